Source: an optimization exercise on an open RTL-to-GDS flow (aim: small area, a short achievable clock period and few clock cycles). Production flows keep margins and buffers that such runs may drop.
Function was checked by simulation only, so behaviour that the tests miss may differ from the original.
Order is by start time. A run may have started before the one above it ended, and the first run may already hold edits.
Not every run is shown, and edits may drop behaviour that the tests do not exercise.
Power figures rest on the tool's default switching activity, not on a simulated workload.

--- flow/design.v ---
module sbcodec (
    input  wire        clk,
    input  wire        rst,
    input  wire        reg_wr,
    input  wire [3:0]  reg_addr,
    input  wire [63:0] reg_wdata,
    output reg  [63:0] reg_rdata,
    output wire        busy,
    input  wire        in_valid,
    input  wire [7:0]  in_data,
    output wire        in_ready,
    output wire        out_valid,
    output wire [7:0]  out_data,
    input  wire        out_ready
);
    localparam [3:0] C_OK = 4'd0, C_MAL = 4'd1, C_HTL = 4'd2, C_BADH = 4'd3,
                     C_UNDER = 4'd4, C_OFULL = 4'd5, C_ERANGE = 4'd6,
                     C_EXPR = 4'd8, C_ILL = 4'd9;
    localparam [3:0] OP_ENCU = 4'h1, OP_DECU = 4'h2, OP_ENCS = 4'h3, OP_DECS = 4'h4,
                     OP_ENCD = 4'h7, OP_DECD = 4'h8, OP_HDRE = 4'h9, OP_HDRD = 4'hA,
                     OP_SRST = 4'hF;
    localparam [3:0] S_IDLE = 4'd0, S_START = 4'd1, S_EMIT = 4'd2, S_SCAN = 4'd3,
                     S_DIV = 4'd4, S_HDRE_CHK = 4'd5, S_EMIT_A = 4'd6,
                     S_PARSE = 4'd7, S_ENCD_CHK = 4'd8, S_PARSE_END = 4'd9;
    reg [63:0] val_r, rval_r, mant_r;
    reg [7:0]  expo_r;
    reg [5:0]  cfg_r;
    reg [3:0]  st_code;
    reg        st_nf, st_ovl;
    reg [7:0]  st_cnt;
    reg [9:0]  sticky_r;
    reg [7:0]  inq  [0:31];
    reg [4:0]  in_head;
    reg [5:0]  in_cnt;
    reg [7:0]  outq [0:31];
    reg [4:0]  out_head;
    reg [5:0]  out_cnt;
    reg [3:0]  state;
    reg [3:0]  op_r;
    reg [1:0]  wsel_r;
    reg [76:0] esh;         
    reg [3:0]  eleft;       
    reg [7:0]  ecnt;        
    reg [3:0]  sidx;        
    reg        s_off;       
    reg [3:0]  s_max;       
    reg        s_sgn;       
    reg [71:0] acc;         
    reg [63:0] dx;          
    reg [3:0]  drem;        
    reg [2:0]  dstep;       
    reg [63:0] mabs;        
    reg        msgn;        
    reg [8:0]  e9;          
    reg [79:0] dbuf;        
    reg [4:0]  ndig;        
    reg [5:0]  aidx;        
    reg [1:0]  aph;         
    reg        abig;        
    reg        abad;        
    assign busy      = (state != S_IDLE);
    assign in_ready  = !busy && (in_cnt < 6'd32);
    assign out_valid = !busy && (out_cnt != 6'd0);
    assign out_data  = outq[out_head];
    wire [5:0] hwidth = {1'b0, cfg_r[5:1]} + 6'd1;
    function [6:0] width_of;   
        input [1:0] ws;
        begin
            case (ws)
                2'd0: width_of = 7'd8;
                2'd1: width_of = 7'd16;
                2'd2: width_of = 7'd32;
                default: width_of = 7'd64;
            endcase
        end
    endfunction
    function [3:0] bound_of;   
        input [1:0] ws;
        begin
            case (ws)
                2'd0: bound_of = 4'd2;
                2'd1: bound_of = 4'd3;
                2'd2: bound_of = 4'd5;
                default: bound_of = 4'd10;
            endcase
        end
    endfunction
    function [3:0] glen;
        input [69:0] x;
        input        sgn;
        integer k, j;
        reg fits;
        begin
            glen = 4'd10;
            for (k = 9; k >= 1; k = k - 1) begin
                fits = 1'b1;
                for (j = 0; j < 70; j = j + 1) begin
                    if (sgn) begin
                        if (j >= 7*k - 1 && x[j] != x[69]) fits = 1'b0;
                    end else begin
                        if (j >= 7*k && x[j]) fits = 1'b0;
                    end
                end
                if (fits) glen = k[3:0];
            end
        end
    endfunction
    wire [15:0] cw = reg_wdata[15:0];
    wire [3:0]  cw_op = cw[3:0];
    reg         cw_legal;
    always @(*) begin
        case (cw_op)
            OP_ENCU, OP_DECU, OP_ENCS, OP_DECS: cw_legal = (cw[15:6] == 10'd0);
            OP_ENCD, OP_DECD, OP_HDRE, OP_HDRD, OP_SRST: cw_legal = (cw[15:4] == 12'd0);
            default: cw_legal = 1'b0;
        endcase
    end
    wire [6:0]  W_r     = width_of(wsel_r);
    wire        is_sgn_enc = (op_r == OP_ENCS);
    wire [63:0] wmask   = (W_r == 7'd64) ? {64{1'b1}} : ((64'd1 << W_r) - 64'd1);
    wire        encu_bad = (val_r & ~wmask) != 64'd0;
    wire [63:0] sext_lo  = (W_r == 7'd64) ? val_r :
                           (((val_r & wmask) ^ (64'd1 << (W_r - 7'd1))) - (64'd1 << (W_r - 7'd1)));
    wire        encs_bad = (sext_lo != val_r);
    wire [69:0] enc_ext  = {{6{is_sgn_enc & val_r[63]}}, val_r};
    wire [3:0]  enc_n    = glen(enc_ext, is_sgn_enc);
    wire [6:0]  out_free = 7'd32 - {1'b0, out_cnt};
    wire [63:0] m_fin   = msgn ? (64'd0 - mabs) : mabs;
    wire [69:0] m_ext   = {{6{m_fin[63]}}, m_fin};
    wire [3:0]  m_n     = glen(m_ext, 1'b1);
    wire [4:0] scan_pos  = {4'd0, s_off} + {1'b0, sidx};
    wire [7:0] scan_byte = inq[in_head + scan_pos];
    wire [7:0] in0       = inq[in_head];
    wire [7:0] abyte     = inq[in_head + aidx[4:0]];
    wire        fold_seed = (sidx == 4'd0) ? (s_sgn & scan_byte[6]) : 1'b0;
    wire [71:0] acc_base  = (sidx == 4'd0) ? {72{fold_seed}} : acc;
    wire [71:0] acc_next  = {acc_base[64:0], scan_byte[6:0]};
    wire [6:0]  W_s       = (op_r == OP_DECU || op_r == OP_DECS) ? width_of(wsel_r) : 7'd64;
    reg         fold_ovl;
    reg  [63:0] fold_val;
    integer fi;
    always @(*) begin
        fold_ovl = 1'b0;
        for (fi = 0; fi < 72; fi = fi + 1) begin
            if (s_sgn) begin
                if (fi >= W_s - 1 && acc_next[fi] != acc_next[W_s - 1]) fold_ovl = 1'b1;
            end else begin
                if (fi >= W_s && acc_next[fi]) fold_ovl = 1'b1;
            end
        end
        for (fi = 0; fi < 64; fi = fi + 1) begin
            if (fi < W_s) fold_val[fi] = acc_next[fi];
            else          fold_val[fi] = s_sgn & acc_next[W_s - 1];
        end
    end
    reg [3:0]  dv_r;
    reg [7:0]  dv_q;
    integer di;
    reg [4:0]  dv_t;
    always @(*) begin
        dv_r = drem;
        for (di = 7; di >= 0; di = di - 1) begin
            dv_t = {dv_r, dx[56 + di]};
            if (dv_t >= 5'd10) begin
                dv_r = dv_t[3:0] - 4'd10;
                dv_q[di] = 1'b1;
            end else begin
                dv_r = dv_t[3:0];
                dv_q[di] = 1'b0;
            end
        end
    end
    wire [63:0] dx_next = {dx[55:0], dv_q};
    wire        a_isdig = (abyte >= 8'h30) && (abyte <= 8'h39);
    wire        a_ispad = (abyte == 8'h00) || (abyte == 8'h20);
    wire [67:0] a_mul   = {1'b0, acc[63:0], 3'b000} + {3'b000, acc[63:0], 1'b0} + {64'd0, abyte[3:0]};
    integer qi;
    always @(posedge clk) begin
        if (rst) begin
            val_r <= 64'd0; rval_r <= 64'd0; mant_r <= 64'd0; expo_r <= 8'd0;
            cfg_r <= 6'h12;
            st_code <= C_OK; st_nf <= 1'b0; st_ovl <= 1'b0; st_cnt <= 8'd0;
            sticky_r <= 10'd0;
            in_head <= 5'd0; in_cnt <= 6'd0;
            out_head <= 5'd0; out_cnt <= 6'd0;
            state <= S_IDLE;
            op_r <= 4'd0; wsel_r <= 2'd0;
        end else begin
            case (state)
            S_IDLE: begin
                if (in_valid && in_ready) begin
                    inq[in_head + in_cnt[4:0]] <= in_data;
                end
                if (out_valid && out_ready) begin
                    out_head <= out_head + 5'd1;
                end
                in_cnt  <= in_cnt  + ((in_valid && in_ready) ? 6'd1 : 6'd0);
                out_cnt <= out_cnt - ((out_valid && out_ready) ? 6'd1 : 6'd0);
                if (reg_wr) begin
                    case (reg_addr)
                        4'd0: begin
                            if (!cw_legal) begin
                                st_code <= C_ILL; st_nf <= 1'b0; st_ovl <= 1'b0; st_cnt <= 8'd0;
                                sticky_r[C_ILL] <= 1'b1;
                            end else if (cw_op == OP_SRST) begin
                                val_r <= 64'd0; rval_r <= 64'd0; mant_r <= 64'd0; expo_r <= 8'd0;
                                cfg_r <= 6'h12;
                                st_code <= C_OK; st_nf <= 1'b0; st_ovl <= 1'b0; st_cnt <= 8'd0;
                                sticky_r <= 10'd0;
                                in_head <= 5'd0; in_cnt <= 6'd0;
                                out_head <= 5'd0; out_cnt <= 6'd0;
                            end else begin
                                op_r   <= cw_op;
                                wsel_r <= cw[5:4];
                                state  <= S_START;
                            end
                        end
                        4'd2: sticky_r <= sticky_r & ~(reg_wdata[9:0] & 10'h3CE);
                        4'd3: cfg_r  <= reg_wdata[5:0];
                        4'd4: val_r  <= reg_wdata;
                        4'd5: rval_r <= reg_wdata;
                        4'd6: mant_r <= reg_wdata;
                        4'd7: expo_r <= reg_wdata[7:0];
                        default: ;
                    endcase
                end
            end
            S_START: begin
                case (op_r)
                    OP_ENCU, OP_ENCS: begin
                        if ((op_r == OP_ENCU) ? encu_bad : encs_bad) begin
                            finish(C_ERANGE, 8'd0, 1'b0, 1'b0);
                        end else if (out_free < {3'd0, enc_n}) begin
                            finish(C_OFULL, 8'd0, 1'b0, 1'b0);
                        end else begin
                            esh   <= {enc_ext << (7 * (10 - enc_n)), 7'd0};
                            eleft <= enc_n;
                            ecnt  <= {4'd0, enc_n};
                            state <= S_EMIT;
                        end
                    end
                    OP_HDRE: begin
                        if (!cfg_r[0]) begin
                            if (out_free < {3'd0, glen({6'd0, val_r}, 1'b0)}) begin
                                finish(C_OFULL, 8'd0, 1'b0, 1'b0);
                            end else begin
                                esh   <= {{6'd0, val_r} << (7 * (10 - glen({6'd0, val_r}, 1'b0))), 7'd0};
                                eleft <= glen({6'd0, val_r}, 1'b0);
                                ecnt  <= {4'd0, glen({6'd0, val_r}, 1'b0)};
                                state <= S_EMIT;
                            end
                        end else begin
                            dx    <= val_r;
                            drem  <= 4'd0;
                            dstep <= 3'd0;
                            ndig  <= 5'd0;
                            dbuf  <= 80'd0;
                            state <= S_DIV;
                        end
                    end
                    OP_ENCD: begin
                        msgn <= mant_r[63];
                        mabs <= mant_r[63] ? (64'd0 - mant_r) : mant_r;
                        dx   <= mant_r[63] ? (64'd0 - mant_r) : mant_r;
                        drem <= 4'd0;
                        dstep <= 3'd0;
                        e9   <= {expo_r[7], expo_r};
                        state <= (mant_r == 64'd0) ? S_ENCD_CHK : S_DIV;
                    end
                    OP_DECU, OP_DECS: begin
                        s_off <= 1'b0;
                        s_max <= bound_of(wsel_r);
                        s_sgn <= (op_r == OP_DECS);
                        sidx  <= 4'd0;
                        state <= S_SCAN;
                    end
                    OP_DECD: begin
                        if (in_cnt == 6'd0) begin
                            finish(C_UNDER, 8'd0, 1'b0, 1'b0);
                        end else if (in0 == 8'hFF) begin
                            drop_in(6'd1);
                            finish(C_OK, 8'd1, 1'b1, 1'b0);
                        end else if (in0[7]) begin
                            drop_in(6'd1);
                            mant_r <= 64'd0;
                            expo_r <= {in0[6], in0[6:0]};
                            finish(C_OK, 8'd1, 1'b0, 1'b0);
                        end else begin
                            s_off <= 1'b1;
                            s_max <= 4'd10;
                            s_sgn <= 1'b1;
                            sidx  <= 4'd0;
                            state <= S_SCAN;
                        end
                    end
                    OP_HDRD: begin
                        if (!cfg_r[0]) begin
                            s_off <= 1'b0;
                            s_max <= 4'd10;
                            s_sgn <= 1'b0;
                            sidx  <= 4'd0;
                            state <= S_SCAN;
                        end else if (in_cnt < hwidth) begin
                            finish(C_UNDER, 8'd0, 1'b0, 1'b0);
                        end else begin
                            aidx  <= 6'd0;
                            aph   <= 2'd0;
                            abig  <= 1'b0;
                            abad  <= 1'b0;
                            acc   <= 72'd0;
                            state <= S_PARSE;
                        end
                    end
                    default: finish(C_ILL, 8'd0, 1'b0, 1'b0);
                endcase
            end
            S_EMIT: begin
                outq[out_head + out_cnt[4:0]] <= {(eleft == 4'd1), esh[76:70]};
                out_cnt <= out_cnt + 6'd1;
                esh     <= {esh[69:0], 7'd0};
                eleft   <= eleft - 4'd1;
                if (eleft == 4'd1) finish(C_OK, ecnt, 1'b0, 1'b0);
            end
            S_SCAN: begin
                if ({1'b0, scan_pos} >= in_cnt) begin
                    finish(C_UNDER, 8'd0, 1'b0, 1'b0);
                end else begin
                    acc <= acc_next;
                    if (scan_byte[7]) begin
                        drop_in({1'b0, scan_pos} + 6'd1);
                        if (op_r == OP_DECD) begin
                            mant_r <= fold_val;
                            expo_r <= {in0[6], in0[6:0]};
                        end else begin
                            val_r <= fold_val;
                        end
                        finish(C_OK, {3'd0, scan_pos} + 8'd1, 1'b0, fold_ovl);
                    end else if (sidx + 4'd1 == s_max) begin
                        drop_in({1'b0, scan_pos} + 6'd1);
                        finish((op_r == OP_HDRD) ? C_HTL : C_MAL, {3'd0, scan_pos} + 8'd1, 1'b0, 1'b0);
                    end else begin
                        sidx <= sidx + 4'd1;
                    end
                end
            end
            S_DIV: begin
                dstep <= dstep + 3'd1;
                if (dstep != 3'd7) begin
                    dx   <= dx_next;
                    drem <= dv_r;
                end else if (op_r == OP_HDRE) begin
                    dbuf <= {dbuf[75:0], dv_r};
                    ndig <= ndig + 5'd1;
                    dx   <= dx_next;
                    drem <= 4'd0;
                    if (dx_next == 64'd0) state <= S_HDRE_CHK;
                end else begin
                    if (dv_r == 4'd0) begin
                        mabs <= dx_next;
                        e9   <= e9 + 9'd1;
                        dx   <= dx_next;
                        drem <= 4'd0;
                    end else begin
                        state <= S_ENCD_CHK;
                    end
                end
            end
            S_HDRE_CHK: begin
                if ({1'b0, ndig} > hwidth) begin
                    finish(C_ERANGE, 8'd0, 1'b0, 1'b0);
                end else if (out_free < {1'b0, hwidth}) begin
                    finish(C_OFULL, 8'd0, 1'b0, 1'b0);
                end else begin
                    aidx  <= 6'd0;
                    state <= S_EMIT_A;
                end
            end
            S_EMIT_A: begin
                if (aidx < {1'b0, ndig}) begin
                    outq[out_head + out_cnt[4:0]] <= {4'h3, dbuf[3:0]};
                    dbuf <= {4'd0, dbuf[79:4]};
                end else begin
                    outq[out_head + out_cnt[4:0]] <= 8'h00;
                end
                out_cnt <= out_cnt + 6'd1;
                aidx    <= aidx + 6'd1;
                if (aidx + 6'd1 == hwidth) finish(C_OK, {2'd0, hwidth}, 1'b0, 1'b0);
            end
            S_ENCD_CHK: begin
                if ($signed(e9) < -9'sd64 || $signed(e9) > 9'sd63) begin
                    finish(C_EXPR, 8'd0, 1'b0, 1'b0);
                end else if (out_free < {3'd0, m_n} + 7'd1) begin
                    finish(C_OFULL, 8'd0, 1'b0, 1'b0);
                end else begin
                    esh    <= {e9[6:0], m_ext << (7 * (10 - m_n))};
                    eleft  <= m_n + 4'd1;
                    ecnt   <= {4'd0, m_n} + 8'd1;
                    mant_r <= m_fin;
                    expo_r <= e9[7:0];
                    state  <= S_EMIT;
                end
            end
            S_PARSE: begin
                case (aph)
                    2'd0: begin
                        if (a_isdig) begin
                            aph <= 2'd1;
                            acc <= {68'd0, abyte[3:0]};
                        end else if (abyte != 8'h20) begin
                            abad <= 1'b1;
                        end
                    end
                    2'd1: begin
                        if (a_isdig) begin
                            acc <= {8'd0, a_mul[63:0]};
                            if (a_mul[67:64] != 4'd0) abig <= 1'b1;
                        end else if (a_ispad) begin
                            aph <= 2'd2;
                        end else begin
                            abad <= 1'b1;
                        end
                    end
                    default: begin
                        if (!a_ispad) abad <= 1'b1;
                    end
                endcase
                aidx <= aidx + 6'd1;
                if (aidx + 6'd1 == hwidth) state <= S_PARSE_END;
            end
            S_PARSE_END: begin
                drop_in(hwidth);
                if (abad || abig || aph == 2'd0 || acc[63:0] == {64{1'b1}}) begin
                    finish(C_BADH, {2'd0, hwidth}, 1'b0, 1'b0);
                end else begin
                    val_r <= acc[63:0];
                    finish(C_OK, {2'd0, hwidth}, 1'b0, 1'b0);
                end
            end
            default: state <= S_IDLE;
            endcase
        end
    end
    task finish;
        input [3:0] code;
        input [7:0] cnt;
        input       nf;
        input       ovl;
        begin
            st_code <= code;
            st_cnt  <= cnt;
            st_nf   <= nf;
            st_ovl  <= ovl;
            if (code == C_MAL || code == C_HTL || code == C_BADH || code == C_ERANGE ||
                code == C_EXPR || code == C_ILL)
                sticky_r[code] <= 1'b1;
            state <= S_IDLE;
        end
    endtask
    task drop_in;
        input [5:0] c;
        begin
            in_head <= in_head + c[4:0];
            in_cnt  <= in_cnt - c;
        end
    endtask
    always @(*) begin
        case (reg_addr)
            4'd1: reg_rdata = {48'd0, st_cnt, 2'b00, st_ovl, st_nf, st_code};
            4'd2: reg_rdata = {54'd0, sticky_r & 10'h3CE};
            4'd3: reg_rdata = {58'd0, cfg_r};
            4'd4: reg_rdata = val_r;
            4'd5: reg_rdata = rval_r;
            4'd6: reg_rdata = mant_r;
            4'd7: reg_rdata = {{56{expo_r[7]}}, expo_r};
            4'd8: reg_rdata = {58'd0, in_cnt};
            4'd9: reg_rdata = {58'd0, out_cnt};
            default: reg_rdata = 64'd0;
        endcase
    end
endmodule
--- flow/run.sh ---
#!/bin/bash
# synth_recipe.tcl (not shown) runs the flow's synth.tcl, then flattens the netlist and writes it again
# the make line also repeats each setting of config.mk as NAME=value (left out here)
make -C /OpenROAD-flow-scripts/flow DESIGN_CONFIG=/design/flow/config.mk WORK_HOME=/design/flow/orfs CLKGATE_MAP_FILE= SYNTH_SCRIPT=/design/flow/synth_recipe.tcl finish
--- flow/config.mk ---
export PLATFORM = sky130hd
export DESIGN_NAME = sbcodec
export DESIGN_NICKNAME = sbcodec
export VERILOG_FILES = /design/flow/design.v
export SDC_FILE = /design/flow/constraint.sdc
export NUM_CORES = 8
export LEC_CHECK = 0
export CAP_MARGIN = 20
export CORE_MARGIN = 2
export CORE_UTILIZATION = 40
export SLEW_MARGIN = 20
--- flow/constraint.sdc ---
create_clock -name core_clock -period 12.0 [get_ports {clk}]
set_input_delay 2.4000 -clock core_clock [delete_from_list [all_inputs] [get_ports {clk}]]
set_output_delay 2.4000 -clock core_clock [all_outputs]
set_load 0.01 [all_outputs]
==> impl_metrics.py, run 1 <==
metrics = {
    "status": {
        "outcome": "timing/DRC/antenna clean",
    },
    "timing": {
        "fin_ws_ns": 1.23,
        "hold_viol_final": 0,
        "maxSlewHeadroom_pct": 13.2,
        "holdWs_ns": 0.459,
        "rsz0062_at_grt": "no",
        "worstMarginPinSlew_ns": 1.30,
        "slew_viol_final": 0,
        "final.setup_skew_ns": 0.0425,
        "fin_crit_ns": 10.77,
        "clock.fmax_mhz": 92.9,
        "setup_viol_count_final": 0,
        "timing.final.crit_share_pct": 89.7,
        "tns_ns": 0,
    },
    "floorplanning": {
        "die_area_um2": 218000,
        "die_w_um": 467,
        "placement_rows": 169,
        "num_io_pins": 156,
        "fp.dieH_um": 467,
        "start_util_pct": 40.3,
        "core_area_um2": 212000,
    },
    "grt": {
        "track_usage_pct": 34.7,
        "grt_max_degree": 100,
        "grt_overflow": 0,
        "grtUsageMet3_pct": 9.92,
        "use_met2_pct": 49.4,
        "antenna_found_initial": 27,
        "use_met1_pct": 47.5,
        "grt_pass1_wl_mm": 548,
        "grt_pass1_vias": 72800,
        "grt_most_used_layer": "met2",
    },
    "logic_synthesis": {
        "yosys.area.top_type_share_pct": 32.0,
        "synth.most_common_cell": "nor2_1",
        "async_flop_share_pct": 0,
        "ys_seq_area_share_pct": 38.3,
        "ys_ff_latch": 1180,
        "yosysTopAreaCell": "edfxtp_1",
        "syn_area_per_cell_um2": 9.81,
        "synth_cells": 8721,
        "syn_area_um2": 85600,
        "ys_types": 103,
        "synth_area_leaders": "edfxtp_1, mux4_2, dfxtp_1, nor2_1, ha_1",
        "synth_edf_count": 913,
        "yosysWarnings": 1,
        "synthTopCellsByCount": "nor2_1, edfxtp_1, nand2_1",
        "synth_flop_cell": "edfxtp_1",
    },
    "place": {
        "portBuffers": 155,
        "place_ws_ns": 1.52,
        "dpl.hpwl_mm": 285,
        "gp_congestion": 1.03,
    },
    "clock_network": {
        "cts_hold_buf": 0,
        "clk_pin_slew_worst_paths_ns": 0.06,
        "postCtsSetupRepairBufs": 0,
        "cts_buffers": 138,
        "clk_path_buf_depth": 3,
        "ctsResizeCount": 0,
        "clock-root-buffer": "clkbuf_16",
        "insertion_delay_ns": 0.82,
        "cts_tree": "done",
        "clock_sinks": 1180,
        "htree_levels": 4,
    },
    "finish": {
        "drive_gt1_share_pct": 12.9,
        "area_growth_syn_to_layout_pct": 10.7,
        "nets": 8887,
        "regArea_um2": 32800,
        "fillerInstances": 20300,
        "multi_input_area_um2": 49900,
    },
    "routing": {
        "route.detailed.drc": 0,
        "num_vias": 78800,
        "drtIter0Drc": 13900,
        "antenna_left": 0,
        "drt_wl_total_mm": 390,
        "avgViaCountPerCell": 6.87,
        "first_pass_iters": 10,
        "wl_per_cell_um": 34.0,
    },
    "worst_hold_path": {
        "min_path_type": "reg2reg",
    },
    "run": {
        "maxCapViolations": 0,
    },
    "critical_path": {
        "critical_path.most_common_cell": "ha_1",
        "cp-end-kind": "register",
        "cp_max_fo": 17,
        "critPathRequiredTime_ns": 12.50,
        "critical_path_buf_inv_count": 7,
        "cp.arrival_ns": 11.26,
        "critPathTopFamily": "compound AO/OA/AOI/OAI gates",
        "critical_path_class": "reg2reg",
        "cpMaxStageDelayCell": "nor3_4",
        "startpoint_type": "register",
        "cpPeakStageDelay_ns": 0.70,
    },
}
-- state kept, by name (all words and copies together), names as in the netlist, 6 cells and up, named ones only --
signal    flops
acc          65
dx           64
mabs         64
rval_r       64
inq         256
outq        256
e9            9
val_r        64
st_cnt        6
in_cnt        6
esh          77
sticky_r      7
expo_r        8
mant_r       64
out_cnt       6
aidx          6
cfg_r         6
dbuf         80
-- metal layers --
layer	vias up	share of wire (%)
li1	33400	-
met1	39000	40
met2	5449	42
met3	1010	12
met4	22	6.3
met5	-	0.035
-- tightest hold or removal path, delay by kind of cell, from the launching register on --
kind	cells	cell delay, ns
AND/OR/NAND/NOR	1	0.05
AO/OA/AOI/OAI	1	0.05
flip-flops	1	0.31
-- final cells by class --
type / instances / share of cell area, %
Inverter: 189 / 0.751
Multi-Input combinational cell: 6628 / 52.7
Tap cell: 2821 / 3.73
Sequential cell: 1180 / 34.6
Clock inverter: 67 / 0.692
Timing Repair Buffer: 391 / 3.49
Clock buffer: 186 / 4.01
Antenna cell: 10 / 0.0264
-- final timing paths --
path               from          to  slack, ns  cells past startpoint
max             drem[1]    mabs[21]       1.23                     44
min          st_code[2]  st_code[2]       0.46                      2
max reg2reg     drem[1]    mabs[21]       1.23                     44
min reg2reg  st_code[2]  st_code[2]       0.46                      2
-- stage by stage --
stage	area (um^2)	util [%]	std cells
2_1_floorplan	85600	-	8725
3_3_place_gp	90100	42.4	11200
3_5_place_dp	90100	42.5	11200
4_1_cts	94600	44.6	11500
5_1_grt	94700	44.6	11500
6_report	94700	44.6	11500
-- logic make-up after synthesis --
logic type | Yosys count | share of synthesized area, %
AND/OR/NAND/NOR | 2723 | 14.5
AO/OA/AOI/OAI | 2517 | 19.5
flip-flops | 1180 | 38.3
buffers and inverters | 917 | 4.06
multiplexers | 774 | 16.1
XOR/XNOR | 330 | 3.38
adder cells (fa/ha/maj) | 278 | 4.22
other | 2 | 0.00878
-- cells in the final DEF (no fill, tap or decap), types with 80 or more instances in the layout --
cell	count
clkdlybuf4s50_1	148
ha_1	256
nor4_1	80
mux2i_1	254
nand3_1	201
a221oi_1	139
a22oi_1	144
a211oi_1	215
inv_1	176
a21oi_1	560
a21o_1	83
xor2_1	176
o22ai_1	86
nor3_1	191
nand2_1	829
clkbuf_16	143
nor2_1	921
edfxtp_1	913
buf_4	229
mux4_2	474
a22o_1	88
dfxtp_1	261
xnor2_1	139
o21ai_0	578
Testbench counts, summed over its fixed seeds: cycles 102,348.
Power of run 1 is not shown: default switching activity piles up to over one toggle a cycle in this logic, so the estimate is an artifact.
==> inputs of run 2 (changes only) <==
==> flow/design.v (replaced) <==
module sbcodec (
    input  wire        clk,
    input  wire        rst,
    input  wire        reg_wr,
    input  wire [3:0]  reg_addr,
    input  wire [63:0] reg_wdata,
    output reg  [63:0] reg_rdata,
    output wire        busy,
    input  wire        in_valid,
    input  wire [7:0]  in_data,
    output wire        in_ready,
    output wire        out_valid,
    output wire [7:0]  out_data,
    input  wire        out_ready
);
    localparam [3:0] C_OK = 4'd0, C_MAL = 4'd1, C_HTL = 4'd2, C_BADH = 4'd3,
                     C_UNDER = 4'd4, C_OFULL = 4'd5, C_ERANGE = 4'd6,
                     C_EXPR = 4'd8, C_ILL = 4'd9;
    localparam [1:0] E_ENCD = 2'd0, E_HGEN = 2'd1, E_HEMIT = 2'd2, E_HPARSE = 2'd3;
    reg [63:0] val_r, rval_r, mant_r;
    reg [7:0]  expo_r;
    reg [5:0]  cfg_r;
    reg [3:0]  st_code;
    reg        st_nf, st_ovl;
    reg [5:0]  st_cnt;
    reg        sk1, sk2, sk3, sk6, sk8, sk9;
    reg [255:0] inq;              
    reg [4:0]   in_head, in_tail;
    reg [5:0]   in_cnt;
    reg [255:0] outq;
    reg [4:0]   out_head, out_tail;
    reg [5:0]   out_cnt;
    reg         busy_r;
    reg [1:0]   eng;
    reg [63:0]  x;            
    reg         msgn;         
    reg [8:0]   e9;           
    reg [79:0]  dbuf;         
    reg [4:0]   ndig;         
    reg [5:0]   wleft;        
    reg [1:0]   aph;          
    reg         abad, abig;
    assign busy      = busy_r;
    assign in_ready  = !busy_r && !in_cnt[5];
    assign out_valid = !busy_r && (out_cnt != 6'd0);
    assign out_data  = outq[{out_head, 3'b000} +: 8];
    wire [5:0] hwidth = {1'b0, cfg_r[5:1]} + 6'd1;
    wire       hmode  = cfg_r[0];
    wire [15:0] cw    = reg_wdata[15:0];
    wire [3:0]  cw_op = cw[3:0];
    wire [1:0]  ws    = cw[5:4];
    wire        cmd   = !busy_r && reg_wr && (reg_addr == 4'd0);
    wire        hi0_6 = (cw[15:6] == 10'd0);
    wire        hi0_4 = hi0_6 && (cw[5:4] == 2'd0);
    wire op_encu = (cw_op == 4'h1) && hi0_6;
    wire op_decu = (cw_op == 4'h2) && hi0_6;
    wire op_encs = (cw_op == 4'h3) && hi0_6;
    wire op_decs = (cw_op == 4'h4) && hi0_6;
    wire op_encd = (cw_op == 4'h7) && hi0_4;
    wire op_decd = (cw_op == 4'h8) && hi0_4;
    wire op_hdre = (cw_op == 4'h9) && hi0_4;
    wire op_hdrd = (cw_op == 4'hA) && hi0_4;
    wire op_srst = (cw_op == 4'hF) && hi0_4;
    wire op_ill  = !(op_encu | op_decu | op_encs | op_decs | op_encd | op_decd |
                     op_hdre | op_hdrd | op_srst);
    wire ws8 = (ws == 2'd0), ws16 = (ws == 2'd1), ws32 = (ws == 2'd2), ws64 = (ws == 2'd3);
    function [4:0] oh5;
        input [3:0] n;
        reg [79:0] t;
        begin
            t = 80'hc104106082083041041;
            oh5 = t[5*n +: 5];
        end
    endfunction
    function [4:0] add5;
        input [4:0] a, b;
        integer k;
        begin
            for (k = 0; k < 5; k = k + 1)
                add5[k] = (a[0] & b[k % 5]) | (a[1] & b[(k + 4) % 5]) | (a[2] & b[(k + 3) % 5]) |
                          (a[3] & b[(k + 2) % 5]) | (a[4] & b[(k + 1) % 5]);
        end
    endfunction
    function [3:0] qn;   
        input [4:0] r;
        input [3:0] n;
        reg [63:0] t0, t1, t2, t3, t4;
        begin
            t0 = 64'h3222221111100000; t1 = 64'h6655555444443333; t2 = 64'h9998888877777666;
            t3 = 64'hccccbbbbbaaaaa99; t4 = 64'hfffffeeeeedddddc;
            qn = ({4{r[0]}} & t0[4*n +: 4]) | ({4{r[1]}} & t1[4*n +: 4]) | ({4{r[2]}} & t2[4*n +: 4]) |
                 ({4{r[3]}} & t3[4*n +: 4]) | ({4{r[4]}} & t4[4*n +: 4]);
        end
    endfunction
    wire [63:0] dy = {1'b0, x[63:1]};
    wire [4:0]  ps [0:4][0:15];
    genvar gi, gk;
    generate
        for (gi = 0; gi < 16; gi = gi + 1) begin : g_ps0
            assign ps[0][gi] = oh5(dy[4*gi +: 4]);
        end
        for (gk = 0; gk < 4; gk = gk + 1) begin : g_psk
            for (gi = 0; gi < 16; gi = gi + 1) begin : g_psi
                if (((gi >> gk) & 1) == 0)
                    assign ps[gk+1][gi] = add5(ps[gk][gi], ps[gk][((gi >> gk) | 1) << gk]);
                else
                    assign ps[gk+1][gi] = ps[gk][gi];
            end
        end
    endgenerate
    wire [63:0] dq;
    generate
        for (gi = 0; gi < 16; gi = gi + 1) begin : g_q
            if (gi == 15) assign dq[63:60] = qn(5'b00001, dy[63:60]);
            else          assign dq[4*gi +: 4] = qn(ps[4][gi+1], dy[4*gi +: 4]);
        end
    endgenerate
    wire [4:0] r5oh = ps[4][0];
    wire [3:0] dr   = {r5oh[4], r5oh[3] | r5oh[2], r5oh[3] | r5oh[1], x[0]};    
    wire       dq_zero = (dq == 64'd0);
    wire [63:0] m_enc  = x ^ {64{msgn}};
    wire [63:0] esrc   = busy_r ? m_enc : val_r;
    wire [63:0] esx    = esrc ^ {64{esrc[63]}};
    reg  [3:0]  n_u, n_s;
    integer k;
    always @(*) begin
        n_u = 4'd10;
        n_s = 4'd10;
        for (k = 9; k >= 1; k = k - 1) begin
            if ((esrc >> (7 * k)) == 64'd0) n_u = k[3:0];
            if ((esx >> (7 * k - 1)) == 64'd0) n_s = k[3:0];
        end
    end
    wire        e_sgn  = busy_r | op_encs;
    wire [3:0]  e_n    = e_sgn ? n_s : n_u;
    wire [69:0] e_ext  = {{6{e_sgn & esrc[63]}}, esrc};
    wire encu_bad = ws8  ? (val_r[63:8]  != 56'd0) :
                    ws16 ? (val_r[63:16] != 48'd0) :
                    ws32 ? (val_r[63:32] != 32'd0) : 1'b0;
    wire encs_bad = ws8  ? !((val_r[63:7]  == 57'd0) || (val_r[63:7]  == {57{1'b1}})) :
                    ws16 ? !((val_r[63:15] == 49'd0) || (val_r[63:15] == {49{1'b1}})) :
                    ws32 ? !((val_r[63:31] == 33'd0) || (val_r[63:31] == {33{1'b1}})) : 1'b0;
    wire [5:0]  out_free = 6'd32 - out_cnt;
    reg  [87:0] wslot;        
    reg  [3:0]  wr_lo, wr_hi;
    reg         wr_en;
    reg  [5:0]  wr_cnt;
    wire [7:0]  ebyte = {1'b0, e9[6:0]};
    wire [5:0]  h_c   = (wleft > 6'd11) ? 6'd11 : wleft;
    integer j;
    always @(*) begin
        if (busy_r && eng == E_HEMIT) begin
            for (j = 0; j < 11; j = j + 1)
                wslot[8*j +: 8] = (j < ndig) ? {4'h3, dbuf[4*j +: 4]} : 8'h00;
            wr_lo = 4'd0;
            wr_hi = h_c[3:0] - 4'd1;
        end else begin
            wslot[7:0] = ebyte;
            for (j = 1; j < 10; j = j + 1)
                wslot[8*j +: 8] = (busy_r && (j == 10 - e_n)) ? ebyte : {1'b0, e_ext[7*(10-j) +: 7]};
            wslot[87:80] = {1'b1, e_ext[6:0]};
            wr_lo = busy_r ? (4'd10 - e_n) : (4'd11 - e_n);
            wr_hi = 4'd10;
        end
    end
    wire [4:0] wbase = out_tail - {1'b0, wr_lo};
    wire [8:0] wv [0:5][0:31];
    generate
        for (gi = 0; gi < 32; gi = gi + 1) begin : g_w0
            if (gi < 11) assign wv[0][gi] = {(gi >= wr_lo) && (gi <= wr_hi), wslot[8*gi +: 8]};
            else         assign wv[0][gi] = 9'd0;
        end
        for (gk = 0; gk < 5; gk = gk + 1) begin : g_wk
            for (gi = 0; gi < 32; gi = gi + 1) begin : g_wi
                assign wv[gk+1][gi] = wbase[gk] ? wv[gk][(gi + 32 - (1 << gk)) % 32] : wv[gk][gi];
            end
        end
    endgenerate
    wire [7:0] rv [0:5][0:31];
    generate
        for (gi = 0; gi < 32; gi = gi + 1) begin : g_r0
            assign rv[0][gi] = inq[8*gi +: 8];
        end
        for (gk = 0; gk < 5; gk = gk + 1) begin : g_rk
            for (gi = 0; gi < 32; gi = gi + 1) begin : g_ri
                assign rv[gk+1][gi] = in_head[4-gk] ? rv[gk][(gi + (16 >> gk)) % 32] : rv[gk][gi];
            end
        end
    endgenerate
    wire [7:0] win [0:10];
    generate
        for (gi = 0; gi < 11; gi = gi + 1) begin : g_win
            assign win[gi] = rv[5][gi];
        end
    endgenerate
    reg  [10:0] stp, fs;
    reg  [76:0] G;
    reg  [69:0] V, tm0, tm1;
    reg  [3:0]  p;
    reg         anys;
    integer i;
    always @(*) begin
        for (i = 0; i < 11; i = i + 1) begin
            stp[i] = win[i][7] && (i < in_cnt);
            G[7*(10-i) +: 7] = win[i][6:0];
        end
        anys = 1'b0;
        for (i = 0; i < 11; i = i + 1) begin
            fs[i] = stp[i] && !anys;
            anys  = anys | stp[i];
        end
        V = 70'd0;
        p = 4'd0;
        for (i = 0; i < 11; i = i + 1) begin
            if (fs[i]) begin
                V = V | (G >> (7 * (10 - i)));
                p = p | i[3:0];
            end
        end
        for (i = 0; i < 70; i = i + 1) begin
            tm0[i] = 1'b0;
            tm1[i] = 1'b0;
            for (j = 0; j < 11; j = j + 1) begin
                if (i < 7 * (j + 1)) tm0[i] = tm0[i] | fs[j];
                if (i < 7 * j)       tm1[i] = tm1[i] | fs[j];
            end
        end
    end
    wire        d_sgn  = op_decs | op_decd;
    wire        sgnbit = op_decd ? win[1][6] : (op_decs & win[0][6]);
    wire [69:0] tm     = op_decd ? tm1 : tm0;
    wire [69:0] S      = (V & tm) | ({70{sgnbit}} & ~tm);
    wire [1:0]  dws    = (op_decu | op_decs) ? ws : 2'd3;
    reg  [63:0] dval;
    reg         dovl;
    always @(*) begin
        case (dws)
            2'd0: begin
                dval = {{56{d_sgn & S[7]}}, S[7:0]};
                dovl = d_sgn ? !((S[69:7] == 63'd0) || (S[69:7] == {63{1'b1}})) : (S[69:8] != 62'd0);
            end
            2'd1: begin
                dval = {{48{d_sgn & S[15]}}, S[15:0]};
                dovl = d_sgn ? !((S[69:15] == 55'd0) || (S[69:15] == {55{1'b1}})) : (S[69:16] != 54'd0);
            end
            2'd2: begin
                dval = {{32{d_sgn & S[31]}}, S[31:0]};
                dovl = d_sgn ? !((S[69:31] == 39'd0) || (S[69:31] == {39{1'b1}})) : (S[69:32] != 38'd0);
            end
            default: begin
                dval = S[63:0];
                dovl = d_sgn ? !((S[69:63] == 7'd0) || (S[69:63] == {7{1'b1}})) : (S[69:64] != 6'd0);
            end
        endcase
    end
    wire [3:0] dbound = (op_decu | op_decs) ? (ws8 ? 4'd2 : ws16 ? 4'd3 : ws32 ? 4'd5 : 4'd10) : 4'd10;
    wire       found  = op_decd ? (fs[10:1] != 10'd0) :
                        (op_decu | op_decs) ? (ws8 ? (fs[1:0] != 2'd0) : ws16 ? (fs[2:0] != 3'd0) :
                                               ws32 ? (fs[4:0] != 5'd0) : (fs[9:0] != 10'd0)) :
                        (fs[9:0] != 10'd0);
    wire [4:0] mlen   = {1'b0, dbound} + {4'd0, op_decd};    
    wire       mal    = !found && ({1'b0, in_cnt} >= {2'b00, mlen});
    wire [7:0]  ab      = win[0];
    wire        a_isdig = (ab[7:4] == 4'h3) && (ab[3:0] <= 4'd9);
    wire        a_issp  = (ab == 8'h20);
    wire        a_ispad = (ab == 8'h00) || a_issp;
    wire [1:0]  aph_i   = busy_r ? aph  : 2'd0;
    wire        abad_i  = busy_r ? abad : 1'b0;
    wire        abig_i  = busy_r ? abig : 1'b0;
    wire [67:0] a_mul   = {1'b0, x, 3'b000} + {3'b000, x, 1'b0} + {64'd0, ab[3:0]};
    reg  [1:0]  aph_n;
    reg         abad_n, abig_n;
    reg  [63:0] acc_n;
    always @(*) begin
        aph_n = aph_i; abad_n = abad_i; abig_n = abig_i; acc_n = x;
        case (aph_i)
            2'd0: begin
                if (a_isdig) begin aph_n = 2'd1; acc_n = {60'd0, ab[3:0]}; end
                else if (!a_issp) abad_n = 1'b1;
            end
            2'd1: begin
                if (a_isdig) begin acc_n = a_mul[63:0]; if (a_mul[67:64] != 4'd0) abig_n = 1'b1; end
                else if (a_ispad) aph_n = 2'd2;
                else abad_n = 1'b1;
            end
            default: if (!a_ispad) abad_n = 1'b1;
        endcase
    end
    wire a_ok = !abad_n && !abig_n && (aph_n != 2'd0) && (acc_n != {64{1'b1}});
    wire encd_div = msgn ? (dr == 4'd9) : ((dr == 4'd0) && (x != 64'd0));
    wire e9_bad   = ($signed(e9) < -9'sd64) || ($signed(e9) > 9'sd63);
    reg [3:0] f_code;
    reg [5:0] f_cnt;
    reg       f_nf, f_ovl, f_en;
    reg       wr_go;
    reg [5:0] in_rem;
    integer qi;
    always @(posedge clk) begin
        if (rst) begin
            val_r <= 64'd0; rval_r <= 64'd0; mant_r <= 64'd0; expo_r <= 8'd0;
            cfg_r <= 6'h12;
            st_code <= C_OK; st_nf <= 1'b0; st_ovl <= 1'b0; st_cnt <= 6'd0;
            {sk1, sk2, sk3, sk6, sk8, sk9} <= 6'd0;
            in_head <= 5'd0; in_tail <= 5'd0; in_cnt <= 6'd0;
            out_head <= 5'd0; out_tail <= 5'd0; out_cnt <= 6'd0;
            busy_r <= 1'b0;
        end else begin
            f_en = 1'b0; f_code = C_OK; f_cnt = 6'd0; f_nf = 1'b0; f_ovl = 1'b0;
            wr_go = 1'b0; wr_cnt = 6'd0; in_rem = 6'd0;
            if (!busy_r) begin
                if (in_valid && !in_cnt[5]) begin
                    for (qi = 0; qi < 32; qi = qi + 1)
                        if (in_tail == qi) inq[8*qi +: 8] <= in_data;
                    in_tail <= in_tail + 5'd1;
                end
                if (out_ready && out_cnt != 6'd0) out_head <= out_head + 5'd1;
                if (reg_wr) begin
                    case (reg_addr)
                        4'd2: begin
                            if (reg_wdata[1]) sk1 <= 1'b0;
                            if (reg_wdata[2]) sk2 <= 1'b0;
                            if (reg_wdata[3]) sk3 <= 1'b0;
                            if (reg_wdata[6]) sk6 <= 1'b0;
                            if (reg_wdata[8]) sk8 <= 1'b0;
                            if (reg_wdata[9]) sk9 <= 1'b0;
                        end
                        4'd3: cfg_r  <= reg_wdata[5:0];
                        4'd4: val_r  <= reg_wdata;
                        4'd5: rval_r <= reg_wdata;
                        4'd6: mant_r <= reg_wdata;
                        4'd7: expo_r <= reg_wdata[7:0];
                        default: ;
                    endcase
                end
                if (cmd) begin
                    if (op_ill) begin
                        f_en = 1'b1; f_code = C_ILL;
                    end else if (op_srst) begin
                        val_r <= 64'd0; rval_r <= 64'd0; mant_r <= 64'd0; expo_r <= 8'd0;
                        cfg_r <= 6'h12;
                        {sk1, sk2, sk3, sk6, sk8, sk9} <= 6'd0;
                        f_en = 1'b1; f_code = C_OK;
                    end else if (op_encu || op_encs || (op_hdre && !hmode)) begin
                        if (op_encu ? encu_bad : (op_encs ? encs_bad : 1'b0)) begin
                            f_en = 1'b1; f_code = C_ERANGE;
                        end else if (out_free < {2'd0, e_n}) begin
                            f_en = 1'b1; f_code = C_OFULL;
                        end else begin
                            wr_go = 1'b1; wr_cnt = {2'd0, e_n};
                            f_en = 1'b1; f_code = C_OK; f_cnt = {2'd0, e_n};
                        end
                    end else if (op_hdre) begin
                        x <= val_r; ndig <= 5'd0;
                        eng <= E_HGEN; busy_r <= 1'b1;
                    end else if (op_encd) begin
                        x <= mant_r ^ {64{mant_r[63]}};
                        msgn <= mant_r[63];
                        e9 <= {expo_r[7], expo_r};
                        eng <= E_ENCD; busy_r <= 1'b1;
                    end else if (op_decd && in_cnt == 6'd0) begin
                        f_en = 1'b1; f_code = C_UNDER;
                    end else if (op_decd && win[0] == 8'hFF) begin
                        in_rem = 6'd1;
                        f_en = 1'b1; f_code = C_OK; f_cnt = 6'd1; f_nf = 1'b1;
                    end else if (op_decd && win[0][7]) begin
                        in_rem = 6'd1;
                        mant_r <= 64'd0;
                        expo_r <= {win[0][6], win[0][6:0]};
                        f_en = 1'b1; f_code = C_OK; f_cnt = 6'd1;
                    end else if (op_decu || op_decs || op_decd || (op_hdrd && !hmode)) begin
                        if (found) begin
                            in_rem = {2'd0, p} + 6'd1;
                            if (op_decd) begin
                                mant_r <= dval;
                                expo_r <= {win[0][6], win[0][6:0]};
                            end else begin
                                val_r <= dval;
                            end
                            f_en = 1'b1; f_code = C_OK; f_cnt = {2'd0, p} + 6'd1; f_ovl = dovl;
                        end else if (mal) begin
                            in_rem = {1'b0, mlen};
                            f_en = 1'b1; f_code = op_hdrd ? C_HTL : C_MAL; f_cnt = {1'b0, mlen};
                        end else begin
                            f_en = 1'b1; f_code = C_UNDER;
                        end
                    end else begin
                        if (in_cnt < hwidth) begin
                            f_en = 1'b1; f_code = C_UNDER;
                        end else begin
                            in_rem = 6'd1;
                            x <= acc_n; aph <= aph_n; abad <= abad_n; abig <= abig_n;
                            if (hwidth == 6'd1) begin
                                if (a_ok) val_r <= acc_n;
                                f_en = 1'b1; f_code = a_ok ? C_OK : C_BADH; f_cnt = 6'd1;
                            end else begin
                                wleft <= hwidth - 6'd1;
                                eng <= E_HPARSE; busy_r <= 1'b1;
                            end
                        end
                    end
                end
            end else begin
                case (eng)
                    E_ENCD: begin
                        if (encd_div) begin
                            x  <= dq;
                            e9 <= e9 + 9'd1;
                        end else if (e9_bad) begin
                            f_en = 1'b1; f_code = C_EXPR;
                        end else if ({1'b0, out_free} < {3'd0, e_n} + 7'd1) begin
                            f_en = 1'b1; f_code = C_OFULL;
                        end else begin
                            wr_go = 1'b1; wr_cnt = {2'd0, e_n} + 6'd1;
                            mant_r <= m_enc;
                            expo_r <= e9[7:0];
                            f_en = 1'b1; f_code = C_OK; f_cnt = {2'd0, e_n} + 6'd1;
                        end
                    end
                    E_HGEN: begin
                        x    <= dq;
                        dbuf <= {dbuf[75:0], dr};
                        ndig <= ndig + 5'd1;
                        if (dq_zero) begin
                            if ({1'b0, ndig} + 6'd1 > hwidth) begin
                                f_en = 1'b1; f_code = C_ERANGE;
                            end else if (out_free < hwidth) begin
                                f_en = 1'b1; f_code = C_OFULL;
                            end else begin
                                wleft <= hwidth;
                                eng <= E_HEMIT;
                            end
                        end
                    end
                    E_HEMIT: begin
                        wr_go = 1'b1; wr_cnt = h_c;
                        dbuf  <= {44'd0, dbuf[79:44]};
                        ndig  <= (ndig > 5'd11) ? ndig - 5'd11 : 5'd0;
                        wleft <= wleft - h_c;
                        if (wleft <= 6'd11) begin
                            f_en = 1'b1; f_code = C_OK; f_cnt = hwidth;
                        end
                    end
                    default: begin   
                        in_rem = 6'd1;
                        x <= acc_n; aph <= aph_n; abad <= abad_n; abig <= abig_n;
                        wleft <= wleft - 6'd1;
                        if (wleft == 6'd1) begin
                            if (a_ok) val_r <= acc_n;
                            f_en = 1'b1; f_code = a_ok ? C_OK : C_BADH; f_cnt = hwidth;
                        end
                    end
                endcase
            end
            if (wr_go) begin
                for (qi = 0; qi < 32; qi = qi + 1)
                    if (wv[5][qi][8]) outq[8*qi +: 8] <= wv[5][qi][7:0];
                out_tail <= out_tail + wr_cnt[4:0];
            end
            out_cnt <= out_cnt + wr_cnt - {5'd0, (!busy_r && out_ready && out_cnt != 6'd0)};
            in_head <= in_head + in_rem[4:0];
            in_cnt  <= in_cnt - in_rem + {5'd0, (!busy_r && in_valid && !in_cnt[5])};
            if (f_en) begin
                st_code <= f_code; st_cnt <= f_cnt; st_nf <= f_nf; st_ovl <= f_ovl;
                case (f_code)
                    C_MAL:    sk1 <= 1'b1;
                    C_HTL:    sk2 <= 1'b1;
                    C_BADH:   sk3 <= 1'b1;
                    C_ERANGE: sk6 <= 1'b1;
                    C_EXPR:   sk8 <= 1'b1;
                    C_ILL:    sk9 <= 1'b1;
                    default: ;
                endcase
                busy_r <= 1'b0;
            end
            if (cmd && op_srst) begin
                in_head <= 5'd0; in_tail <= 5'd0; in_cnt <= 6'd0;
                out_head <= 5'd0; out_tail <= 5'd0; out_cnt <= 6'd0;
            end
        end
    end
    always @(*) begin
        case (reg_addr)
            4'd1: reg_rdata = {48'd0, 2'b00, st_cnt, 2'b00, st_ovl, st_nf, st_code};
            4'd2: reg_rdata = {54'd0, sk9, sk8, 1'b0, sk6, 1'b0, 1'b0, sk3, sk2, sk1, 1'b0};
            4'd3: reg_rdata = {58'd0, cfg_r};
            4'd4: reg_rdata = val_r;
            4'd5: reg_rdata = rval_r;
            4'd6: reg_rdata = mant_r;
            4'd7: reg_rdata = {{56{expo_r[7]}}, expo_r};
            4'd8: reg_rdata = {58'd0, in_cnt};
            4'd9: reg_rdata = {58'd0, out_cnt};
            default: reg_rdata = 64'd0;
        endcase
    end
endmodule
==> run 2 against run 1 <==
Compared with the run above:
- clock skew increased by 0.042 ns
- count of clock-buffer cells in the layout decreased by 34
- setup slack improved by 0.64 ns
- still clean on timing, DRC and antenna
- fmax increased by 6.3%
- non-clock buffer count increased by 151
- via count increased by 20%
- wire length increased by 19%
- register-to-register slack improved by 0.64 ns
==> impl_metrics.py, run 2 <==
metrics = {
    "routing": {
        "route.detailed.drc": 0,
        "wl_per_cell_um": 35.3,
        "first_pass_iters": 14,
        "drt_wl_total_mm": 465,
        "avgViaCountPerCell": 7.19,
        "antenna_left": 0,
        "drtIter0Drc": 17100,
        "num_vias": 94700,
    },
    "logic_synthesis": {
        "synth_flop_cell": "edfxtp_1",
        "yosysWarnings": 1,
        "synth_cells": 10500,
        "synth_edf_count": 683,
        "ys_ff_latch": 940,
        "ys_seq_area_share_pct": 29.1,
        "synthTopCellsByCount": "nand2_1, nor2_1, a21oi_1",
        "yosys.area.top_type_share_pct": 23.3,
        "synth.most_common_cell": "nand2_1",
        "yosysTopAreaCell": "edfxtp_1",
        "ys_types": 106,
        "syn_area_um2": 88100,
        "async_flop_share_pct": 0,
        "syn_area_per_cell_um2": 8.40,
        "synth_area_leaders": "edfxtp_1, mux4_2, dfxtp_1, a21oi_1, mux2i_1",
    },
    "floorplanning": {
        "core_area_um2": 219000,
        "num_io_pins": 156,
        "placement_rows": 172,
        "start_util_pct": 40.2,
        "die_area_um2": 224000,
        "fp.dieH_um": 473,
        "die_w_um": 473,
    },
    "finish": {
        "final_common_cell": "nand2_1",
        "drive_gt1_share_pct": 11.8,
        "final_cell_mix": "nand2_1, nor2_1, a21oi_1",
        "nets": 10500,
        "fillerInstances": 21400,
        "area_growth_syn_to_layout_pct": 9.91,
        "fin_util_pct": 44.1,
    },
    "grt": {
        "grt_overflow": 0,
        "track_usage_pct": 39.7,
        "grt_pass1_vias": 86200,
        "grt_max_degree": 171,
        "antenna_found_initial": 41,
        "grt_pass1_wl_mm": 652,
    },
    "critical_path": {
        "r2r_start": "msgn",
        "cpMaxStageDelayCell": "nor4_1",
        "cp_max_fo": 23,
        "path_cells": "buf_4 -> xnor2_1 -> a21oi_2 -> buf_4 -> inv_1 -> nor4_1 -> mux2i_1 -> nor4_1 -> o211a_1 -> o21ai_0 -> a21oi_1 -> nor2_1 -> buf_4 -> ha_1 -> inv_1 -> o22ai_1 -> inv_1 -> fa_4 -> xnor2_2 -> nand2_1 -> nor2_1 -> a21oi_1 -> nor2_1",
        "startpoint_type": "register",
        "r2r_cells": 23,
        "r2r_slack_ns": 1.87,
        "critPathTopFamily": "simple AND/OR/NAND/NOR gates",
        "critical_path_class": "reg2reg",
        "critical_path_buf_inv_count": 6,
        "cp-end-kind": "register",
        "cp.arrival_ns": 10.50,
        "r2r-end": "outq[26]",
        "critPathRequiredTime_ns": 12.37,
        "cpPeakStageDelay_ns": 1.03,
    },
    "run": {
        "maxCapViolations": 0,
    },
    "timing": {
        "clock.fmax_mhz": 98.7,
        "rsz0062_at_grt": "no",
        "timing.final.crit_share_pct": 84.4,
        "maxSlewHeadroom_pct": 9.36,
        "final.setup_skew_ns": 0.0840,
        "setup_viol_count_final": 0,
        "tns_ns": 0,
        "slew_viol_final": 0,
        "fin_crit_ns": 10.13,
        "hold_viol_final": 0,
        "fin_ws_ns": 1.87,
        "holdWs_ns": 0.453,
        "worstMarginPinSlew_ns": 1.35,
    },
    "power": {
        "p_per_area_nw_per_um2": 132,
        "leakagePower_nw": 33.6,
        "total_power_mw": 12.7,
        "ir_worst_vdd_mv": 0.175,
    },
    "place": {
        "gp_congestion": 1.07,
        "dpl.hpwl_mm": 350,
        "portBuffers": 155,
        "place_ws_ns": 1.78,
    },
    "worst_hold_path": {
        "whs_path_depth": 2,
        "whs_endpoint": "rval_r[62]",
        "hold_path_startpoint": "rval_r[62]",
        "min_path_type": "reg2reg",
    },
    "clock_network": {
        "clk_pin_slew_worst_paths_ns": 0.06,
        "clock-root-buffer": "clkbuf_16",
        "clk_path_buf_depth": 3,
        "clock_sinks": 940,
        "postCtsSetupRepairBufs": 0,
        "ctsResizeCount": 0,
        "insertion_delay_ns": 0.82,
        "cts_tree": "done",
        "cts_buffers": 110,
        "cts_hold_buf": 0,
        "htree_levels": 3,
    },
    "status": {
        "outcome": "timing/DRC/antenna clean",
    },
}
## run 2: changes by cell type after synthesis, moves of 168 or more
cell      previous run  this run
o22ai_1             86       254
edfxtp_1           913       683
mux2i_1            254       445
nand2_1            831      1173
a21oi_1            561       929
mux4_2             474       255
## run 2: tightest hold or removal path, delay by kind of cell, from the launching register on
family	cells	cell delay [ns]
AO/OA/AOI/OAI	1	0.05
flip-flops	1	0.31
AND/OR/NAND/NOR	1	0.05
## run 2: metrics by stage
stage	instance area, um^2	cells
2_1_floorplan	88100	10500
3_3_place_gp	92800	12900
3_5_place_dp	92900	12900
4_1_cts	96700	13200
5_1_grt	96700	13200
6_report	96800	13200
## run 2: kinds of logic after synthesis
logic type	after synthesis	synth area share (%)
flip-flops	940	29.1
XOR/XNOR	273	2.72
AND/OR/NAND/NOR	3417	18.2
adder cells (fa/ha/maj)	238	3.42
multiplexers	880	13.9
AO/OA/AOI/OAI	3567	27.5
buffers and inverters	1169	5.21
## run 2: how the worst max path moves through the flow
stage               cells past startpoint     startpoint  slack, ns         to
floorplan                              31     in_head[4]       3.95  val_r[33]
global placement                       18  reg_wdata[13]       2.06  outq[147]
CTS                                    20          x[56]       2.45   wleft[0]
detailed placement                     21   reg_wdata[7]       1.78   outq[28]
global route                           20          x[56]       1.57        sk9
finish                                 23           msgn       1.87   outq[26]
## run 2: power breakdown
group / switching [mW] / total [mW] / internal (mW)
combinational: 3.88 / 5.44 / 1.56
sequential: 0.118 / 3.71 / 3.59
clock: 1.60 / 3.60 / 2.00
total: 5.59 / 12.7 / 7.15
## run 2: metal layers
layer / part of all wire [%] / wire (um) / track usage [%]
met4: 6.0 / 27900 / 19.6
met5: 0.18 / 822 / 0
met1: 39 / 182000 / 52.6
met2: 41 / 191000 / 56.8
met3: 14 / 63300 / 14.2
## run 2: layout make-up
class / instances / area [um^2] / share of cell area (%)
timing repair buffer: 542 / 4520 / 4.67
tap: 2871 / 3590 / 3.71
sequential: 940 / 25700 / 26.5
antenna: 22 / 55.1 / 0.0569
clock buffer: 152 / 3180 / 3.28
multi-input combinational: 8375 / 58300 / 60.2
inverter: 219 / 822 / 0.849
clock inverter: 55 / 633 / 0.654
Testbench counts for the RTL of run 2, summed over its fixed seeds: cycles 34,627.
==> inputs of run 3 (changes only) <==
==> flow/design.v (replaced) <==
module sbcodec (
    input  wire        clk,
    input  wire        rst,
    input  wire        reg_wr,
    input  wire [3:0]  reg_addr,
    input  wire [63:0] reg_wdata,
    output reg  [63:0] reg_rdata,
    output wire        busy,
    input  wire        in_valid,
    input  wire [7:0]  in_data,
    output wire        in_ready,
    output wire        out_valid,
    output wire [7:0]  out_data,
    input  wire        out_ready
);
    localparam [3:0] C_OK = 4'd0, C_MAL = 4'd1, C_HTL = 4'd2, C_BADH = 4'd3,
                     C_UNDER = 4'd4, C_OFULL = 4'd5, C_ERANGE = 4'd6,
                     C_EXPR = 4'd8, C_ILL = 4'd9;
    localparam [2:0] E_ENCD = 3'd0, E_HGEN = 3'd1, E_INS = 3'd2, E_HPARSE = 3'd3,
                     E_WAIT = 3'd4;
    reg [63:0] val_r, rval_r, mant_r;
    reg [7:0]  expo_r;
    reg [5:0]  cfg_r;
    reg [3:0]  st_code;
    reg        st_nf, st_ovl;
    reg [5:0]  st_cnt;
    reg        sk1, sk2, sk3, sk6, sk8, sk9;
    reg [255:0] inq;              
    reg [5:0]   in_cnt;
    reg [3:0]   in_rm;            
    reg [255:0] outq;             
    reg [5:0]   out_cnt;
    reg         busy_r;
    reg [2:0]   eng;
    reg [3:0]   op_r;         
    reg [1:0]   ws_r;
    reg [63:0]  x;            
    reg         xs;           
    reg         msgn;         
    reg [8:0]   e9;           
    reg [4:0]   ndig;         
    reg [5:0]   wleft;        
    reg [1:0]   aph;          
    reg         abad, abig;
    reg [3:0]   nleft;        
    reg         addexp;       
    reg         first;        
    reg [5:0]   icnt;         
    assign busy      = busy_r;
    assign in_ready  = !busy_r && !in_cnt[5];
    assign out_valid = !busy_r && (out_cnt != 6'd0);
    assign out_data  = outq[7:0];
    wire [5:0] hwidth = {1'b0, cfg_r[5:1]} + 6'd1;
    wire       hmode  = cfg_r[0];
    wire [15:0] cw    = reg_wdata[15:0];
    wire [3:0]  cw_op = cw[3:0];
    wire        cmd   = !busy_r && reg_wr && (reg_addr == 4'd0);
    wire        hi0_6 = (cw[15:6] == 10'd0);
    wire        hi0_4 = hi0_6 && (cw[5:4] == 2'd0);
    wire op_encu = (cw_op == 4'h1) && hi0_6;
    wire op_encs = (cw_op == 4'h3) && hi0_6;
    wire op_encd = (cw_op == 4'h7) && hi0_4;
    wire op_hdre = (cw_op == 4'h9) && hi0_4;
    wire op_srst = (cw_op == 4'hF) && hi0_4;
    wire op_dec  = (((cw_op == 4'h2) || (cw_op == 4'h4)) && hi0_6) ||
                   (((cw_op == 4'h8) || (cw_op == 4'hA)) && hi0_4);
    wire op_ill  = !(op_encu | op_encs | op_encd | op_hdre | op_srst | op_dec);
    wire [1:0] ws = cw[5:4];
    wire ws8 = (ws == 2'd0), ws16 = (ws == 2'd1), ws32 = (ws == 2'd2);
    wire [3:0] dop   = busy_r ? op_r : cw_op;
    wire [1:0] dws   = busy_r ? ws_r : ws;
    wire dop_decu = (dop == 4'h2);
    wire dop_decs = (dop == 4'h4);
    wire dop_decd = (dop == 4'h8);
    wire dop_hdrd = (dop == 4'hA);
    wire dint     = dop_decu | dop_decs;
    function [4:0] oh5;
        input [3:0] n;
        reg [79:0] t;
        begin
            t = 80'hc104106082083041041;
            oh5 = t[5*n +: 5];
        end
    endfunction
    function [4:0] add5;
        input [4:0] a, b;
        integer k;
        begin
            for (k = 0; k < 5; k = k + 1)
                add5[k] = (a[0] & b[k % 5]) | (a[1] & b[(k + 4) % 5]) | (a[2] & b[(k + 3) % 5]) |
                          (a[3] & b[(k + 2) % 5]) | (a[4] & b[(k + 1) % 5]);
        end
    endfunction
    function [3:0] qn;   
        input [4:0] r;
        input [3:0] n;
        reg [63:0] t0, t1, t2, t3, t4;
        begin
            t0 = 64'h3222221111100000; t1 = 64'h6655555444443333; t2 = 64'h9998888877777666;
            t3 = 64'hccccbbbbbaaaaa99; t4 = 64'hfffffeeeeedddddc;
            qn = ({4{r[0]}} & t0[4*n +: 4]) | ({4{r[1]}} & t1[4*n +: 4]) | ({4{r[2]}} & t2[4*n +: 4]) |
                 ({4{r[3]}} & t3[4*n +: 4]) | ({4{r[4]}} & t4[4*n +: 4]);
        end
    endfunction
    wire [63:0] dy = {1'b0, x[63:1]};
    wire [4:0]  r0 [0:15];
    wire [4:0]  sg [0:15];    
    wire [4:0]  S5 [0:15];    
    wire [4:0]  gt [0:3];     
    genvar gi;
    generate
        for (gi = 0; gi < 16; gi = gi + 1) begin : g_r0
            assign r0[gi] = oh5(dy[4*gi +: 4]);
            if ((gi % 4) == 3) assign sg[gi] = r0[gi];
            else               assign sg[gi] = add5(r0[gi], sg[gi+1]);
        end
        for (gi = 0; gi < 4; gi = gi + 1) begin : g_gt
            if (gi == 3) assign gt[gi] = sg[12];
            else         assign gt[gi] = add5(sg[4*gi], gt[gi+1]);
        end
        for (gi = 0; gi < 16; gi = gi + 1) begin : g_s5
            if (gi >= 12) assign S5[gi] = sg[gi];
            else          assign S5[gi] = add5(sg[gi], gt[gi/4 + 1]);
        end
    endgenerate
    wire [63:0] dq;
    generate
        for (gi = 0; gi < 16; gi = gi + 1) begin : g_q
            if (gi == 15) assign dq[63:60] = qn(5'b00001, dy[63:60]);
            else          assign dq[4*gi +: 4] = qn(S5[gi+1], dy[4*gi +: 4]);
        end
    endgenerate
    wire [4:0] r5oh = S5[0];
    wire [3:0] dr   = {r5oh[4], r5oh[3] | r5oh[2], r5oh[3] | r5oh[1], x[0]};    
    wire       x_lt10  = (x[63:4] == 60'd0) && (x[3:0] <= 4'd9);    
    wire [63:0] vx = val_r ^ {64{val_r[63]}};
    reg  [9:0]  fu, fsg, fx;         
    integer k;
    always @(*) begin
        for (k = 1; k < 10; k = k + 1) begin
            fu[k-1]  = (val_r >> (7 * k)) == 64'd0;          
            fsg[k-1] = (vx >> (7 * k - 1)) == 64'd0;         
            fx[k-1]  = (x >> (7 * k - 1)) == 64'd0;          
        end
        fu[9] = 1'b1; fsg[9] = 1'b1; fx[9] = 1'b1;
    end
    wire [9:0] nu_oh = fu  & ~{fu[8:0],  1'b0};
    wire [9:0] ns_oh = fsg & ~{fsg[8:0], 1'b0};
    wire [9:0] nx_oh = fx  & ~{fx[8:0],  1'b0};
    wire [9:0] nc_oh = op_encs ? ns_oh : nu_oh;         
    wire [9:0] n_oh  = busy_r ? nx_oh : nc_oh;
    function [3:0] ohbin;    
        input [9:0] oh;
        integer t;
        begin
            ohbin = 4'd0;
            for (t = 0; t < 10; t = t + 1) if (oh[t]) ohbin = ohbin | (t + 1);
        end
    endfunction
    wire [3:0]  e_n    = ohbin(n_oh);
    wire [63:0] m_enc  = x ^ {64{msgn}};
    wire        e_sgn  = busy_r ? msgn : (op_encs & val_r[63]);
    wire [69:0] e_ext  = {{6{e_sgn}}, busy_r ? m_enc : val_r};
    reg  [69:0] T;
    integer j;
    always @(*) begin
        for (j = 0; j < 10; j = j + 1) begin
            T[7*j +: 7] = 7'd0;
            for (k = j + 1; k <= 10; k = k + 1)
                T[7*j +: 7] = T[7*j +: 7] | ({7{n_oh[k-1]}} & e_ext[7*(k-1-j) +: 7]);
        end
    end
    wire encu_bad = ws8  ? (val_r[63:8]  != 56'd0) :
                    ws16 ? (val_r[63:16] != 48'd0) :
                    ws32 ? (val_r[63:32] != 32'd0) : 1'b0;
    wire encs_bad = ws8  ? !((val_r[63:7]  == 57'd0) || (val_r[63:7]  == {57{1'b1}})) :
                    ws16 ? !((val_r[63:15] == 49'd0) || (val_r[63:15] == {49{1'b1}})) :
                    ws32 ? !((val_r[63:31] == 33'd0) || (val_r[63:31] == {33{1'b1}})) : 1'b0;
    reg  [87:0] wslot;
    always @(*) begin
        if (busy_r) begin
            wslot[7:0] = {1'b0, e9[6:0]};
            for (j = 1; j < 11; j = j + 1)
                wslot[8*j +: 8] = {n_oh[j-1], T[7*(j-1) +: 7]};
        end else begin
            for (j = 0; j < 10; j = j + 1)
                wslot[8*j +: 8] = {n_oh[j], T[7*j +: 7]};
            wslot[87:80] = 8'h00;
        end
    end
    reg [10:0] full_k;
    always @(*) for (k = 1; k <= 11; k = k + 1) full_k[k-1] = ({1'b0, out_cnt} + k) > 7'd32;
    wire ofull_c = (nc_oh & full_k[9:0]) != 10'd0;      
    wire ofull_x = (nx_oh & full_k[10:1]) != 10'd0;     
    wire [5:0] out_free = 6'd32 - out_cnt;
    wire [3:0] nx1      = ohbin(nx_oh) + 4'd1;
    wire [5:0] fast_cnt = busy_r ? {2'd0, nx1} : {2'd0, ohbin(nc_oh)};
    wire [7:0] win [0:10];
    genvar gw;
    generate
        for (gw = 0; gw < 11; gw = gw + 1) begin : g_win
            assign win[gw] = inq[8*gw +: 8];
        end
    endgenerate
    reg  [10:0] stp, fs;
    reg  [76:0] G;
    reg  [69:0] V, tm0, tm1;
    reg  [3:0]  p;
    reg         anys;
    integer i;
    always @(*) begin
        for (i = 0; i < 11; i = i + 1) begin
            stp[i] = win[i][7] && (i < in_cnt);
            G[7*(10-i) +: 7] = win[i][6:0];
        end
        anys = 1'b0;
        for (i = 0; i < 11; i = i + 1) begin
            fs[i] = stp[i] && !anys;
            anys  = anys | stp[i];
        end
        V = 70'd0;
        p = 4'd0;
        for (i = 0; i < 11; i = i + 1) begin
            if (fs[i]) begin
                V = V | (G >> (7 * (10 - i)));
                p = p | i[3:0];
            end
        end
        for (i = 0; i < 70; i = i + 1) begin
            tm0[i] = 1'b0;
            tm1[i] = 1'b0;
            for (j = 0; j < 11; j = j + 1) begin
                if (i < 7 * (j + 1)) tm0[i] = tm0[i] | fs[j];
                if (i < 7 * j)       tm1[i] = tm1[i] | fs[j];
            end
        end
    end
    wire        d_sgn  = dop_decs | dop_decd;
    wire        sgnbit = dop_decd ? win[1][6] : (dop_decs & win[0][6]);
    wire [69:0] tm     = dop_decd ? tm1 : tm0;
    wire [69:0] S      = (V & tm) | ({70{sgnbit}} & ~tm);
    wire [1:0]  dw     = dint ? dws : 2'd3;
    reg  [63:0] dval;
    reg         dovl;
    always @(*) begin
        case (dw)
            2'd0: begin
                dval = {{56{d_sgn & S[7]}}, S[7:0]};
                dovl = d_sgn ? !((S[69:7] == 63'd0) || (S[69:7] == {63{1'b1}})) : (S[69:8] != 62'd0);
            end
            2'd1: begin
                dval = {{48{d_sgn & S[15]}}, S[15:0]};
                dovl = d_sgn ? !((S[69:15] == 55'd0) || (S[69:15] == {55{1'b1}})) : (S[69:16] != 54'd0);
            end
            2'd2: begin
                dval = {{32{d_sgn & S[31]}}, S[31:0]};
                dovl = d_sgn ? !((S[69:31] == 39'd0) || (S[69:31] == {39{1'b1}})) : (S[69:32] != 38'd0);
            end
            default: begin
                dval = S[63:0];
                dovl = d_sgn ? !((S[69:63] == 7'd0) || (S[69:63] == {7{1'b1}})) : (S[69:64] != 6'd0);
            end
        endcase
    end
    wire [3:0] dbound = (dw == 2'd0) ? 4'd2 : (dw == 2'd1) ? 4'd3 : (dw == 2'd2) ? 4'd5 : 4'd10;
    wire       found  = dop_decd ? (fs[10:1] != 10'd0) :
                        (dw == 2'd0) ? (fs[1:0] != 2'd0) : (dw == 2'd1) ? (fs[2:0] != 3'd0) :
                        (dw == 2'd2) ? (fs[4:0] != 5'd0) : (fs[9:0] != 10'd0);
    wire [4:0] mlen   = {1'b0, dbound} + {4'd0, dop_decd};    
    wire       mal    = !found && (in_cnt >= {1'b0, mlen});
    wire [7:0]  ab      = win[0];
    wire        a_isdig = (ab[7:4] == 4'h3) && (ab[3:0] <= 4'd9);
    wire        a_issp  = (ab == 8'h20);
    wire        a_ispad = (ab == 8'h00) || a_issp;
    wire        a_cont  = busy_r && (eng == E_HPARSE);
    wire [1:0]  aph_i   = a_cont ? aph  : 2'd0;
    wire        abad_i  = a_cont ? abad : 1'b0;
    wire        abig_i  = a_cont ? abig : 1'b0;
    wire [66:0] a_m5    = {3'b000, x} + {1'b0, x, ab[3] ? 2'b11 : ab[2:1]} + {66'd0, ab[3]};
    wire [67:0] a_mul   = {a_m5, ab[0]};
    reg  [1:0]  aph_n;
    reg         abad_n, abig_n;
    reg  [63:0] acc_n;
    always @(*) begin
        aph_n = aph_i; abad_n = abad_i; abig_n = abig_i; acc_n = x;
        case (aph_i)
            2'd0: begin
                if (a_isdig) begin aph_n = 2'd1; acc_n = {60'd0, ab[3:0]}; end
                else if (!a_issp) abad_n = 1'b1;
            end
            2'd1: begin
                if (a_isdig) begin acc_n = a_mul[63:0]; if (a_mul[67:64] != 4'd0) abig_n = 1'b1; end
                else if (a_ispad) aph_n = 2'd2;
                else abad_n = 1'b1;
            end
            default: if (!a_ispad) abad_n = 1'b1;
        endcase
    end
    wire a_ok = !abad_n && !abig_n && (aph_n != 2'd0) && (acc_n != {64{1'b1}});
    wire encd_div = msgn ? (dr == 4'd9) : ((dr == 4'd0) && (x != 64'd0));
    wire e9_bad   = ($signed(e9) < -9'sd64) || ($signed(e9) > 9'sd63);
    wire [7:0] ib = (busy_r && eng == E_HGEN) ? {4'h3, dr} :
                    (nleft == 4'd0) ? {1'b0, e9[6:0]} : {first, x[6:0]};
    reg [3:0] f_code;
    reg [5:0] f_cnt;
    reg       f_nf, f_ovl, f_en;
    reg       o_fast, o_ins, o_clr, o_pop, o_fins, o_finh;
    reg       i_push, i_shift, i_cons;
    reg [10:0] i_rem;        
    reg [5:0] icn;
    reg [3:0] irm;
    reg       do_dec;
    reg [5:0] i_pos;
    integer qi;
    always @(posedge clk) begin
        if (rst) begin
            val_r <= 64'd0; rval_r <= 64'd0; mant_r <= 64'd0; expo_r <= 8'd0;
            cfg_r <= 6'h12;
            st_code <= C_OK; st_nf <= 1'b0; st_ovl <= 1'b0; st_cnt <= 6'd0;
            {sk1, sk2, sk3, sk6, sk8, sk9} <= 6'd0;
            in_cnt <= 6'd0; in_rm <= 4'd0;
            out_cnt <= 6'd0;
            busy_r <= 1'b0;
        end else begin
            f_en = 1'b0; f_code = C_OK; f_cnt = 6'd0; f_nf = 1'b0; f_ovl = 1'b0;
            o_fast = 1'b0; o_ins = 1'b0; o_clr = 1'b0; o_fins = 1'b0; o_finh = 1'b0;
            o_pop  = !busy_r && out_ready && (out_cnt != 6'd0);
            i_push = !busy_r && in_valid && !in_cnt[5];
            i_cons = 1'b0; i_rem = 11'd0;
            do_dec = 1'b0;
            if (!busy_r) begin
                if (reg_wr) begin
                    case (reg_addr)
                        4'd2: begin
                            if (reg_wdata[1]) sk1 <= 1'b0;
                            if (reg_wdata[2]) sk2 <= 1'b0;
                            if (reg_wdata[3]) sk3 <= 1'b0;
                            if (reg_wdata[6]) sk6 <= 1'b0;
                            if (reg_wdata[8]) sk8 <= 1'b0;
                            if (reg_wdata[9]) sk9 <= 1'b0;
                        end
                        4'd3: cfg_r  <= reg_wdata[5:0];
                        4'd4: val_r  <= reg_wdata;
                        4'd5: rval_r <= reg_wdata;
                        4'd6: mant_r <= reg_wdata;
                        4'd7: expo_r <= reg_wdata[7:0];
                        default: ;
                    endcase
                end
                if (cmd) begin
                    if (op_ill) begin
                        f_en = 1'b1; f_code = C_ILL;
                    end else if (op_srst) begin
                        val_r <= 64'd0; rval_r <= 64'd0; mant_r <= 64'd0; expo_r <= 8'd0;
                        cfg_r <= 6'h12;
                        {sk1, sk2, sk3, sk6, sk8, sk9} <= 6'd0;
                        f_en = 1'b1; f_code = C_OK;
                    end else if (op_encu || op_encs || (op_hdre && !hmode)) begin
                        if (op_encu ? encu_bad : (op_encs ? encs_bad : 1'b0)) begin
                            f_en = 1'b1; f_code = C_ERANGE;
                        end else if (ofull_c) begin
                            f_en = 1'b1; f_code = C_OFULL;
                        end else if (out_cnt == 6'd0) begin
                            o_fast = 1'b1;
                            f_en = 1'b1; f_code = C_OK; f_cnt = fast_cnt;
                        end else begin
                            x <= val_r; xs <= op_encs & val_r[63];
                            nleft <= e_n; addexp <= 1'b0; first <= 1'b1; icnt <= {2'd0, e_n};
                            eng <= E_INS; busy_r <= 1'b1;
                        end
                    end else if (op_hdre) begin
                        x <= val_r; ndig <= 5'd0;
                        o_clr = 1'b1;
                        eng <= E_HGEN; busy_r <= 1'b1;
                    end else if (op_encd) begin
                        x <= mant_r ^ {64{mant_r[63]}};
                        msgn <= mant_r[63];
                        e9 <= {expo_r[7], expo_r};
                        eng <= E_ENCD; busy_r <= 1'b1;
                    end else begin
                        if (in_rm != 4'd0) begin
                            op_r <= cw_op; ws_r <= ws;
                            eng <= E_WAIT; busy_r <= 1'b1;
                        end else begin
                            do_dec = 1'b1;
                        end
                    end
                end
            end else begin
                case (eng)
                    E_ENCD: begin
                        if (encd_div) begin
                            x  <= dq;
                            e9 <= e9 + 9'd1;
                        end else if (e9_bad) begin
                            f_en = 1'b1; f_code = C_EXPR;
                        end else if (ofull_x) begin
                            f_en = 1'b1; f_code = C_OFULL;
                        end else begin
                            mant_r <= m_enc;
                            expo_r <= e9[7:0];
                            if (out_cnt == 6'd0) begin
                                o_fast = 1'b1;
                                f_en = 1'b1; f_code = C_OK; f_cnt = fast_cnt;
                            end else begin
                                x <= m_enc; xs <= msgn;
                                nleft <= e_n; addexp <= 1'b1; first <= 1'b1; icnt <= {2'd0, e_n} + 6'd1;
                                eng <= E_INS;
                            end
                        end
                    end
                    E_INS: begin
                        o_ins = 1'b1;
                        if (nleft != 4'd0) begin
                            x <= {{7{xs}}, x[63:7]};
                            nleft <= nleft - 4'd1;
                            first <= 1'b0;
                        end
                        if ((nleft == 4'd1 && !addexp) || nleft == 4'd0) begin
                            o_fins = 1'b1;
                            f_en = 1'b1; f_code = C_OK; f_cnt = icnt;
                        end
                    end
                    E_HGEN: begin
                        o_ins = 1'b1;
                        x    <= dq;
                        ndig <= ndig + 5'd1;
                        if (x_lt10) begin
                            if ({1'b0, ndig} + 6'd1 > hwidth) begin
                                f_en = 1'b1; f_code = C_ERANGE;
                            end else if (out_free < hwidth) begin
                                f_en = 1'b1; f_code = C_OFULL;
                            end else begin
                                o_finh = 1'b1;
                                f_en = 1'b1; f_code = C_OK; f_cnt = hwidth;
                            end
                        end
                    end
                    E_WAIT: begin
                        if (in_rm == 4'd0) do_dec = 1'b1;
                    end
                    default: begin   
                        i_cons = 1'b1;
                        x <= acc_n; aph <= aph_n; abad <= abad_n; abig <= abig_n;
                        wleft <= wleft - 6'd1;
                        if (wleft == 6'd1) begin
                            if (a_ok) val_r <= acc_n;
                            f_en = 1'b1; f_code = a_ok ? C_OK : C_BADH; f_cnt = hwidth;
                        end
                    end
                endcase
            end
            if (do_dec) begin
                if (dop_decd && in_cnt == 6'd0) begin
                    f_en = 1'b1; f_code = C_UNDER;
                end else if (dop_decd && win[0] == 8'hFF) begin
                    i_rem = 11'd1;
                    f_en = 1'b1; f_code = C_OK; f_cnt = 6'd1; f_nf = 1'b1;
                end else if (dop_decd && win[0][7]) begin
                    i_rem = 11'd1;
                    mant_r <= 64'd0;
                    expo_r <= {win[0][6], win[0][6:0]};
                    f_en = 1'b1; f_code = C_OK; f_cnt = 6'd1;
                end else if (!dop_hdrd || !hmode) begin
                    if (found) begin
                        i_rem = fs;
                        if (dop_decd) begin
                            mant_r <= dval;
                            expo_r <= {win[0][6], win[0][6:0]};
                        end else begin
                            val_r <= dval;
                        end
                        f_en = 1'b1; f_code = C_OK; f_cnt = {2'd0, p} + 6'd1; f_ovl = dovl;
                    end else if (mal) begin
                        i_rem = 11'd1 << (mlen - 5'd1);
                        f_en = 1'b1; f_code = dop_hdrd ? C_HTL : C_MAL; f_cnt = {1'b0, mlen};
                    end else begin
                        f_en = 1'b1; f_code = C_UNDER;
                    end
                end else begin
                    if (in_cnt < hwidth) begin
                        f_en = 1'b1; f_code = C_UNDER;
                    end else begin
                        i_cons = 1'b1;
                        x <= acc_n; aph <= aph_n; abad <= abad_n; abig <= abig_n;
                        if (hwidth == 6'd1) begin
                            if (a_ok) val_r <= acc_n;
                            f_en = 1'b1; f_code = a_ok ? C_OK : C_BADH; f_cnt = 6'd1;
                        end else begin
                            wleft <= hwidth - 6'd1;
                            eng <= E_HPARSE; busy_r <= 1'b1;
                        end
                    end
                end
            end
            for (qi = 0; qi < 32; qi = qi + 1) begin
                if (o_fast) begin
                    if (qi < 11) outq[8*qi +: 8] <= wslot[8*qi +: 8];
                end else if (o_ins) begin
                    if (qi > out_cnt)       outq[8*qi +: 8] <= outq[8*qi-8 +: 8];
                    else if (qi == out_cnt) outq[8*qi +: 8] <= ib;
                end else if (o_clr) begin
                    if (qi >= out_cnt) outq[8*qi +: 8] <= 8'h00;
                end else if (o_pop) begin
                    outq[8*qi +: 8] <= (qi == 31) ? 8'h00 : outq[8*qi+8 +: 8];
                end
            end
            if (o_fast)      out_cnt <= fast_cnt;      
            else if (o_fins) out_cnt <= out_cnt + icnt;
            else if (o_finh) out_cnt <= out_cnt + hwidth;
            else if (o_pop)  out_cnt <= out_cnt - 6'd1;
            i_shift = (in_rm != 4'd0) || i_cons;
            i_pos   = {2'd0, in_rm} + in_cnt - {5'd0, (in_rm != 4'd0)};
            for (qi = 0; qi < 32; qi = qi + 1) begin
                if (i_push && i_pos == qi) inq[8*qi +: 8] <= in_data;
                else if (i_shift) inq[8*qi +: 8] <= (qi == 31) ? 8'h00 : inq[8*qi+8 +: 8];
            end
            icn = 6'd0;
            irm = 4'd0;
            for (qi = 1; qi <= 11; qi = qi + 1) begin
                icn = icn | ({6{i_rem[qi-1]}} & (in_cnt - qi));
                irm = irm | ({4{i_rem[qi-1]}} & qi);
            end
            if (i_rem != 11'd0) begin        
                in_rm  <= irm;
                in_cnt <= icn;
            end else begin
                in_rm  <= in_rm - {3'd0, (in_rm != 4'd0)};
                in_cnt <= in_cnt + {5'd0, i_push} - {5'd0, i_cons};
            end
            if (f_en) begin
                st_code <= f_code; st_cnt <= f_cnt; st_nf <= f_nf; st_ovl <= f_ovl;
                case (f_code)
                    C_MAL:    sk1 <= 1'b1;
                    C_HTL:    sk2 <= 1'b1;
                    C_BADH:   sk3 <= 1'b1;
                    C_ERANGE: sk6 <= 1'b1;
                    C_EXPR:   sk8 <= 1'b1;
                    C_ILL:    sk9 <= 1'b1;
                    default: ;
                endcase
                busy_r <= 1'b0;
            end
            if (cmd && op_srst) begin
                in_cnt <= 6'd0; in_rm <= 4'd0;
                out_cnt <= 6'd0;
            end
        end
    end
    always @(*) begin
        case (reg_addr)
            4'd1: reg_rdata = {48'd0, 2'b00, st_cnt, 2'b00, st_ovl, st_nf, st_code};
            4'd2: reg_rdata = {54'd0, sk9, sk8, 1'b0, sk6, 1'b0, 1'b0, sk3, sk2, sk1, 1'b0};
            4'd3: reg_rdata = {58'd0, cfg_r};
            4'd4: reg_rdata = val_r;
            4'd5: reg_rdata = rval_r;
            4'd6: reg_rdata = mant_r;
            4'd7: reg_rdata = {{56{expo_r[7]}}, expo_r};
            4'd8: reg_rdata = {58'd0, in_cnt};
            4'd9: reg_rdata = {58'd0, out_cnt};
            default: reg_rdata = 64'd0;
        endcase
    end
endmodule
--- a/flow/config.mk
+++ b/flow/config.mk
@@ -7,2 +7,3 @@
 export LEC_CHECK = 0
+export ABC_CLOCK_PERIOD_IN_PS = 6000
 export CAP_MARGIN = 20
@@ -10,2 +11,3 @@
 export CORE_UTILIZATION = 40
+export SETUP_SLACK_MARGIN = 5
 export SLEW_MARGIN = 20
==> run 3 against run 2 <==
Compared with the run above:
- first-iteration DRC count is 1.2% higher
- count of clock-buffer cells in the layout is 24 lower
- power rose by 37%
- utilization rose by 4.2 points
- clock skew grew 0.0020 ns
- cell area shrank 2.8%
- setup slack improved by 2.8 ns
- flip-flop and latch count shrank 77
- sequential power is 22% higher
- synthesized area is 11% lower
- clock power about the same
- critical path type unchanged
==> impl_metrics.py, run 3 <==
metrics = {
    "critical_path": {
        "path_cells": "buf_4 -> inv_1 -> nor2_1 -> nor2_1 -> a22oi_1 -> o22ai_1 -> a21oi_1 -> o211ai_1 -> a22oi_1 -> nand3_1 -> a222oi_1 -> inv_1 -> a221oi_2 -> a21oi_2 -> a221o_1 -> or3_4 -> a2111oi_4 -> buf_6 -> nor2_4 -> buf_4 -> buf_16 -> a2111oi_1 -> a222oi_1",
        "cpMaxStageDelayCell": "a22oi_1",
        "r2r_start": "x[10]",
        "r2r-end": "x[9]",
        "cp_max_fo": 17,
        "cpPeakStageDelay_ns": 0.50,
        "crit_path_start": "x[10]",
        "critPathRequiredTime_ns": 12.48,
        "startpoint_type": "register",
        "cp-end-kind": "register",
        "critical_path_class": "reg2reg",
        "r2r_cells": 23,
        "r2r_slack_ns": 4.69,
        "critPathCapture": "x[9]",
        "cp.arrival_ns": 7.79,
    },
    "status": {
        "outcome": "timing/DRC/antenna clean",
    },
    "floorplanning": {
        "start_util_pct": 40.2,
        "num_io_pins": 156,
        "placement_rows": 162,
        "fp.dieH_um": 447,
        "die_w_um": 447,
        "core_area_um2": 195000,
        "die_area_um2": 199000,
    },
    "clock_network": {
        "clk_path_buf_depth": 3,
        "clk_pin_slew_worst_paths_ns": 0.06,
        "insertion_delay_ns": 0.84,
        "cts_buffers": 107,
        "cts_tree": "done",
        "htree_levels": 3,
        "clock_sinks": 863,
        "clock-root-buffer": "clkbuf_16",
    },
    "place": {
        "place_ws_ns": 1.96,
        "dpl.hpwl_mm": 303,
        "portBuffers": 155,
        "dpl_cell_area_um2": 81900,
        "gp_congestion": 1.05,
    },
    "finish": {
        "fin_util_pct": 48.3,
        "final_common_cell": "nand2_1",
        "drive_gt1_share_pct": 18.3,
        "final_cell_mix": "nand2_1, a21oi_1, o21ai_0",
        "area_growth_syn_to_layout_pct": 20.1,
        "stdcell_area_um2": 94100,
        "nets": 10500,
    },
    "logic_synthesis": {
        "synth_flop_cell": "edfxtp_1",
        "syn_area_per_cell_um2": 7.60,
        "syn_area_um2": 78300,
        "synth.most_common_cell": "nand2_1",
        "synth_edf_count": 622,
        "ys_types": 96,
        "synth_area_leaders": "edfxtp_1, nand2_1, a21oi_1, dfxtp_1, o21ai_0",
        "yosys.area.top_type_share_pct": 23.8,
        "yosysTopAreaCell": "edfxtp_1",
        "synth_cells": 10300,
        "ys_ff_latch": 863,
        "ys_seq_area_share_pct": 30.0,
        "yosysWarnings": 2,
        "synthTopCellsByCount": "nand2_1, a21oi_1, o21ai_0",
        "async_flop_share_pct": 0,
    },
    "timing": {
        "final.setup_skew_ns": 0.0860,
        "worstMarginPinSlew_ns": 1.34,
        "rsz0062_at_grt": "yes",
        "setup_viol_count_final": 0,
        "hold_viol_final": 0,
        "slew_viol_final": 0,
        "fin_crit_ns": 7.31,
        "clock.fmax_mhz": 137,
        "fin_ws_ns": 4.69,
        "timing.final.crit_share_pct": 60.9,
        "maxSlewHeadroom_pct": 8.68,
        "tns_ns": 0,
    },
    "grt": {
        "antenna_found_initial": 28,
        "track_usage_pct": 41.5,
        "grt_pass1_vias": 83200,
        "grt_pass1_wl_mm": 611,
        "grt_overflow": 0,
        "grt_max_degree": 195,
    },
    "routing": {
        "drt_wl_total_mm": 442,
        "antenna_left": 0,
        "num_vias": 92000,
        "drtIter0Drc": 17300,
        "first_pass_iters": 14,
        "avgViaCountPerCell": 7.10,
        "wl_per_cell_um": 34.0,
        "route.detailed.drc": 0,
    },
    "run": {
        "maxCapViolations": 0,
    },
    "power": {
        "ir_worst_vdd_mv": 0.176,
        "total_power_mw": 17.4,
        "p_per_area_nw_per_um2": 185,
        "leakagePower_nw": 34.1,
    },
    "worst_hold_path": {
        "min_path_type": "reg2reg",
    },
}
-- run 3: stage by stage --
stage               hold WS [ns]  std cells
finish                     0.455      13000
global route               0.468      13000
CTS                        0.453      12800
detailed placement         0.446      12300
global placement           0.441      12300
floorplan                  0.406      10300
-- run 3: power by group --
part / total (mW) / switching [mW] / internal [mW]
Clock: 3.57 / 1.56 / 2.01
Sequential: 4.52 / 0.516 / 4.01
Combinational: 9.33 / 6.15 / 3.18
Total: 17.4 / 8.23 / 9.20
-- run 3: critical path, delay by kind of cell (launching register included) --
kind                   cells  cell delay, ns
buffers and inverters      6            1.25
and+or+nand+nor            5            1.42
DFF                        1            0.32
AOI/OAI and AO/OA         12            3.98
-- run 3: logic make-up (layout without fill, tap and decap cells) --
family	Yosys count	count (layout)	synth area share, %
AO/OA/AOI/OAI	3857	3865	32.1
AND/OR/NAND/NOR	3357	3375	18.7
buffers and inverters	1262	1259	6.18
flip-flops	863	863	30.0
multiplexers	494	494	6.84
XOR/XNOR	308	308	3.44
adder cells (fa/ha/maj)	168	168	2.71
other	1	16	0.00479
-- run 3: layout make-up --
| type | instances | area [um^2] |
|---|---|---|
| Multi-Input combinational cell | 8211 | 54300 |
| Timing Repair Buffer | 839 | 8280 |
| Inverter | 218 | 852 |
| Clock inverter | 74 | 898 |
| Antenna cell | 15 | 37.5 |
| Sequential cell | 863 | 23500 |
| Clock buffer | 128 | 2870 |
| Tap cell | 2624 | 3280 |
| Fill cell | 18900 | 101000 |
-- run 3: per-layer routing --
layer  share of wire, %  vias to the layer above  track usage (%)  routed length, um
met5              0.053                        -           0.0977                233
met4                8.0                       28             25.9              35200
met3                 14                     1655             13.0              60700
met2                 40                     7346             58.8             178000
met1                 38                    44200             54.3             167000
li1                   -                    38800                -                  -
-- run 3: worst min-delay path by stage --
stage,startpoint,endpoint,slack (ns),depth (start not counted)
4_1_cts,rval_r[58],rval_r[58],0.45,2
3_3_place_gp,rval_r[59],rval_r[59],0.44,2
5_1_grt,rval_r[16],rval_r[16],0.47,2
3_5_place_dp,rval_r[58],rval_r[58],0.45,2
6_report,rval_r[6],rval_r[6],0.46,2
2_1_floorplan,mant_r[63],msgn,0.41,0
-- run 3: timing repair --
| item | CTS | global route |
|---|---|---|
| pin swaps | 80 | 167 |
| setup buffers | 181 | 144 |
| hold buffers | 0 | 0 |
| resized for setup | 379 | 679 |
| endpoints found under the setup margin | 931 | 681 |
| cloned | 31 | 42 |
Testbench counts for the RTL of run 3, summed over its fixed seeds: cycles 35,115.
==> inputs of run 4 (changes only) <==
==> flow/design.v (replaced) <==
module sbcodec (
    input  wire        clk,
    input  wire        rst,
    input  wire        reg_wr,
    input  wire [3:0]  reg_addr,
    input  wire [63:0] reg_wdata,
    output reg  [63:0] reg_rdata,
    output wire        busy,
    input  wire        in_valid,
    input  wire [7:0]  in_data,
    output wire        in_ready,
    output wire        out_valid,
    output wire [7:0]  out_data,
    input  wire        out_ready
);
    localparam [3:0] C_OK = 4'd0, C_MAL = 4'd1, C_HTL = 4'd2, C_BADH = 4'd3,
                     C_UNDER = 4'd4, C_OFULL = 4'd5, C_ERANGE = 4'd6,
                     C_EXPR = 4'd8, C_ILL = 4'd9;
    reg [63:0] val_r, rval_r, mant_r;
    reg [7:0]  expo_r;
    reg [5:0]  cfg_r;
    reg [3:0]  st_code;
    reg        st_nf, st_ovl;
    reg [5:0]  st_cnt;
    reg        sk1, sk2, sk3, sk6, sk8, sk9;
    reg [255:0] inq;              
    reg [5:0]   in_cnt;
    reg [5:0]   in_rm;            
    reg [255:0] outq;             
    reg [5:0]   out_cnt;
    reg         busy_r;
    reg         j_encd, j_hgen, j_ins, j_hparse, j_wait, j_srst;
    reg [3:0]   op_r;         
    reg [1:0]   ws_r;
    reg [63:0]  x;            
    reg         xs;           
    reg         msgn;         
    reg         xm;           
    reg [4:0]   zc;
    reg [8:0]   e9;           
    reg         hfirst;       
    reg [4:0]   ndig;         
    reg [5:0]   wleft;        
    reg         ainit;        
    reg [5:0]   bg_pos;       
    reg         bg_ok;        
    reg [7:0]   pb;
    reg         pbv, pfirst;
    reg [1:0]   aph;          
    reg         abad, abig;
    reg [3:0]   nleft;        
    reg         addexp;       
    reg         first;        
    reg [5:0]   icnt;         
    assign busy      = busy_r;
    assign in_ready  = !busy_r && !in_cnt[5];
    assign out_valid = !busy_r && (out_cnt != 6'd0);
    assign out_data  = outq[7:0];
    wire [5:0] hwidth = {1'b0, cfg_r[5:1]} + 6'd1;
    wire       hmode  = cfg_r[0];
    wire       idle   = !busy_r;
    wire [15:0] cw    = reg_wdata[15:0];
    wire [3:0]  cw_op = cw[3:0];
    wire [1:0]  ws    = cw[5:4];
    wire        cmd_w = idle && reg_wr && (reg_addr == 4'd0);
    wire        lg6   = (cw[15:6] == 10'd0);
    wire        cmd   = cmd_w && lg6;
    wire        ws0   = (ws == 2'd0);
    wire c_encu = (cw_op == 4'h1);
    wire c_decu = (cw_op == 4'h2);
    wire c_encs = (cw_op == 4'h3);
    wire c_decs = (cw_op == 4'h4);
    wire c_encd = (cw_op == 4'h7) && ws0;
    wire c_decd = (cw_op == 4'h8) && ws0;
    wire c_hdre = (cw_op == 4'h9) && ws0;
    wire c_hdrd = (cw_op == 4'hA) && ws0;
    wire c_srst = (cw_op == 4'hF) && ws0;
    wire c_ill  = !(c_encu | c_decu | c_encs | c_decs | c_encd | c_decd | c_hdre | c_hdrd | c_srst);
    wire c_dec  = c_decu | c_decs | c_decd | c_hdrd;
    wire cw_dec = (cw_op == 4'h2) | (cw_op == 4'h4) | (cw_op == 4'h8) | (cw_op == 4'hA);
    function [4:0] oh5;
        input [3:0] n;
        reg [79:0] t;
        begin
            t = 80'hc104106082083041041;
            oh5 = t[5*n +: 5];
        end
    endfunction
    function [4:0] add5;
        input [4:0] a, b;
        integer k;
        begin
            for (k = 0; k < 5; k = k + 1)
                add5[k] = (a[0] & b[k % 5]) | (a[1] & b[(k + 4) % 5]) | (a[2] & b[(k + 3) % 5]) |
                          (a[3] & b[(k + 2) % 5]) | (a[4] & b[(k + 1) % 5]);
        end
    endfunction
    function [3:0] qn;   
        input [4:0] r;
        input [3:0] n;
        reg [63:0] t0, t1, t2, t3, t4;
        begin
            t0 = 64'h3222221111100000; t1 = 64'h6655555444443333; t2 = 64'h9998888877777666;
            t3 = 64'hccccbbbbbaaaaa99; t4 = 64'hfffffeeeeedddddc;
            qn = ({4{r[0]}} & t0[4*n +: 4]) | ({4{r[1]}} & t1[4*n +: 4]) | ({4{r[2]}} & t2[4*n +: 4]) |
                 ({4{r[3]}} & t3[4*n +: 4]) | ({4{r[4]}} & t4[4*n +: 4]);
        end
    endfunction
    wire [63:0] dy = {1'b0, x[63:1]};
    wire [4:0]  ps [0:4][0:15];      
    genvar gi, gk;
    generate
        for (gi = 0; gi < 16; gi = gi + 1) begin : g_ps0
            assign ps[0][gi] = oh5(dy[4*gi +: 4]);
        end
        for (gk = 0; gk < 4; gk = gk + 1) begin : g_psk
            for (gi = 0; gi < 16; gi = gi + 1) begin : g_psi
                if (((gi >> gk) & 1) == 0)
                    assign ps[gk+1][gi] = add5(ps[gk][gi], ps[gk][((gi >> gk) | 1) << gk]);
                else
                    assign ps[gk+1][gi] = ps[gk][gi];
            end
        end
    endgenerate
    wire [63:0] dq;
    generate
        for (gi = 0; gi < 16; gi = gi + 1) begin : g_q
            if (gi == 15) assign dq[63:60] = qn(5'b00001, dy[63:60]);
            else          assign dq[4*gi +: 4] = qn(ps[4][gi+1], dy[4*gi +: 4]);
        end
    endgenerate
    wire [4:0] r5oh   = ps[4][0];
    wire [3:0] dr     = {r5oh[4], r5oh[3] | r5oh[2], r5oh[3] | r5oh[1], x[0]};    
    wire       x_lt10 = (x[63:4] == 60'd0) && (x[3:0] <= 4'd9);               
    wire       encd_div = msgn ? (r5oh[4] & x[0]) : (r5oh[0] & !x[0] & (x != 64'd0));
    wire [63:0] vx = val_r ^ {64{val_r[63]}};
    reg  [9:0]  fu, fsg, fx;         
    integer k;
    always @(*) begin
        for (k = 1; k < 10; k = k + 1) begin
            fu[k-1]  = (val_r >> (7 * k)) == 64'd0;          
            fsg[k-1] = (vx >> (7 * k - 1)) == 64'd0;         
            fx[k-1]  = (x >> (7 * k - 1)) == 64'd0;          
        end
        fu[9] = 1'b1; fsg[9] = 1'b1; fx[9] = 1'b1;
    end
    wire [9:0] nu_oh = fu  & ~{fu[8:0],  1'b0};
    wire [9:0] ns_oh = fsg & ~{fsg[8:0], 1'b0};
    wire [9:0] nx_oh = fx  & ~{fx[8:0],  1'b0};
    wire       sgn_c = (cw_op[1] & !cw_op[3]);             
    wire [9:0] nc_oh = sgn_c ? ns_oh : nu_oh;               
    wire [9:0] n_oh  = busy_r ? nx_oh : nc_oh;
    function [3:0] ohbin;    
        input [9:0] oh;
        integer t;
        begin
            ohbin = 4'd0;
            for (t = 0; t < 10; t = t + 1) if (oh[t]) ohbin = ohbin | (t + 1);
        end
    endfunction
    wire [63:0] m_enc  = x ^ {64{msgn}};
    wire        e_sgn  = busy_r ? msgn : (sgn_c & val_r[63]);
    wire [69:0] e_ext  = {{6{e_sgn}}, busy_r ? m_enc : val_r};
    reg  [69:0] T;
    integer j;
    always @(*) begin
        for (j = 0; j < 10; j = j + 1) begin
            T[7*j +: 7] = 7'd0;
            for (k = j + 1; k <= 10; k = k + 1)
                T[7*j +: 7] = T[7*j +: 7] | ({7{n_oh[k-1]}} & e_ext[7*(k-1-j) +: 7]);
        end
    end
    reg  [87:0] wslot;
    always @(*) begin
        if (busy_r) begin
            wslot[7:0] = {1'b0, e9[6:0]};
            for (j = 1; j < 11; j = j + 1)
                wslot[8*j +: 8] = {n_oh[j-1], T[7*(j-1) +: 7]};
        end else begin
            for (j = 0; j < 10; j = j + 1)
                wslot[8*j +: 8] = {n_oh[j], T[7*j +: 7]};
            wslot[87:80] = 8'h00;
        end
    end
    wire [3:0] badu = {1'b0, val_r[63:32] != 32'd0, val_r[63:16] != 48'd0, val_r[63:8] != 56'd0};
    wire [3:0] bads = {1'b0,
                       !((val_r[63:31] == 33'd0) || (val_r[63:31] == {33{1'b1}})),
                       !((val_r[63:15] == 49'd0) || (val_r[63:15] == {49{1'b1}})),
                       !((val_r[63:7]  == 57'd0) || (val_r[63:7]  == {57{1'b1}}))};
    reg [10:0] full_k;
    always @(*) for (k = 1; k <= 11; k = k + 1) full_k[k-1] = ({1'b0, out_cnt} + k) > 7'd32;
    wire ofull_u = (nu_oh & full_k[9:0]) != 10'd0;
    wire ofull_s = (ns_oh & full_k[9:0]) != 10'd0;
    wire ofull_x = (nx_oh & full_k[10:1]) != 10'd0;     
    wire oe      = (out_cnt == 6'd0);
    wire [5:0] ncnt_c = {2'd0, ohbin(nc_oh)};
    wire [5:0] ncnt_x = {2'd0, ohbin(nx_oh)} + 6'd1;
    wire [7:0] win [0:10];
    generate
        for (gi = 0; gi < 11; gi = gi + 1) begin : g_win
            assign win[gi] = inq[8*gi +: 8];
        end
    endgenerate
    reg  [10:0] stp, fs;
    reg  [76:0] G;
    reg  [69:0] V, tm0, tm1;
    reg  [3:0]  p;
    reg         anys;
    integer i;
    always @(*) begin
        for (i = 0; i < 11; i = i + 1) begin
            stp[i] = win[i][7] && (i < in_cnt);
            G[7*(10-i) +: 7] = win[i][6:0];
        end
        anys = 1'b0;
        for (i = 0; i < 11; i = i + 1) begin
            fs[i] = stp[i] && !anys;
            anys  = anys | stp[i];
        end
        V = 70'd0;
        p = 4'd0;
        for (i = 0; i < 11; i = i + 1) begin
            if (fs[i]) begin
                V = V | (G >> (7 * (10 - i)));
                p = p | i[3:0];
            end
        end
        for (i = 0; i < 70; i = i + 1) begin
            tm0[i] = 1'b0;
            tm1[i] = 1'b0;
            for (j = 0; j < 11; j = j + 1) begin
                if (i < 7 * (j + 1)) tm0[i] = tm0[i] | fs[j];
                if (i < 7 * j)       tm1[i] = tm1[i] | fs[j];
            end
        end
    end
    wire d_decu = busy_r ? (op_r == 4'h2) : c_decu;
    wire d_decs = busy_r ? (op_r == 4'h4) : c_decs;
    wire d_decd = busy_r ? (op_r == 4'h8) : c_decd;
    wire d_hdrd = busy_r ? (op_r == 4'hA) : c_hdrd;
    wire [1:0] d_ws = busy_r ? ws_r : ws;
    wire d_int  = d_decu | d_decs;
    wire [3:0] d_w  = d_int ? (4'd1 << d_ws) : 4'b1000;       
    wire        d_sgn  = d_decs | d_decd;
    wire        sgnbit = d_decd ? win[1][6] : (d_decs & win[0][6]);
    wire [69:0] tm     = d_decd ? tm1 : tm0;
    wire [69:0] S      = (V & tm) | ({70{sgnbit}} & ~tm);
    wire [63:0] dval   = ({64{d_w[0]}} & {{56{d_sgn & S[7]}},  S[7:0]})  |
                         ({64{d_w[1]}} & {{48{d_sgn & S[15]}}, S[15:0]}) |
                         ({64{d_w[2]}} & {{32{d_sgn & S[31]}}, S[31:0]}) |
                         ({64{d_w[3]}} & S[63:0]);
    wire [69:0] Su     = V & tm0;
    wire [69:0] Ss     = Su | ({70{win[0][6]}} & ~tm0);
    wire [69:0] Sd     = (V & tm1) | ({70{win[1][6]}} & ~tm1);
    wire [3:0]  ovl_u  = {Su[69:64] != 6'd0, Su[69:32] != 38'd0, Su[69:16] != 54'd0, Su[69:8] != 62'd0};
    wire [3:0]  ovl_s  = {!((Ss[69:63] == 7'd0)  || (Ss[69:63] == {7{1'b1}})),
                          !((Ss[69:31] == 39'd0) || (Ss[69:31] == {39{1'b1}})),
                          !((Ss[69:15] == 55'd0) || (Ss[69:15] == {55{1'b1}})),
                          !((Ss[69:7]  == 63'd0) || (Ss[69:7]  == {63{1'b1}}))};
    wire        ovl_d  = !((Sd[69:63] == 7'd0)  || (Sd[69:63] == {7{1'b1}}));
    wire        dovl   = d_decd ? ovl_d : (((d_decs ? ovl_s : ovl_u) & d_w) != 4'd0);
    wire [3:0] fnd_w  = {fs[9:0] != 10'd0, fs[4:0] != 5'd0, fs[2:0] != 3'd0, fs[1:0] != 2'd0};
    wire       fnd_d  = (fs[10:1] != 10'd0);
    wire [3:0] ge_w   = {in_cnt >= 6'd10, in_cnt >= 6'd5, in_cnt >= 6'd3, in_cnt >= 6'd2};
    wire       ge_d   = (in_cnt >= 6'd11);
    wire       found  = d_decd ? fnd_d : ((fnd_w & d_w) != 4'd0);
    wire       mal    = d_decd ? (!fnd_d & ge_d) : (((~fnd_w & ge_w) & d_w) != 4'd0);
    wire       b0ff   = (win[0] == 8'hFF);
    wire       b07    = win[0][7];
    wire [7:0]  ab      = busy_r ? win[0] : pb;
    wire        a_isdig = (ab[7:4] == 4'h3) && (ab[3:0] <= 4'd9);
    wire        a_issp  = (ab == 8'h20);
    wire        a_ispad = (ab == 8'h00) || a_issp;
    wire        in_e    = (in_cnt == 6'd0);
    wire        a_init  = busy_r ? ainit : pfirst;  
    wire [1:0]  aph_i   = a_init ? 2'd0 : aph;
    wire        abad_i  = !a_init & abad;
    wire        abig_i  = !a_init & abig;
    wire [66:0] a_m5    = {3'b000, x} + {1'b0, x, ab[3] ? 2'b11 : ab[2:1]} + {66'd0, ab[3]};
    wire [67:0] a_mul   = {a_m5, ab[0]};
    reg  [1:0]  aph_n;
    reg         abad_n, abig_n;
    reg  [63:0] acc_n;
    always @(*) begin
        aph_n = aph_i; abad_n = abad_i; abig_n = abig_i; acc_n = x;
        case (aph_i)
            2'd0: begin
                if (a_isdig) begin aph_n = 2'd1; acc_n = {60'd0, ab[3:0]}; end
                else if (!a_issp) abad_n = 1'b1;
            end
            2'd1: begin
                if (a_isdig) begin acc_n = a_mul[63:0]; if (a_mul[67:64] != 4'd0) abig_n = 1'b1; end
                else if (a_ispad) aph_n = 2'd2;
                else abad_n = 1'b1;
            end
            default: if (!a_ispad) abad_n = 1'b1;
        endcase
    end
    wire a_okr  = !abad && !abig && (aph != 2'd0) && (x != {64{1'b1}});    
    wire a_lt_w = (in_cnt < hwidth);
    wire bg_hit  = bg_ok & (bg_pos == hwidth);                  
    wire [5:0] bg_n = bg_pos + {5'd0, pbv};                      
    wire bg_push = !busy_r & in_valid & !in_cnt[5] & (in_e | (bg_ok & (bg_n == in_cnt) & (bg_n < hwidth)));
    wire bg_step = !busy_r & pbv;                                
    wire e9_bad = ($signed(e9) < -9'sd64) || ($signed(e9) > 9'sd63);
    wire [8:0] ez  = {expo_r[7], expo_r} + {4'd0, zc};      
    wire [8:0] ez1 = ez + 9'd1;
    wire [7:0] ib = j_hgen ? {4'h3, dr} :
                    (nleft == 4'd0) ? {1'b0, e9[6:0]} : {first, x[6:0]};
    wire e_encd   = busy_r & j_encd;
    wire e_hgen   = busy_r & j_hgen;
    wire e_ins    = busy_r & j_ins;
    wire e_hparse = busy_r & j_hparse;
    wire e_wait   = busy_r & j_wait;
    wire e_srst   = busy_r & j_srst;
    wire rm0      = (in_rm == 6'd0);
    wire zero     = rst | e_srst;                   
    wire [3:0] ws_oh = 4'd1 << ws;
    wire enc_c    = cmd & (c_encu | c_encs | (c_hdre & !hmode));
    wire enc_bad  = (c_encu & ((badu & ws_oh) != 4'd0)) | (c_encs & ((bads & ws_oh) != 4'd0));
    wire enc_full = sgn_c ? ofull_s : ofull_u;
    wire enc_go   = enc_c & !enc_bad & !enc_full;
    wire a_fast   = enc_go & oe;
    wire a_slow   = enc_go & !oe;
    wire c_wait   = !rm0 | (c_hdrd & hmode & pbv);
    wire dg       = (cmd & c_dec & !c_wait) | (e_wait & rm0);
    wire d_asc    = d_hdrd & hmode;
    wire d_var    = d_int | (d_hdrd & !hmode) | (d_decd & !in_e & !b07);    
    wire d_one    = d_decd & !in_e & b07;                                 
    wire d_ok     = d_var & found;
    wire d_mal    = d_var & !found & mal;
    wire d_under  = (d_decd & in_e) | (d_var & !found & !mal) | (d_asc & a_lt_w);
    wire d_afast  = d_asc & !a_lt_w & bg_hit;                             
    wire d_aslow  = d_asc & !a_lt_w & !bg_hit;                            
    wire b_emit   = e_encd & !encd_div;
    wire b_expr   = b_emit & e9_bad;
    wire b_full   = b_emit & !e9_bad & ofull_x;
    wire b_ok     = b_emit & !e9_bad & !ofull_x;
    wire b_fast   = b_ok & oe;
    wire i_last   = e_ins & (((nleft == 4'd1) & !addexp) | (nleft == 4'd0));
    wire h_last   = e_hgen & x_lt10;
    wire h_erange = h_last & ({1'b0, ndig} + 6'd1 > hwidth);
    wire h_full   = h_last & !h_erange & ((7'd32 - {1'b0, out_cnt}) < {1'b0, hwidth});
    wire h_ok     = h_last & !h_erange & !h_full;
    wire p_step   = e_hparse & (wleft != 6'd0);                           
    wire p_last   = e_hparse & (wleft == 6'd0);                           
    wire go_busy  = a_slow | (cmd & c_srst) | (cmd & c_hdre & hmode) | (cmd & c_encd) | (cmd & c_dec & c_wait) |
                    (cmd & dg & d_aslow);
    wire t_ill    = cmd_w & !(lg6 & !c_ill);
    wire f_cmd    = (cmd & !go_busy) | t_ill;
    wire f_busy   = e_srst | b_expr | b_full | b_fast | i_last | h_last | p_last |
                    (e_wait & dg & !d_aslow);
    wire f_en     = f_cmd | f_busy;
    wire t_er   = (enc_c & enc_bad) | h_erange;
    wire t_of   = (enc_c & !enc_bad & enc_full) | b_full | h_full;
    wire t_un   = dg & d_under;
    wire t_mal  = dg & d_mal & !d_hdrd;
    wire t_htl  = dg & d_mal & d_hdrd;
    wire t_afin = p_last | (dg & d_afast);
    wire t_badh = (p_last | (dg & d_afast)) & !a_okr;
    wire [3:0] f_code = ({4{t_ill}} & C_ILL) | ({4{t_er}} & C_ERANGE) | ({4{t_of}} & C_OFULL) |
                        ({4{b_expr}} & C_EXPR) | ({4{t_un}} & C_UNDER) | ({4{t_mal}} & C_MAL) |
                        ({4{t_htl}} & C_HTL) | ({4{t_badh}} & C_BADH);
    wire [5:0] mlen   = d_decd ? 6'd11 : ({6{d_w[0]}} & 6'd2) | ({6{d_w[1]}} & 6'd3) |
                                         ({6{d_w[2]}} & 6'd5) | ({6{d_w[3]}} & 6'd10);
    wire [5:0] f_cnt  = ({6{a_fast}} & ncnt_c) | ({6{b_fast}} & ncnt_x) | ({6{i_last}} & icnt) |
                        ({6{h_ok | t_afin}} & hwidth) | ({6{dg & d_one}} & 6'd1) |
                        ({6{dg & d_ok}} & ({2'd0, p} + 6'd1)) | ({6{dg & d_mal}} & mlen);
    wire f_nf  = dg & d_one & b0ff;
    wire f_ovl = dg & d_ok & dovl;
    wire [5:0]  rn_f  = {2'd0, p} + 6'd1;                   
    wire [5:0]  cn_f  = in_cnt - rn_f;
    wire [5:0]  rm_f  = (cn_f == 6'd0) ? 6'd0 : rn_f;
    wire [5:0]  cn_1  = in_cnt - 6'd1;                      
    wire [5:0]  rm_1  = (cn_1 == 6'd0) ? 6'd0 : 6'd1;
    reg  [5:0]  cn_m, rm_m;                                 
    always @(*) begin
        case (1'b1)
            d_decd:   begin cn_m = in_cnt - 6'd11; rm_m = 6'd11; end
            d_w[0]:   begin cn_m = in_cnt - 6'd2;  rm_m = 6'd2;  end
            d_w[1]:   begin cn_m = in_cnt - 6'd3;  rm_m = 6'd3;  end
            d_w[2]:   begin cn_m = in_cnt - 6'd5;  rm_m = 6'd5;  end
            default:  begin cn_m = in_cnt - 6'd10; rm_m = 6'd10; end
        endcase
        if (cn_m == 6'd0) rm_m = 6'd0;
    end
    wire d_rem = dg & (d_ok | d_one | d_mal);
    wire [5:0] icn = ({6{d_ok}} & cn_f) | ({6{d_one}} & cn_1) | ({6{d_mal}} & cn_m);
    wire [5:0] irm = ({6{d_ok}} & rm_f) | ({6{d_one}} & rm_1) | ({6{d_mal}} & rm_m);
    integer qi;
    wire wr_i   = idle & reg_wr;
    wire wsel   = idle & reg_addr[2];              
    wire val_en = rst | (wr_i & (reg_addr == 4'd4)) | e_srst |
                  (dg & (d_int | (d_hdrd & !hmode)) & d_ok) |
                  (a_okr & (p_last | (dg & d_afast)));
    wire a_sel  = busy_r ? (j_wait & hmode & op_r[3]) : (hmode & cw_op[3]);    
    wire mx_en  = rst | e_srst | (dg & d_decd & ((d_one & !b0ff) | d_ok)) | b_ok;
    wire m_en   = mx_en | (wr_i & (reg_addr == 4'd6));
    wire x_en   = mx_en | (wr_i & (reg_addr == 4'd7));
    always @(posedge clk) begin
        if (val_en) val_r <= zero ? 64'd0 : wsel ? reg_wdata : (e_hparse | a_sel) ? x : dval;
        if (rst | (wr_i & (reg_addr == 4'd5)) | e_srst)
            rval_r <= zero ? 64'd0 : reg_wdata;
        if (m_en) mant_r <= zero ? 64'd0 : wsel ? reg_wdata : e_encd ? m_enc : b07 ? 64'd0 : dval;
        if (x_en) expo_r <= zero ? 8'd0 : wsel ? reg_wdata[7:0] : e_encd ? e9[7:0] : {win[0][6], win[0][6:0]};
        if (rst | (wr_i & (reg_addr == 4'd3)) | e_srst)
            cfg_r <= zero ? 6'h12 : reg_wdata[5:0];
        if (rst | f_en) begin
            st_code <= rst ? C_OK : f_code;
            st_cnt  <= rst ? 6'd0 : f_cnt;
            st_nf   <= !rst & f_nf;
            st_ovl  <= !rst & f_ovl;
        end
        if (zero) begin
            {sk1, sk2, sk3, sk6, sk8, sk9} <= 6'd0;
        end else begin
            if (wr_i && reg_addr == 4'd2) begin
                if (reg_wdata[1]) sk1 <= 1'b0;
                if (reg_wdata[2]) sk2 <= 1'b0;
                if (reg_wdata[3]) sk3 <= 1'b0;
                if (reg_wdata[6]) sk6 <= 1'b0;
                if (reg_wdata[8]) sk8 <= 1'b0;
                if (reg_wdata[9]) sk9 <= 1'b0;
            end
            if (t_mal)  sk1 <= 1'b1;
            if (t_htl)  sk2 <= 1'b1;
            if (t_badh) sk3 <= 1'b1;
            if (t_er)   sk6 <= 1'b1;
            if (b_expr) sk8 <= 1'b1;
            if (t_ill)  sk9 <= 1'b1;
        end
        busy_r <= !rst & ((busy_r & !f_busy) | (cmd & go_busy));
    end
    wire o_pop = idle & out_ready & !oe;
    wire o_wr  = oe & (idle | e_encd);             
    wire o_ins = e_ins | e_hgen;
    always @(posedge clk) begin
        for (qi = 0; qi < 32; qi = qi + 1) begin
            if (o_wr && qi < 11) begin
                outq[8*qi +: 8] <= wslot[8*qi +: 8];
            end else if (o_ins) begin
                if (qi > out_cnt)       outq[8*qi +: 8] <= (e_hgen & hfirst) ? 8'h00 : outq[8*qi-8 +: 8];
                else if (qi == out_cnt) outq[8*qi +: 8] <= ib;
            end else if (o_pop) begin
                outq[8*qi +: 8] <= (qi == 31) ? 8'h00 : outq[8*qi+8 +: 8];
            end
        end
        if (zero)                  out_cnt <= 6'd0;
        else if (a_fast)           out_cnt <= ncnt_c;         
        else if (b_fast)           out_cnt <= ncnt_x;
        else if (i_last)           out_cnt <= out_cnt + icnt;
        else if (h_ok)             out_cnt <= out_cnt + hwidth;
        else if (o_pop)            out_cnt <= out_cnt - 6'd1;
    end
    wire       i_push = idle & in_valid & !in_cnt[5];
    wire [5:0] i_pos  = in_e ? 6'd0 : in_rm + in_cnt - {5'd0, !rm0};
    wire       i_shift = !rm0 | p_step;
    always @(posedge clk) begin
        for (qi = 0; qi < 32; qi = qi + 1) begin
            if (i_push && i_pos == qi) inq[8*qi +: 8] <= in_data;
            else if (i_shift)          inq[8*qi +: 8] <= (qi == 31) ? 8'h00 : inq[8*qi+8 +: 8];
        end
        if (zero) begin
            in_rm  <= 6'd0;
            in_cnt <= 6'd0;
        end else if (d_rem) begin                  
            in_rm  <= irm;
            in_cnt <= icn;
        end else if (dg & d_afast) begin           
            in_rm  <= (in_cnt == hwidth) ? 6'd0 : hwidth;
            in_cnt <= in_cnt - hwidth;
        end else begin
            in_rm  <= (in_e | (p_step & (in_cnt == 6'd1))) ? 6'd0 : in_rm - {5'd0, !rm0};
            in_cnt <= in_cnt + {5'd0, i_push} - {5'd0, p_step};
        end
    end
    always @(posedge clk) begin
        if (idle) begin
            if (cmd) begin
                if (cw_op == 4'hA) begin
                    if (bg_step) x <= acc_n;
                end else if (cw_op[2:0] == 3'b111) begin         
                    if (xm) begin
                        if (encd_div) x <= dq;
                        e9 <= encd_div ? ez1 : ez;
                    end else begin
                        x <= mant_r ^ {64{mant_r[63]}};
                        msgn <= mant_r[63];
                        e9 <= {expo_r[7], expo_r};
                    end
                end else begin
                    x <= val_r;
                end
                xm <= 1'b0;
            end else if (wr_i && reg_addr == 4'd6) begin
                x <= reg_wdata ^ {64{reg_wdata[63]}};
                msgn <= reg_wdata[63];
                zc <= 5'd0;
                xm <= 1'b1;
            end else if (bg_step) begin
                x <= acc_n;
                xm <= 1'b0;
            end else if (xm & encd_div) begin
                x <= dq;
                zc <= zc + 5'd1;
            end
            xs      <= sgn_c & val_r[63];
            hfirst  <= 1'b1;
            ndig    <= 5'd0;
            nleft   <= ohbin(nc_oh);
            addexp  <= 1'b0;
            first   <= 1'b1;
            icnt    <= ncnt_c;
            op_r    <= cw_op;
            ws_r    <= ws;
            j_encd  <= (cw_op == 4'h7);
            j_hgen  <= (cw_op == 4'h9) & hmode;
            j_ins   <= !cw_op[2] & cw_op[0] & !(cw_op[3] & hmode);    
            j_wait  <= (!rm0 | ((cw_op == 4'hA) & hmode & pbv)) & cw_dec;
            j_hparse <= (cw_op == 4'hA) & rm0 & !(hmode & pbv);
            j_srst  <= (cw_op == 4'hF);
        end else begin
            if (j_encd) begin
                if (encd_div) begin
                    x  <= dq;
                    e9 <= e9 + 9'd1;
                end else begin
                    x <= m_enc; xs <= msgn;
                    nleft <= ohbin(nx_oh); addexp <= 1'b1; icnt <= ncnt_x;
                    j_encd <= 1'b0; j_ins <= 1'b1;
                end
            end
            if (j_ins) begin
                if (nleft != 4'd0) begin
                    x <= {{7{xs}}, x[63:7]};
                    nleft <= nleft - 4'd1;
                end
                first <= 1'b0;
            end
            if (j_hgen) begin
                x <= dq;
                ndig <= ndig + 5'd1;
                hfirst <= 1'b0;
            end
            if (j_hparse & (wleft != 6'd0)) x <= acc_n;
            if (j_wait & rm0) begin
                j_wait <= 1'b0; j_hparse <= 1'b1;
            end
        end
        if (!(busy_r & j_hparse)) wleft <= hwidth;
        else                      wleft <= wleft - 6'd1;
        if (bg_step | p_step) begin
            aph <= aph_n; abad <= abad_n; abig <= abig_n;
        end
        if (bg_push) begin
            pb <= in_data; pfirst <= in_e;
        end
        pbv <= bg_push & !(wr_i && (reg_addr == 4'd3 || reg_addr == 4'd6));
        ainit <= !busy_r | j_wait;
        if (bg_push & in_e)  bg_pos <= 6'd0;
        else if (bg_step)    bg_pos <= bg_pos + 6'd1;
        if (busy_r)                              bg_ok <= bg_ok & j_wait & !rm0;
        else if (cmd)                            bg_ok <= bg_ok & (cw_op == 4'hA) & (!rm0 | (hmode & pbv));
        else if (wr_i && (reg_addr == 4'd3 || reg_addr == 4'd6)) bg_ok <= 1'b0;
        else if (bg_push & in_e)                 bg_ok <= 1'b1;
        if (rst) begin
            xm <= 1'b0; bg_ok <= 1'b0; pbv <= 1'b0;
        end
    end
    wire        rd_hi = !reg_addr[3] & reg_addr[2];
    wire [63:0] rd_m4 = reg_addr[1] ? (reg_addr[0] ? {{56{expo_r[7]}}, expo_r} : mant_r)
                                    : (reg_addr[0] ? rval_r : val_r);
    reg  [15:0] rd_lo;
    always @(*) begin
        case (reg_addr)
            4'd1: rd_lo = {2'b00, st_cnt, 2'b00, st_ovl, st_nf, st_code};
            4'd2: rd_lo = {6'd0, sk9, sk8, 1'b0, sk6, 1'b0, 1'b0, sk3, sk2, sk1, 1'b0};
            4'd3: rd_lo = {10'd0, cfg_r};
            4'd8: rd_lo = {10'd0, in_cnt};
            4'd9: rd_lo = {10'd0, out_cnt};
            default: rd_lo = 16'd0;
        endcase
        reg_rdata = ({64{rd_hi}} & rd_m4) | {48'd0, rd_lo};
    end
endmodule
==> flow/flow/run.sh (new file) <==
#!/bin/bash
# The standard layout (standard.sh: the standard synthesis, then ORFS
# floorplan to finish), with three settings changed on make's command line:
#  - BUFFER_PORTS_ARGS makes the port buffers plain buf_4 cells (the default
#    choice is a delay-type buffer);
#  - MATCH_CELL_FOOTPRINT=0 lets the resizer size cells across footprints;
#  - SETUP_SLACK_MARGIN=5.9 makes repair_timing aim for 5.9 ns of setup slack
#    at the design's 12 ns clock.
# The clock, constraints and everything else are the standard flow's. make's
# full output goes to make_finish.log; ORFS keeps each step's log under orfs/logs.
set -euo pipefail
bash standard.sh MATCH_CELL_FOOTPRINT=0 SETUP_SLACK_MARGIN=5.9 \
    "BUFFER_PORTS_ARGS=-buffer_cell sky130_fd_sc_hd__buf_4" finish > make_finish.log 2>&1
==> flow/standard.sh (new file) <==
#!/bin/bash
# synth_recipe.tcl (not shown) runs the flow's synth.tcl, then flattens the netlist and writes it again
# the make line also repeats each setting of config.mk as NAME=value (left out here)
make -C /OpenROAD-flow-scripts/flow DESIGN_CONFIG=/design/flow/config.mk WORK_HOME=/design/flow/orfs CLKGATE_MAP_FILE= SYNTH_SCRIPT=/design/flow/synth_recipe.tcl "${@:-finish}"
--- a/flow/config.mk
+++ b/flow/config.mk
@@ -7,3 +7,2 @@
 export LEC_CHECK = 0
-export ABC_CLOCK_PERIOD_IN_PS = 6000
 export CAP_MARGIN = 20
@@ -11,3 +10,2 @@
 export CORE_UTILIZATION = 40
-export SETUP_SLACK_MARGIN = 5
 export SLEW_MARGIN = 20
removed: flow/run.sh
==> run 4 against run 3 <==
Compared with the run above:
- sequential power grew 42%
- cell area grew 0.32%
- synthesized area grew 5.0%
- via count grew 1.6%
- critical path depth shrank 11
- setup slack gained 0.99 ns
- clock power grew 2%
- global-route usage shrank 2.6 points
- non-clock buffer count shrank 148
- combinational power grew 100%
- largest power group unchanged
==> impl_metrics.py, run 4 <==
metrics = {
    "clock_network": {
        "cts_hold_buf": 0,
        "cts_buffers": 109,
        "clock-root-buffer": "clkbuf_16",
        "clk_pin_slew_worst_paths_ns": 0.06,
        "htree_levels": 3,
        "cts_tree": "done",
        "clk_path_buf_depth": 3,
        "clock_sinks": 893,
        "insertion_delay_ns": 0.82,
    },
    "grt": {
        "antenna_found_initial": 51,
        "grt_pass1_wl_mm": 606,
        "track_usage_pct": 38.9,
        "grt_pass1_vias": 82700,
        "grt_overflow": 0,
        "grt_max_degree": 256,
    },
    "power": {
        "p_per_area_nw_per_um2": 305,
        "ir_worst_vdd_mv": 0.211,
        "leakagePower_nw": 33.7,
    },
    "critical_path": {
        "cpPeakStageDelay_ns": 1.09,
        "critPathRequiredTime_ns": 12.45,
        "cp-end-kind": "register",
        "critPathTopFamily": "simple AND/OR/NAND/NOR gates",
        "r2r_slack_ns": 5.79,
        "crit_cells": 12,
        "cp_max_fo": 20,
        "startpoint_type": "input pin",
        "r2r_cells": 22,
        "critical_path_class": "in2reg",
        "path_cells": "buf_6 -> nor2b_4 -> nand3_2 -> nor2_4 -> buf_4 -> buf_6 -> nor2_1 -> buf_4 -> nand2_1 -> nand2_1 -> a222oi_1 -> o311ai_0",
        "critical_path_buf_inv_count": 4,
        "cp.arrival_ns": 6.76,
        "cpMaxStageDelayCell": "a222oi_1",
    },
    "logic_synthesis": {
        "synth_mux_area_share_pct": 4.70,
        "ys_types": 125,
        "yosysTopAreaCell": "edfxtp_1",
        "synth-compound-area-share_pct": 31.3,
        "syn_area_per_cell_um2": 8.04,
        "synthAdderAreaFrac_pct": 2.75,
        "synth_flop_cell": "edfxtp_1",
        "yosysWarnings": 23,
        "synth.most_common_cell": "nand2_1",
        "synth_area_leaders": "edfxtp_1, nand2_1, a21oi_1, o21ai_0, nor2_1",
        "synth_xor_xnor_area_share_pct": 4.06,
        "synth_comb_area_leader": "compound AO/OA/AOI/OAI gates",
        "ys_seq_area_share_pct": 31.9,
        "syn_area_um2": 82300,
        "synth_edf_count": 836,
        "ys_ff_latch": 893,
        "synth_cells": 10200,
        "async_flop_share_pct": 0,
        "synthTopCellsByCount": "nand2_1, nor2_1, edfxtp_1",
        "yosys.area.top_type_share_pct": 30.5,
        "yosys.area_share.simple_pct": 19.7,
    },
    "routing": {
        "drtIter0Drc": 19500,
        "num_vias": 93500,
        "antenna_left": 0,
        "first_pass_iters": 15,
        "route.detailed.drc": 0,
        "wl_per_cell_um": 33.7,
        "drt_wl_total_mm": 434,
        "avgViaCountPerCell": 7.27,
    },
    "worst_hold_path": {
        "whs_path_depth": 2,
        "min_path_type": "reg2reg",
    },
    "timing": {
        "timing.final.crit_share_pct": 52.6,
        "fin_crit_ns": 6.32,
        "slew_viol_final": 0,
        "clock.fmax_mhz": 158,
        "fin_ws_ns": 5.68,
        "tns_ns": 0,
        "worstMarginPinSlew_ns": 1.46,
        "holdWs_ns": 0.460,
        "hold_viol_final": 0,
        "maxSlewHeadroom_pct": 2.46,
        "rsz0062_at_grt": "yes",
        "final.setup_skew_ns": 0.0516,
        "setup_viol_count_final": 0,
    },
    "floorplanning": {
        "die_w_um": 458,
        "num_io_pins": 156,
        "core_area_um2": 205000,
        "placement_rows": 166,
        "die_area_um2": 209000,
        "fp.dieH_um": 458,
        "start_util_pct": 40.2,
    },
    "place": {
        "gp_congestion": 1.09,
        "dpl.hpwl_mm": 285,
        "dpl_cell_area_um2": 85600,
        "portBuffers": 155,
        "place_ws_ns": 3.68,
    },
    "finish": {
        "drive_gt1_share_pct": 16.0,
        "fin_util_pct": 46.1,
        "stdcell_area_um2": 94400,
        "final_cell_mix": "nand2_1, nor2_1, edfxtp_1",
        "nets": 10300,
        "area_growth_syn_to_layout_pct": 14.7,
        "final_common_cell": "nand2_1",
    },
    "run": {
        "maxCapViolations": 0,
    },
    "status": {
        "outcome": "timing/DRC/antenna clean",
    },
}
-- run 4: worst register-to-register path, stage by stage, from the launching register on --
cell,delay [ns]
edfxtp_1,0.47
buf_6,0.29
nand2b_1,0.18
o22ai_1,0.17
a222oi_1,0.45
buf_4,0.24
buf_4,0.13
mux2_2,0.28
o22ai_1,0.14
a211oi_2,0.31
buf_6,0.23
nor2_1,0.09
or4_4,0.61
buf_12,0.21
a222oi_1,0.39
buf_4,0.20
buf_4,0.19
a31o_4,0.21
buf_16,0.27
a211oi_1,0.16
o22ai_1,0.25
o211ai_1,0.17
o211ai_1,0.32
-- run 4: timing repair --
| action | 4_1_cts | 5_1_grt |
|---|---|---|
| pin swaps | 52 | 67 |
| gates resized for setup | 254 | 218 |
| endpoints found under the setup margin | 633 | 494 |
| gates cloned | 24 | 18 |
| setup buffers | 114 | 107 |
-- run 4: stage by stage --
step	std cells	total power, mW
after global routing	12800	29.7
after CTS	12700	26.5
after detailed placement	12400	22.2
after global placement	12400	21.9
after floorplan	10200	16.6
final	12900	28.8
-- run 4: path summary, 6_finish.rpt --
kind,startpoint,to
setup / recovery,reg_addr[2],x[1]
hold / removal,sk1,sk1
setup reg to reg,x[59],x[38]
hold reg to reg,sk1,sk1
-- run 4: cells by family after synthesis --
logic type,Yosys count
AOI/OAI and AO/OA,3857
buffers and inverters,1165
muxes,337
adders and majority gates,176
DFF,893
other,1
xor gates and xnor gates,378
and+or+nand+nor,3431
-- run 4: where the power goes --
| group | total (mW) | switching (mW) | internal, mW |
|---|---|---|---|
| sequential | 6.43 | 1.08 | 5.35 |
| clock | 3.63 | 1.57 | 2.06 |
| combinational | 18.8 | 12.7 | 6.05 |
| total | 28.8 | 15.3 | 13.5 |
-- run 4: cell type report --
cell class / instances / area (um^2)
Tap cell: 2688 / 3360
Fill cell: 19700 / 110000
Clock inverter: 71 / 936
Inverter: 162 / 651
Clock buffer: 133 / 2850
Antenna cell: 34 / 85.1
Timing Repair Buffer: 691 / 6520
Sequential cell: 893 / 26300
Multi-Input combinational cell: 8189 / 53700
-- run 4: routing by layer --
metal | GRT usage, % | up-vias | part of all wire (%)
met5 | 1.10 | - | 0.18
met4 | 27.4 | 26 | 9.0
met3 | 15.8 | 2180 | 15
met2 | 53.2 | 7948 | 39
met1 | 49.0 | 44400 | 37
li1 | - | 38900 | -
Testbench counts for the RTL of run 4, summed over its fixed seeds: cycles 29,377.
==> inputs of run 5 (changes only) <==
--- a/flow/design.v
+++ b/flow/design.v
@@ -38,2 +38,3 @@
     reg         xm;           
+    reg         xv;           
     reg [4:0]   zc;
@@ -109,3 +110,4 @@
     wire [63:0] dy = {1'b0, x[63:1]};
-    wire [4:0]  ps [0:4][0:15];      
+    wire [4:0]  ps [0:4][0:15];
+    wire [4:0]  S5 [0:15];        
     genvar gi, gk;
@@ -123,2 +125,5 @@
         end
+        for (gi = 0; gi < 16; gi = gi + 1) begin : g_s5
+            assign S5[gi] = ps[4][gi];
+        end
     endgenerate
@@ -128,6 +133,6 @@
             if (gi == 15) assign dq[63:60] = qn(5'b00001, dy[63:60]);
-            else          assign dq[4*gi +: 4] = qn(ps[4][gi+1], dy[4*gi +: 4]);
+            else          assign dq[4*gi +: 4] = qn(S5[gi+1], dy[4*gi +: 4]);
         end
     endgenerate
-    wire [4:0] r5oh   = ps[4][0];
+    wire [4:0] r5oh   = S5[0];
     wire [3:0] dr     = {r5oh[4], r5oh[3] | r5oh[2], r5oh[3] | r5oh[1], x[0]};    
@@ -265,4 +270,2 @@
     wire       ge_d   = (in_cnt >= 6'd11);
-    wire       found  = d_decd ? fnd_d : ((fnd_w & d_w) != 4'd0);
-    wire       mal    = d_decd ? (!fnd_d & ge_d) : (((~fnd_w & ge_w) & d_w) != 4'd0);
     wire       b0ff   = (win[0] == 8'hFF);
@@ -280,2 +283,5 @@
     wire [67:0] a_mul   = {a_m5, ab[0]};
+    localparam [63:0] A_K = 64'd1844674407370955161;      
+    wire        a_xeqk  = (x == A_K);
+    wire        a_ovf   = (x > A_K) || (a_xeqk && ab[3:0] >= 4'd6);
     reg  [1:0]  aph_n;
@@ -291,3 +297,3 @@
             2'd1: begin
-                if (a_isdig) begin acc_n = a_mul[63:0]; if (a_mul[67:64] != 4'd0) abig_n = 1'b1; end
+                if (a_isdig) begin acc_n = a_mul[63:0]; if (a_ovf) abig_n = 1'b1; end
                 else if (a_ispad) aph_n = 2'd2;
@@ -299,4 +305,8 @@
     wire a_okr  = !abad && !abig && (aph != 2'd0) && (x != {64{1'b1}});    
+    wire a_ones_n = (aph_i == 2'd1 && a_isdig) ? (a_xeqk && ab[3:0] == 4'd5) :
+                    (aph_i == 2'd0 && a_isdig) ? 1'b0 : (x == {64{1'b1}});
+    wire a_ok_n = !abad_n && !abig_n && (aph_n != 2'd0) && !a_ones_n;
+    wire a_okf  = bg_step ? a_ok_n : a_okr;      
     wire a_lt_w = (in_cnt < hwidth);
-    wire bg_hit  = bg_ok & (bg_pos == hwidth);                  
+    wire bg_hit  = bg_ok & (bg_n == hwidth);
     wire [5:0] bg_n = bg_pos + {5'd0, pbv};                      
@@ -324,12 +334,45 @@
     wire a_slow   = enc_go & !oe;
-    wire c_wait   = !rm0 | (c_hdrd & hmode & pbv);
-    wire dg       = (cmd & c_dec & !c_wait) | (e_wait & rm0);
-    wire d_asc    = d_hdrd & hmode;
-    wire d_var    = d_int | (d_hdrd & !hmode) | (d_decd & !in_e & !b07);    
-    wire d_one    = d_decd & !in_e & b07;                                 
-    wire d_ok     = d_var & found;
-    wire d_mal    = d_var & !found & mal;
-    wire d_under  = (d_decd & in_e) | (d_var & !found & !mal) | (d_asc & a_lt_w);
-    wire d_afast  = d_asc & !a_lt_w & bg_hit;                             
-    wire d_aslow  = d_asc & !a_lt_w & !bg_hit;                            
+    wire c_wait   = !rm0;
+    wire dg_c     = cmd & c_dec & rm0;
+    wire dg_w     = e_wait & rm0;
+    wire        oc_int  = (cw_op == 4'h2) | (cw_op == 4'h4);
+    wire        oc_decd = (cw_op == 4'h8) & (ws == 2'd0);
+    wire        oc_hdrd = (cw_op == 4'hA) & (ws == 2'd0);
+    wire [3:0]  oc_w    = oc_int ? (4'd1 << ws) : 4'b1000;
+    wire        oc_fnd  = oc_decd ? fnd_d : ((fnd_w & oc_w) != 4'd0);
+    wire        oc_mal0 = oc_decd ? (!fnd_d & ge_d) : (((~fnd_w & ge_w) & oc_w) != 4'd0);
+    wire        oc_asc  = oc_hdrd & hmode;
+    wire        oc_var  = oc_int | (oc_hdrd & !hmode) | (oc_decd & !in_e & !b07);
+    wire        oc_one  = oc_decd & !in_e & b07;
+    wire        oc_ok   = oc_var & oc_fnd;
+    wire        oc_mal  = oc_var & !oc_fnd & oc_mal0;
+    wire        oc_und  = (oc_decd & in_e) | (oc_var & !oc_fnd & !oc_mal0) | (oc_asc & a_lt_w);
+    wire        oc_af   = oc_asc & !a_lt_w & bg_hit;
+    wire        oc_as   = oc_asc & !a_lt_w & !bg_hit;
+    wire        oc_vupd = ((oc_int | (oc_hdrd & !hmode)) & oc_ok) | (oc_af & a_okf);
+    wire        oc_mupd = oc_decd & ((oc_one & !b0ff) | oc_ok);
+    wire        ow_int  = (op_r == 4'h2) | (op_r == 4'h4);
+    wire        ow_decd = (op_r == 4'h8) & (ws_r == 2'd0);
+    wire        ow_hdrd = (op_r == 4'hA) & (ws_r == 2'd0);
+    wire [3:0]  ow_w    = ow_int ? (4'd1 << ws_r) : 4'b1000;
+    wire        ow_fnd  = ow_decd ? fnd_d : ((fnd_w & ow_w) != 4'd0);
+    wire        ow_mal0 = ow_decd ? (!fnd_d & ge_d) : (((~fnd_w & ge_w) & ow_w) != 4'd0);
+    wire        ow_asc  = ow_hdrd & hmode;
+    wire        ow_var  = ow_int | (ow_hdrd & !hmode) | (ow_decd & !in_e & !b07);
+    wire        ow_one  = ow_decd & !in_e & b07;
+    wire        ow_ok   = ow_var & ow_fnd;
+    wire        ow_mal  = ow_var & !ow_fnd & ow_mal0;
+    wire        ow_und  = (ow_decd & in_e) | (ow_var & !ow_fnd & !ow_mal0) | (ow_asc & a_lt_w);
+    wire        ow_af   = ow_asc & !a_lt_w & bg_hit;
+    wire        ow_as   = ow_asc & !a_lt_w & !bg_hit;
+    wire        ow_vupd = ((ow_int | (ow_hdrd & !hmode)) & ow_ok) | (ow_af & a_okf);
+    wire        ow_mupd = ow_decd & ((ow_one & !b0ff) | ow_ok);
+    wire d_one    = (dg_c & oc_one) | (dg_w & ow_one);        
+    wire d_ok     = (dg_c & oc_ok)  | (dg_w & ow_ok);
+    wire d_mal    = (dg_c & oc_mal) | (dg_w & ow_mal);
+    wire d_under  = (dg_c & oc_und) | (dg_w & ow_und);
+    wire d_afast  = (dg_c & oc_af)  | (dg_w & ow_af);         
+    wire d_aslow  = (dg_c & oc_as)  | (dg_w & ow_as);         
+    wire d_vupd   = (dg_c & oc_vupd) | (dg_w & ow_vupd);
+    wire d_mupd   = (dg_c & oc_mupd) | (dg_w & ow_mupd);
     wire b_emit   = e_encd & !encd_div;
@@ -344,6 +387,10 @@
     wire h_ok     = h_last & !h_erange & !h_full;
+    wire hc       = cmd & c_hdre & hmode & xv;
+    wire hc_last  = hc & x_lt10;
+    wire hc_full  = hc_last & ((7'd32 - {1'b0, out_cnt}) < {1'b0, hwidth});
+    wire hc_ok    = hc_last & !hc_full;
     wire p_step   = e_hparse & (wleft != 6'd0);                           
     wire p_last   = e_hparse & (wleft == 6'd0);                           
-    wire go_busy  = a_slow | (cmd & c_srst) | (cmd & c_hdre & hmode) | (cmd & c_encd) | (cmd & c_dec & c_wait) |
-                    (cmd & dg & d_aslow);
+    wire go_busy  = a_slow | (cmd & c_srst) | (cmd & c_hdre & hmode & !hc_last) | (cmd & c_encd) | (cmd & c_dec & c_wait) |
+                    (dg_c & oc_as);
     wire t_ill    = cmd_w & !(lg6 & !c_ill);
@@ -351,11 +398,11 @@
     wire f_busy   = e_srst | b_expr | b_full | b_fast | i_last | h_last | p_last |
-                    (e_wait & dg & !d_aslow);
+                    (e_wait & rm0 & !ow_as);
     wire f_en     = f_cmd | f_busy;
     wire t_er   = (enc_c & enc_bad) | h_erange;
-    wire t_of   = (enc_c & !enc_bad & enc_full) | b_full | h_full;
-    wire t_un   = dg & d_under;
-    wire t_mal  = dg & d_mal & !d_hdrd;
-    wire t_htl  = dg & d_mal & d_hdrd;
-    wire t_afin = p_last | (dg & d_afast);
-    wire t_badh = (p_last | (dg & d_afast)) & !a_okr;
+    wire t_of   = (enc_c & !enc_bad & enc_full) | b_full | h_full | hc_full;
+    wire t_un   = d_under;
+    wire t_mal  = d_mal & !d_hdrd;
+    wire t_htl  = d_mal & d_hdrd;
+    wire t_afin = p_last | d_afast;
+    wire t_badh = (p_last & !a_okr) | (d_afast & !a_okf);
     wire [3:0] f_code = ({4{t_ill}} & C_ILL) | ({4{t_er}} & C_ERANGE) | ({4{t_of}} & C_OFULL) |
@@ -366,6 +413,6 @@
     wire [5:0] f_cnt  = ({6{a_fast}} & ncnt_c) | ({6{b_fast}} & ncnt_x) | ({6{i_last}} & icnt) |
-                        ({6{h_ok | t_afin}} & hwidth) | ({6{dg & d_one}} & 6'd1) |
-                        ({6{dg & d_ok}} & ({2'd0, p} + 6'd1)) | ({6{dg & d_mal}} & mlen);
-    wire f_nf  = dg & d_one & b0ff;
-    wire f_ovl = dg & d_ok & dovl;
+                        ({6{h_ok | hc_ok | t_afin}} & hwidth) | ({6{d_one}} & 6'd1) |
+                        ({6{d_ok}} & ({2'd0, p} + 6'd1)) | ({6{d_mal}} & mlen);
+    wire f_nf  = d_one & b0ff;
+    wire f_ovl = d_ok & dovl;
     wire [5:0]  rn_f  = {2'd0, p} + 6'd1;                   
@@ -386,3 +433,3 @@
     end
-    wire d_rem = dg & (d_ok | d_one | d_mal);
+    wire d_rem = d_ok | d_one | d_mal;
     wire [5:0] icn = ({6{d_ok}} & cn_f) | ({6{d_one}} & cn_1) | ({6{d_mal}} & cn_m);
@@ -393,6 +440,5 @@
     wire val_en = rst | (wr_i & (reg_addr == 4'd4)) | e_srst |
-                  (dg & (d_int | (d_hdrd & !hmode)) & d_ok) |
-                  (a_okr & (p_last | (dg & d_afast)));
+                  d_vupd | (a_okr & p_last);
     wire a_sel  = busy_r ? (j_wait & hmode & op_r[3]) : (hmode & cw_op[3]);    
-    wire mx_en  = rst | e_srst | (dg & d_decd & ((d_one & !b0ff) | d_ok)) | b_ok;
+    wire mx_en  = rst | e_srst | d_mupd | b_ok;
     wire m_en   = mx_en | (wr_i & (reg_addr == 4'd6));
@@ -400,3 +446,3 @@
     always @(posedge clk) begin
-        if (val_en) val_r <= zero ? 64'd0 : wsel ? reg_wdata : (e_hparse | a_sel) ? x : dval;
+        if (val_en) val_r <= zero ? 64'd0 : wsel ? reg_wdata : e_hparse ? x : a_sel ? (bg_step ? acc_n : x) : dval;
         if (rst | (wr_i & (reg_addr == 4'd5)) | e_srst)
@@ -438,3 +484,6 @@
         for (qi = 0; qi < 32; qi = qi + 1) begin
-            if (o_wr && qi < 11) begin
+            if (hc) begin
+                if (qi > out_cnt)       outq[8*qi +: 8] <= 8'h00;
+                else if (qi == out_cnt) outq[8*qi +: 8] <= {4'h3, dr};
+            end else if (o_wr && qi < 11) begin
                 outq[8*qi +: 8] <= wslot[8*qi +: 8];
@@ -451,3 +500,3 @@
         else if (i_last)           out_cnt <= out_cnt + icnt;
-        else if (h_ok)             out_cnt <= out_cnt + hwidth;
+        else if (h_ok | hc_ok)     out_cnt <= out_cnt + hwidth;
         else if (o_pop)            out_cnt <= out_cnt - 6'd1;
@@ -468,3 +517,3 @@
             in_cnt <= icn;
-        end else if (dg & d_afast) begin           
+        end else if (d_afast) begin                
             in_rm  <= (in_cnt == hwidth) ? 6'd0 : hwidth;
@@ -490,2 +539,4 @@
                     end
+                end else if (hc) begin
+                    x <= dq;                             
                 end else begin
@@ -494,2 +545,3 @@
                 xm <= 1'b0;
+                xv <= 1'b0;
             end else if (wr_i && reg_addr == 4'd6) begin
@@ -499,2 +551,7 @@
                 xm <= 1'b1;
+                xv <= 1'b0;
+            end else if (wr_i && reg_addr == 4'd4) begin
+                x <= reg_wdata;
+                xm <= 1'b0;
+                xv <= 1'b1;
             end else if (bg_step) begin
@@ -502,2 +559,3 @@
                 xm <= 1'b0;
+                xv <= 1'b0;
             end else if (xm & encd_div) begin
@@ -507,4 +565,4 @@
             xs      <= sgn_c & val_r[63];
-            hfirst  <= 1'b1;
-            ndig    <= 5'd0;
+            hfirst  <= !hc;
+            ndig    <= {4'd0, hc};
             nleft   <= ohbin(nc_oh);
@@ -518,4 +576,4 @@
             j_ins   <= !cw_op[2] & cw_op[0] & !(cw_op[3] & hmode);    
-            j_wait  <= (!rm0 | ((cw_op == 4'hA) & hmode & pbv)) & cw_dec;
-            j_hparse <= (cw_op == 4'hA) & rm0 & !(hmode & pbv);
+            j_wait  <= !rm0 & cw_dec;
+            j_hparse <= (cw_op == 4'hA) & rm0;
             j_srst  <= (cw_op == 4'hF);
@@ -557,3 +615,3 @@
         end
-        pbv <= bg_push & !(wr_i && (reg_addr == 4'd3 || reg_addr == 4'd6));
+        pbv <= bg_push & !(wr_i && (reg_addr == 4'd3 || reg_addr == 4'd4 || reg_addr == 4'd6));
         ainit <= !busy_r | j_wait;
@@ -562,7 +620,7 @@
         if (busy_r)                              bg_ok <= bg_ok & j_wait & !rm0;
-        else if (cmd)                            bg_ok <= bg_ok & (cw_op == 4'hA) & (!rm0 | (hmode & pbv));
-        else if (wr_i && (reg_addr == 4'd3 || reg_addr == 4'd6)) bg_ok <= 1'b0;
+        else if (cmd)                            bg_ok <= bg_ok & (cw_op == 4'hA) & !rm0;
+        else if (wr_i && (reg_addr == 4'd3 || reg_addr == 4'd4 || reg_addr == 4'd6)) bg_ok <= 1'b0;
         else if (bg_push & in_e)                 bg_ok <= 1'b1;
         if (rst) begin
-            xm <= 1'b0; bg_ok <= 1'b0; pbv <= 1'b0;
+            xm <= 1'b0; xv <= 1'b0; bg_ok <= 1'b0; pbv <= 1'b0;
         end
==> run 5 against run 4 <==
Compared with the run above:
- now fails the layout checks on capacitance limit, slew limit
- die area increased by 0.56%
- setup slack got worse by 0.19 ns
- synthesized area increased by 0.57%
- global-route usage increased by 2.4 points
- sequential share of layout area decreased by 0.53 points
- synthesized cell count increased by 0.95%
- flip-flop and latch count increased by 1
- highest routed layer unchanged
- utilization increased by 0.81 points
- via count increased by 3.6%
- register-to-register slack got worse by 0.03 ns
- worst hold slack improved by 0.0033 ns
- critical endpoint is now x[18]
==> impl_metrics.py, run 5 <==
metrics = {
    "critical_path": {
        "path_cells": "buf_4 -> nor2_1 -> nand3_1 -> nor2_4 -> buf_4 -> nand3_4 -> buf_4 -> nand2_1 -> nand2_1 -> o21ai_0 -> a222oi_1 -> nand2_1",
        "critPathRequiredTime_ns": 12.66,
        "startpoint_type": "input pin",
        "cpMaxStageDelayCell": "o21ai_0",
        "cp-end-kind": "register",
        "r2r-end": "x[53]",
        "r2r_slack_ns": 5.76,
        "cp_max_fo": 43,
        "critical_path_class": "in2reg",
        "cpPeakStageDelay_ns": 1.00,
        "cp.arrival_ns": 7.17,
        "r2r_start": "x[53]",
        "r2r_cells": 26,
    },
    "status": {
        "checkFailReasons": "capacitance limit, slew limit",
        "outcome": "complete, but fails checks",
    },
    "logic_synthesis": {
        "synth_area_leaders": "edfxtp_1, o21ai_0, a21oi_1, nand2_1, nor2_1",
        "syn_area_um2": 82800,
        "ys_types": 103,
        "ys_ff_latch": 894,
        "yosys.area.top_type_share_pct": 30.4,
        "syn_area_per_cell_um2": 8.01,
        "synth.most_common_cell": "nand2_1",
        "synth_flop_cell": "edfxtp_1",
        "synth_edf_count": 838,
        "synthTopCellsByCount": "nand2_1, nor2_1, o21ai_0",
        "ys_seq_area_share_pct": 31.8,
        "yosysTopAreaCell": "edfxtp_1",
        "synth_cells": 10300,
        "async_flop_share_pct": 0,
        "yosysWarnings": 23,
    },
    "grt": {
        "grt_pass1_vias": 85800,
        "grt_pass1_wl_mm": 639,
        "track_usage_pct": 41.2,
        "grt_overflow": 0,
        "grt_max_degree": 148,
        "antenna_found_initial": 37,
    },
    "finish": {
        "final_common_cell": "nand2_1",
        "area_growth_syn_to_layout_pct": 16.4,
        "final_cell_mix": "nand2_1, nor2_1, o21ai_0",
        "drive_gt1_share_pct": 17.3,
        "nets": 10500,
        "regArea_um2": 26300,
        "multi_input_area_um2": 54500,
        "fillerInstances": 19900,
    },
    "clock_network": {
        "clock-root-buffer": "clkbuf_16",
        "cts_buffers": 105,
        "cts_tree": "done",
        "insertion_delay_ns": 0.83,
        "clk_path_buf_depth": 3,
        "cts_hold_buf": 0,
        "clk_pin_slew_worst_paths_ns": 0.07,
        "clock_sinks": 894,
        "htree_levels": 3,
    },
    "timing": {
        "setup_viol_count_final": 0,
        "tns_ns": 0,
        "hold_viol_final": 0,
        "final.setup_skew_ns": 0.0641,
        "fin_crit_ns": 6.51,
        "clock.fmax_mhz": 154,
        "slew_viol_final": 16,
        "rsz0062_at_grt": "yes",
        "worstMarginPinSlew_ns": 1.68,
        "timing.final.crit_share_pct": 54.2,
        "maxSlewHeadroom_pct": -12.1,
    },
    "worst_hold_path": {
        "whs_endpoint": "sk8",
        "min_path_type": "reg2reg",
        "whs_path_depth": 2,
        "hold_path_startpoint": "sk8",
    },
    "routing": {
        "antenna_left": 0,
        "first_pass_iters": 17,
        "drt_wl_total_mm": 465,
        "avgViaCountPerCell": 7.45,
        "drtIter0Drc": 20100,
        "num_vias": 96900,
        "wl_per_cell_um": 35.8,
        "route.detailed.drc": 0,
    },
    "floorplanning": {
        "die_w_um": 459,
        "num_io_pins": 156,
        "die_area_um2": 211000,
        "core_area_um2": 205000,
        "start_util_pct": 40.3,
        "fp.dieH_um": 459,
        "placement_rows": 166,
    },
    "place": {
        "dpl.hpwl_mm": 312,
        "portBuffers": 155,
        "gp_congestion": 1.12,
    },
    "run": {
        "maxCapViolations": 2,
    },
}
==> run 5: cell types whose count changed in the layout (fill, tap and decap cells not counted), moves of 80 or more <==
cell      previous run  this run
a211oi_1           203       123
a221oi_1            86       183
a222oi_1           131       254
buf_4              549       640
nand2_1           1103      1005
o21ai_0            743       862
==> run 5: per-stage QoR <==
stage	instance area [um^2]	setup slack, ns	cells	hold WS, ns	util, %
final	96300	5.49	13000	0.464	46.9
after detailed placement	86300	3.74	12500	0.453	42.1
after floorplan	83100	5.91	10300	0.436	-
after global placement	86300	3.83	12500	0.446	42.1
after CTS	93000	5.68	12800	0.462	45.3
after global routing	96300	5.64	13000	0.483	46.9
==> run 5: kinds of logic (layout without fill, tap and decap cells) <==
| logic type | Yosys count | count (layout) | share of synthesized area (%) |
|---|---|---|---|
| AOI/OAI and AO/OA | 4154 | 4157 | 33.7 |
| and+or+nand+nor | 3237 | 3241 | 18.1 |
| buffers and inverters | 1234 | 1186 | 5.83 |
| DFF | 894 | 894 | 31.8 |
| muxes | 323 | 324 | 4.47 |
| xor gates and xnor gates | 312 | 312 | 3.31 |
| adders and majority gates | 180 | 180 | 2.78 |
| other | 1 | 30 | 0.00453 |
==> run 5: worst max-delay path by stage <==
stage	slack [ns]	to	startpoint
after CTS	5.68	reg_rdata[3]	reg_addr[1]
after global placement	3.83	x[55]	x[55]
final	5.49	x[18]	reg_wdata[14]
after floorplan	5.91	reg_rdata[2]	reg_addr[0]
after detailed placement	3.74	x[53]	x[56]
after global routing	5.64	x[55]	x[53]
==> run 5: area by class of cell <==
type / instances / area share, %
Timing Repair Buffer: 802 / 8.01
Antenna cell: 29 / 0.0753
Multi-Input combinational cell: 8215 / 56.6
Clock buffer: 132 / 2.86
Tap cell: 2688 / 3.49
Sequential cell: 894 / 27.3
Clock inverter: 62 / 0.816
Inverter: 190 / 0.822
==> run 5: repair_timing <==
item	in CTS	in global routing
setup buffers	128	147
gates resized for setup	351	333
setup endpoints to repair	710	564
gates cloned	27	25
pin swaps	71	144
==> run 5: worst max-delay path, delay by kind of cell <==
family	cells	cell delay, ns
simple gates	7	2.30
compound gates	2	1.33
buf+inv	3	1.03
==> run 5: per-layer routing <==
layer	part of all wire, %	global-route usage (%)	wire [um]
met1	37	52.8	172000
met2	39	57.6	184000
met3	16	17.9	73800
met4	7.3	22.7	33900
met5	0.45	2.07	2070
Testbench counts for the RTL of run 5, summed over its fixed seeds: cycles 28,537.
Power of run 5 is not shown: the default activity estimate is doubtful for this run.
==> inputs of run 6 (changes only) <==
--- a/flow/design.v
+++ b/flow/design.v
@@ -30,2 +30,3 @@
     reg [5:0]   out_cnt;
+    reg [3:0]   oh;               
     reg         busy_r;
@@ -58,3 +59,3 @@
     assign out_valid = !busy_r && (out_cnt != 6'd0);
-    assign out_data  = outq[7:0];
+    assign out_data  = outq[8*oh +: 8];
     wire [5:0] hwidth = {1'b0, cfg_r[5:1]} + 6'd1;
@@ -167,22 +168,13 @@
     wire        e_sgn  = busy_r ? msgn : (sgn_c & val_r[63]);
+    wire        oh0    = (oh == 4'd0);           
+    wire [3:0]  oh_c   = 4'd11 - ohbin(nc_oh);
+    wire [3:0]  oh_x   = 4'd10 - ohbin(nx_oh);
     wire [69:0] e_ext  = {{6{e_sgn}}, busy_r ? m_enc : val_r};
-    reg  [69:0] T;
     integer j;
-    always @(*) begin
-        for (j = 0; j < 10; j = j + 1) begin
-            T[7*j +: 7] = 7'd0;
-            for (k = j + 1; k <= 10; k = k + 1)
-                T[7*j +: 7] = T[7*j +: 7] | ({7{n_oh[k-1]}} & e_ext[7*(k-1-j) +: 7]);
-        end
-    end
     reg  [87:0] wslot;
     always @(*) begin
-        if (busy_r) begin
-            wslot[7:0] = {1'b0, e9[6:0]};
-            for (j = 1; j < 11; j = j + 1)
-                wslot[8*j +: 8] = {n_oh[j-1], T[7*(j-1) +: 7]};
-        end else begin
-            for (j = 0; j < 10; j = j + 1)
-                wslot[8*j +: 8] = {n_oh[j], T[7*j +: 7]};
-            wslot[87:80] = 8'h00;
+        for (j = 0; j < 11; j = j + 1) begin
+            if (j == 0) wslot[7:0] = 8'h00;
+            else        wslot[8*j +: 8] = {j == 10, e_ext[7*(10-j) +: 7]};
+            if (j < 10 && busy_r && nx_oh[9-j]) wslot[8*j +: 8] = {1'b0, e9[6:0]};
         end
@@ -194,7 +186,7 @@
                        !((val_r[63:7]  == 57'd0) || (val_r[63:7]  == {57{1'b1}}))};
-    reg [10:0] full_k;
-    always @(*) for (k = 1; k <= 11; k = k + 1) full_k[k-1] = ({1'b0, out_cnt} + k) > 7'd32;
-    wire ofull_u = (nu_oh & full_k[9:0]) != 10'd0;
-    wire ofull_s = (ns_oh & full_k[9:0]) != 10'd0;
-    wire ofull_x = (nx_oh & full_k[10:1]) != 10'd0;     
+    reg [10:0] fr;
+    always @(*) for (k = 0; k <= 10; k = k + 1) fr[k] = (out_cnt == 6'd32 - k);
+    wire ofull_u = fr[0] | ((fr[10:1] & ~fu)  != 10'd0);
+    wire ofull_s = fr[0] | ((fr[10:1] & ~fsg) != 10'd0);
+    wire ofull_x = fr[0] | fr[1] | ((fr[10:2] & ~fx[8:0]) != 9'd0);     
     wire oe      = (out_cnt == 6'd0);
@@ -382,4 +374,4 @@
     wire b_fast   = b_ok & oe;
-    wire i_last   = e_ins & (((nleft == 4'd1) & !addexp) | (nleft == 4'd0));
-    wire h_last   = e_hgen & x_lt10;
+    wire i_last   = e_ins & oh0 & (((nleft == 4'd1) & !addexp) | (nleft == 4'd0));
+    wire h_last   = e_hgen & oh0 & x_lt10;
     wire h_erange = h_last & ({1'b0, ndig} + 6'd1 > hwidth);
@@ -387,3 +379,3 @@
     wire h_ok     = h_last & !h_erange & !h_full;
-    wire hc       = cmd & c_hdre & hmode & xv;
+    wire hc       = cmd & c_hdre & hmode & xv & (oe | oh0);
     wire hc_last  = hc & x_lt10;
@@ -481,3 +473,5 @@
     wire o_wr  = oe & (idle | e_encd);             
-    wire o_ins = e_ins | e_hgen;
+    wire o_ins = (e_ins | e_hgen) & oh0;
+    wire o_rea = !oe & !oh0 & ((idle & !out_ready) | e_ins | e_hgen);
+    wire o_shd = o_pop | o_rea;                    
     always @(posedge clk) begin
@@ -492,3 +486,3 @@
                 else if (qi == out_cnt) outq[8*qi +: 8] <= ib;
-            end else if (o_pop) begin
+            end else if (o_shd) begin
                 outq[8*qi +: 8] <= (qi == 31) ? 8'h00 : outq[8*qi+8 +: 8];
@@ -502,2 +496,7 @@
         else if (o_pop)            out_cnt <= out_cnt - 6'd1;
+        if (zero)                  oh <= 4'd0;
+        else if (a_fast)           oh <= oh_c;
+        else if (b_fast)           oh <= oh_x;
+        else if (oe & idle)        oh <= 4'd0;
+        else if (o_rea)            oh <= oh - 4'd1;
     end
@@ -525,2 +524,15 @@
     end
+    wire        wr46   = wr_i & !reg_addr[3] & reg_addr[2] & !reg_addr[0];    
+    wire [63:0] x_wr   = reg_addr[1] ? (reg_wdata ^ {64{reg_wdata[63]}}) : reg_wdata;
+    wire        cx_a   = (cw_op == 4'hA);
+    wire        cx_d   = (cw_op[2:0] == 3'b111);
+    wire        cx_h   = (cw_op == 4'h9) & hmode & xv & (oe | oh0);      
+    wire [63:0] x_cmd  = cx_a ? acc_n : cx_d ? (xm ? dq : (mant_r ^ {64{mant_r[63]}})) : cx_h ? dq : val_r;
+    wire        x_cen  = cx_a ? bg_step : cx_d ? (!xm | encd_div) : 1'b1;
+    wire [63:0] x_idle = wr46 ? x_wr : cmd ? x_cmd : bg_step ? acc_n : dq;
+    wire        x_ien  = wr46 | (cmd ? x_cen : (bg_step | (xm & encd_div)));
+    wire [63:0] x_busy = j_encd ? (encd_div ? dq : m_enc) : j_ins ? {{7{xs}}, x[63:7]} :
+                         j_hgen ? dq : acc_n;
+    wire        x_ben  = j_encd | (j_ins & (nleft != 4'd0) & oh0) | (j_hgen & oh0) | (j_hparse & (wleft != 6'd0));
+    always @(posedge clk) if (busy_r ? x_ben : x_ien) x <= busy_r ? x_busy : x_idle;
     always @(posedge clk) begin
@@ -528,10 +540,6 @@
             if (cmd) begin
-                if (cw_op == 4'hA) begin
-                    if (bg_step) x <= acc_n;
-                end else if (cw_op[2:0] == 3'b111) begin         
+                if (cw_op[2:0] == 3'b111) begin                  
                     if (xm) begin
-                        if (encd_div) x <= dq;
                         e9 <= encd_div ? ez1 : ez;
                     end else begin
-                        x <= mant_r ^ {64{mant_r[63]}};
                         msgn <= mant_r[63];
@@ -539,6 +547,2 @@
                     end
-                end else if (hc) begin
-                    x <= dq;                             
-                end else begin
-                    x <= val_r;
                 end
@@ -547,3 +551,2 @@
             end else if (wr_i && reg_addr == 4'd6) begin
-                x <= reg_wdata ^ {64{reg_wdata[63]}};
                 msgn <= reg_wdata[63];
@@ -553,3 +556,2 @@
             end else if (wr_i && reg_addr == 4'd4) begin
-                x <= reg_wdata;
                 xm <= 1'b0;
@@ -557,3 +559,2 @@
             end else if (bg_step) begin
-                x <= acc_n;
                 xm <= 1'b0;
@@ -561,3 +562,2 @@
             end else if (xm & encd_div) begin
-                x <= dq;
                 zc <= zc + 5'd1;
@@ -582,6 +582,5 @@
                 if (encd_div) begin
-                    x  <= dq;
                     e9 <= e9 + 9'd1;
                 end else begin
-                    x <= m_enc; xs <= msgn;
+                    xs <= msgn;
                     nleft <= ohbin(nx_oh); addexp <= 1'b1; icnt <= ncnt_x;
@@ -590,5 +589,4 @@
             end
-            if (j_ins) begin
+            if (j_ins & oh0) begin
                 if (nleft != 4'd0) begin
-                    x <= {{7{xs}}, x[63:7]};
                     nleft <= nleft - 4'd1;
@@ -597,4 +595,3 @@
             end
-            if (j_hgen) begin
-                x <= dq;
+            if (j_hgen & oh0) begin
                 ndig <= ndig + 5'd1;
@@ -602,3 +599,2 @@
             end
-            if (j_hparse & (wleft != 6'd0)) x <= acc_n;
             if (j_wait & rm0) begin
==> flow/flow/run.sh (replaced) <==
#!/bin/bash
# The standard layout (standard.sh: the standard synthesis, then ORFS
# floorplan to finish), with these settings changed on make's command line:
#  - BUFFER_PORTS_ARGS makes the port buffers plain buf_4 cells (the default
#    choice is a delay-type buffer);
#  - MATCH_CELL_FOOTPRINT=0 lets the resizer size cells across footprints;
#  - SETUP_SLACK_MARGIN=5.9 makes repair_timing aim for 5.9 ns of setup slack
#    at the design's 12 ns clock;
#  - POST_GLOBAL_ROUTE_TCL runs flow/post_grt.tcl at the end of global
#    routing: a repair_design pass with 25% slew and capacitance margins
#    after the timing repair, and incremental routing of what it changed.
# The clock, constraints and everything else are the standard flow's. make's
# full output goes to make_finish.log; ORFS keeps each step's log under orfs/logs.
set -euo pipefail
bash standard.sh MATCH_CELL_FOOTPRINT=0 SETUP_SLACK_MARGIN=5.9 \
    "BUFFER_PORTS_ARGS=-buffer_cell sky130_fd_sc_hd__buf_4" \
    "POST_GLOBAL_ROUTE_TCL=$PWD/flow/post_grt.tcl" finish > make_finish.log 2>&1
==> flow/flow/post_grt.tcl (new file) <==
# Hook run by ORFS at the end of global routing (POST_GLOBAL_ROUTE_TCL), after
# its own repair_design and repair_timing: repair_timing's moves can leave
# nets near their slew and capacitance limits, which the extracted parasitics
# of the final layout then exceed. Repair them again with a margin, then
# route the changed nets incrementally, as ORFS does after its repairs.
puts "post global route: repair_design with margins"
log_cmd repair_design -slew_margin 25 -cap_margin 25 -verbose
log_cmd global_route -start_incremental
log_cmd detailed_placement
log_cmd global_route -end_incremental \
  -congestion_report_file $::env(REPORTS_DIR)/congestion_post_hook.rpt
log_cmd estimate_parasitics -global_routing
==> run 6 against run 5 <==
Compared with the run above:
- now clean on timing, DRC and antenna
- wire length fell by 3.5%
- first-iteration DRC count fell by 6.5%
- critical endpoint is now x[57]
- global-route usage fell by 1.0 points
- critical path type unchanged
- flip-flop and latch count rose by 4
- cell area fell by 1.8%
==> impl_metrics.py, run 6 <==
metrics = {
    "grt": {
        "track_usage_pct": 40.2,
        "grt_pass1_vias": 84200,
        "antenna_found_initial": 56,
        "grt_overflow": 0,
        "grt_pass1_wl_mm": 627,
        "grt_max_degree": 98,
    },
    "timing": {
        "timing.final.crit_share_pct": 54.9,
        "hold_viol_final": 0,
        "holdWs_ns": 0.451,
        "setup_viol_count_final": 0,
        "maxSlewHeadroom_pct": 6.62,
        "tns_ns": 0,
        "final.setup_skew_ns": 0.0874,
        "clock.fmax_mhz": 152,
        "fin_crit_ns": 6.59,
        "slew_viol_final": 0,
        "worstMarginPinSlew_ns": 1.39,
    },
    "routing": {
        "first_pass_iters": 14,
        "wl_per_cell_um": 35.0,
        "drtIter0Drc": 18800,
        "avgViaCountPerCell": 7.30,
        "route.detailed.drc": 0,
        "antenna_left": 0,
        "num_vias": 93500,
        "drt_wl_total_mm": 449,
    },
    "clock_network": {
        "cts_hold_buf": 0,
        "cts_buffers": 109,
        "clk_pin_slew_worst_paths_ns": 0.07,
        "insertion_delay_ns": 0.82,
        "cts_tree": "done",
        "clock-root-buffer": "clkbuf_16",
        "postCtsSetupRepairBufs": 94,
        "ctsResizeCount": 244,
        "clock_sinks": 898,
        "htree_levels": 3,
        "clk_path_buf_depth": 3,
    },
    "critical_path": {
        "cp.arrival_ns": 7.15,
        "critical_path_class": "in2reg",
        "r2r_cells": 15,
        "crit_path_start": "reg_wdata[14]",
        "critPathRequiredTime_ns": 12.56,
        "critPathCapture": "x[57]",
        "r2r_slack_ns": 5.74,
        "r2r_start": "x[2]",
        "r2r-end": "val_r[37]",
        "cp_max_fo": 28,
        "cp-end-kind": "register",
        "startpoint_type": "input pin",
    },
    "logic_synthesis": {
        "yosysTopAreaCell": "edfxtp_1",
        "synth_area_leaders": "edfxtp_1, o21ai_0, a21oi_1, nand2_1, nor2_1",
        "syn_area_per_cell_um2": 8.19,
        "synth.most_common_cell": "nand2_1",
        "ys_types": 124,
        "ys_seq_area_share_pct": 31.7,
        "synthTopCellsByCount": "nand2_1, nor2_1, o21ai_0",
        "yosysWarnings": 24,
        "yosys.area.top_type_share_pct": 30.2,
        "ys_ff_latch": 898,
        "synth_flop_cell": "edfxtp_1",
        "async_flop_share_pct": 0,
        "synth_cells": 10200,
        "syn_area_um2": 83200,
        "synth_edf_count": 838,
    },
    "finish": {
        "final_common_cell": "nand2_1",
        "fillerInstances": 20300,
        "nets": 10200,
        "area_growth_syn_to_layout_pct": 13.6,
        "final_cell_mix": "nand2_1, nor2_1, edfxtp_1",
        "drive_gt1_share_pct": 16.4,
        "fin_util_pct": 45.7,
    },
    "run": {
        "maxCapViolations": 0,
    },
    "worst_hold_path": {
        "hold_path_startpoint": "addexp",
        "min_path_type": "reg2reg",
        "whs_path_depth": 2,
    },
    "floorplanning": {
        "num_io_pins": 156,
        "core_area_um2": 207000,
        "start_util_pct": 40.2,
        "placement_rows": 167,
        "fp.dieH_um": 460,
        "die_area_um2": 212000,
        "die_w_um": 460,
    },
    "place": {
        "dpl.hpwl_mm": 299,
        "gp_congestion": 1.10,
        "portBuffers": 155,
    },
    "status": {
        "outcome": "timing/DRC/antenna clean",
    },
}
run 6: cell types whose count changed after synthesis, sizes merged, moves of 47 or more:
cell,previous run,this run
a21oi,878,764
buf,204,254
o21ai,984,913
nand3,304,386
nand2,1041,955
a222oi,254,160
clkbuf,840,769
xor2,124,204
a221oi,197,150
run 6: final cells by class:
class                      instances  area [um^2]  area share [%]
multi-input combinational       8064        54300            57.4
sequential                       898        26400            27.9
timing repair buffer             647         5850            6.18
tap                             2788         3490            3.69
clock buffer                     132         2870            3.04
clock inverter                    74          858           0.908
inverter                         190          773           0.818
antenna                           21         52.6          0.0556
run 6: how the worst min path moves through the flow:
stage | end | slack (ns)
2_1_floorplan | addexp | 0.42
4_1_cts | addexp | 0.45
6_report | addexp | 0.45
3_5_place_dp | addexp | 0.44
3_3_place_gp | addexp | 0.44
run 6: stage by stage:
step | setup WS (ns) | instances | instance area, um^2
4_1_cts | 5.84 | 12700 | 92500
2_1_floorplan | 5.73 | 10200 | 83300
3_5_place_dp | 3.54 | 12400 | 86400
3_3_place_gp | 3.69 | 12400 | 86400
6_report | 5.41 | 12800 | 94600
run 6: cells by family after synthesis:
| group | count (synthesis) | synth area share [%] |
|---|---|---|
| other cells | 1 | 0.00451 |
| fa+ha+maj | 178 | 2.73 |
| buf+inv | 1213 | 5.83 |
| flops | 898 | 31.7 |
| compound gates | 3860 | 31.3 |
| simple gates | 3221 | 18.2 |
| xor+xnor | 377 | 4.11 |
| mux | 417 | 6.20 |
run 6: worst max-delay path: stages:
cell,delay (ns)
buf_4,0.15
nor2_1,0.39
nand3_1,0.43
or2_2,0.49
buf_4,0.33
nor2_1,0.23
nand2_1,0.31
o21ai_0,1.18
a21oi_1,0.51
o21ai_0,0.30
a221oi_1,0.12
o221ai_1,0.21
run 6: per-layer routing:
| layer | global-route usage [%] | part of all wire (%) |
|---|---|---|
| met5 | 0 | 0.19 |
| met4 | 24.5 | 7.7 |
| met2 | 56.4 | 40 |
| met3 | 16.4 | 15 |
| met1 | 51.2 | 37 |
Testbench counts for the RTL of run 6, summed over its fixed seeds: cycles 28,537.
Power of run 6 is not shown: the default activity estimate is doubtful for this run.
==> inputs of run 7 (changes only) <==
--- a/flow/design.v
+++ b/flow/design.v
@@ -531,4 +531,4 @@
     wire        x_cen  = cx_a ? bg_step : cx_d ? (!xm | encd_div) : 1'b1;
-    wire [63:0] x_idle = wr46 ? x_wr : cmd ? x_cmd : bg_step ? acc_n : dq;
-    wire        x_ien  = wr46 | (cmd ? x_cen : (bg_step | (xm & encd_div)));
+    wire [63:0] x_idle = wr46 ? x_wr : cmd_w ? x_cmd : bg_step ? acc_n : dq;
+    wire        x_ien  = wr46 | (cmd_w ? (lg6 & x_cen) : (bg_step | (xm & encd_div)));
     wire [63:0] x_busy = j_encd ? (encd_div ? dq : m_enc) : j_ins ? {{7{xs}}, x[63:7]} :
@@ -539,3 +539,3 @@
         if (idle) begin
-            if (cmd) begin
+            if (cmd_w) begin
                 if (cw_op[2:0] == 3'b111) begin                  
@@ -616,3 +616,3 @@
         if (busy_r)                              bg_ok <= bg_ok & j_wait & !rm0;
-        else if (cmd)                            bg_ok <= bg_ok & (cw_op == 4'hA) & !rm0;
+        else if (cmd_w)                          bg_ok <= bg_ok & (cw_op == 4'hA) & !rm0 & lg6;
         else if (wr_i && (reg_addr == 4'd3 || reg_addr == 4'd4 || reg_addr == 4'd6)) bg_ok <= 1'b0;
==> run 7 against run 6 <==
Compared with the run above:
- clock skew shrank 0.013 ns
- flip-flop and latch count is the same
- synthesized cell count shrank 2.9%
- worst hold slack gained 0.016 ns
- non-clock buffer count grew 152
- setup slack gained 0.23 ns
- register-to-register slack gained 0.11 ns
- critical path depth shrank 7
- wire length grew 2.0%
- critical endpoint is now reg_rdata[13]
==> impl_metrics.py, run 7 <==
metrics = {
    "logic_synthesis": {
        "ys_types": 134,
        "async_flop_share_pct": 0,
        "syn_area_um2": 82200,
        "synth_flop_cell": "edfxtp_1",
        "syn_area_per_cell_um2": 8.33,
        "synth.most_common_cell": "nor2_1",
        "synth_area_leaders": "edfxtp_1, o21ai_0, nor2_1, a21oi_1, nand2_1",
        "synth_edf_count": 838,
        "yosys.area.top_type_share_pct": 30.6,
        "yosysWarnings": 24,
        "synth_cells": 9872,
        "synthTopCellsByCount": "nor2_1, nand2_1, o21ai_0",
        "yosysTopAreaCell": "edfxtp_1",
        "ys_ff_latch": 898,
        "ys_seq_area_share_pct": 32.1,
    },
    "routing": {
        "drtIter0Drc": 18500,
        "first_pass_iters": 15,
        "antenna_left": 0,
        "wl_per_cell_um": 36.2,
        "num_vias": 93400,
        "drt_wl_total_mm": 458,
        "route.detailed.drc": 0,
        "avgViaCountPerCell": 7.39,
    },
    "timing": {
        "slew_viol_final": 0,
        "timing.final.crit_share_pct": 53.0,
        "fin_crit_ns": 6.36,
        "hold_viol_final": 0,
        "worstMarginPinSlew_ns": 1.27,
        "setup_viol_count_final": 0,
        "final.setup_skew_ns": 0.0743,
        "clock.fmax_mhz": 157,
        "maxSlewHeadroom_pct": 12.8,
    },
    "finish": {
        "drive_gt1_share_pct": 18.6,
        "area_growth_syn_to_layout_pct": 16.0,
        "final_cell_mix": "nor2_1, nand2_1, edfxtp_1",
        "final_common_cell": "nor2_1",
        "finalNonFillerCells": 12600,
        "nets": 10100,
    },
    "grt": {
        "grt_overflow": 0,
        "track_usage_pct": 41.0,
        "grt_pass1_wl_mm": 630,
        "grt_max_degree": 90,
        "grt_pass1_vias": 83100,
        "antenna_found_initial": 56,
    },
    "critical_path": {
        "critical_path.most_common_cell": "buf_4",
        "cpMaxStageDelayCell": "mux4_2",
        "cp_max_fo": 5,
        "path_cells": "buf_16 -> buf_4 -> mux4_2 -> a22o_1 -> buf_4",
        "cpPeakStageDelay_ns": 0.68,
        "critical_path_class": "in2out",
        "critPathRequiredTime_ns": 9.60,
        "cp-end-kind": "primary output",
        "cp.arrival_ns": 3.96,
        "startpoint_type": "input pin",
    },
    "clock_network": {
        "cts_tree": "done",
        "clk_pin_slew_worst_paths_ns": 0.06,
        "cts_buffers": 111,
        "htree_levels": 3,
        "clock_sinks": 898,
        "postCtsSetupRepairBufs": 148,
        "insertion_delay_ns": 0.85,
        "clock-root-buffer": "clkbuf_16",
        "cts_hold_buf": 0,
        "ctsResizeCount": 300,
        "clk_path_buf_depth": 3,
    },
    "floorplanning": {
        "num_io_pins": 156,
        "placement_rows": 166,
        "fp.dieH_um": 457,
        "start_util_pct": 40.2,
        "die_w_um": 457,
        "die_area_um2": 209000,
        "core_area_um2": 204000,
    },
    "worst_hold_path": {
        "min_path_type": "reg2reg",
    },
    "place": {
        "dpl.hpwl_mm": 303,
        "gp_congestion": 1.10,
        "portBuffers": 155,
        "dp_cells": 12000,
    },
    "run": {
        "maxCapViolations": 0,
    },
    "status": {
        "outcome": "timing/DRC/antenna clean",
    },
}
## run 7: through the flow
| step | TNS (ns) | setup slack [ns] | util [%] | hold slack, ns | instance area (um^2) |
|---|---|---|---|---|---|
| finish | 0 | 5.64 | 46.7 | 0.467 | 95400 |
| detailed placement | 0 | 2.37 | 41.9 | 0.455 | 85600 |
| CTS | 0 | 5.66 | 45.1 | 0.462 | 92200 |
| floorplan | 0 | 5.90 | - | 0.423 | 82500 |
| global placement | -1.34 | -0.0410 | 41.8 | 0.442 | 85500 |
## run 7: per-layer routing
| metal | GRT usage (%) | vias to the layer above | part of all wire [%] |
|---|---|---|---|
| met2 | 56.8 | 7964 | 39 |
| met3 | 16.2 | 2076 | 15 |
| met5 | 1.84 | - | 0.17 |
| met1 | 51.8 | 45100 | 37 |
| met4 | 27.9 | 60 | 8.8 |
| li1 | - | 38200 | - |
## run 7: cell families (layout without fill, tap and decap cells)
family	count (synthesis)	after routing	synth area share [%]
flops	898	898	32.1
xor+xnor	366	366	3.95
other cells	1	36	0.00456
fa+ha+maj	174	174	2.71
simple gates	3080	3086	17.6
mux	425	425	6.37
buf+inv	1159	1194	5.95
compound gates	3769	3771	31.3
## run 7: area by class of cell
| type | count | area [um^2] |
|---|---|---|
| fillers | 19700 | 109000 |
| multi-input cells | 7823 | 53600 |
| flip-flops and latches | 898 | 26400 |
| repair buffers | 799 | 7520 |
| well taps | 2688 | 3360 |
| clock buffers | 132 | 2870 |
| clock inverters | 74 | 778 |
| inverters | 189 | 767 |
| diodes | 35 | 87.6 |
## run 7: path summary, 6_finish.rpt
check	from	to	slack (ns)	depth (start not counted)
worst max-delay path	reg_addr[1]	reg_rdata[13]	5.64	5
worst max register to register	x[47]	x[57]	5.85	26
worst min register to register	sk9	sk9	0.47	2
worst min-delay path	sk9	sk9	0.47	2
## run 7: critical path: cells and delay by family
kind	cells	cell delay, ns
mux	1	0.68
compound gates	1	0.31
buf+inv	3	0.53
Testbench counts for the RTL of run 7, summed over its fixed seeds: cycles 28,537.
Power of run 7 is not shown: the default activity estimate is doubtful for this run.
==> inputs of run 8 (changes only) <==
--- a/flow/config.mk
+++ b/flow/config.mk
@@ -9,3 +9,3 @@
 export CORE_MARGIN = 2
-export CORE_UTILIZATION = 40
+export CORE_UTILIZATION = 50
 export SLEW_MARGIN = 20
==> run 8 against run 7 <==
Compared with the run above:
- global-route usage up 9.3 points
- utilization up 13 points
- via count up 2.1%
- worst hold slack worse by 0.0049 ns
- setup slack worse by 0.0098 ns
- first-iteration DRC count up 14%
- sequential share of layout area down 0.48 points
==> impl_metrics.py, run 8 <==
metrics = {
    "status": {
        "outcome": "timing/DRC/antenna clean",
    },
    "critical_path": {
        "cp.arrival_ns": 7.00,
        "startpoint_type": "register",
        "critical_path_class": "reg2reg",
        "cp-end-kind": "register",
        "cpPeakStageDelay_ns": 0.46,
        "critPathRequiredTime_ns": 12.63,
        "r2r_start": "x[61]",
        "critPathTopFamily": "simple AND/OR/NAND/NOR gates",
        "r2r-end": "st_code[2]",
        "r2r_slack_ns": 5.63,
        "cpMaxStageDelayCell": "edfxtp_1",
        "r2r_cells": 26,
        "cp_max_fo": 38,
        "critical_path_buf_inv_count": 11,
    },
    "floorplanning": {
        "die_area_um2": 168000,
        "die_w_um": 410,
        "num_io_pins": 156,
        "core_area_um2": 163000,
        "fp.dieH_um": 410,
        "start_util_pct": 50.5,
        "placement_rows": 148,
    },
    "logic_synthesis": {
        "async_flop_share_pct": 0,
        "yosysWarnings": 24,
        "ys_types": 134,
        "synth.most_common_cell": "nor2_1",
        "yosys.area.top_type_share_pct": 30.6,
        "synth_edf_count": 838,
        "synth_area_leaders": "edfxtp_1, o21ai_0, nor2_1, a21oi_1, nand2_1",
        "synthTopCellsByCount": "nor2_1, nand2_1, o21ai_0",
        "synth_flop_cell": "edfxtp_1",
        "yosysTopAreaCell": "edfxtp_1",
        "ys_ff_latch": 898,
        "ys_seq_area_share_pct": 32.1,
        "syn_area_um2": 82200,
        "syn_area_per_cell_um2": 8.33,
        "synth_cells": 9872,
    },
    "worst_hold_path": {
        "whs_path_depth": 2,
        "whs_endpoint": "sk9",
        "hold_path_startpoint": "sk9",
        "min_path_type": "reg2reg",
    },
    "timing": {
        "clock.fmax_mhz": 157,
        "fin_crit_ns": 6.37,
        "timing.final.crit_share_pct": 53.1,
        "tns_ns": 0,
        "hold_viol_final": 0,
        "slew_viol_final": 0,
        "worstMarginPinSlew_ns": 1.37,
        "setup_viol_count_final": 0,
        "final.setup_skew_ns": 0.0600,
        "maxSlewHeadroom_pct": 7.63,
    },
    "grt": {
        "grt_pass1_wl_mm": 621,
        "grt_pass1_vias": 84200,
        "grt_max_degree": 93,
        "track_usage_pct": 50.3,
        "grt_overflow": 0,
        "antenna_found_initial": 57,
    },
    "clock_network": {
        "htree_levels": 3,
        "clk_pin_slew_worst_paths_ns": 0.07,
        "cts_tree": "done",
        "insertion_delay_ns": 0.83,
        "clk_path_buf_depth": 3,
        "ctsResizeCount": 380,
        "postCtsSetupRepairBufs": 189,
        "cts_hold_buf": 0,
        "clock_sinks": 898,
        "clock-root-buffer": "clkbuf_16",
        "cts_buffers": 107,
    },
    "routing": {
        "route.detailed.drc": 0,
        "avgViaCountPerCell": 7.81,
        "num_vias": 95300,
        "drtIter0Drc": 21100,
        "first_pass_iters": 23,
        "wl_per_cell_um": 37.1,
        "drt_wl_total_mm": 453,
        "antenna_left": 0,
    },
    "run": {
        "maxCapViolations": 0,
    },
    "place": {
        "portBuffers": 155,
        "gp_congestion": 1.09,
        "dpl.hpwl_mm": 293,
    },
    "finish": {
        "nets": 10200,
        "area_growth_syn_to_layout_pct": 18.1,
        "final_common_cell": "nor2_1",
        "drive_gt1_share_pct": 20.9,
        "final_cell_mix": "nor2_1, nand2_1, edfxtp_1",
    },
}
==> run 8: worst max-delay path by stage <==
stage / depth (start not counted) / startpoint / slack, ns / end
final: 26 / x[61] / 5.63 / st_code[2]
after CTS: 7 / reg_addr[1] / 5.71 / reg_rdata[3]
after global placement: 21 / x[61] / 1.49 / x[1]
after floorplan: 6 / reg_addr[3] / 5.90 / reg_rdata[1]
after detailed placement: 21 / x[61] / 2.68 / x[3]
==> run 8: final cells by class <==
type	count	area, um^2
repair buffers	895	8800
clock inverters	70	860
flip-flops and latches	898	26400
clock buffers	133	2800
inverters	189	752
diodes	23	57.6
multi-input cells	7823	54700
well taps	2175	2720
fillers	14500	65900
==> run 8: cell families (layout without fill, tap and decap cells) <==
| family | after synthesis | after routing | synth area share (%) |
|---|---|---|---|
| multiplexers | 425 | 425 | 6.37 |
| adder cells (fa/ha/maj) | 174 | 174 | 2.71 |
| flip-flops | 898 | 898 | 32.1 |
| other | 1 | 24 | 0.00456 |
| AND/OR/NAND/NOR | 3080 | 3084 | 17.6 |
| XOR/XNOR | 366 | 366 | 3.95 |
| AO/OA/AOI/OAI | 3769 | 3773 | 31.3 |
| buffers and inverters | 1159 | 1287 | 5.95 |
==> run 8: per-layer routing <==
metal  share of wire (%)  vias up  GRT usage, %
li1                    -    38400             -
met3                  16     2551          23.4
met5                0.27        -          1.49
met4                 9.3       79          34.4
met1                  35    45500          61.7
met2                  39     8847          69.4
==> run 8: per-stage QoR <==
| step | area (um^2) | hold slack (ns) | setup slack [ns] | util [%] | std cells |
|---|---|---|---|---|---|
| after detailed placement | 84900 | 0.452 | 2.68 | 52.1 | 11500 |
| final | 97100 | 0.462 | 5.63 | 59.6 | 12200 |
| after CTS | 92300 | 0.460 | 5.71 | 56.7 | 12000 |
| after floorplan | 82500 | 0.423 | 5.90 | - | 9872 |
| after global placement | 84800 | 0.454 | 1.49 | 52.1 | 11500 |
==> run 8: tightest hold or removal path, delay by kind of cell (launching register included) <==
kind / cells / cell delay [ns]
flip-flops: 1 / 0.31
AO/OA/AOI/OAI: 1 / 0.05
AND/OR/NAND/NOR: 1 / 0.05
Power of run 8 is not shown: the default activity estimate is doubtful for this run.
==> inputs of run 9 (changes only) <==
--- a/flow/flow/run.sh
+++ b/flow/flow/run.sh
@@ -6,3 +6,3 @@
 #  - MATCH_CELL_FOOTPRINT=0 lets the resizer size cells across footprints;
-#  - SETUP_SLACK_MARGIN=5.9 makes repair_timing aim for 5.9 ns of setup slack
+#  - SETUP_SLACK_MARGIN=5.6 makes repair_timing aim for 5.6 ns of setup slack
 #    at the design's 12 ns clock;
@@ -14,3 +14,3 @@
 set -euo pipefail
-bash standard.sh MATCH_CELL_FOOTPRINT=0 SETUP_SLACK_MARGIN=5.9 \
+bash standard.sh MATCH_CELL_FOOTPRINT=0 SETUP_SLACK_MARGIN=5.6 \
     "BUFFER_PORTS_ARGS=-buffer_cell sky130_fd_sc_hd__buf_4" \
--- a/flow/config.mk
+++ b/flow/config.mk
@@ -9,3 +9,3 @@
 export CORE_MARGIN = 2
-export CORE_UTILIZATION = 50
+export CORE_UTILIZATION = 40
 export SLEW_MARGIN = 20
==> run 9 against run 8 <==
Compared with the run above:
- still clean
- non-clock buffer count is 267 lower
- die area grew 25%
- global-route usage decreased by 9.5 points
- flip-flop and latch count is the same
- register-to-register slack worse by 0.22 ns
- count of clock-buffer cells in the layout fell by 4
- via count fell by 3.9%
- cell area decreased by 4.9%
- utilization shrank 14 points
- synthesized cell count did not move
- setup slack worse by 0.22 ns
- critical path type unchanged
- critical endpoint is now st_cnt[1]
==> impl_metrics.py, run 9 <==
metrics = {
    "place": {
        "portBuffers": 155,
        "gp_congestion": 1.11,
        "dpl.hpwl_mm": 307,
    },
    "logic_synthesis": {
        "synth_area_leaders": "edfxtp_1, o21ai_0, nor2_1, a21oi_1, nand2_1",
        "yosysWarnings": 24,
        "yosysTopAreaCell": "edfxtp_1",
        "synth_cells": 9872,
        "syn_area_um2": 82200,
        "synth_flop_cell": "edfxtp_1",
        "yosys.area.top_type_share_pct": 30.6,
        "synth.most_common_cell": "nor2_1",
        "ys_ff_latch": 898,
        "async_flop_share_pct": 0,
        "ys_types": 134,
        "ys_seq_area_share_pct": 32.1,
        "syn_area_per_cell_um2": 8.33,
        "synthTopCellsByCount": "nor2_1, nand2_1, o21ai_0",
        "synth_edf_count": 838,
    },
    "timing": {
        "final.setup_skew_ns": 0.0903,
        "hold_viol_final": 0,
        "fin_crit_ns": 6.59,
        "timing.final.crit_share_pct": 54.9,
        "tns_ns": 0,
        "maxSlewHeadroom_pct": 11.6,
        "setup_viol_count_final": 0,
        "slew_viol_final": 0,
        "clock.fmax_mhz": 152,
        "worstMarginPinSlew_ns": 1.31,
    },
    "critical_path": {
        "cp-end-kind": "register",
        "startpoint_type": "register",
        "r2r_slack_ns": 5.41,
        "path_cells": "buf_4 -> nor2_1 -> nand2_1 -> or4_1 -> nor2_4 -> nand4_1 -> nor4_2 -> nand2_2 -> nand2_1 -> nand4_1 -> ha_1 -> a41oi_1 -> a31oi_1",
        "critPathRequiredTime_ns": 12.52,
        "r2r_start": "x[41]",
        "cpMaxStageDelayCell": "nand2_1",
        "cp.arrival_ns": 7.11,
        "critical_path_class": "reg2reg",
        "cp_max_fo": 17,
        "r2r_cells": 13,
        "cpPeakStageDelay_ns": 0.69,
        "r2r-end": "st_cnt[1]",
    },
    "clock_network": {
        "clk_pin_slew_worst_paths_ns": 0.07,
        "cts_buffers": 110,
        "htree_levels": 3,
        "cts_tree": "done",
        "postCtsSetupRepairBufs": 73,
        "clk_path_buf_depth": 3,
        "insertion_delay_ns": 0.85,
        "cts_hold_buf": 0,
        "clock-root-buffer": "clkbuf_16",
        "ctsResizeCount": 172,
        "clock_sinks": 898,
    },
    "floorplanning": {
        "num_io_pins": 156,
        "die_area_um2": 209000,
        "placement_rows": 166,
        "core_area_um2": 204000,
        "fp.dieH_um": 457,
        "start_util_pct": 40.2,
        "die_w_um": 457,
    },
    "finish": {
        "final_cell_mix": "nor2_1, nand2_1, edfxtp_1",
        "drive_gt1_share_pct": 15.6,
        "nets": 9894,
        "area_growth_syn_to_layout_pct": 12.3,
        "final_common_cell": "nor2_1",
        "fillerInstances": 20100,
    },
    "grt": {
        "track_usage_pct": 40.8,
        "grt_pass1_vias": 82300,
        "grt_max_degree": 152,
        "antenna_found_initial": 50,
        "grt_most_used_layer": "met2",
        "grtUsageMet3_pct": 15.1,
        "grt_overflow": 0,
        "use_met1_pct": 52.3,
        "grt_pass1_wl_mm": 626,
        "use_met2_pct": 56.9,
    },
    "routing": {
        "wl_per_cell_um": 36.1,
        "first_pass_iters": 20,
        "num_vias": 91600,
        "drt_wl_total_mm": 449,
        "drtIter0Drc": 17700,
        "antenna_left": 0,
        "avgViaCountPerCell": 7.36,
        "route.detailed.drc": 0,
    },
    "worst_hold_path": {
        "whs_endpoint": "first",
        "whs_path_depth": 2,
        "hold_path_startpoint": "first",
        "min_path_type": "reg2reg",
    },
    "status": {
        "outcome": "timing/DRC/antenna clean",
    },
    "run": {
        "maxCapViolations": 0,
    },
}
==> run 9: cell counts after synthesis <==
Identical to the previous run, type by type.
==> run 9: worst max-delay path by stage <==
stage                      startpoint            end  slack, ns  depth (start not counted)
final                           x[41]      st_cnt[1]       5.41                         13
after CTS                 reg_addr[3]   reg_rdata[9]       5.54                          7
after detailed placement        x[62]          x[63]       3.54                         18
after global placement          x[53]     mant_r[39]       4.04                         21
after floorplan           reg_addr[1]  reg_rdata[17]       5.57                          6
==> run 9: layer usage <==
metal  wire (um)  vias to the layer above
li1            -                    37800
met1      167000                    44400
met2      179000                     7538
met3       65200                     1804
met4       37500                       40
met5         536                        -
==> run 9: layout make-up <==
class | count | area [um^2] | share of cell area (%)
flip-flops and latches | 898 | 26400 | 28.6
clock inverters | 77 | 903 | 0.978
well taps | 2688 | 3360 | 3.64
multi-input cells | 7817 | 52400 | 56.8
repair buffers | 628 | 5610 | 6.08
inverters | 189 | 744 | 0.806
diodes | 20 | 50.0 | 0.0542
clock buffers | 129 | 2820 | 3.06
==> run 9: metrics by stage <==
stage	hold WS, ns	cells	setup WS (ns)	utilization (%)	instance area, um^2
6_report	0.468	12400	5.41	45.2	92300
4_1_cts	0.463	12300	5.54	44.4	90800
3_5_place_dp	0.455	12100	3.54	41.8	85400
3_3_place_gp	0.443	12000	4.04	41.7	85300
2_1_floorplan	0.423	9872	5.57	-	82300
==> run 9: cells by family after synthesis <==
kind of cell	Yosys count	synth area share [%]
flip-flops	898	32.1
AND/OR/NAND/NOR	3080	17.6
AO/OA/AOI/OAI	3769	31.3
adder cells (fa/ha/maj)	174	2.71
other	1	0.00456
buffers and inverters	1159	5.95
XOR/XNOR	366	3.95
multiplexers	425	6.37
==> run 9: worst max-delay path: cells and delay by family (launching register included) <==
kind            cells  cell delay [ns]
compound gates      2             0.77
fa+ha+maj           1             0.46
buf+inv             1             0.29
flops               1             0.56
simple gates        9             4.16
Power of run 9 is not shown: the default activity estimate is doubtful for this run.

==> re-timing with driven ports <==
No port has a modelled driver above. Below, the same layouts with a new extraction and two added sets of constraints.
Step 1, drivers: a clkbuf_16 drives clk and a buf_2 each remaining input, both assumed.
Step 2 moves the port delays by t, midway between the first and last clock arrival at a register: inputs arrive t later, outputs are due t later. That takes back most of the time a late clock gives input paths.
Three values: ideal ports, drivers, drivers and shift; two values: the first two.
| run | t, ns | slack for setup (ns) | worst slew at a driven data input, ns |
|---|---|---|---|
| run 1 | 0.891 | 1.234 / 1.234 / 1.234 | 0.10 |
| run 2 | 0.881 | 1.871 / 1.871 / 1.345 | 0.15 |
| run 3 | 0.892 | 4.694 / 4.694 / 3.875 | 0.13 |
| run 4 | 0.896 | 5.683 / 5.012 / 4.416 | 0.95 |
| run 5 | 0.887 | 5.492 / 5.203 / 4.623 | 0.58 |
| run 6 | 0.871 | 5.411 / 5.379 / 4.508 | 0.47 |
| run 7 | 0.904 | 5.637 / 5.148 / 5.025 | 0.57 |
| run 8 | 0.890 | 5.627 / 5.167 / 4.808 | 0.61 |
| run 9 | 0.896 | 5.408 / 5.028 / 4.776 | 0.58 |
For run 4, which loses most, drivers alone change the setup slack by -0.671 ns; drivers and shift together by -1.267 ns.
